Source: an optimization exercise on an open RTL-to-GDS flow (aim: small area, a short achievable clock period and few clock cycles). Production flows keep margins and buffers that such runs may drop.
RTL that was checked went through simulation tests only; none was proved equivalent to the original.
Order is by start time. A run may have started before the one above it ended, and the first run may already hold edits.
The series may have gaps, and a smaller design here may also do less where the tests do not look.
The RTL of runs 2 to 8, 11, 12, 15 and 16 was laid out without a check of its function.
Power and IR drop assume default switching activity.

==> flow/design.v <==
module alpide_decoder (
    input  wire        clk,
    input  wire        rst,
    input  wire        in_valid,
    output wire        in_ready,
    input  wire [1:0]  in_kind,
    input  wire [7:0]  in_data,
    output wire        out_valid,
    input  wire        out_ready,
    output wire        out_is_result,
    output wire [3:0]  hit_chip,
    output wire [5:0]  hit_region,
    output wire [9:0]  hit_dcol,
    output wire [10:0] hit_addr,
    output wire [3:0]  hit_flag,
    output wire        hit_prev_stuck,
    output wire [9:0]  hit_row,
    output wire [10:0] hit_col,
    output wire [2:0]  res_code,
    output wire        res_corrupt,
    output wire [2:0]  res_cause,
    output wire [15:0] res_pc,
    output wire [7:0]  res_byte,
    output wire [1:0]  res_remain,
    output wire [3:0]  st_chip,
    output wire [5:0]  st_region,
    output wire [3:0]  st_flags,
    output wire        st_new_event,
    output wire [3:0]  st_word_kind
);
    localparam [3:0] CHIP_ID_NONE = 4'd15;
    localparam [5:0] REGION_NONE  = 6'd32;
    localparam [1:0] BEAT_BYTE  = 2'd0;
    localparam [1:0] BEAT_END   = 2'd1;
    localparam [1:0] BEAT_CLEAR = 2'd2;
    localparam [3:0] K_IDLE     = 4'd0;
    localparam [3:0] K_BUSYON   = 4'd1;
    localparam [3:0] K_BUSYOFF  = 4'd2;
    localparam [3:0] K_EMPTY    = 4'd3;
    localparam [3:0] K_CHIPHDR  = 4'd4;
    localparam [3:0] K_CHIPTRL  = 4'd5;
    localparam [3:0] K_REGION   = 4'd6;
    localparam [3:0] K_DSHORT   = 4'd7;
    localparam [3:0] K_DLONG    = 4'd8;
    localparam [3:0] K_UNKNOWN  = 4'd9;
    localparam [3:0] Q_OK       = 4'd0;
    localparam [3:0] Q_BADCHIP  = 4'd1;
    localparam [3:0] Q_BADDCOL  = 4'd3;
    localparam [3:0] Q_BADADDR  = 4'd4;
    localparam [3:0] Q_STUCK    = 4'd5;
    localparam [2:0] R_SUCCESS    = 3'd0;
    localparam [2:0] R_FRAMING    = 3'd1;
    localparam [2:0] R_UNKNOWN    = 3'd2;
    localparam [2:0] R_INCOMPLETE = 3'd3;
    localparam [2:0] R_NOSTART    = 3'd4;
    localparam [2:0] R_TRUNCATED  = 3'd5;
    localparam [2:0] C_TRL_BEFORE_START = 3'd1;
    localparam [2:0] C_TRL_AFTER_FINISH = 3'd2;
    localparam [2:0] C_REG_BEFORE_START = 3'd3;
    localparam [2:0] C_DAT_BEFORE_START = 3'd4;
    localparam [2:0] ST_WORD  = 3'd0;   
    localparam [2:0] ST_SKIP  = 3'd1;   
    localparam [2:0] ST_B2    = 3'd2;   
    localparam [2:0] ST_B3    = 3'd3;   
    localparam [2:0] ST_EMIT  = 3'd4;   
    localparam [2:0] ST_DRAIN = 3'd5;   
    reg  [2:0]  state;
    reg  [3:0]  s_chip;
    reg  [5:0]  s_region;
    reg  [3:0]  s_flags;
    reg         s_new_event;
    reg  [3:0]  s_word_kind;
    reg         l_started;
    reg         l_finished;
    reg         l_corrupt;
    reg  [15:0] pc;           
    reg  [15:0] w_pc;
    reg  [7:0]  w_b0;
    reg  [7:0]  w_b1;
    reg  [6:0]  w_map;
    reg  [3:0]  emit_idx;     
    reg         f_valid;
    reg  [2:0]  f_code;
    reg  [2:0]  f_cause;
    reg  [15:0] f_pc;
    reg  [7:0]  f_byte;
    reg  [1:0]  f_remain;
    reg         last_valid;
    reg  [5:0]  last_region;
    reg  [9:0]  last_dcol;
    reg  [10:0] last_addr;
    reg         o_valid;
    reg         o_is_result;
    reg  [3:0]  o_chip;
    reg  [5:0]  o_region;
    reg  [9:0]  o_dcol;
    reg  [10:0] o_addr;
    reg  [3:0]  o_flag;
    reg         o_prev_stuck;
    reg  [9:0]  o_row;
    reg  [10:0] o_col;
    reg  [2:0]  o_code;
    reg         o_corrupt;
    reg  [2:0]  o_cause;
    reg  [15:0] o_pc;
    reg  [7:0]  o_byte;
    reg  [1:0]  o_remain;
    function [3:0] classify;
        input [7:0] b;
        begin
            if (b == 8'hFF)                  classify = K_IDLE;
            else if (b == 8'hF1)             classify = K_BUSYON;
            else if (b == 8'hF0)             classify = K_BUSYOFF;
            else if ((b & 8'hF0) == 8'hA0)   classify = K_CHIPHDR;
            else if ((b & 8'hF0) == 8'hB0)   classify = K_CHIPTRL;
            else if ((b & 8'hF0) == 8'hE0)   classify = K_EMPTY;
            else if ((b & 8'hE0) == 8'hC0)   classify = K_REGION;
            else if ((b & 8'hC0) == 8'h40)   classify = K_DSHORT;
            else if ((b & 8'hC0) == 8'h00)   classify = K_DLONG;
            else                             classify = K_UNKNOWN;
        end
    endfunction
    assign in_ready = !o_valid && (state != ST_EMIT);
    wire in_fire  = in_valid && in_ready;
    wire out_fire = o_valid && out_ready;
    wire is_byte  = in_kind == BEAT_BYTE;
    wire is_end   = in_kind == BEAT_END;
    wire is_clear = in_kind == BEAT_CLEAR;
    wire [3:0] kind = classify(in_data);
    wire [15:0] w_short  = {w_b0, in_data};
    wire [15:0] w_long   = {w_b0, w_b1};
    wire        emit_short = in_fire && is_byte && (state == ST_B2) &&
                             (w_b0[7:6] == 2'b01);
    wire [2:0]  map_sel    = emit_idx[2:0] - 3'd1;
    wire        emit_long  = (state == ST_EMIT) && !o_valid &&
                             ((emit_idx == 4'd0) || w_map[map_sel]);
    wire [3:0]  h_enc  = emit_short ? w_short[13:10] : w_long[13:10];
    wire [10:0] h_base = emit_short ? {1'b0, w_short[9:0]} : {1'b0, w_long[9:0]};
    wire [10:0] h_addr = emit_short ? h_base : (h_base + {7'd0, emit_idx});
    wire [9:0]  h_dcol = {s_region, 4'd0} + {6'd0, h_enc};
    reg  [3:0]  h_range_flag;
    always @(*) begin
        h_range_flag = Q_OK;
        if (s_chip > 4'd14)    h_range_flag = Q_BADCHIP;
        if (s_region > 6'd31)  h_range_flag = 4'd2;           
        if (h_dcol > 10'd511)  h_range_flag = Q_BADDCOL;
        if (h_addr > 11'd1023) h_range_flag = Q_BADADDR;
    end
    wire        h_same_dc = (s_region == last_region) && (h_dcol == last_dcol);
    wire        h_fire    = last_valid && !s_new_event && h_same_dc &&
                            (h_addr <= last_addr);
    wire [3:0]  h_flag    = h_fire ? Q_STUCK : h_range_flag;
    wire [1:0]  h_sub = h_addr[1:0];
    wire [10:0] h_col = {h_dcol, 1'b0} + ((h_sub == 2'd1 || h_sub == 2'd2) ? 11'd1 : 11'd0);
    wire [9:0]  h_half = h_addr[10:1];
    wire [9:0]  h_row = (h_sub == 2'd3) ? (h_half - 10'd1) :
                        (h_sub == 2'd0) ? (h_half + 10'd1) : h_half;
    wire        emit_hit = emit_short || emit_long;
    always @(posedge clk) begin
        if (rst) begin
            state       <= ST_WORD;
            s_chip      <= CHIP_ID_NONE;
            s_region    <= REGION_NONE;
            s_flags     <= 4'd0;
            s_new_event <= 1'b1;
            l_started   <= 1'b0;
            l_finished  <= 1'b0;
            l_corrupt   <= 1'b0;
            pc          <= 16'd0;
            f_valid     <= 1'b0;
            last_valid  <= 1'b0;
            o_valid     <= 1'b0;
            emit_idx    <= 4'd0;
        end else begin
            if (out_fire) begin
                o_valid <= 1'b0;
                if (o_is_result) begin
                    l_started  <= 1'b0;
                    l_finished <= 1'b0;
                    l_corrupt  <= 1'b0;
                    s_region   <= REGION_NONE;
                    s_chip     <= CHIP_ID_NONE;
                    s_flags    <= 4'd0;
                    pc         <= 16'd0;
                    f_valid    <= 1'b0;
                    state      <= ST_WORD;
                end
            end
            if (emit_hit) begin
                o_valid      <= 1'b1;
                o_is_result  <= 1'b0;
                o_chip       <= s_chip;
                o_region     <= s_region;
                o_dcol       <= h_dcol;
                o_addr       <= h_addr;
                o_flag       <= h_flag;
                o_prev_stuck <= h_fire;
                o_row        <= h_row;
                o_col        <= h_col;
                last_valid   <= 1'b1;
                last_region  <= s_region;
                last_dcol    <= h_dcol;
                last_addr    <= h_addr;
                if (h_flag != Q_OK)
                    l_corrupt <= 1'b1;
            end
            if (state == ST_EMIT && !o_valid) begin
                if (emit_idx == 4'd7) begin
                    s_new_event <= 1'b0;
                    state       <= ST_WORD;
                end
                emit_idx <= emit_idx + 4'd1;
            end
            if (in_fire) begin
                if (is_clear) begin
                    last_valid <= 1'b0;
                end else if (is_end) begin
                    o_valid     <= 1'b1;
                    o_is_result <= 1'b1;
                    o_corrupt   <= 1'b0;
                    o_cause     <= 3'd0;
                    o_pc        <= 16'd0;
                    o_byte      <= 8'd0;
                    o_remain    <= 2'd0;
                    if (f_valid) begin
                        o_code   <= f_code;
                        o_cause  <= f_cause;
                        o_pc     <= f_pc;
                        o_byte   <= f_byte;
                        o_remain <= f_remain;
                    end else if (state == ST_B2 || state == ST_B3) begin
                        o_code   <= R_TRUNCATED;
                        o_pc     <= w_pc;
                        o_byte   <= w_b0;
                        o_remain <= (state == ST_B2) ? 2'd1 : 2'd2;
                    end else if (l_started && !l_finished) begin
                        o_code   <= R_INCOMPLETE;
                    end else if (!l_started) begin
                        o_code   <= R_NOSTART;
                    end else begin
                        o_code    <= R_SUCCESS;
                        o_corrupt <= l_corrupt;
                    end
                end else if (is_byte) begin
                    pc <= pc + 16'd1;
                    case (state)
                        ST_WORD: begin
                            s_word_kind <= kind;
                            w_pc        <= pc;
                            w_b0        <= in_data;
                            case (kind)
                                K_UNKNOWN: begin
                                    f_valid <= 1'b1;
                                    f_code  <= R_UNKNOWN;
                                    f_cause <= 3'd0;
                                    f_pc    <= pc;
                                    f_byte  <= in_data;
                                    f_remain <= 2'd0;
                                    state   <= ST_DRAIN;
                                end
                                K_EMPTY: begin
                                    l_started  <= 1'b1;
                                    l_finished <= 1'b1;
                                    s_chip     <= in_data[3:0];
                                    state      <= ST_SKIP;
                                end
                                K_CHIPHDR: begin
                                    l_started   <= 1'b1;
                                    l_finished  <= 1'b0;
                                    s_new_event <= 1'b1;
                                    s_chip      <= in_data[3:0];
                                    state       <= ST_SKIP;
                                end
                                K_CHIPTRL: begin
                                    if (!l_started || l_finished) begin
                                        f_valid <= 1'b1;
                                        f_code  <= R_FRAMING;
                                        f_cause <= !l_started ? C_TRL_BEFORE_START
                                                              : C_TRL_AFTER_FINISH;
                                        f_pc    <= pc;
                                        f_byte  <= in_data;
                                        f_remain <= 2'd0;
                                        state   <= ST_DRAIN;
                                    end else begin
                                        s_flags    <= in_data[3:0];
                                        l_finished <= 1'b1;
                                        s_chip     <= CHIP_ID_NONE;
                                    end
                                end
                                K_REGION: begin
                                    if (!l_started) begin
                                        f_valid <= 1'b1;
                                        f_code  <= R_FRAMING;
                                        f_cause <= C_REG_BEFORE_START;
                                        f_pc    <= pc;
                                        f_byte  <= in_data;
                                        f_remain <= 2'd0;
                                        state   <= ST_DRAIN;
                                    end else begin
                                        s_region    <= {1'b0, in_data[4:0]};
                                        s_new_event <= 1'b0;
                                    end
                                end
                                K_DSHORT, K_DLONG: begin
                                    if (!l_started) begin
                                        f_valid <= 1'b1;
                                        f_code  <= R_FRAMING;
                                        f_cause <= C_DAT_BEFORE_START;
                                        f_pc    <= pc;
                                        f_byte  <= in_data;
                                        f_remain <= 2'd0;
                                        state   <= ST_DRAIN;
                                    end else begin
                                        state <= ST_B2;
                                    end
                                end
                                default: ;   
                            endcase
                        end
                        ST_SKIP: begin
                            state <= ST_WORD;
                        end
                        ST_B2: begin
                            w_b1 <= in_data;
                            if (w_b0[7:6] == 2'b01) begin
                                s_new_event <= 1'b0;
                                state       <= ST_WORD;
                            end else begin
                                state <= ST_B3;
                            end
                        end
                        ST_B3: begin
                            w_map    <= in_data[6:0];
                            emit_idx <= 4'd0;
                            state    <= ST_EMIT;
                        end
                        default: ;   
                    endcase
                end
            end
        end
    end
    assign out_valid      = o_valid;
    assign out_is_result  = o_is_result;
    assign hit_chip       = o_chip;
    assign hit_region     = o_region;
    assign hit_dcol       = o_dcol;
    assign hit_addr       = o_addr;
    assign hit_flag       = o_flag;
    assign hit_prev_stuck = o_prev_stuck;
    assign hit_row        = o_row;
    assign hit_col        = o_col;
    assign res_code       = o_code;
    assign res_corrupt    = o_corrupt;
    assign res_cause      = o_cause;
    assign res_pc         = o_pc;
    assign res_byte       = o_byte;
    assign res_remain     = o_remain;
    assign st_chip        = s_chip;
    assign st_region      = s_region;
    assign st_flags       = s_flags;
    assign st_new_event   = s_new_event;
    assign st_word_kind   = s_word_kind;
endmodule
==> flow/run.sh <==
#!/bin/bash
# synth_recipe.tcl (not shown) runs the flow's synth.tcl, then flattens the netlist and writes it again
# the make line also repeats each setting of config.mk as NAME=value (left out here)
make -C /OpenROAD-flow-scripts/flow DESIGN_CONFIG=/design/flow/config.mk WORK_HOME=/design/flow/orfs CLKGATE_MAP_FILE= SYNTH_SCRIPT=/design/flow/synth_recipe.tcl finish
==> flow/config.mk <==
export PLATFORM = sky130hd
export DESIGN_NAME = alpide_decoder
export DESIGN_NICKNAME = alpide_decoder
export VERILOG_FILES = /design/flow/design.v
export SDC_FILE = /design/flow/constraint.sdc
export NUM_CORES = 4
export LEC_CHECK = 0
export CAP_MARGIN = 20
export CORE_MARGIN = 2
export CORE_UTILIZATION = 40
export SLEW_MARGIN = 20
==> flow/constraint.sdc <==
create_clock -name core_clock -period 8.0 [get_ports {clk}]
set_input_delay 1.6000 -clock core_clock [delete_from_list [all_inputs] [get_ports {clk}]]
set_output_delay 1.6000 -clock core_clock [all_outputs]
set_load 0.01 [all_outputs]
==> results of run 1 <==
==> state kept, by name, indices dropped and copies added (netlist names), 8 cells and up <==
signal,cells
f_byte,8
f_pc,16
last_addr,11
o_byte,8
o_col,11
o_pc,16
o_row,10
pc,16
w_b0,8
w_b1,8
w_pc,16
==> final cells by class <==
type / instances / area, um^2
multi-input cells: 455 / 2968
inverters: 34 / 127.6
clock buffers: 17 / 425.4
fillers: 1841 / 10450
flip-flops and latches: 190 / 5265
repair buffers: 133 / 1309
well taps: 275 / 344.1
clock inverters: 15 / 200.2
==> synth_stat cells (all sizes together) (20+ instances only) <==
| cell | instances | area share [%] |
|---|---|---|
| nand2 | 76 | 3.3 |
| xor2 | 22 | 2.2 |
| buf | 26 | 2.3 |
| a22o | 24 | 2.4 |
| nand3 | 40 | 2.5 |
| inv | 33 | 1.4 |
| ha | 26 | 3.8 |
| nor2 | 49 | 2.1 |
| dfxtp | 44 | 10 |
| edfxtp | 146 | 51 |
| clkbuf | 23 | 1.0 |
| o21ai | 20 | 1.2 |
| a21oi | 36 | 2.1 |
==> final timing paths <==
| kind | to | cells past startpoint | from |
|---|---|---|---|
| setup / recovery | o_flag[1] | 20 | in_kind[0] |
| hold / removal | s_flags[1] | 2 | s_flags[1] |
| setup reg to reg | o_flag[1] | 17 | state[2] |
| hold reg to reg | s_flags[1] | 2 | s_flags[1] |
==> through the flow <==
stage	hold WS, ns	instances	worst slack [ns]
after floorplan	0.4418	728	2.363
after detailed placement	0.4876	1087	1.064
final	0.4975	1119	1.486
after global routing	0.5188	1119	1.020
after global placement	0.4857	1087	1.419
after CTS	0.5002	1119	1.502
==> layer usage <==
layer	global-route usage, %	up-vias
li1	-	2867
met1	24.76	2926
met2	28.93	207
met3	3.705	26
met4	6.542	0
met5	0	-
==> critical path, cell delays in order <==
cell and delay, ns:
clkdlybuf4s50_1 0.43, inv_1 0.09, ha_1 0.18, nand3b_1 0.17
nor4_4 0.64, nand2_1 0.17, nand2_1 0.10, ha_1 0.19
inv_1 0.07, fa_1 0.40, nand2b_1 0.22, a21oi_1 0.23
nor3b_1 0.38, xor2_1 0.55, ha_1 0.37, nand4_1 0.13
a221oi_1 0.06, o21ai_0 0.37, nand2_1 0.15, and3_1 0.19
==> kinds of logic (layout without fill, tap and decap cells) <==
logic type / after synthesis / after routing
flops: 190 / 190
buf+inv: 83 / 199
mux: 10 / 10
compound gates: 132 / 132
simple gates: 251 / 251
other cells: 1 / 1
fa+ha+maj: 27 / 27
xor+xnor: 34 / 34
==> power by group through the flow <==
stage	sequential (mW)	clock, mW	combinational [mW]
floorplan	1.09	0	0.0492
global placement	1.09	0	0.0915
detailed placement	1.09	0	0.0932
CTS	1.07	0.899	0.0937
global route	1.07	0.939	0.103
finish	1.07	0.884	0.0934
==> results_dict.tcl, run 1 <==
set metrics [dict create \
    status "no timing/DRC/antenna violations" \
    die_x_um 150.9 \
    grt_max_degree 42 \
    synth_compound_area_share_pct 10.79 \
    dp_hpwl_um 14340 \
    tns_ns 0 \
    fin_util_pct 50.45 \
    fmax_ghz 0.1535 \
    power_density_nw_per_um2 192.6 \
    rsz0062_at_grt "false" \
    htree_levels 4 \
    drt_iter0_markers 557 \
    clockPowerShare_pct 43.1 \
    p_int_mw 1.579 \
    met3_length_um 1182 \
    ys_seq_elements 190 \
    routedWlPerCell_um 17.98 \
    layout_commonest_cell "edfxtp_1" \
    synthMuxAreaShare_pct 1.349 \
    route.top_layer_used "met4" \
    num_antenna_cells 0 \
    core_region_area_um2 21090 \
    grt_pass1_wl_um 31370 \
    synthToLayoutAreaGrowth_pct 23.34 \
    final-setup-viol-count 0 \
    grt_pass1_vias 5801 \
    yosys.area_share.adder_pct 4.003 \
    fin_area_um2 10640 \
    route.detailed.drc 0 \
    synth_comb_area_leader "simple AND/OR/NAND/NOR gates" \
    totalPowerFinal_mw 2.049 \
    maxCapViolCount 0 \
    cts_hold_buf 0 \
    synth_edf_count 146 \
    finClkSkew_ns 0.01387 \
    worstPathMaxFanout 17 \
    cts.clk_slew.worst_paths_ns 0.07 \
    synth_xor_area_share_pct 3.452 \
    cts.sinks 190 \
    hold_path_class "reg2reg" \
    overflow 0 \
    vdd_drop_max_mv 0.1556 \
    antenna_found_initial 0 \
    start_kind "input port" \
    clkLatencyLatePin_ns 0.44 \
    wl_met2_um 9722 \
    combPwrFrac_pct 4.6 \
    min_period_ns 6.514 \
    postCtsSetupBuffers 0 \
    postCtsResizedCells 0 \
    cts-buffers-inserted 17 \
    syn-instance-count 728 \
    ys_seq_area_share_pct 61.04 \
    layout_common_cells "edfxtp_1 (146), clkdlybuf4s50_1 (124), nand2_1 (76)" \
    ant_nets 0 \
    fp.dieH_um 150.9 \
    arrival_ns 6.71 \
    syn_area_per_cell_um2 11.85 \
    post_synth_and_or_nand_nor_area_fraction_pct 14.52 \
    worstSetupEndpointType "flip-flop" \
    cp.required_ns 8.20 \
    post_drt_via_cell_ratio 5.385 \
    clock_path_buffers 2 \
    wl_um 20120 \
    finalCritPeriodShare_pct 81.42 \
    syn_nets 769 \
    yosys_most_used_dff "edfxtp_1" \
    async_flop_share_pct 0 \
    tightest_slew_ns 0.9067 \
    ys_warn_count 1 \
    max_slew_margin_pct 39.09 \
    layout-drive-gt1-share_pct 7.346 \
    start_util_pct 40.90 \
    sw_frac_of_total_pct 22.97 \
    rrSetupSlack_ns 2.53 \
    final-hold-violation-count 0 \
    p_switching_mw 0.4707 \
    drt-met1-wl_um 8952 \
    port_buffers 124 \
    nets 872 \
    netlist_area_um2 8626 \
    grt_usage_pct 18.17 \
    root_buffer "clkbuf_16" \
    place_congestion 0.9346 \
    setup.worst_path.class "in2reg" \
    num_vias 6026 \
    p_leak_nw 3.808 \
    drv_slew 0 \
    p_seq_share_pct 52.3 \
    placed_cell_area_um2 10010 \
    die_area_um2 22760 \
    first_pass_iters 7 \
    cts_tree "done" \
    synth_cell_types 66 \
    io_pins 126 \
    rows 53 \
]
Testbench counts, summed over its fixed seeds: cycles 246,568.
==> run 2, diff against run 1 <==
==> flow/design.v (replaced) <==
module alpide_decoder (
    input  wire        clk,
    input  wire        rst,
    input  wire        in_valid,
    output wire        in_ready,
    input  wire [1:0]  in_kind,
    input  wire [7:0]  in_data,
    output wire        out_valid,
    input  wire        out_ready,
    output wire        out_is_result,
    output wire [3:0]  hit_chip,
    output wire [5:0]  hit_region,
    output wire [9:0]  hit_dcol,
    output wire [10:0] hit_addr,
    output wire [3:0]  hit_flag,
    output wire        hit_prev_stuck,
    output wire [9:0]  hit_row,
    output wire [10:0] hit_col,
    output wire [2:0]  res_code,
    output wire        res_corrupt,
    output wire [2:0]  res_cause,
    output wire [15:0] res_pc,
    output wire [7:0]  res_byte,
    output wire [1:0]  res_remain,
    output wire [3:0]  st_chip,
    output wire [5:0]  st_region,
    output wire [3:0]  st_flags,
    output wire        st_new_event,
    output wire [3:0]  st_word_kind
);
    localparam [3:0] CHIP_ID_NONE = 4'd15;
    localparam [5:0] REGION_NONE  = 6'd32;
    localparam [3:0] K_IDLE     = 4'd0;
    localparam [3:0] K_BUSYON   = 4'd1;
    localparam [3:0] K_BUSYOFF  = 4'd2;
    localparam [3:0] K_EMPTY    = 4'd3;
    localparam [3:0] K_CHIPHDR  = 4'd4;
    localparam [3:0] K_CHIPTRL  = 4'd5;
    localparam [3:0] K_REGION   = 4'd6;
    localparam [3:0] K_DSHORT   = 4'd7;
    localparam [3:0] K_DLONG    = 4'd8;
    localparam [3:0] K_UNKNOWN  = 4'd9;
    localparam [2:0] R_SUCCESS    = 3'd0;
    localparam [2:0] R_FRAMING    = 3'd1;
    localparam [2:0] R_UNKNOWN    = 3'd2;
    localparam [2:0] R_INCOMPLETE = 3'd3;
    localparam [2:0] R_NOSTART    = 3'd4;
    localparam [2:0] R_TRUNCATED  = 3'd5;
    localparam [2:0] ST_WORD  = 3'd0;   
    localparam [2:0] ST_SKIP  = 3'd1;   
    localparam [2:0] ST_B2    = 3'd2;   
    localparam [2:0] ST_B3    = 3'd3;   
    localparam [2:0] ST_DRAIN = 3'd4;   
    reg  [2:0]  state;
    reg         in_rdy;
    reg  [3:0]  s_chip;
    reg  [5:0]  s_region;
    reg  [3:0]  s_flags;
    reg         s_new_event;
    reg  [3:0]  s_word_kind;
    reg         l_started;
    reg         l_finished;
    reg  [15:0] pc;           
    reg  [7:0]  w_b0;         
    reg  [7:0]  w_b1;         
    reg         pend;         
    reg         pend_long;    
    reg  [2:0]  r_code;
    reg  [2:0]  r_cause;
    reg         res_wait;     
    reg         o_valid;
    reg         o_res;
    reg  [3:0]  e_chip;
    reg  [5:0]  e_region;
    reg  [3:0]  e_enc;
    reg  [10:0] o_addr;       
    reg         o_stuck;
    reg  [9:0]  e_base;
    reg  [6:0]  e_map;        
    reg         last_valid;
    reg         corrupt;
    function [3:0] classify;
        input [7:0] b;
        begin
            if (b == 8'hFF)                  classify = K_IDLE;
            else if (b == 8'hF1)             classify = K_BUSYON;
            else if (b == 8'hF0)             classify = K_BUSYOFF;
            else if ((b & 8'hF0) == 8'hA0)   classify = K_CHIPHDR;
            else if ((b & 8'hF0) == 8'hB0)   classify = K_CHIPTRL;
            else if ((b & 8'hF0) == 8'hE0)   classify = K_EMPTY;
            else if ((b & 8'hE0) == 8'hC0)   classify = K_REGION;
            else if ((b & 8'hC0) == 8'h40)   classify = K_DSHORT;
            else if ((b & 8'hC0) == 8'h00)   classify = K_DLONG;
            else                             classify = K_UNKNOWN;
        end
    endfunction
    wire [3:0] kind = classify(in_data);
    wire in_fire   = in_valid && in_rdy;
    wire out_free  = !o_valid || out_ready;
    wire res_fire  = o_valid && o_res && out_ready;
    wire hit_fire  = o_valid && !o_res && out_ready;
    wire beat_byte = in_fire && (in_kind == 2'd0);
    wire beat_end  = in_fire && (in_kind == 2'd1);
    wire beat_clr  = in_fire && (in_kind == 2'd2);
    wire map_now   = beat_byte && (state == ST_B3);
    wire        map_busy = (e_map != 7'd0);
    wire [9:0]  b_addr   = {w_b0[1:0], w_b1};
    wire [3:0]  b_enc    = w_b0[5:2];
    wire        b_stuck  = last_valid && !s_new_event &&
                           ({s_region, b_enc} == {e_region, e_enc}) &&
                           ({1'b0, b_addr} <= o_addr);
    reg  [2:0]  x_idx;
    always @(*) begin
        casez (e_map)
            7'b??????1: x_idx = 3'd0;
            7'b?????10: x_idx = 3'd1;
            7'b????100: x_idx = 3'd2;
            7'b???1000: x_idx = 3'd3;
            7'b??10000: x_idx = 3'd4;
            7'b?100000: x_idx = 3'd5;
            default:    x_idx = 3'd6;
        endcase
    end
    wire [10:0] x_addr = {1'b0, e_base} + {8'd0, x_idx} + 11'd1;
    wire emit_pend  = out_free && pend && (pend_long || !map_busy);
    wire emit_now   = out_free && map_now && !pend && !map_busy;
    wire emit_base  = emit_pend || emit_now;
    wire emit_extra = out_free && !emit_base && map_busy && !(pend && pend_long);
    wire res_ready  = !pend && !map_busy && !emit_base && !emit_extra;
    wire emit_res   = out_free && res_ready && (res_wait || beat_end);
    wire [3:0]  o_flag = o_stuck       ? 4'd5 :
                         o_addr[10]    ? 4'd4 :
                         e_region[5]   ? 4'd3 :
                         (e_chip == CHIP_ID_NONE) ? 4'd1 : 4'd0;
    reg  [2:0]  state_n;
    reg         pend_n;
    reg         pend_long_n;
    reg  [6:0]  e_map_n;
    reg         o_valid_n;
    reg         o_res_n;
    reg         res_wait_n;
    always @(*) begin
        state_n = state;
        if (res_fire)
            state_n = ST_WORD;
        else if (beat_byte) begin
            case (state)
                ST_WORD: begin
                    case (kind)
                        K_UNKNOWN: state_n = ST_DRAIN;
                        K_EMPTY, K_CHIPHDR: state_n = ST_SKIP;
                        K_CHIPTRL: if (!l_started || l_finished) state_n = ST_DRAIN;
                        K_REGION:  if (!l_started) state_n = ST_DRAIN;
                        K_DSHORT, K_DLONG:
                                   state_n = l_started ? ST_B2 : ST_DRAIN;
                        default: ;
                    endcase
                end
                ST_SKIP: state_n = ST_WORD;
                ST_B2:   state_n = w_b0[6] ? ST_WORD : ST_B3;
                ST_B3:   state_n = ST_WORD;
                default: ;
            endcase
        end
        pend_n      = pend;
        pend_long_n = pend_long;
        if (emit_pend) pend_n = 1'b0;
        if (beat_byte && state == ST_B2 && w_b0[6]) begin
            pend_n = 1'b1; pend_long_n = 1'b0;
        end
        if (map_now && !emit_now) begin
            pend_n = 1'b1; pend_long_n = 1'b1;
        end
        e_map_n = e_map;
        if (emit_extra) e_map_n = e_map & (e_map - 7'd1);
        if (map_now)    e_map_n = in_data[6:0];
        o_valid_n = o_valid && !out_ready;
        o_res_n   = o_res;
        if (emit_base || emit_extra) begin
            o_valid_n = 1'b1; o_res_n = 1'b0;
        end
        if (emit_res) begin
            o_valid_n = 1'b1; o_res_n = 1'b1;
        end
        res_wait_n = (res_wait || beat_end) && !emit_res;
    end
    wire rdy_n = !res_wait_n && !(o_valid_n && o_res_n) &&
                 !(pend_n && (o_valid_n || (!pend_long_n && e_map_n != 7'd0))) &&
                 !(state_n == ST_B3 && e_map_n != 7'd0);
    reg [1:0] pc_inc;
    always @(*) begin
        case (state)
            ST_WORD: pc_inc = 2'd1;
            ST_B3:   pc_inc = 2'd3;
            default: pc_inc = 2'd2;
        endcase
    end
    wire pc_step = beat_byte &&
                   ((state == ST_WORD && state_n == ST_WORD) ||
                    state == ST_SKIP || state == ST_B3 ||
                    (state == ST_B2 && w_b0[6]));
    always @(posedge clk) begin
        if (rst) begin
            state       <= ST_WORD;
            in_rdy      <= 1'b1;
            s_chip      <= CHIP_ID_NONE;
            s_region    <= REGION_NONE;
            s_flags     <= 4'd0;
            s_new_event <= 1'b1;
            l_started   <= 1'b0;
            l_finished  <= 1'b0;
            pc          <= 16'd0;
            pend        <= 1'b0;
            pend_long   <= 1'b0;
            res_wait    <= 1'b0;
            o_valid     <= 1'b0;
            o_res       <= 1'b0;
            e_map       <= 7'd0;
            last_valid  <= 1'b0;
            corrupt     <= 1'b0;
        end else begin
            state     <= state_n;
            in_rdy    <= rdy_n;
            pend      <= pend_n;
            pend_long <= pend_long_n;
            e_map     <= e_map_n;
            o_valid   <= o_valid_n;
            o_res     <= o_res_n;
            res_wait  <= res_wait_n;
            if (pc_step)
                pc <= pc + {14'd0, pc_inc};
            if (emit_base) begin
                e_chip      <= s_chip;
                e_region    <= s_region;
                e_enc       <= b_enc;
                e_base      <= b_addr;
                o_addr      <= {1'b0, b_addr};
                o_stuck     <= b_stuck;
                last_valid  <= 1'b1;
                s_new_event <= 1'b0;
            end
            if (emit_extra) begin
                o_addr  <= x_addr;
                o_stuck <= 1'b0;
            end
            if (hit_fire && o_flag != 4'd0)
                corrupt <= 1'b1;
            if (res_fire) begin
                l_started  <= 1'b0;
                l_finished <= 1'b0;
                s_region   <= REGION_NONE;
                s_chip     <= CHIP_ID_NONE;
                s_flags    <= 4'd0;
                pc         <= 16'd0;
                corrupt    <= 1'b0;
            end
            if (beat_clr)
                last_valid <= 1'b0;
            if (beat_end) begin
                if (state == ST_B2 || state == ST_B3)
                    r_code <= R_TRUNCATED;
                else if (state != ST_DRAIN) begin
                    if (l_started && !l_finished) r_code <= R_INCOMPLETE;
                    else if (!l_started)          r_code <= R_NOSTART;
                    else                          r_code <= R_SUCCESS;
                end
            end
            if (beat_byte) begin
                case (state)
                    ST_WORD: begin
                        s_word_kind <= kind;
                        w_b0        <= in_data;
                        case (kind)
                            K_UNKNOWN: r_code <= R_UNKNOWN;
                            K_EMPTY: begin
                                l_started  <= 1'b1;
                                l_finished <= 1'b1;
                                s_chip     <= in_data[3:0];
                            end
                            K_CHIPHDR: begin
                                l_started   <= 1'b1;
                                l_finished  <= 1'b0;
                                s_new_event <= 1'b1;
                                s_chip      <= in_data[3:0];
                            end
                            K_CHIPTRL: begin
                                if (!l_started || l_finished) begin
                                    r_code  <= R_FRAMING;
                                    r_cause <= !l_started ? 3'd1 : 3'd2;
                                end else begin
                                    s_flags    <= in_data[3:0];
                                    l_finished <= 1'b1;
                                    s_chip     <= CHIP_ID_NONE;
                                end
                            end
                            K_REGION: begin
                                if (!l_started) begin
                                    r_code  <= R_FRAMING;
                                    r_cause <= 3'd3;
                                end else begin
                                    s_region    <= {1'b0, in_data[4:0]};
                                    s_new_event <= 1'b0;
                                end
                            end
                            K_DSHORT, K_DLONG: begin
                                if (!l_started) begin
                                    r_code  <= R_FRAMING;
                                    r_cause <= 3'd4;
                                end
                            end
                            default: ;
                        endcase
                    end
                    ST_B2: w_b1 <= in_data;
                    default: ;
                endcase
            end
        end
    end
    assign in_ready       = in_rdy;
    assign out_valid      = o_valid;
    assign out_is_result  = o_res;
    assign hit_chip       = e_chip;
    assign hit_region     = e_region;
    assign hit_dcol       = {e_region, e_enc};
    assign hit_addr       = o_addr;
    assign hit_flag       = o_flag;
    assign hit_prev_stuck = o_stuck;
    assign hit_row        = {o_addr[10:2], ~o_addr[0]};
    assign hit_col        = {e_region, e_enc, o_addr[1] ^ o_addr[0]};
    assign res_code       = r_code;
    assign res_corrupt    = corrupt;
    assign res_cause      = r_cause;
    assign res_pc         = pc;
    assign res_byte       = w_b0;
    assign res_remain     = (state == ST_B3) ? 2'd2 : 2'd1;
    assign st_chip        = s_chip;
    assign st_region      = s_region;
    assign st_flags       = s_flags;
    assign st_new_event   = s_new_event;
    assign st_word_kind   = s_word_kind;
endmodule
==> run 2 against run 1 <==
- fmax grew 57%
- final cell count shrank 22%
- clock skew shrank 0.0015 ns
- combinational power is 29% lower
- register-to-register slack gained 2.7 ns
- worst setup slack better by 2.4 ns
- critical path depth decreased by 15
- global-route usage grew 1.5 points
- sequential share of layout area shrank 11 points
- die area is 33% lower
- clock-buffer cell count is the same
- sequential power decreased by 42%
- largest power group is now the clock network
==> results_dict.tcl, run 2 <==
set metrics [dict create \
    cts-buffers-inserted 17 \
    grt_pass1_vias 4502 \
    start_util_pct 41.12 \
    maxCapViolCount 0 \
    routedWlPerCell_um 16.47 \
    synth_comb_area_leader "simple AND/OR/NAND/NOR gates" \
    clock_path_buffers 2 \
    rows 43 \
    whs_path_depth 2 \
    overflow 0 \
    rrSetupSlack_ns 5.21 \
    ys_seq_elements 113 \
    htree_levels 4 \
    yosys.area.top_type "edfxtp_1" \
    grt_usage_pct 19.68 \
    setup.worst_path.class "in2reg" \
    yosys.area_share.adder_pct 3.975 \
    synth.area.top_cells "edfxtp_1 (32%), dfxtp_1 (18%), a21oi_1 (4.1%), nand2_1 (3.9%), buf_4 (3.8%)" \
    synth_cell_types 64 \
    synthToLayoutAreaGrowth_pct 30.97 \
    port_buffers 124 \
    yosys_most_used_dff "edfxtp_1" \
    min_period_ns 4.148 \
    async_flop_share_pct 0 \
    fp.dieH_um 123.7 \
    p_leak_nw 2.676 \
    num_antenna_cells 0 \
    place_ws_ns 3.077 \
    postCtsSetupBuffers 0 \
    nets 710 \
    synth_compound_area_share_pct 16.25 \
    layout_common_cells "clkdlybuf4s50_1 (124), edfxtp_1 (62), nand2_1 (60)" \
    yosysTopAreaCellShare_pct 32.50 \
    postCtsResizedCells 0 \
    root_buffer "clkbuf_16" \
    worstPathMaxFanout 24 \
    syn-instance-count 586 \
    grt_max_degree 35 \
    die_area_um2 15300 \
    synth_edf_count 62 \
    worst_slack_ns 3.852 \
    slowest_delay_ns 0.61 \
    netlist_area_um2 5729 \
    ys_warn_count 1 \
    cts_tree "done" \
    clkLatencyLatePin_ns 0.41 \
    nFillCells 1264 \
    arrival_ns 4.19 \
    syn_nets 617 \
    synthMostInstantiatedCell "edfxtp_1" \
    layout-drive-gt1-share_pct 6.647 \
    hold_path_class "reg2reg" \
    route.detailed.drc 0 \
    antenna_found_initial 0 \
    power_density_nw_per_um2 192.2 \
    syn_area_per_cell_um2 9.777 \
    layout_commonest_cell "clkdlybuf4s50_1" \
    finClkSkew_ns 0.01238 \
    status "no timing/DRC/antenna violations" \
    ys_top_cells_by_count "edfxtp_1 (62), nand2_1 (60), dfxtp_1 (51)" \
    drt_iter0_markers 391 \
    fin_util_pct 53.85 \
    drv_slew 0 \
    first_pass_iters 5 \
    max_slew_margin_pct 42.19 \
    regMostFlops "pc" \
    worstSetupEndpointType "flip-flop" \
    reg2reg_depth 4 \
    min-delay-start "s_flags[0]" \
    fmax_ghz 0.2411 \
    finalCritPeriodShare_pct 51.85 \
    r2r-start "in_rdy" \
    critPathTopFamily "simple AND/OR/NAND/NOR gates" \
    vdd_drop_max_mv 0.1199 \
    cts_hold_buf 0 \
    regToRegEndpoint "e_region[3]" \
    synth_xor_area_share_pct 3.210 \
    dp_hpwl_um 10430 \
    wl_um 14360 \
    cts.sinks 113 \
    place_congestion 0.8598 \
    critPathSlowestCell "or2_2" \
    synthMuxAreaShare_pct 0.5241 \
    start_kind "input port" \
    post_synth_and_or_nand_nor_area_fraction_pct 18.08 \
    crit_buf_inv 1 \
    reg_top3 "pc x16, o_addr x11, e_base x10" \
    ant_nets 0 \
    grt_pass1_wl_um 22860 \
    post_drt_via_cell_ratio 5.390 \
    largest_reg_flops 16 \
    rsz0062_at_grt "false" \
    num_vias 4700 \
    tns_ns 0 \
    holdPathEnd "s_flags[0]" \
    final-hold-violation-count 0 \
    cts.clk_slew.worst_paths_ns 0.05 \
    cp.required_ns 8.04 \
    io_pins 126 \
    tightest_slew_ns 0.8669 \
    crit_chain "clkdlybuf4s50_1 -> nand4bb_1 -> or2_2 -> o32a_1 -> nor2_4" \
    die_x_um 123.7 \
    totalPowerFinal_mw 1.442 \
    core_region_area_um2 13930 \
    ys_seq_area_share_pct 50.32 \
    final-setup-viol-count 0 \
]
-- run 2: power breakdown --
group / total (mW) / switching, mW / internal [mW] / leakage (nW)
sequential: 0.621 / 0.00546 / 0.615 / 0.984
clock: 0.756 / 0.270 / 0.486 / 0.286
combinational: 0.0660 / 0.0394 / 0.0265 / 1.41
-- run 2: worst register-to-register path: stages (launching register included) --
cell and delay (ns):
dfxtp_1 0.38, nand4bb_1 0.50, or2_2 0.61, o32a_1 0.40, nor2_4 0.54
-- run 2: layer usage --
metal / part of all wire, % / GRT usage [%] / up-vias
li1: - / - / 2294
met1: 46 / 26.15 / 2198
met2: 46 / 30.32 / 180
met3: 5.9 / 4.579 / 28
met4: 2.2 / 9.375 / 0
met5: 0 / 0 / -
-- run 2: final cells by class --
| class | instances | area [um^2] | area share [%] |
|---|---|---|---|
| timing repair buffer | 127 | 1264 | 16.84 |
| sequential | 113 | 2883 | 38.42 |
| multi-input combinational | 389 | 2422 | 32.28 |
| clock buffer | 17 | 425.4 | 5.669 |
| clock inverter | 15 | 167.7 | 2.234 |
| inverter | 31 | 116.4 | 1.551 |
| tap | 180 | 225.2 | 3.001 |
-- run 2: logic make-up after synthesis --
kind of cell	count (synthesis)
compound gates	143
other cells	1
simple gates	204
buf+inv	84
xor+xnor	21
flops	113
mux	3
fa+ha+maj	17
-- run 2: how the worst max path moves through the flow --
stage                    start           to  slack, ns  cells after the start
floorplan           in_kind[0]    e_base[0]       3.88                      5
global placement    in_kind[0]  e_region[3]       3.16                      5
detailed placement  in_kind[0]  e_region[4]       3.08                      5
CTS                 in_kind[0]  e_region[4]       3.51                      5
global route        in_kind[0]       pc[15]       3.62                      7
finish              in_kind[0]  e_region[3]       3.85                      5
-- run 2: stage by stage --
step	std cells	instance area (um^2)	hold slack [ns]
CTS	872	7498	0.4771
global placement	840	6903	0.4550
detailed placement	840	6905	0.4660
global route	872	7503	0.4971
finish	872	7503	0.4708
floorplan	586	5729	0.4498
==> run 3, diff against run 2 <==
--- a/flow/design.v
+++ b/flow/design.v
@@ -59,3 +59,2 @@
     reg         s_new_event;
-    reg  [3:0]  s_word_kind;
     reg         l_started;
@@ -66,5 +65,2 @@
     reg         pend;         
-    reg         pend_long;    
-    reg  [2:0]  r_code;
-    reg  [2:0]  r_cause;
     reg         res_wait;     
@@ -77,3 +73,2 @@
     reg         o_stuck;
-    reg  [9:0]  e_base;
     reg  [6:0]  e_map;        
@@ -96,3 +91,5 @@
     endfunction
-    wire [3:0] kind = classify(in_data);
+    wire [3:0] kind   = classify(in_data);
+    wire [3:0] b0kind = classify(w_b0);    
+    wire       pend_long = pend && !w_b0[6];
     wire in_fire   = in_valid && in_rdy;
@@ -123,3 +120,15 @@
     end
-    wire [10:0] x_addr = {1'b0, e_base} + {8'd0, x_idx} + 11'd1;
+    wire [10:0] x_addr = o_addr + {8'd0, x_idx} + 11'd1;
+    reg  [6:0]  x_map;
+    always @(*) begin
+        case (x_idx)
+            3'd0:    x_map = {1'b0, e_map[6:1]};
+            3'd1:    x_map = {2'b0, e_map[6:2]};
+            3'd2:    x_map = {3'b0, e_map[6:3]};
+            3'd3:    x_map = {4'b0, e_map[6:4]};
+            3'd4:    x_map = {5'b0, e_map[6:5]};
+            3'd5:    x_map = {6'b0, e_map[6]};
+            default: x_map = 7'd0;
+        endcase
+    end
     wire emit_pend  = out_free && pend && (pend_long || !map_busy);
@@ -136,3 +145,2 @@
     reg         pend_n;
-    reg         pend_long_n;
     reg  [6:0]  e_map_n;
@@ -164,13 +172,8 @@
         end
-        pend_n      = pend;
-        pend_long_n = pend_long;
+        pend_n = pend;
         if (emit_pend) pend_n = 1'b0;
-        if (beat_byte && state == ST_B2 && w_b0[6]) begin
-            pend_n = 1'b1; pend_long_n = 1'b0;
-        end
-        if (map_now && !emit_now) begin
-            pend_n = 1'b1; pend_long_n = 1'b1;
-        end
+        if (beat_byte && state == ST_B2 && w_b0[6]) pend_n = 1'b1;
+        if (map_now && !emit_now) pend_n = 1'b1;
         e_map_n = e_map;
-        if (emit_extra) e_map_n = e_map & (e_map - 7'd1);
+        if (emit_extra) e_map_n = x_map;
         if (map_now)    e_map_n = in_data[6:0];
@@ -187,3 +190,3 @@
     wire rdy_n = !res_wait_n && !(o_valid_n && o_res_n) &&
-                 !(pend_n && (o_valid_n || (!pend_long_n && e_map_n != 7'd0))) &&
+                 !(pend_n && (o_valid_n || (w_b0[6] && e_map_n != 7'd0))) &&
                  !(state_n == ST_B3 && e_map_n != 7'd0);
@@ -213,3 +216,2 @@
             pend        <= 1'b0;
-            pend_long   <= 1'b0;
             res_wait    <= 1'b0;
@@ -224,3 +226,2 @@
             pend      <= pend_n;
-            pend_long <= pend_long_n;
             e_map     <= e_map_n;
@@ -235,3 +236,2 @@
                 e_enc       <= b_enc;
-                e_base      <= b_addr;
                 o_addr      <= {1'b0, b_addr};
@@ -258,11 +258,2 @@
                 last_valid <= 1'b0;
-            if (beat_end) begin
-                if (state == ST_B2 || state == ST_B3)
-                    r_code <= R_TRUNCATED;
-                else if (state != ST_DRAIN) begin
-                    if (l_started && !l_finished) r_code <= R_INCOMPLETE;
-                    else if (!l_started)          r_code <= R_NOSTART;
-                    else                          r_code <= R_SUCCESS;
-                end
-            end
             if (beat_byte) begin
@@ -270,6 +261,4 @@
                     ST_WORD: begin
-                        s_word_kind <= kind;
                         w_b0        <= in_data;
                         case (kind)
-                            K_UNKNOWN: r_code <= R_UNKNOWN;
                             K_EMPTY: begin
@@ -286,6 +275,3 @@
                             K_CHIPTRL: begin
-                                if (!l_started || l_finished) begin
-                                    r_code  <= R_FRAMING;
-                                    r_cause <= !l_started ? 3'd1 : 3'd2;
-                                end else begin
+                                if (l_started && !l_finished) begin
                                     s_flags    <= in_data[3:0];
@@ -296,6 +282,3 @@
                             K_REGION: begin
-                                if (!l_started) begin
-                                    r_code  <= R_FRAMING;
-                                    r_cause <= 3'd3;
-                                end else begin
+                                if (l_started) begin
                                     s_region    <= {1'b0, in_data[4:0]};
@@ -304,8 +287,2 @@
                             end
-                            K_DSHORT, K_DLONG: begin
-                                if (!l_started) begin
-                                    r_code  <= R_FRAMING;
-                                    r_cause <= 3'd4;
-                                end
-                            end
                             default: ;
@@ -330,5 +307,19 @@
     assign hit_col        = {e_region, e_enc, o_addr[1] ^ o_addr[0]};
+    reg [2:0] r_code;
+    always @(*) begin
+        if (state == ST_DRAIN)
+            r_code = (b0kind == K_UNKNOWN) ? R_UNKNOWN : R_FRAMING;
+        else if (state == ST_B2 || state == ST_B3)
+            r_code = R_TRUNCATED;
+        else if (l_started && !l_finished)
+            r_code = R_INCOMPLETE;
+        else if (!l_started)
+            r_code = R_NOSTART;
+        else
+            r_code = R_SUCCESS;
+    end
     assign res_code       = r_code;
     assign res_corrupt    = corrupt;
-    assign res_cause      = r_cause;
+    assign res_cause      = {!w_b0[7], w_b0[7] & (w_b0[6] | l_started),
+                             w_b0[7] & (w_b0[6] | !l_started)};
     assign res_pc         = pc;
@@ -340,3 +331,3 @@
     assign st_new_event   = s_new_event;
-    assign st_word_kind   = s_word_kind;
+    assign st_word_kind   = b0kind;
 endmodule
==> run 3 against run 2 <==
- critical endpoint is now res_code[1]
- die area is 10% lower
- fmax fell by 3.4%
- final cell count fell by 5.3%
- clock-buffer cell count is 6 lower
- still clean on timing, DRC and antenna
- worst setup slack lost 0.15 ns
- global-route usage increased by 0.32 points
- largest power group is now sequential cells
- sequential cell count decreased by 21
- highest routed layer unchanged
- combinational power decreased by about 30%
- critical path type is now reg2out
- synthesized cell count shrank 4.4%
- utilization is 1.3 points lower
==> results_dict.tcl, run 3 <==
set metrics [dict create \
    grt_usage_pct 20.00 \
    rrSetupSlack_ns 4.31 \
    p_leak_nw 2.395 \
    holdPathEnd "e_chip[3]" \
    crit_chain "and4_1 -> o21ai_0 -> a21oi_1 -> o21ai_0 -> nand3_1 -> a22oi_1 -> clkdlybuf4s50_1" \
    syn_nets 592 \
    yosys_most_used_dff "dfxtp_1" \
    rows 41 \
    regMostFlops "pc" \
    core_region_area_um2 12570 \
    root_buffer "clkbuf_16" \
    arrival_ns 2.70 \
    drv_slew 0 \
    rsz0062_at_grt "false" \
    netlist_area_um2 5130 \
    synthMostInstantiatedCell "nor2_1" \
    p_seq_share_pct 50.6 \
    min-delay-start "s_chip[3]" \
    start_kind "flip-flop" \
    hold_path_class "reg2reg" \
    die_area_um2 13750 \
    htree_levels 3 \
    num_vias 4377 \
    maxCapViolCount 0 \
    clockPowerShare_pct 44.7 \
    reg_top3 "pc x16, o_addr x11" \
    finClkSkew_ns 0.005314 \
    r2r-start "e_map[0]" \
    grt_max_degree 36 \
    synth.area.top_cells "edfxtp_1 (25%), dfxtp_1 (20%), buf_4 (4.1%), nor2_1 (4.1%), a21oi_1 (3.9%)" \
    synthToLayoutAreaGrowth_pct 28.85 \
    cts_tree "done" \
    die_x_um 117.2 \
    yosysTopAreaCellShare_pct 24.59 \
    layout_commonest_cell "clkdlybuf4s50_1" \
    postCtsResizedCells 0 \
    power_density_nw_per_um2 148.1 \
    finalCritPeriodShare_pct 53.69 \
    cts-buffers-inserted 9 \
    min_period_ns 4.295 \
    place_congestion 0.8902 \
    tns_ns 0 \
    ys_warn_count 1 \
    first_pass_iters 5 \
    syn-instance-count 560 \
    synth_edf_count 42 \
    cts.sinks 92 \
    worstPathMaxFanout 6 \
    sw_frac_of_total_pct 21.99 \
    ant_nets 0 \
    vdd_drop_max_mv 0.1077 \
    slowest_delay_ns 0.59 \
    largest_reg_flops 16 \
    ys_top_cells_by_count "nor2_1 (56), nand2_1 (53), dfxtp_1 (50)" \
    start_util_pct 40.82 \
    ys_seq_elements 92 \
    fmax_ghz 0.2328 \
    yosys.area.top_type "edfxtp_1" \
    grt_pass1_wl_um 21090 \
    nets 681 \
    dp_hpwl_um 10190 \
    worstSetupEndpointType "output pin" \
    critPathSlowestCell "clkdlybuf4s50_1" \
    postCtsSetupBuffers 0 \
    antenna_found_initial 0 \
    layout-drive-gt1-share_pct 4.740 \
    fin_util_pct 52.59 \
    combPwrFrac_pct 4.7 \
    cp.required_ns 6.40 \
    drt_iter0_markers 305 \
    tightest_slew_ns 0.8444 \
    p_switching_mw 0.2153 \
    clock_path_buffers 2 \
    clkLatencyLatePin_ns 0.34 \
    port_buffers 124 \
    layout_common_cells "clkdlybuf4s50_1 (124), nor2_1 (55), nand2_1 (53)" \
    fp.dieH_um 117.2 \
    final-setup-viol-count 0 \
    route.detailed.drc 0 \
    cpMostUsedCell "o21ai_0" \
    whs_path_depth 0 \
    overflow 0 \
    setup.worst_path.class "reg2out" \
    ys_seq_area_share_pct 44.10 \
    wl_um 13660 \
    post_drt_via_cell_ratio 5.299 \
    syn_area_per_cell_um2 9.161 \
    async_flop_share_pct 0 \
    status "no timing/DRC/antenna violations" \
    final-hold-violation-count 0 \
    max_slew_margin_pct 43.71 \
    cts_hold_buf 0 \
    regToRegEndpoint "o_addr[8]" \
    num_antenna_cells 0 \
    p_int_mw 0.7635 \
    synth_cell_types 71 \
    reg2reg_depth 13 \
    grt_pass1_vias 4012 \
    io_pins 126 \
    nFillCells 1183 \
    cts.clk_slew.worst_paths_ns 0.06 \
    routedWlPerCell_um 16.53 \
]
-- run 3: logic make-up (layout without fill, tap and decap cells) --
logic type / Yosys count / after routing / synth area share, %
AND/OR/NAND/NOR: 217 / 217 / 21.85
adder cells (fa/ha/maj): 18 / 18 / 4.683
other: 1 / 1 / 0.07310
buffers and inverters: 74 / 168 / 7.780
multiplexers: 2 / 2 / 0.3903
flip-flops: 92 / 92 / 44.10
XOR/XNOR: 31 / 31 / 5.293
AO/OA/AOI/OAI: 125 / 125 / 15.83
-- run 3: final cells by class --
type	instances	area (um^2)	area share, %
clock buffers	11	242.7	3.672
clock inverters	5	61.31	0.9275
inverters	26	97.59	1.476
multi-input cells	394	2475	37.44
flip-flops and latches	92	2262	34.22
well taps	172	215.2	3.256
repair buffers	126	1256	19.00
-- run 3: worst max-delay path: cells and delay by family (launching register included) --
family | cells | cell delay, ns
AO/OA/AOI/OAI | 4 | 0.78
flip-flops | 1 | 0.49
buffers and inverters | 1 | 0.59
AND/OR/NAND/NOR | 2 | 0.49
-- run 3: power groups by stage --
| stage | logic, mW | clock network [mW] | registers, mW |
|---|---|---|---|
| 3_3_place_gp | 0.0443 | 0 | 0.505 |
| 6_report | 0.0461 | 0.438 | 0.495 |
| 3_5_place_dp | 0.0456 | 0 | 0.505 |
| 2_1_floorplan | 0.0223 | 0 | 0.504 |
| 5_1_grt | 0.0504 | 0.458 | 0.495 |
| 4_1_cts | 0.0458 | 0.442 | 0.495 |
-- run 3: metal layers --
metal  global-route usage [%]  vias up  part of all wire [%]
met5                        0        -                     0
met4                    5.882        0                   1.2
met3                    3.141       10                   5.5
met2                    31.72      164                    46
met1                    28.28     2054                    47
li1                         -     2149                     -
-- run 3: stage by stage --
stage,power [mW],instance area (um^2),instances,setup slack (ns),hold slack [ns]
final,0.9787,6610,826,3.705,0.4802
after detailed placement,0.5507,6295,809,3.143,0.4633
after floorplan,0.5266,5130,560,4.645,0.4324
after global placement,0.5496,6292,809,3.275,0.4591
after CTS,0.9822,6599,825,3.522,0.4768
after global routing,1.003,6610,826,3.575,0.4962
-- run 3: worst max-delay path by stage --
stage	startpoint	to	slack, ns	cells past startpoint
6_report	w_b0[2]	res_code[1]	3.70	7
5_1_grt	w_b0[1]	res_code[0]	3.58	7
4_1_cts	out_ready	pc[15]	3.52	8
3_5_place_dp	out_ready	pc[5]	3.14	8
3_3_place_gp	out_ready	pc[15]	3.28	8
2_1_floorplan	in_kind[0]	e_chip[0]	4.65	5
==> run 4, diff against run 3 <==
--- a/flow/config.mk
+++ b/flow/config.mk
@@ -10,2 +10,3 @@
 export CORE_UTILIZATION = 40
+export SETUP_SLACK_MARGIN = 5
 export SLEW_MARGIN = 20
==> run 4 against run 3 <==
- worst setup slack gained 0.72 ns
- largest cell class unchanged
- largest power group unchanged
- sequential share of layout area fell by 4.2 points
- total power decreased by 2.1%
- critical path depth unchanged
- global-route usage is 2.7 points higher
- first-iteration DRC count is 14% lower
- critical endpoint is now res_code[0]
- clock power down 9.6%
- utilization is 8.2 points higher
- clock-buffer cell count up 3
- critical path type unchanged
- combinational power is about 50% higher
- via count grew 10%
==> results_dict.tcl, run 4 <==
set metrics [dict create \
    ys_seq_area_share_pct 44.10 \
    synthMuxAreaShare_pct 0.3902 \
    drt_iter0_markers 263 \
    yosys.area_share.adder_pct 4.683 \
    worstPathMaxFanout 3 \
    wl_um 15720 \
    grt_usage_pct 22.68 \
    cts-buffers-inserted 9 \
    met3_length_um 996 \
    final-setup-viol-count 0 \
    synth_cell_types 71 \
    die_area_um2 13750 \
    grt_pass1_vias 4546 \
    clockPowerShare_pct 41.3 \
    synth.area.top_cells "edfxtp_1 (25%), dfxtp_1 (20%), buf_4 (4.1%), nor2_1 (4.1%), a21oi_1 (3.9%)" \
    drt-met1-wl_um 6946 \
    dp_hpwl_um 10190 \
    ys_top_cells_by_count "nor2_1 (56), nand2_1 (53), dfxtp_1 (50)" \
    routedWlPerCell_um 17.46 \
    drv_slew 0 \
    setup.worst_path.class "reg2out" \
    combPwrFrac_pct 7.2 \
    synth_comb_area_leader "simple AND/OR/NAND/NOR gates" \
    tightest_slew_ns 0.6739 \
    num_antenna_cells 0 \
    synth_xor_area_share_pct 5.293 \
    route.top_layer_used "met4" \
    synthToLayoutAreaGrowth_pct 48.83 \
    start_util_pct 40.82 \
    clock_path_buffers 2 \
    sw_frac_of_total_pct 22.52 \
    wl_met2_um 7519 \
    p_switching_mw 0.2158 \
    yosys_most_used_dff "dfxtp_1" \
    cpMostUsedCell "o21ai_2" \
    grt_max_degree 36 \
    regMostFlops "pc" \
    post_synth_and_or_nand_nor_area_fraction_pct 21.85 \
    largest_reg_flops 16 \
    ant_nets 0 \
    synthMostInstantiatedCell "nor2_1" \
    syn_nets 592 \
    core_region_area_um2 12570 \
    ys_warn_count 1 \
    cts.clk_slew.worst_paths_ns 0.06 \
    route.detailed.drc 0 \
    r2r-start "e_map[0]" \
    overflow 0 \
    io_pins 126 \
    layout_common_cells "clkdlybuf4s50_1 (81), buf_4 (66), nand2_1 (49), nor2_1 (49), edfxtp_1 (42)" \
    yosysTopAreaCellShare_pct 24.59 \
    tns_ns 0 \
    netlist_area_um2 5130 \
    htree_levels 3 \
    stdcell_count 900 \
    cts_tree "done" \
    worstSetupEndpointType "output pin" \
    min-delay-start "s_flags[2]" \
    first_pass_iters 4 \
    cts.sinks 92 \
    rsz0062_at_grt "true" \
    fp.dieH_um 117.2 \
    max_slew_margin_pct 54.91 \
    cp.required_ns 6.40 \
    clkLatencyLatePin_ns 0.34 \
    p_leak_nw 2.948 \
    maxCapViolCount 0 \
    rows 41 \
    min_period_ns 3.578 \
    slowest_delay_ns 0.46 \
    fin_util_pct 60.75 \
    fmax_ghz 0.2795 \
    finClkSkew_ns 0.008148 \
    nets 755 \
    reg_top3 "pc x16, o_addr x11" \
    power_density_nw_per_um2 125.5 \
    syn-instance-count 560 \
    die_x_um 117.2 \
    post_drt_via_cell_ratio 5.357 \
    yosys.area.top_type "edfxtp_1" \
    layout-drive-gt1-share_pct 27.06 \
    worst_slack_ns 4.422 \
    vdd_drop_max_mv 0.1189 \
    ys_seq_elements 92 \
    dp_cells 810 \
    num_vias 4821 \
    grt_pass1_wl_um 24010 \
    p_int_mw 0.7425 \
    layout_commonest_cell "clkdlybuf4s50_1" \
    cp-startpoint "w_b0[2]" \
    status "no timing/DRC/antenna violations" \
    totalPowerFinal_mw 0.9583 \
    hold_path_class "reg2reg" \
    async_flop_share_pct 0 \
    synth_edf_count 42 \
    critPathSlowestCell "edfxtp_1" \
    p_seq_share_pct 51.5 \
    synth_compound_area_share_pct 15.83 \
    start_kind "flip-flop" \
    antenna_found_initial 0 \
    syn_area_per_cell_um2 9.161 \
    root_buffer "clkbuf_16" \
    crit_chain "and4_4 -> o21ai_2 -> a21oi_2 -> o21ai_2 -> nand3_2 -> a22o_1 -> buf_2" \
    arrival_ns 1.98 \
    final-hold-violation-count 0 \
    finalCritPeriodShare_pct 44.72 \
    place_congestion 0.8695 \
    place_ws_ns 3.808 \
    port_buffers 124 \
]
-- run 4: final timing paths --
check	cells past startpoint	endpoint	slack [ns]
setup / recovery	7	res_code[0]	4.42
hold / removal	2	s_flags[2]	0.48
setup reg to reg	13	o_addr[8]	5.23
hold reg to reg	2	s_flags[2]	0.48
-- run 4: final cells by class --
| class | instances | area, um^2 |
|---|---|---|
| clock buffer | 14 | 254.0 |
| clock inverter | 2 | 12.51 |
| fill | 1084 | 4933 |
| inverter | 26 | 103.9 |
| multi-input combinational | 395 | 2869 |
| sequential | 92 | 2293 |
| tap | 172 | 215.2 |
| timing repair buffer | 199 | 1887 |
-- run 4: stage by stage --
step                      hold WS (ns)  area, um^2
final                           0.4751        7635
after global routing            0.4965        7635
after CTS                       0.4839        7227
after detailed placement        0.4698        6344
after global placement          0.4641        6344
after floorplan                 0.4324        5179
-- run 4: power by group through the flow --
stage	Clock, mW	Combinational [mW]	Sequential [mW]
CTS	0.399	0.0570	0.493
global placement	0	0.0467	0.505
detailed placement	0	0.0472	0.505
floorplan	0	0.0234	0.504
finish	0.396	0.0692	0.493
global route	0.421	0.0736	0.493
-- run 4: repair_timing --
action | in CTS | in global routing
setup buffers | 55 | 18
cloned | 1 | 0
hold endpoints to repair | 0 | 0
setup endpoints to repair | 117 | 74
gates resized for setup | 178 | 77
pin swaps | 36 | 27
hold buffers | 0 | 0
-- run 4: routing by layer --
layer | track usage [%] | vias up
li1 | - | 2305
met1 | 31.46 | 2307
met2 | 36.02 | 187
met3 | 3.965 | 22
met4 | 7.451 | 0
met5 | 0 | -
-- run 4: worst max-delay path: cells and delay by family, from the launching register on --
kind / cells / cell delay, ns
AO/OA/AOI/OAI: 4 / 0.63
buffers and inverters: 1 / 0.15
flip-flops: 1 / 0.46
AND/OR/NAND/NOR: 2 / 0.40
-- run 4: kinds of logic after synthesis --
logic type / count (synthesis)
simple gates: 217
compound gates: 125
flops: 92
buf+inv: 74
xor+xnor: 31
fa+ha+maj: 18
mux: 2
other cells: 1
==> run 5, diff against run 4 <==
--- a/flow/config.mk
+++ b/flow/config.mk
@@ -10,2 +10,5 @@
 export CORE_UTILIZATION = 40
+export CTS_BUF_LIST = sky130_fd_sc_hd__clkbuf_4 sky130_fd_sc_hd__clkbuf_8
+export CTS_CLUSTER_DIAMETER = 100
+export CTS_CLUSTER_SIZE = 40
 export SETUP_SLACK_MARGIN = 5
==> run 5 against run 4 <==
- final cell count increased by 0.22%
- worst setup slack got worse by 0.0094 ns
- global-route usage decreased by 0.30 points
- non-clock buffer count increased by 2
- combinational power decreased by 2%
- critical endpoint unchanged
==> results_dict.tcl, run 5 <==
set metrics [dict create \
    status "no timing/DRC/antenna violations" \
    largest_reg_flops 16 \
    port_buffers 124 \
    synth.area.top_cells "edfxtp_1 (25%), dfxtp_1 (20%), buf_4 (4.1%), nor2_1 (4.1%), a21oi_1 (3.9%)" \
    ys_seq_elements 92 \
    yosys.area.top_type "edfxtp_1" \
    place_ws_ns 3.808 \
    num_antenna_cells 0 \
    grt_max_degree 36 \
    netlist_area_um2 5130 \
    grt_pass1_wl_um 23760 \
    first_pass_iters 5 \
    drv_slew 0 \
    setup.worst_path.class "reg2out" \
    die_area_um2 13750 \
    synthToLayoutAreaGrowth_pct 45.95 \
    place_congestion 0.8695 \
    finalCritPeriodShare_pct 44.84 \
    p_leak_nw 2.898 \
    cts.sinks 92 \
    nFillCells 1109 \
    hold_path_class "reg2reg" \
    reg_top3 "pc x16, o_addr x11" \
    fp.dieH_um 117.2 \
    root_buffer "clkbuf_8" \
    worstSetupEndpointType "output pin" \
    start_util_pct 40.82 \
    routedWlPerCell_um 17.32 \
    overflow 0 \
    ant_nets 0 \
    fin_area_um2 7487 \
    placed_cell_area_um2 6344 \
    worstPathMaxFanout 3 \
    ys_top_cells_by_count "nor2_1 (56), nand2_1 (53), dfxtp_1 (50)" \
    htree_levels 3 \
    rsz0062_at_grt "true" \
    synth_cell_types 71 \
    syn_area_per_cell_um2 9.161 \
    cts_tree "done" \
    synth_edf_count 42 \
    yosysTopAreaCellShare_pct 24.59 \
    tightest_slew_ns 0.6896 \
    tns_ns 0 \
    num_vias 4809 \
    power_density_nw_per_um2 115.0 \
    yosys_most_used_dff "dfxtp_1" \
    max_slew_margin_pct 53.85 \
    antenna_found_initial 0 \
    layout_common_cells "clkdlybuf4s50_1 (80), buf_4 (70), nand2_1 (51)" \
    die_x_um 117.2 \
    core_region_area_um2 12570 \
    layout-drive-gt1-share_pct 27.95 \
    worst_slack_ns 4.413 \
    wl_um 15630 \
    post_drt_via_cell_ratio 5.331 \
    async_flop_share_pct 0 \
    io_pins 126 \
    grt_usage_pct 22.38 \
    nets 757 \
    cts_hold_buf 0 \
    rows 41 \
    fmax_ghz 0.2788 \
    regMostFlops "pc" \
    grt_pass1_vias 4557 \
    synthMostInstantiatedCell "nor2_1" \
    start_kind "flip-flop" \
    syn-instance-count 560 \
    maxCapViolCount 0 \
    finClkSkew_ns 0.01076 \
    ys_warn_count 1 \
    syn_nets 592 \
    cts-buffers-inserted 9 \
    ys_seq_area_share_pct 44.10 \
    vdd_drop_max_mv 0.05987 \
    cts.clk_slew.worst_paths_ns 0.09 \
    cp.required_ns 6.40 \
    layout_commonest_cell "clkdlybuf4s50_1" \
    arrival_ns 1.99 \
    final-setup-viol-count 0 \
    route.detailed.drc 0 \
    drt_iter0_markers 280 \
    clock_path_buffers 2 \
    min_period_ns 3.587 \
    dp_hpwl_um 10190 \
    final-hold-violation-count 0 \
    rrSetupSlack_ns 5.22 \
    clkLatencyLatePin_ns 0.37 \
]
[run 5: layout make-up]
| type | count | area (um^2) | area share [%] |
|---|---|---|---|
| clock buffer | 14 | 167.7 | 2.239 |
| clock inverter | 2 | 12.51 | 0.1671 |
| inverter | 26 | 103.9 | 1.387 |
| multi-input combinational | 395 | 2855 | 38.14 |
| sequential | 92 | 2298 | 30.70 |
| tap | 172 | 215.2 | 2.874 |
| timing repair buffer | 201 | 1834 | 24.50 |
[run 5: kinds of logic after synthesis]
logic type | count (synthesis) | share of synthesized area (%)
compound gates | 125 | 15.83
fa+ha+maj | 18 | 4.683
buf+inv | 74 | 7.780
flops | 92 | 44.10
mux | 2 | 0.3903
xor+xnor | 31 | 5.293
simple gates | 217 | 21.85
other cells | 1 | 0.07310
[run 5: per-stage QoR]
| stage | utilization, % | cells | hold slack, ns | power, mW |
|---|---|---|---|---|
| after floorplan | - | 560 | 0.4324 | 0.5277 |
| after global placement | 50.47 | 810 | 0.4641 | 0.5521 |
| final | 59.57 | 902 | 0.4795 | 0.8607 |
| after global routing | 59.57 | 902 | 0.5092 | 0.8886 |
| after CTS | 55.95 | 872 | 0.4875 | 0.8490 |
| after detailed placement | 50.47 | 810 | 0.4698 | 0.5525 |
[run 5: worst max-delay path, stage by stage, from the launching register on]
cell	delay [ns]
edfxtp_1	0.48
nor4_4	0.37
o21ai_2	0.10
a21oi_2	0.15
o21ai_2	0.09
nand3_2	0.13
a22o_1	0.17
buf_2	0.14
[run 5: routing by layer]
metal  vias to the layer above  share of wire (%)  global-route usage [%]
li1                       2305                  -                       -
met3                        23                5.6                   3.965
met5                         -                  0                       0
met1                      2298                 45                   30.89
met4                         0                1.7                   7.373
met2                       183                 48                   35.67
[run 5: where the power goes]
group          switching, mW  internal [mW]  total [mW]
logic                 0.0363         0.0312      0.0675
clock network          0.166          0.136       0.302
registers            0.00299          0.489       0.492
[run 5: path summary, 6_finish.rpt]
check,start,endpoint,depth (start not counted)
worst min-delay path,s_flags[2],s_flags[2],2
worst max-delay path,w_b0[1],res_code[0],7
worst min register to register,s_flags[2],s_flags[2],2
worst max register to register,e_map[3],o_addr[8],13
[run 5: repair_timing]
| action | 4_1_cts | 5_1_grt |
|---|---|---|
| gates resized for setup | 160 | 100 |
| cloned | 1 | 0 |
| pin swaps | 24 | 26 |
| setup endpoints to repair | 124 | 96 |
| setup buffers | 45 | 30 |
==> run 6, diff against run 5 <==
--- a/flow/design.v
+++ b/flow/design.v
@@ -59,2 +59,3 @@
     reg         s_new_event;
+    reg  [3:0]  s_word_kind;
     reg         l_started;
@@ -66,2 +67,3 @@
     reg         res_wait;     
+    reg  [2:0]  r_code;       
     reg         o_valid;
@@ -92,3 +94,2 @@
     wire [3:0] kind   = classify(in_data);
-    wire [3:0] b0kind = classify(w_b0);    
     wire       pend_long = pend && !w_b0[6];
@@ -258,2 +259,11 @@
                 last_valid <= 1'b0;
+            if (beat_end) begin
+                if (state == ST_B2 || state == ST_B3)
+                    r_code <= R_TRUNCATED;
+                else if (state != ST_DRAIN) begin
+                    if (l_started && !l_finished) r_code <= R_INCOMPLETE;
+                    else if (!l_started)          r_code <= R_NOSTART;
+                    else                          r_code <= R_SUCCESS;
+                end
+            end
             if (beat_byte) begin
@@ -261,4 +271,6 @@
                     ST_WORD: begin
+                        s_word_kind <= kind;
                         w_b0        <= in_data;
                         case (kind)
+                            K_UNKNOWN: r_code <= R_UNKNOWN;
                             K_EMPTY: begin
@@ -275,3 +287,5 @@
                             K_CHIPTRL: begin
-                                if (l_started && !l_finished) begin
+                                if (!l_started || l_finished)
+                                    r_code <= R_FRAMING;
+                                else begin
                                     s_flags    <= in_data[3:0];
@@ -282,3 +296,5 @@
                             K_REGION: begin
-                                if (l_started) begin
+                                if (!l_started)
+                                    r_code <= R_FRAMING;
+                                else begin
                                     s_region    <= {1'b0, in_data[4:0]};
@@ -287,2 +303,4 @@
                             end
+                            K_DSHORT, K_DLONG:
+                                if (!l_started) r_code <= R_FRAMING;
                             default: ;
@@ -307,15 +325,2 @@
     assign hit_col        = {e_region, e_enc, o_addr[1] ^ o_addr[0]};
-    reg [2:0] r_code;
-    always @(*) begin
-        if (state == ST_DRAIN)
-            r_code = (b0kind == K_UNKNOWN) ? R_UNKNOWN : R_FRAMING;
-        else if (state == ST_B2 || state == ST_B3)
-            r_code = R_TRUNCATED;
-        else if (l_started && !l_finished)
-            r_code = R_INCOMPLETE;
-        else if (!l_started)
-            r_code = R_NOSTART;
-        else
-            r_code = R_SUCCESS;
-    end
     assign res_code       = r_code;
@@ -331,3 +336,3 @@
     assign st_new_event   = s_new_event;
-    assign st_word_kind   = b0kind;
+    assign st_word_kind   = s_word_kind;
 endmodule
==> run 6 against run 5 <==
- first-iteration DRC count up 28%
- sequential cell count grew 7
- worst setup slack improved by 0.37 ns
- hold slack better by 0.00082 ns
- register-to-register slack worse by 0.16 ns
- clock skew shrank 0.0030 ns
- final area rose by 5.3%
==> results_dict.tcl, run 6 <==
set metrics [dict create \
    core_region_area_um2 13350 \
    layout-drive-gt1-share_pct 24.70 \
    start_util_pct 41.27 \
    ant_nets 0 \
    hold_path_class "reg2reg" \
    htree_levels 3 \
    rows 42 \
    worstSetupEndpointType "flip-flop" \
    synthMostInstantiatedCell "dfxtp_1" \
    die_area_um2 14730 \
    grt_max_degree 30 \
    synth_edf_count 49 \
    num_antenna_cells 0 \
    layout_common_cells "clkdlybuf4s50_1 (86), buf_4 (62), edfxtp_1 (49)" \
    arrival_ns 3.53 \
    crit_chain "buf_12 -> buf_6 -> nand4_1 -> a311oi_4 -> o31ai_4 -> o22ai_4 -> and3_4 -> nand4_4 -> or3_1 -> a21oi_1" \
    nets 772 \
    wl_um 15890 \
    grt_usage_pct 20.90 \
    layout_commonest_cell "clkdlybuf4s50_1" \
    synth.area.top_cells "edfxtp_1 (27%), dfxtp_1 (18%), buf_4 (3.8%), ha_1 (3.6%), o21ai_0 (3.3%)" \
    worstPathMaxFanout 7 \
    num_vias 4994 \
    cts.clk_slew.worst_paths_ns 0.09 \
    async_flop_share_pct 0 \
    fp.dieH_um 121.4 \
    start_kind "input port" \
    ys_seq_area_share_pct 44.88 \
    yosys.area_share.adder_pct 4.361 \
    finClkSkew_ns 0.007775 \
    synth_cell_types 77 \
    grt_pass1_vias 4608 \
    clkLatencyLatePin_ns 0.38 \
    yosysTopAreaCellShare_pct 26.71 \
    cts.sinks 99 \
    first_pass_iters 5 \
    grt_pass1_wl_um 23950 \
    yosys.area.top_type "edfxtp_1" \
    drt_iter0_markers 358 \
    netlist_area_um2 5509 \
    cts-buffers-inserted 9 \
    synthToLayoutAreaGrowth_pct 43.06 \
    cts_hold_buf 0 \
    port_buffers 124 \
    min_period_ns 3.218 \
    crit_buf_inv 2 \
    cts_tree "done" \
    p_leak_nw 3.040 \
    antenna_found_initial 0 \
    synth_compound_area_share_pct 15.08 \
    rsz0062_at_grt "true" \
    critPathTopFamily "simple AND/OR/NAND/NOR gates" \
    clock_path_buffers 2 \
    ys_warn_count 1 \
    reg_top3 "pc x16, o_addr x11" \
    totalPowerFinal_mw 1.006 \
    ys_seq_elements 99 \
    synth_comb_area_leader "simple AND/OR/NAND/NOR gates" \
    place_congestion 0.8413 \
    status "no timing/DRC/antenna violations" \
    root_buffer "clkbuf_8" \
    ys_top_cells_by_count "dfxtp_1 (50), edfxtp_1 (49), nand2_1 (48)" \
    vdd_drop_max_mv 0.08418 \
    routedWlPerCell_um 17.25 \
    route.detailed.drc 0 \
    tns_ns 0 \
    io_pins 126 \
    finalCritPeriodShare_pct 40.22 \
    drv_slew 0 \
    setup.worst_path.class "in2reg" \
    syn-instance-count 588 \
    syn_nets 620 \
    final-setup-viol-count 0 \
    die_x_um 121.4 \
    regMostFlops "pc" \
    fmax_ghz 0.3108 \
    yosys_most_used_dff "dfxtp_1" \
    maxCapViolCount 0 \
    syn_area_per_cell_um2 9.369 \
    cp.required_ns 8.31 \
    overflow 0 \
    synth_xor_area_share_pct 4.610 \
    largest_reg_flops 16 \
    critPathSlowestCell "a311oi_4" \
    power_density_nw_per_um2 127.6 \
    synthMuxAreaShare_pct 1.454 \
    dp_hpwl_um 10470 \
    final-hold-violation-count 0 \
    post_synth_and_or_nand_nor_area_fraction_pct 21.46 \
    slowest_delay_ns 0.43 \
    post_drt_via_cell_ratio 5.422 \
]
-- run 6: cell count changes in the layout (fill, tap and decap cells not counted), moves of 7 or more --
cell | previous run | this run
nor2_1 | 50 | 40
buf_4 | 70 | 62
nor3_1 | 6 | 13
edfxtp_1 | 42 | 49
-- run 6: worst paths after layout --
check	end	slack, ns	cells after the start	startpoint
worst min-delay path	e_region[2]	0.48	0	s_region[2]
worst max register to register	in_rdy	5.06	9	e_map[1]
worst min register to register	e_region[2]	0.48	0	s_region[2]
worst max-delay path	pc[10]	4.78	10	in_data[3]
-- run 6: final cells by class --
type,instances,area (um^2)
repair buffers,195,1846
well taps,176,220.2
inverters,31,123.9
clock buffers,10,131.4
fillers,1172,5466
clock inverters,6,105.1
multi-input cells,404,2935
flip-flops and latches,99,2520
-- run 6: metal layers --
metal	vias to the layer above	global-route usage, %	part of all wire (%)
li1	2386	-	-
met1	2386	27.36	45
met2	188	33.95	47
met3	34	3.524	5.5
met4	0	9.195	2.5
met5	-	0	0
-- run 6: cell families after synthesis --
family                   Yosys count
AO/OA/AOI/OAI                    125
buffers and inverters             86
flip-flops                        99
AND/OR/NAND/NOR                  222
multiplexers                       8
XOR/XNOR                          29
other                              1
adder cells (fa/ha/maj)           18
-- run 6: repair_timing --
action                     in CTS  in global routing
pin swaps                      26                 21
setup endpoints to repair     128                 90
gates cloned                    1                  1
gates resized for setup       135                 72
setup buffers                  39                 29
-- run 6: worst reg2reg max path, delay by kind of cell, from the launching register on --
family,cells,cell delay (ns)
simple gates,3,0.85
compound gates,4,1.27
buf+inv,2,0.35
flops,1,0.40
-- run 6: report_power, final --
group / internal [mW] / switching [mW] / total, mW
Clock: 0.209 / 0.180 / 0.389
Sequential: 0.532 / 0.00515 / 0.537
Combinational: 0.0348 / 0.0450 / 0.0798
-- run 6: stage by stage --
step	cells	hold slack (ns)	cell area [um^2]	utilization (%)	setup slack, ns
final	921	0.4803	7881	59.05	4.782
after global routing	921	0.5071	7881	59.05	4.727
after CTS	891	0.4941	7485	56.07	4.673
after detailed placement	835	0.4763	6764	50.67	3.367
after global placement	835	0.4657	6764	50.67	3.470
after floorplan	588	0.4402	5650	-	4.431
==> run 7, diff against run 6 <==
==> flow/flow/run.sh (new file) <==
#!/bin/bash
# Standard ORFS layout (standard.sh, unchanged synthesis), except that
# the port buffers that global placement inserts use the small buf_1 cell.
set -euo pipefail
export BUFFER_PORTS_ARGS="-buffer_cell sky130_fd_sc_hd__buf_1"
bash standard.sh > standard.log 2>&1
==> flow/standard.sh (new file) <==
#!/bin/bash
# synth_recipe.tcl (not shown) runs the flow's synth.tcl, then flattens the netlist and writes it again
# the make line also repeats each setting of config.mk as NAME=value (left out here)
make -C /OpenROAD-flow-scripts/flow DESIGN_CONFIG=/design/flow/config.mk WORK_HOME=/design/flow/orfs CLKGATE_MAP_FILE= SYNTH_SCRIPT=/design/flow/synth_recipe.tcl "${@:-finish}"
removed: flow/run.sh
==> run 7 against run 6 <==
- via count down 4.2%
- synthesized area unchanged
- clock-buffer cell count up 2
- still clean on timing, DRC and antenna
- critical path depth unchanged
- non-clock buffer count down 30
- final cell count down 3.3%
- utilization down 8.3 points
- largest cell class unchanged
- sequential cell count unchanged
- sequential share of layout area up 4.8 points
==> results_dict.tcl, run 7 <==
set metrics [dict create \
    finClkSkew_ns 0.01529 \
    io_pins 126 \
    ys_seq_area_share_pct 44.88 \
    nets 742 \
    syn-instance-count 588 \
    synthToLayoutAreaGrowth_pct 22.89 \
    p_leak_nw 2.466 \
    max_slew_margin_pct 63.32 \
    cts.sinks 99 \
    syn_nets 620 \
    route.detailed.drc 0 \
    post_drt_via_cell_ratio 5.371 \
    finalCritPeriodShare_pct 41.01 \
    cts-buffers-inserted 9 \
    tightest_slew_ns 0.5502 \
    place_congestion 0.8339 \
    min_period_ns 3.281 \
    grt_usage_pct 19.51 \
    arrival_ns 3.59 \
    routedWlPerCell_um 16.52 \
    start_util_pct 41.27 \
    first_pass_iters 6 \
    async_flop_share_pct 0 \
    grt_pass1_vias 4300 \
    die_x_um 121.4 \
    ys_warn_count 1 \
    cts_tree "done" \
    start_kind "input port" \
    cts_hold_buf 0 \
    setup.worst_path.class "in2reg" \
    rrSetupSlack_ns 5.14 \
    yosys.area.top_type "edfxtp_1" \
    cp.required_ns 8.31 \
    root_buffer "clkbuf_8" \
    grt_max_degree 29 \
    fin_util_pct 50.72 \
    ant_nets 0 \
    synthMostInstantiatedCell "dfxtp_1" \
    worstPathMaxFanout 4 \
    clkLatencyLatePin_ns 0.38 \
    wl_um 14720 \
    num_antenna_cells 0 \
    num_vias 4786 \
    port_buffers 124 \
    synth_edf_count 49 \
    drv_slew 0 \
    crit_end "pc[15]" \
    power_density_nw_per_um2 135.4 \
    final-setup-viol-count 0 \
    fp.dieH_um 121.4 \
    hold_path_class "reg2reg" \
    maxCapViolCount 0 \
    htree_levels 3 \
    regMostFlops "pc" \
    totalPowerFinal_mw 0.9164 \
    overflow 0 \
    dp_hpwl_um 10200 \
    cp-startpoint "in_data[2]" \
    antenna_found_initial 0 \
    drt_iter0_markers 282 \
    tns_ns 0 \
    ys_top_cells_by_count "dfxtp_1 (50), edfxtp_1 (49), nand2_1 (48)" \
    cts.clk_slew.worst_paths_ns 0.10 \
    vdd_drop_max_mv 0.06534 \
    netlist_area_um2 5509 \
    r2r-start "e_map[2]" \
    synth_cell_types 77 \
    yosysTopAreaCellShare_pct 26.71 \
    yosys_most_used_dff "dfxtp_1" \
    final-hold-violation-count 0 \
    syn_area_per_cell_um2 9.369 \
    status "no timing/DRC/antenna violations" \
    fmax_ghz 0.3048 \
    grt_pass1_wl_um 22450 \
    layout_common_cells "buf_1 (114), edfxtp_1 (49), nand2_1 (45)" \
    rows 42 \
    die_area_um2 14730 \
    clock_path_buffers 2 \
    whs_path_depth 0 \
    reg2reg_depth 9 \
    nFillCells 1276 \
    reg_top3 "pc x16, o_addr x11" \
    largest_reg_flops 16 \
    ys_seq_elements 99 \
    synth.area.top_cells "edfxtp_1 (27%), dfxtp_1 (18%), buf_4 (3.8%), ha_1 (3.6%), o21ai_0 (3.3%)" \
    rsz0062_at_grt "true" \
    hold_ws_ns 0.4973 \
    regToRegEndpoint "in_rdy" \
    layout_commonest_cell "buf_1" \
    worstSetupEndpointType "flip-flop" \
    layout-drive-gt1-share_pct 18.46 \
    core_region_area_um2 13350 \
]
[run 7: cell counts after synthesis]
No cell type changed its count.
[run 7: worst min path at each step]
| stage | from | end | slack [ns] |
|---|---|---|---|
| after detailed placement | corrupt | corrupt | 0.47 |
| after global routing | corrupt | corrupt | 0.52 |
| after floorplan | last_valid | last_valid | 0.44 |
| after CTS | corrupt | corrupt | 0.49 |
| after global placement | corrupt | corrupt | 0.46 |
| final | s_chip[1] | e_chip[1] | 0.50 |
[run 7: cell type report]
type | instances | area (um^2) | area share, %
multi-input combinational | 404 | 2880 | 42.54
sequential | 99 | 2492 | 36.81
timing repair buffer | 165 | 882.1 | 13.03
tap | 176 | 220.2 | 3.253
clock buffer | 12 | 152.6 | 2.255
inverter | 31 | 116.4 | 1.719
clock inverter | 4 | 26.28 | 0.3881
[run 7: timing repair]
action | in CTS | in global routing
endpoints found under the setup margin | 65 | 36
endpoints found under the hold margin | 0 | 0
setup buffers | 22 | 16
gates cloned | 1 | 0
gates resized for setup | 56 | 32
pin swaps | 19 | 14
[run 7: per-layer routing]
| layer | vias to the layer above | part of all wire, % | track usage (%) |
|---|---|---|---|
| li1 | 2324 | - | - |
| met1 | 2264 | 46 | 26.70 |
| met2 | 178 | 47 | 31.04 |
| met3 | 20 | 5.4 | 3.383 |
| met4 | 0 | 1.8 | 7.040 |
| met5 | - | 0 | 0 |
[run 7: power by group]
group / internal, mW / switching [mW]
Clock: 0.128 / 0.177
Sequential: 0.533 / 0.00559
Combinational: 0.0284 / 0.0434
Total: 0.690 / 0.226
[run 7: stage by stage]
step	instances	worst slack [ns]	area, um^2
2_1_floorplan	588	4.431	5650
3_3_place_gp	836	3.748	5996
3_5_place_dp	836	3.657	5996
4_1_cts	875	4.651	6513
5_1_grt	891	4.631	6770
6_report	891	4.719	6770
[run 7: cells by family (layout without fill, tap and decap cells)]
family | after synthesis | count (layout) | synth area share, %
and+or+nand+nor | 222 | 223 | 21.46
AOI/OAI and AO/OA | 125 | 125 | 15.08
DFF | 99 | 99 | 44.88
buffers and inverters | 86 | 212 | 8.085
xor gates and xnor gates | 29 | 29 | 4.610
adders and majority gates | 18 | 18 | 4.361
muxes | 8 | 8 | 1.454
other | 1 | 1 | 0.06807
[run 7: critical path: stages]
cell and delay, ns:
buf_12 0.10, or3_4 0.40, a311oi_4 0.32, o31ai_4 0.14
o22ai_4 0.13, and3_4 0.26, buf_6 0.11, nand3_2 0.06
or3_1 0.32, a21oi_1 0.14
==> run 8, diff against run 7 <==
--- a/flow/config.mk
+++ b/flow/config.mk
@@ -7,2 +7,3 @@
 export LEC_CHECK = 0
+export ABC_CLOCK_PERIOD_IN_PS = 2500
 export CAP_MARGIN = 20
==> run 8 against run 7 <==
- via count unchanged
- non-clock buffer count is the same
- final area unchanged
- register-to-register slack about the same
- clock-buffer cell count unchanged
- wire length unchanged
- largest cell class unchanged
==> results_dict.tcl, run 8 <==
set metrics [dict create \
    final-hold-violation-count 0 \
    totalPowerFinal_mw 0.9164 \
    layout_commonest_cell "buf_1" \
    min_period_ns 3.281 \
    first_pass_iters 6 \
    grt_usage_pct 19.51 \
    num_antenna_cells 0 \
    drv_slew 0 \
    die_x_um 121.4 \
    power_density_nw_per_um2 135.4 \
    synthMostInstantiatedCell "dfxtp_1" \
    synthToLayoutAreaGrowth_pct 22.89 \
    yosys_most_used_dff "dfxtp_1" \
    sw_frac_of_total_pct 24.70 \
    use_met1_pct 26.70 \
    maxCapViolCount 0 \
    p_seq_share_pct 58.8 \
    synth.area.top_cells "edfxtp_1 (27%), dfxtp_1 (18%), buf_4 (3.8%), ha_1 (3.6%), o21ai_0 (3.3%)" \
    routedWlPerCell_um 16.52 \
    regMostFlops "pc" \
    clkLatencyLatePin_ns 0.38 \
    syn_area_per_cell_um2 9.369 \
    root_buffer "clkbuf_8" \
    worstPathMaxFanout 4 \
    tightest_slew_ns 0.5502 \
    yosysTopAreaCellShare_pct 26.71 \
    ant_nets 0 \
    grt_pass1_vias 4300 \
    ys_seq_area_share_pct 44.88 \
    hold_path_class "reg2reg" \
    cp.required_ns 8.31 \
    met2_usage_pct 31.04 \
    vdd_drop_max_mv 0.06534 \
    yosys.area.top_type "edfxtp_1" \
    grt_max_degree 29 \
    synth_edf_count 49 \
    p_int_mw 0.6901 \
    post_drt_via_cell_ratio 5.371 \
    max_slew_margin_pct 63.32 \
    io_pins 126 \
    start_kind "input port" \
    layout-drive-gt1-share_pct 18.46 \
    start_util_pct 41.27 \
    rows 42 \
    combPwrFrac_pct 7.8 \
    wl_um 14720 \
    finClkSkew_ns 0.01529 \
    async_flop_share_pct 0 \
    grt_util_met3_pct 3.383 \
    clockPowerShare_pct 33.4 \
    route.detailed.drc 0 \
    rsz0062_at_grt "true" \
    p_leak_nw 2.466 \
    largest_reg_flops 16 \
    port_buffers 124 \
    ys_warn_count 1 \
    die_area_um2 14730 \
    cts.clk_slew.worst_paths_ns 0.10 \
    synth_cell_types 77 \
    hold_ws_ns 0.4973 \
    layout_common_cells "buf_1 (114), edfxtp_1 (49), nand2_1 (45)" \
    status "no timing/DRC/antenna violations" \
    netlist_area_um2 5509 \
    antenna_found_initial 0 \
    dp_hpwl_um 10200 \
    cts_tree "done" \
    reg_top3 "pc x16, o_addr x11" \
    ys_seq_elements 99 \
    arrival_ns 3.59 \
    place_congestion 0.8339 \
    p_switching_mw 0.2264 \
    syn_nets 620 \
    grt_pass1_wl_um 22450 \
    tns_ns 0 \
    final-setup-viol-count 0 \
    ys_top_cells_by_count "dfxtp_1 (50), edfxtp_1 (49), nand2_1 (48)" \
    num_vias 4786 \
    finalCritPeriodShare_pct 41.01 \
    clock_path_buffers 2 \
    fmax_ghz 0.3048 \
    setup.worst_path.class "in2reg" \
    cts-buffers-inserted 9 \
    cts_hold_buf 0 \
    core_region_area_um2 13350 \
    busiest_layer "met2" \
    fp.dieH_um 121.4 \
    htree_levels 3 \
    overflow 0 \
    worstSetupEndpointType "flip-flop" \
    nets 742 \
    drt_iter0_markers 282 \
    syn-instance-count 588 \
    cts.sinks 99 \
]
-- run 8: layout make-up --
type                    instances  area, um^2
clock buffers                  12       152.6
clock inverters                 4       26.28
fillers                      1276        6578
inverters                      31       116.4
multi-input cells             404        2880
flip-flops and latches         99        2492
well taps                     176       220.2
repair buffers                165       882.1
-- run 8: cell families after synthesis --
group,after synthesis,synth area share [%]
compound gates,125,15.08
xor+xnor,29,4.610
fa+ha+maj,18,4.361
buf+inv,86,8.085
flops,99,44.88
mux,8,1.454
other cells,1,0.06807
simple gates,222,21.46
-- run 8: final timing paths --
| check | from | endpoint | slack (ns) | cells past startpoint |
|---|---|---|---|---|
| worst max-delay path | in_data[2] | pc[15] | 4.72 | 10 |
| worst min-delay path | s_chip[1] | e_chip[1] | 0.50 | 0 |
| worst max register to register | e_map[2] | in_rdy | 5.14 | 9 |
| worst min register to register | s_chip[1] | e_chip[1] | 0.50 | 0 |
-- run 8: power by group through the flow --
stage                     Clock, mW  Combinational [mW]  Sequential [mW]
after floorplan                   0              0.0370            0.552
after global placement            0              0.0560            0.551
after detailed placement          0              0.0571            0.551
after CTS                     0.312              0.0655            0.539
after global routing          0.332              0.0776            0.540
final                         0.306              0.0717            0.539
-- run 8: repair_timing --
item,4_1_cts,5_1_grt
pin swaps,19,14
setup buffers,22,16
resized for setup,56,32
setup endpoints to repair,65,36
cloned,1,0
-- run 8: metrics by stage --
stage | setup WS, ns | util (%) | cell area (um^2) | std cells
after floorplan | 4.431 | - | 5650 | 588
after global placement | 3.748 | 44.92 | 5996 | 836
after CTS | 4.651 | 48.79 | 6513 | 875
after detailed placement | 3.657 | 44.92 | 5996 | 836
final | 4.719 | 50.72 | 6770 | 891
after global routing | 4.631 | 50.72 | 6770 | 891
-- run 8: worst max-delay path: stages --
cell and delay (ns):
buf_12 0.10, or3_4 0.40, a311oi_4 0.32, o31ai_4 0.14, o22ai_4 0.13, and3_4 0.26, buf_6 0.11, nand3_2 0.06
or3_1 0.32, a21oi_1 0.14
-- run 8: layer usage --
| metal | wire (um) | vias up |
|---|---|---|
| li1 | - | 2324 |
| met1 | 6728 | 2264 |
| met2 | 6931 | 178 |
| met3 | 792 | 20 |
| met4 | 266 | 0 |
| met5 | 0 | - |
==> run 9, diff against run 8 <==
--- a/flow/design.v
+++ b/flow/design.v
@@ -63,2 +63,3 @@
     reg  [15:0] pc;           
+    reg         pc_fresh;     
     reg  [7:0]  w_b0;         
@@ -190,17 +191,10 @@
     end
+    wire [6:0] e_map_x = emit_extra ? x_map : e_map;
+    wire       b3_n    = (state == ST_B2 && beat_byte && !w_b0[6]) ||
+                         (state == ST_B3 && !map_now && !res_fire);
     wire rdy_n = !res_wait_n && !(o_valid_n && o_res_n) &&
-                 !(pend_n && (o_valid_n || (w_b0[6] && e_map_n != 7'd0))) &&
-                 !(state_n == ST_B3 && e_map_n != 7'd0);
-    reg [1:0] pc_inc;
-    always @(*) begin
-        case (state)
-            ST_WORD: pc_inc = 2'd1;
-            ST_B3:   pc_inc = 2'd3;
-            default: pc_inc = 2'd2;
-        endcase
-    end
-    wire pc_step = beat_byte &&
-                   ((state == ST_WORD && state_n == ST_WORD) ||
-                    state == ST_SKIP || state == ST_B3 ||
-                    (state == ST_B2 && w_b0[6]));
+                 !(pend_n && (o_valid_n || (w_b0[6] && e_map_x != 7'd0))) &&
+                 !(b3_n && e_map_x != 7'd0);
+    wire [1:0] w_len = w_b0[7] ? ((w_b0[5:4] == 2'b10) ? 2'd2 : 2'd1)
+                               : (w_b0[6] ? 2'd2 : 2'd3);
     always @(posedge clk) begin
@@ -215,3 +209,3 @@
             l_finished  <= 1'b0;
-            pc          <= 16'd0;
+            pc_fresh    <= 1'b1;
             pend        <= 1'b0;
@@ -231,4 +225,6 @@
             res_wait  <= res_wait_n;
-            if (pc_step)
-                pc <= pc + {14'd0, pc_inc};
+            if (beat_byte && state == ST_WORD) begin
+                pc       <= pc_fresh ? 16'd0 : pc + {14'd0, w_len};
+                pc_fresh <= 1'b0;
+            end
             if (emit_base) begin
@@ -254,3 +250,3 @@
                 s_flags    <= 4'd0;
-                pc         <= 16'd0;
+                pc_fresh   <= 1'b1;
                 corrupt    <= 1'b0;
--- a/flow/config.mk
+++ b/flow/config.mk
@@ -7,3 +7,2 @@
 export LEC_CHECK = 0
-export ABC_CLOCK_PERIOD_IN_PS = 2500
 export CAP_MARGIN = 20
==> run 9 against run 8 <==
- still clean
- clock power increased by about 20%
- clock-buffer cell count decreased by 3
- final cell count decreased by 5.4%
- sequential share of layout area increased by 5.6 points
- wire length decreased by 8.4%
- hold slack improved by 0.0052 ns
- first-iteration DRC count increased by 49%
- combinational power decreased by 17%
- non-clock buffer count decreased by 30
- fmax increased by 9.4%
- synthesized cell count decreased by 2.4%
- utilization decreased by 3.5 points
- critical endpoint is now in_rdy
- largest power group unchanged
- highest routed layer unchanged
==> results_dict.tcl, run 9 <==
set metrics [dict create \
    antenna_found_initial 0 \
    p_leak_nw 2.131 \
    p_seq_share_pct 56.9 \
    io_pins 126 \
    ys_top_cells_by_count "edfxtp_1 (65), nand2_1 (57), nor2_1 (50)" \
    overflow 0 \
    route.detailed.drc 0 \
    finalCritPeriodShare_pct 37.50 \
    finClkSkew_ns 0.01315 \
    multi_input_area_um2 2491 \
    num_antenna_cells 0 \
    rows 42 \
    critPathTopFamily "compound AO/OA/AOI/OAI gates" \
    synth_cell_types 61 \
    place_congestion 0.9511 \
    worstPathMaxFanout 9 \
    post_drt_via_cell_ratio 5.254 \
    reg2reg_depth 10 \
    crit_chain "buf_1 -> nor2b_1 -> a21oi_4 -> a21boi_0 -> a311oi_2 -> a41oi_1 -> a211oi_1" \
    crit_buf_inv 1 \
    vdd_drop_max_mv 0.09842 \
    first_pass_iters 5 \
    tns_ns 0 \
    critPathSlowestCell "a311oi_2" \
    worstSetupEndpointType "flip-flop" \
    rsz0062_at_grt "true" \
    wl_um 13490 \
    ys_warn_count 1 \
    clock_path_buffers 2 \
    largest_reg_flops 16 \
    ys_seq_area_share_pct 48.61 \
    cp.required_ns 8.29 \
    cts_tree "done" \
    reg_top3 "pc x16, o_addr x11" \
    start_util_pct 41.04 \
    dp_hpwl_um 9650 \
    p_int_mw 0.7522 \
    routedWlPerCell_um 16.00 \
    setup.worst_path.class "in2reg" \
    sw_frac_of_total_pct 23.90 \
    core_region_area_um2 13300 \
    synth_edf_count 65 \
    regToRegEndpoint "o_addr[8]" \
    synthToLayoutAreaGrowth_pct 14.95 \
    holdPathEnd "s_flags[1]" \
    cts_hold_buf 0 \
    synthMostInstantiatedCell "edfxtp_1" \
    die_area_um2 14590 \
    placed_cell_area_um2 5868 \
    regMostFlops "pc" \
    die_x_um 120.8 \
    final-hold-violation-count 0 \
    layout-drive-gt1-share_pct 9.595 \
    num_vias 4429 \
    slowest_delay_ns 0.34 \
    netlist_area_um2 5456 \
    yosys.area.top_type "edfxtp_1" \
    rrSetupSlack_ns 5.27 \
    whs_path_depth 2 \
    grt_pass1_wl_um 20870 \
    ys_seq_elements 100 \
    yosysTopAreaCellShare_pct 35.77 \
    ant_nets 0 \
    min-delay-start "s_flags[1]" \
    fmax_ghz 0.3334 \
    root_buffer "clkbuf_8" \
    layout_common_cells "buf_1 (120), edfxtp_1 (65), nand2_1 (55)" \
    syn-instance-count 574 \
    syn_nets 605 \
    syn_area_per_cell_um2 9.506 \
    async_flop_share_pct 0 \
    start_kind "input port" \
    drv_slew 0 \
    synth.area.top_cells "edfxtp_1 (36%), dfxtp_1 (13%), nand2_1 (3.9%), buf_4 (3.9%), ha_1 (3.4%)" \
    combPwrFrac_pct 6.0 \
    fp.dieH_um 120.8 \
    nFillCells 1272 \
    r2r-start "e_map[0]" \
    yosys_most_used_dff "edfxtp_1" \
    cp-startpoint "out_ready" \
    max_slew_margin_pct 48.76 \
    seq_area_um2 2658 \
    cts.clk_slew.worst_paths_ns 0.11 \
    clkLatencyLatePin_ns 0.38 \
    maxCapViolCount 0 \
    power_density_nw_per_um2 157.6 \
    nets 693 \
    fin_area_um2 6272 \
    grt_max_degree 31 \
    grt_pass1_vias 4086 \
    arrival_ns 3.29 \
    cts.sinks 100 \
    port_buffers 124 \
    clockPowerShare_pct 37.0 \
    status "no timing/DRC/antenna violations" \
    p_switching_mw 0.2362 \
    htree_levels 3 \
    final-setup-viol-count 0 \
    drt_iter0_markers 421 \
    tightest_slew_ns 0.7685 \
    cts-buffers-inserted 9 \
    grt_usage_pct 18.37 \
    layout_commonest_cell "buf_1" \
    min_period_ns 3.000 \
    hold_path_class "reg2reg" \
]
## run 9: metrics by stage
stage	setup slack (ns)	hold WS (ns)	power, mW	cells	utilization, %
finish	5.000	0.5025	0.9884	843	47.18
global route	4.924	0.5286	1.019	843	47.18
CTS	5.010	0.5060	0.9917	840	46.57
detailed placement	4.351	0.4833	0.6309	818	44.14
global placement	4.450	0.4767	0.6292	818	44.14
floorplan	4.842	0.4209	0.6098	574	-
## run 9: logic make-up (layout without fill, tap and decap cells)
family	after synthesis	count (layout)	synth area share [%]
adders and majority gates	17	17	4.173
xor gates and xnor gates	34	34	5.457
other	1	1	0.06873
muxes	1	1	0.1835
DFF	100	100	48.61
and+or+nand+nor	222	222	20.57
buffers and inverters	83	176	7.819
AOI/OAI and AO/OA	116	116	13.12
## run 9: worst register-to-register path, delay by kind of cell, from the launching register on
family                   cells  cell delay [ns]
AND/OR/NAND/NOR              5             1.10
flip-flops                   1             0.47
adder cells (fa/ha/maj)      1             0.44
AO/OA/AOI/OAI                2             0.25
XOR/XNOR                     1             0.14
buffers and inverters        1             0.09
## run 9: worst max-delay path by stage
stage	endpoint	cells past startpoint
floorplan	e_chip[0]	7
global placement	o_stuck	5
detailed placement	o_addr[10]	5
CTS	hit_flag[0]	3
global route	in_rdy	7
finish	in_rdy	7
## run 9: timing repair
item	4_1_cts	5_1_grt
setup endpoints to repair	87	43
pin swaps	1	2
setup buffers	6	3
gates cloned	0	0
hold endpoints to repair	0	0
resized for setup	10	14
## run 9: metal layers
metal	track usage (%)	part of all wire, %	up-vias
met5	0	0	-
met4	7.122	2.1	0
met3	2.972	4.8	21
met2	29.41	47	141
met1	24.95	46	2079
li1	-	-	2188
## run 9: layout make-up
| cell class | instances | area share, % |
|---|---|---|
| timing repair buffer | 135 | 9.316 |
| clock buffer | 9 | 1.975 |
| inverter | 25 | 1.496 |
| tap | 176 | 3.511 |
| sequential | 100 | 42.37 |
| clock inverter | 7 | 1.616 |
| multi-input combinational | 391 | 39.72 |
## run 9: power groups by stage
stage                     registers, mW  logic [mW]  clock network, mW
final                             0.563      0.0594              0.366
after global routing              0.564      0.0658              0.389
after CTS                         0.563      0.0587              0.370
after detailed placement          0.575      0.0562                  0
after global placement            0.574      0.0551                  0
after floorplan                   0.573      0.0371                  0
Testbench counts for the RTL of run 9, summed over its fixed seeds: cycles 102,851.
==> run 10, diff against run 9 <==
==> flow/flow/run.sh (replaced) <==
#!/bin/bash
# Standard ORFS layout (standard.sh, unchanged synthesis), except that
# the port buffers that global placement inserts use the small buf_1 cell and
# the timing repair aims at a tighter setup margin.
set -euo pipefail
MARGIN=$(cat flow/margin.txt)
bash standard.sh "BUFFER_PORTS_ARGS=-buffer_cell sky130_fd_sc_hd__buf_1" "SETUP_SLACK_MARGIN=$MARGIN" finish > standard.log 2>&1
==> flow/flow/margin.txt (new file) <==
5.6
--- a/flow/config.mk
+++ b/flow/config.mk
@@ -13,3 +13,2 @@
 export CTS_CLUSTER_SIZE = 40
-export SETUP_SLACK_MARGIN = 5
 export SLEW_MARGIN = 20
==> run 10 against run 9 <==
- first-iteration DRC count grew 34%
- wire length grew 26%
- sequential cell count did not move
- final cell count grew 17%
- via count increased by 21%
- still clean on timing, DRC and antenna
- largest power group unchanged
- sequential share of layout area decreased by 9.7 points
- global-route usage up 3.3 points
- final area rose by 33%
- largest cell class is now multi-input combinational cells
- critical path depth is 1 higher
==> results_dict.tcl, run 10 <==
set metrics [dict create \
    maxCapViolCount 0 \
    p_seq_share_pct 55.3 \
    ys_top_cells_by_count "edfxtp_1 (65), nand2_1 (57), nor2_1 (50)" \
    power_density_nw_per_um2 120.6 \
    synthMostInstantiatedCell "edfxtp_1" \
    place_congestion 0.8694 \
    whs_path_depth 2 \
    clkLatencyLatePin_ns 0.39 \
    min_period_ns 2.928 \
    finalCritPeriodShare_pct 36.60 \
    layout_commonest_cell "buf_4" \
    drv_slew 0 \
    drt_iter0_markers 565 \
    dp_hpwl_um 9715 \
    nFillCells 1069 \
    core_region_area_um2 13300 \
    netlist_area_um2 5456 \
    reg_top3 "pc x16, o_addr x11" \
    final-setup-viol-count 0 \
    yosysTopAreaCellShare_pct 35.77 \
    ys_seq_area_share_pct 48.61 \
    cts-buffers-inserted 9 \
    ys_warn_count 1 \
    grt_pass1_vias 4758 \
    hold_path_class "reg2reg" \
    tns_ns 0 \
    reg2reg_depth 12 \
    critPathSlowestCell "nand4bb_4" \
    p_leak_nw 3.333 \
    crit_buf_inv 3 \
    setup.worst_path.class "in2reg" \
    ys_seq_elements 100 \
    arrival_ns 3.04 \
    p_switching_mw 0.2577 \
    tightest_slew_ns 0.6535 \
    cts.sinks 100 \
    fmax_ghz 0.3416 \
    regToRegEndpoint "pc[14]" \
    start_kind "input port" \
    syn-instance-count 574 \
    worstPathMaxFanout 7 \
    max_slew_margin_pct 56.37 \
    die_area_um2 14590 \
    cts.clk_slew.worst_paths_ns 0.11 \
    largest_reg_flops 16 \
    synthToLayoutAreaGrowth_pct 52.69 \
    place_ws_ns 4.351 \
    cp.required_ns 8.11 \
    syn_area_per_cell_um2 9.506 \
    finClkSkew_ns 0.01280 \
    sw_frac_of_total_pct 25.64 \
    rows 42 \
    start_util_pct 41.04 \
    clockPowerShare_pct 34.6 \
    grt_pass1_wl_um 24540 \
    wl_um 17050 \
    antenna_found_initial 0 \
    io_pins 126 \
    r2r-start "w_b0[4]" \
    rrSetupSlack_ns 5.53 \
    async_flop_share_pct 0 \
    cts_tree "done" \
    slowest_delay_ns 0.27 \
    worstSetupEndpointType "flip-flop" \
    synth.area.top_cells "edfxtp_1 (36%), dfxtp_1 (13%), nand2_1 (3.9%), buf_4 (3.9%), ha_1 (3.4%)" \
    routedWlPerCell_um 17.23 \
    grt_max_degree 31 \
    synth_cell_types 61 \
    route.detailed.drc 0 \
    synth_edf_count 65 \
    layout-drive-gt1-share_pct 49.57 \
    crit_chain "buf_8 -> nand4bb_4 -> buf_6 -> or2_4 -> o21ai_2 -> nand2_2 -> nor2_4 -> buf_12" \
    nets 839 \
    syn_nets 605 \
    ant_nets 0 \
    layout_common_cells "buf_4 (117), edfxtp_1 (65), buf_6 (65)" \
    num_vias 5358 \
    port_buffers 124 \
    grt_usage_pct 21.70 \
    first_pass_iters 5 \
    worst_slack_ns 5.072 \
    critPathTopFamily "simple AND/OR/NAND/NOR gates" \
    min-delay-start "last_valid" \
    combPwrFrac_pct 10.1 \
    final-hold-violation-count 0 \
    htree_levels 3 \
    yosys.area.top_type "edfxtp_1" \
    status "no timing/DRC/antenna violations" \
    cts_hold_buf 0 \
    root_buffer "clkbuf_8" \
    post_drt_via_cell_ratio 5.418 \
    clock_path_buffers 2 \
    fp.dieH_um 120.8 \
    vdd_drop_max_mv 0.1245 \
    yosys_most_used_dff "edfxtp_1" \
    rsz0062_at_grt "true" \
    regMostFlops "pc" \
    die_x_um 120.8 \
    p_int_mw 0.7474 \
    holdPathEnd "last_valid" \
    num_antenna_cells 0 \
    overflow 0 \
]
## run 10: cell counts after synthesis
Identical to the previous run, type by type.
## run 10: cell families after synthesis
family                   synth area share, %
AO/OA/AOI/OAI                          13.12
buffers and inverters                  7.819
adder cells (fa/ha/maj)                4.173
AND/OR/NAND/NOR                        20.57
multiplexers                          0.1835
flip-flops                             48.61
XOR/XNOR                               5.457
other                                0.06873
## run 10: worst min-delay path: cells and delay by family (launching register included)
kind	cells	cell delay, ns
buf+inv	1	0.10
flops	1	0.32
compound gates	1	0.07
## run 10: per-layer routing
layer	GRT usage [%]	wire (um)	up-vias
met3	3.821	1003	40
li1	-	-	2489
met5	0	0	-
met1	29.45	7443	2589
met2	35.66	8239	240
met4	6.105	358	0
## run 10: through the flow
stage | hold slack, ns | instance area (um^2) | power (mW) | std cells | utilization (%)
final | 0.5201 | 8332 | 1.005 | 989 | 62.67
after global routing | 0.5347 | 8332 | 1.038 | 989 | 62.67
after CTS | 0.5042 | 7627 | 0.9976 | 941 | 57.37
after detailed placement | 0.4741 | 5946 | 0.6319 | 818 | 44.72
after global placement | 0.4733 | 5946 | 0.6308 | 818 | 44.72
after floorplan | 0.4209 | 5653 | 0.6130 | 574 | -
## run 10: worst max-delay path by stage
stage / start / end / slack, ns / cells past startpoint
after floorplan: in_kind[0] / e_chip[0] / 4.84 / 7
after global placement: in_kind[0] / o_addr[9] / 4.41 / 5
after detailed placement: in_kind[0] / o_addr[10] / 4.35 / 5
after CTS: e_region[5] / hit_flag[0] / 5.12 / 3
after global routing: e_region[5] / hit_flag[0] / 5.04 / 3
final: in_kind[1] / e_region[1] / 5.07 / 8
## run 10: layout make-up
class / count / area, um^2 / share of cell area (%)
tap: 176 / 220.2 / 2.643
sequential: 100 / 2724 / 32.69
clock inverter: 7 / 80.08 / 0.9611
inverter: 25 / 97.59 / 1.171
multi-input combinational: 392 / 2877 / 34.52
timing repair buffer: 280 / 2210 / 26.52
clock buffer: 9 / 123.9 / 1.487
## run 10: what timing repair did
action | 4_1_cts | 5_1_grt
gates resized for setup | 196 | 124
setup endpoints to repair | 226 | 233
setup buffers | 104 | 47
gates cloned | 3 | 1
pin swaps | 42 | 32
## run 10: power groups by stage
stage / Sequential (mW) / Combinational [mW] / Clock, mW
2_1_floorplan: 0.573 / 0.0403 / 0
3_3_place_gp: 0.574 / 0.0567 / 0
3_5_place_dp: 0.575 / 0.0574 / 0
4_1_cts: 0.556 / 0.0870 / 0.355
5_1_grt: 0.557 / 0.109 / 0.372
6_report: 0.556 / 0.101 / 0.348
==> run 11, diff against run 10 <==
--- a/flow/design.v
+++ b/flow/design.v
@@ -49,5 +49,5 @@
     localparam [2:0] ST_WORD  = 3'd0;   
-    localparam [2:0] ST_SKIP  = 3'd1;   
-    localparam [2:0] ST_B2    = 3'd2;   
-    localparam [2:0] ST_B3    = 3'd3;   
+    localparam [2:0] ST_B2    = 3'd1;   
+    localparam [2:0] ST_B3    = 3'd2;   
+    localparam [2:0] ST_SKIP  = 3'd3;   
     localparam [2:0] ST_DRAIN = 3'd4;   
@@ -69,2 +69,3 @@
     reg  [2:0]  r_code;       
+    reg  [2:0]  r_cause;      
     reg         o_valid;
@@ -76,2 +77,4 @@
     reg         o_stuck;
+    reg  [2:0]  o_fl;         
+    reg         o_col0;       
     reg  [6:0]  e_map;        
@@ -141,6 +144,6 @@
     wire emit_res   = out_free && res_ready && (res_wait || beat_end);
-    wire [3:0]  o_flag = o_stuck       ? 4'd5 :
-                         o_addr[10]    ? 4'd4 :
-                         e_region[5]   ? 4'd3 :
-                         (e_chip == CHIP_ID_NONE) ? 4'd1 : 4'd0;
+    wire [2:0]  b_fl = b_stuck ? 3'd5 : s_region[5] ? 3'd3 :
+                       (s_chip == CHIP_ID_NONE) ? 3'd1 : 3'd0;
+    wire [2:0]  x_fl = x_addr[10] ? 3'd4 : e_region[5] ? 3'd3 :
+                       (e_chip == CHIP_ID_NONE) ? 3'd1 : 3'd0;
     reg  [2:0]  state_n;
@@ -235,2 +238,4 @@
                 o_stuck     <= b_stuck;
+                o_fl        <= b_fl;
+                o_col0      <= b_addr[1] ^ b_addr[0];
                 last_valid  <= 1'b1;
@@ -241,4 +246,6 @@
                 o_stuck <= 1'b0;
+                o_fl    <= x_fl;
+                o_col0  <= x_addr[1] ^ x_addr[0];
             end
-            if (hit_fire && o_flag != 4'd0)
+            if (hit_fire && o_fl != 3'd0)
                 corrupt <= 1'b1;
@@ -283,5 +290,6 @@
                             K_CHIPTRL: begin
-                                if (!l_started || l_finished)
-                                    r_code <= R_FRAMING;
-                                else begin
+                                if (!l_started || l_finished) begin
+                                    r_code  <= R_FRAMING;
+                                    r_cause <= l_started ? 3'd2 : 3'd1;
+                                end else begin
                                     s_flags    <= in_data[3:0];
@@ -292,5 +300,6 @@
                             K_REGION: begin
-                                if (!l_started)
-                                    r_code <= R_FRAMING;
-                                else begin
+                                if (!l_started) begin
+                                    r_code  <= R_FRAMING;
+                                    r_cause <= 3'd3;
+                                end else begin
                                     s_region    <= {1'b0, in_data[4:0]};
@@ -300,3 +309,6 @@
                             K_DSHORT, K_DLONG:
-                                if (!l_started) r_code <= R_FRAMING;
+                                if (!l_started) begin
+                                    r_code  <= R_FRAMING;
+                                    r_cause <= 3'd4;
+                                end
                             default: ;
@@ -317,13 +329,12 @@
     assign hit_addr       = o_addr;
-    assign hit_flag       = o_flag;
+    assign hit_flag       = {1'b0, o_fl};
     assign hit_prev_stuck = o_stuck;
     assign hit_row        = {o_addr[10:2], ~o_addr[0]};
-    assign hit_col        = {e_region, e_enc, o_addr[1] ^ o_addr[0]};
+    assign hit_col        = {e_region, e_enc, o_col0};
     assign res_code       = r_code;
     assign res_corrupt    = corrupt;
-    assign res_cause      = {!w_b0[7], w_b0[7] & (w_b0[6] | l_started),
-                             w_b0[7] & (w_b0[6] | !l_started)};
+    assign res_cause      = r_cause;
     assign res_pc         = pc;
     assign res_byte       = w_b0;
-    assign res_remain     = (state == ST_B3) ? 2'd2 : 2'd1;
+    assign res_remain     = state[1:0];
     assign st_chip        = s_chip;
==> flow/flow/margin.txt (replaced) <==
5.3
==> run 11 against run 10 <==
- still clean
- final area shrank 12%
- critical path type is now reg2reg
- sequential power rose by 7.9%
- largest power group unchanged
- via count decreased by 4.5%
- global-route usage fell by 1.7 points
==> results_dict.tcl, run 11 <==
set metrics [dict create \
    fin_area_um2 7337 \
    hold_path_class "reg2reg" \
    ys_top_cells_by_count "edfxtp_1 (72), nand2_1 (69), nor2_1 (55)" \
    p_leak_nw 2.504 \
    status "no timing/DRC/antenna violations" \
    fmax_ghz 0.3683 \
    clockPowerShare_pct 34.1 \
    nFillCells 1396 \
    start_kind "flip-flop" \
    use_met1_pct 27.06 \
    vdd_drop_max_mv 0.08538 \
    yosys_most_used_dff "edfxtp_1" \
    io_pins 126 \
    grt_pass1_wl_um 25430 \
    syn_nets 650 \
    place_congestion 0.8946 \
    ys_seq_area_share_pct 48.24 \
    maxCapViolCount 0 \
    busiest_layer "met2" \
    cts.clk_slew.worst_paths_ns 0.10 \
    grt_usage_pct 20.05 \
    die_area_um2 15830 \
    netlist_area_um2 5934 \
    cts.sinks 107 \
    layout_commonest_cell "buf_1" \
    grt_max_degree 29 \
    p_seq_share_pct 58.8 \
    final-setup-viol-count 0 \
    layout-drive-gt1-share_pct 19.60 \
    synth.area.top_cells "edfxtp_1 (36%), dfxtp_1 (12%), nand2_1 (4.4%), buf_4 (4.2%), a21oi_1 (4.0%)" \
    yosys.area.top_type "edfxtp_1" \
    worstPathMaxFanout 5 \
    cts_tree "done" \
    fp.dieH_um 125.8 \
    clkLatencyLatePin_ns 0.38 \
    first_pass_iters 5 \
    port_buffers 124 \
    synthToLayoutAreaGrowth_pct 23.63 \
    htree_levels 3 \
    largest_reg_flops 16 \
    finalCritPeriodShare_pct 33.94 \
    start_util_pct 40.83 \
    placed_cell_area_um2 6422 \
    layout_common_cells "buf_1 (112), edfxtp_1 (72), nand2_1 (63)" \
    wl_um 16440 \
    cts-buffers-inserted 9 \
    route.detailed.drc 0 \
    syn-instance-count 618 \
    max_slew_margin_pct 55.34 \
    ys_seq_elements 107 \
    nets 777 \
    stdcell_count 934 \
    arrival_ns 2.86 \
    p_int_mw 0.7734 \
    rows 44 \
    synth_edf_count 72 \
    dp_cells 870 \
    sw_frac_of_total_pct 24.25 \
    drt_iter0_markers 426 \
    post_drt_via_cell_ratio 5.481 \
    yosysTopAreaCellShare_pct 36.43 \
    die_x_um 125.8 \
    p_switching_mw 0.2476 \
    core_region_area_um2 14530 \
    r2r-start "e_map[1]" \
    dp_hpwl_um 11390 \
    min-delay-start "s_flags[2]" \
    power_density_nw_per_um2 139.2 \
    cp-startpoint "e_map[1]" \
    regMostFlops "pc" \
    routedWlPerCell_um 17.60 \
    clock_path_buffers 2 \
    reg_top3 "pc x16, o_addr x11" \
    antenna_found_initial 0 \
    drv_slew 0 \
    final-hold-violation-count 0 \
    finClkSkew_ns 0.01046 \
    grt_util_met3_pct 3.441 \
    synthMostInstantiatedCell "edfxtp_1" \
    grt_pass1_vias 4829 \
    cp.required_ns 8.15 \
    totalPowerFinal_mw 1.021 \
    ys_warn_count 1 \
    tightest_slew_ns 0.6689 \
    worstSetupEndpointType "flip-flop" \
    min_period_ns 2.715 \
    tns_ns 0 \
    num_antenna_cells 0 \
    synth_cell_types 71 \
    rsz0062_at_grt "true" \
    root_buffer "clkbuf_8" \
    syn_area_per_cell_um2 9.603 \
    setup.worst_path.class "reg2reg" \
    num_vias 5119 \
    overflow 0 \
    combPwrFrac_pct 7.1 \
    rrSetupSlack_ns 5.28 \
    ant_nets 0 \
    async_flop_share_pct 0 \
    met2_usage_pct 32.66 \
]
==> run 11: changes by cell type after synthesis, moves of 5 or more <==
cell / change
a21o_1: +6
nor2_1: +5
xor2_1: -5
xnor2_1: +7
edfxtp_1: +7
clkbuf_1: -7
nand2_1: +12
buf_4: +5
a21oi_1: +11
==> run 11: cells by family after synthesis <==
family	share of synthesized area [%]
flops	48.24
compound gates	14.55
buf+inv	7.653
xor+xnor	5.313
simple gates	19.80
other cells	0.06319
fa+ha+maj	4.048
mux	0.3374
==> run 11: power by group through the flow <==
stage	Clock, mW	Combinational, mW	Sequential, mW
6_report	0.348	0.0727	0.600
5_1_grt	0.374	0.0785	0.601
4_1_cts	0.355	0.0637	0.600
3_5_place_dp	0	0.0575	0.614
3_3_place_gp	0	0.0569	0.614
2_1_floorplan	0	0.0374	0.612
==> run 11: path summary, 6_finish.rpt <==
path	end	cells past startpoint
setup / recovery	o_fl[0]	12
hold / removal	s_flags[2]	2
setup reg to reg	o_fl[0]	12
hold reg to reg	s_flags[2]	2
==> run 11: critical path: stages, from the launching register on <==
cell and delay, ns:
dfxtp_4 0.38, nor4_4 0.32, o21ai_2 0.13, ha_4 0.20, nor3_4 0.14, nor3_2 0.08
fa_2 0.38, a21oi_4 0.21, nor4_4 0.05, and3_4 0.20, xnor2_4 0.15, a31oi_1 0.16
o21ai_1 0.08
==> run 11: layout make-up <==
cell class | instances | area (um^2) | share of cell area [%]
clock buffer | 11 | 138.9 | 1.893
tap | 184 | 230.2 | 3.138
clock inverter | 5 | 60.06 | 0.8186
sequential | 107 | 2884 | 39.31
inverter | 25 | 97.59 | 1.330
timing repair buffer | 173 | 965.9 | 13.17
multi-input combinational | 429 | 2960 | 40.35
==> run 11: repair_timing <==
item                                    4_1_cts  5_1_grt
setup buffers                                28       19
resized for setup                            39       46
cloned                                        0        1
endpoints found under the setup margin      116      110
hold buffers                                  0        0
pin swaps                                    15       20
==> run 11: per-layer routing <==
layer	wire [um]	vias up
met5	0	-
met4	252	0
met3	972	19
met2	7848	180
met1	7363	2479
li1	-	2441
==> run 11: metrics by stage <==
stage / util [%] / hold WS, ns / worst slack [ns]
final: 50.48 / 0.4922 / 5.285
after global routing: 50.48 / 0.5108 / 5.194
after CTS: 48.23 / 0.4977 / 5.222
after detailed placement: 44.19 / 0.4795 / 4.366
after global placement: 44.19 / 0.4533 / 4.429
after floorplan: - / 0.4197 / 4.983
==> run 12, diff against run 11 <==
==> flow/flow/margin.txt (replaced) <==
5.0
==> run 12 against run 11 <==
- register-to-register slack worse by 0.28 ns
- sequential share of layout area up 2.0 points
- clock-buffer cell count unchanged
- non-clock buffer count down 22
==> results_dict.tcl, run 12 <==
set metrics [dict create \
    status "no timing/DRC/antenna violations" \
    die_x_um 125.8 \
    antenna_found_initial 0 \
    synth_comb_area_leader "simple AND/OR/NAND/NOR gates" \
    cts.sinks 107 \
    grt_usage_pct 19.33 \
    regToRegEndpoint "o_fl[0]" \
    rrSetupSlack_ns 5.01 \
    cp.required_ns 8.15 \
    nFillCells 1406 \
    layout_common_cells "buf_1 (117), edfxtp_1 (72), nand2_1 (64)" \
    ys_seq_area_share_pct 48.24 \
    rsz0062_at_grt "true" \
    cts.clk_slew.worst_paths_ns 0.10 \
    yosys_most_used_dff "edfxtp_1" \
    whs_path_depth 2 \
    grt_pass1_wl_um 24330 \
    port_buffers 124 \
    clock_path_buffers 2 \
    synth_edf_count 72 \
    cts_hold_buf 0 \
    synthToLayoutAreaGrowth_pct 17.44 \
    grt_pass1_vias 4596 \
    worstSetupEndpointType "flip-flop" \
    yosysTopAreaCellShare_pct 36.43 \
    post_synth_and_or_nand_nor_area_fraction_pct 19.80 \
    layout-drive-gt1-share_pct 12.91 \
    place_congestion 0.8903 \
    routedWlPerCell_um 17.53 \
    r2r-start "e_map[0]" \
    min_period_ns 2.994 \
    post_drt_via_cell_ratio 5.525 \
    final-setup-viol-count 0 \
    power_density_nw_per_um2 145.4 \
    syn_nets 650 \
    fp.dieH_um 125.8 \
    reg_top3 "pc x16, o_addr x11" \
    wl_um 15990 \
    drv_slew 0 \
    fin_util_pct 47.95 \
    cts-buffers-inserted 9 \
    synth_compound_area_share_pct 14.55 \
    die_area_um2 15830 \
    maxCapViolCount 0 \
    ys_warn_count 1 \
    ys_top_cells_by_count "edfxtp_1 (72), nand2_1 (69), nor2_1 (55)" \
    tns_ns 0 \
    overflow 0 \
    layout_commonest_cell "buf_1" \
    synthMostInstantiatedCell "edfxtp_1" \
    synth_cell_types 71 \
    yosys.area.top_type "edfxtp_1" \
    io_pins 126 \
    tightest_slew_ns 0.6749 \
    first_pass_iters 5 \
    start_util_pct 40.83 \
    num_vias 5039 \
    worstPathMaxFanout 7 \
    route.detailed.drc 0 \
    final-hold-violation-count 0 \
    reg2reg_depth 14 \
    drt_iter0_markers 504 \
    syn-instance-count 618 \
    ys_seq_elements 107 \
    num_antenna_cells 0 \
    fmax_ghz 0.3340 \
    p_leak_nw 2.341 \
    finClkSkew_ns 0.01213 \
    placed_cell_area_um2 6385 \
    max_slew_margin_pct 54.76 \
    yosys.area_share.adder_pct 4.048 \
    synth.area.top_cells "edfxtp_1 (36%), dfxtp_1 (12%), nand2_1 (4.4%), buf_4 (4.2%), a21oi_1 (4.0%)" \
    vdd_drop_max_mv 0.1008 \
    finalCritPeriodShare_pct 37.43 \
    hold_path_class "reg2reg" \
    dp_hpwl_um 11250 \
    clkLatencyLatePin_ns 0.39 \
    netlist_area_um2 5934 \
    nets 755 \
    min-delay-start "s_flags[1]" \
    fin_area_um2 6969 \
    syn_area_per_cell_um2 9.603 \
    htree_levels 3 \
    root_buffer "clkbuf_8" \
    start_kind "flip-flop" \
    synthMuxAreaShare_pct 0.3373 \
    setup.worst_path.class "reg2reg" \
    largest_reg_flops 16 \
    ant_nets 0 \
    cts_tree "done" \
    async_flop_share_pct 0 \
    grt_max_degree 29 \
    synth_xor_area_share_pct 5.313 \
    arrival_ns 3.14 \
    rows 44 \
    regMostFlops "pc" \
    core_region_area_um2 14530 \
    holdPathEnd "s_flags[1]" \
]
==> run 12: cell count changes in the layout (fill, tap and decap cells not counted), sizes merged <==
| cell | previous run | this run |
|---|---|---|
| clkinvlp | 2 | 1 |
| clkbuf | 18 | 16 |
| clkinv | 1 | 2 |
| buf | 166 | 146 |
==> run 12: cells by family (layout without fill, tap and decap cells) <==
| logic type | after synthesis | count (layout) |
|---|---|---|
| other | 1 | 1 |
| adder cells (fa/ha/maj) | 18 | 18 |
| multiplexers | 2 | 2 |
| XOR/XNOR | 36 | 36 |
| flip-flops | 107 | 107 |
| AO/OA/AOI/OAI | 138 | 138 |
| buffers and inverters | 82 | 192 |
| AND/OR/NAND/NOR | 234 | 234 |
==> run 12: metrics by stage <==
step	setup WS, ns	total power [mW]	cells	hold WS [ns]
2_1_floorplan	4.951	0.6495	618	0.4197
3_5_place_dp	4.339	0.6715	871	0.4662
4_1_cts	5.005	1.023	889	0.4802
5_1_grt	4.862	1.049	912	0.5036
3_3_place_gp	4.412	0.6708	871	0.4581
6_report	5.006	1.013	912	0.4755
==> run 12: worst max path at each step <==
| stage | startpoint | depth (start not counted) | slack, ns | end |
|---|---|---|---|---|
| floorplan | in_kind[0] | 5 | 4.95 | r_cause[0] |
| global placement | in_kind[0] | 6 | 4.41 | o_addr[8] |
| detailed placement | in_kind[0] | 6 | 4.34 | o_addr[7] |
| CTS | in_kind[0] | 6 | 5.01 | r_cause[1] |
| global route | e_map[0] | 13 | 4.86 | o_addr[9] |
| finish | e_map[0] | 14 | 5.01 | o_fl[0] |
==> run 12: what timing repair did <==
action	in CTS	in global routing
setup buffers	2	23
setup endpoints to repair	37	46
pin swaps	3	12
resized for setup	18	24
==> run 12: layout make-up <==
cell class,instances,area (um^2),area share [%]
Inverter,25,93.84,1.346
Clock buffer,11,145.1,2.083
Timing Repair Buffer,151,714.4,10.25
Clock inverter,5,61.31,0.8797
Multi-Input combinational cell,429,2848,40.86
Tap cell,184,230.2,3.303
Sequential cell,107,2877,41.27
==> run 12: worst max-delay path, stage by stage, from the launching register on <==
cell and delay (ns):
dfxtp_4 0.40, nor4_4 0.37, o21ai_4 0.13, ha_4 0.20, nand2_4 0.06, nand2_2 0.06, ha_4 0.18, inv_2 0.05
fa_2 0.24, a21oi_4 0.07, nor4_4 0.35, and3_4 0.28, xnor2_4 0.10, a31oi_1 0.18, o21ai_1 0.08
==> run 12: report_power, final <==
| part | internal [mW] | total, mW | switching, mW |
|---|---|---|---|
| Combinational | 0.0197 | 0.0605 | 0.0407 |
| Clock | 0.159 | 0.352 | 0.193 |
| Sequential | 0.592 | 0.601 | 0.00812 |
| Total | 0.772 | 1.01 | 0.241 |
==> run 12: per-layer routing <==
metal  share of wire [%]  vias up  GRT usage [%]
met5                   0        -              0
met4                 1.6        0          5.688
met3                 6.1       20          3.696
met2                  48      202          32.27
met1                  44     2413          25.71
li1                    -     2404              -
==> run 13, diff against run 12 <==
==> flow/design.v: back to that of run 9 <==
==> flow/flow/margin.txt (replaced) <==
4.8
==> run 13 against run 12 <==
- critical path depth fell by 7
- clock power fell by 5%
- final area fell by 12%
- sequential cell count fell by 7
- global-route usage fell by 1.3 points
- fmax fell by 3.0%
- critical endpoint is now r_code[1]
- highest routed layer unchanged
==> results_dict.tcl, run 13 <==
set metrics [dict create \
    nets 686 \
    grt_pass1_vias 3994 \
    route.top_layer_used "met4" \
    io_pins 126 \
    layout_commonest_cell "buf_1" \
    fin_util_pct 45.99 \
    max_slew_margin_pct 44.81 \
    die_x_um 120.8 \
    worstPathMaxFanout 9 \
    r2r-start "e_map[0]" \
    vdd_drop_max_mv 0.09091 \
    largest_reg_flops 16 \
    layout_common_cells "buf_1 (122), edfxtp_1 (65), nand2_1 (57)" \
    syn-instance-count 574 \
    finalCritPeriodShare_pct 38.58 \
    ant_nets 0 \
    cts.sinks 100 \
    finClkSkew_ns 0.01207 \
    grt_max_degree 31 \
    syn_area_per_cell_um2 9.506 \
    final-hold-violation-count 0 \
    placed_cell_area_um2 5847 \
    power_density_nw_per_um2 155.8 \
    core_region_area_um2 13300 \
    grt_usage_pct 18.06 \
    status "no timing/DRC/antenna violations" \
    min-delay-start "s_flags[1]" \
    rsz0062_at_grt "false" \
    regMostFlops "pc" \
    start_kind "input port" \
    final-setup-viol-count 0 \
    cp.required_ns 8.14 \
    post_drt_via_cell_ratio 5.292 \
    fin_area_um2 6115 \
    synthToLayoutAreaGrowth_pct 12.06 \
    routedWlPerCell_um 15.74 \
    async_flop_share_pct 0 \
    met3_length_um 743 \
    maxCapViolCount 0 \
    num_vias 4424 \
    tns_ns 0 \
    start_util_pct 41.04 \
    drt_iter0_markers 345 \
    setup.worst_path.class "in2reg" \
    netlist_area_um2 5456 \
    fmax_ghz 0.3240 \
    ys_seq_area_share_pct 48.61 \
    nFillCells 1288 \
    syn_nets 605 \
    route.detailed.drc 0 \
    wl_met2_um 6102 \
    cts_tree "done" \
    rows 42 \
    worstSetupEndpointType "flip-flop" \
    p_leak_nw 2.056 \
    num_antenna_cells 0 \
    htree_levels 3 \
    synth.area.top_cells "edfxtp_1 (36%), dfxtp_1 (13%), nand2_1 (3.9%), buf_4 (3.9%), ha_1 (3.4%)" \
    arrival_ns 3.22 \
    drt-met1-wl_um 6137 \
    reg_top3 "pc x16, o_addr x11" \
    dp_cells 818 \
    synth_edf_count 65 \
    hold_path_class "reg2reg" \
    port_buffers 124 \
    overflow 0 \
    fp.dieH_um 120.8 \
    yosysTopAreaCellShare_pct 35.77 \
    ys_seq_elements 100 \
    yosys_most_used_dff "edfxtp_1" \
    ys_top_cells_by_count "edfxtp_1 (65), nand2_1 (57), nor2_1 (50)" \
    place_congestion 0.9409 \
    cts.clk_slew.worst_paths_ns 0.10 \
    min_period_ns 3.086 \
    layout-drive-gt1-share_pct 6.061 \
    clock_path_buffers 2 \
    cts-buffers-inserted 9 \
    ys_warn_count 1 \
    wl_um 13160 \
    stdcell_count 836 \
    cp-startpoint "in_kind[0]" \
    drv_slew 0 \
    grt_pass1_wl_um 20730 \
    dp_hpwl_um 9592 \
    root_buffer "clkbuf_8" \
    clkLatencyLatePin_ns 0.37 \
    antenna_found_initial 0 \
    yosys.area.top_type "edfxtp_1" \
    tightest_slew_ns 0.8279 \
    die_area_um2 14590 \
    synthMostInstantiatedCell "edfxtp_1" \
    synth_cell_types 61 \
    first_pass_iters 7 \
]
run 13: changes by cell type in the layout (fill, tap and decap cells not counted), moves of 5 or more:
cell / delta
a21oi_1: -10
xor2_1: +5
dfxtp_1: +5
buf_1: +5
buf_4: -21
xnor2_1: -6
edfxtp_1: -7
a21o_1: -6
nand2_1: -7
run 13: cell families (layout without fill, tap and decap cells):
| kind of cell | after synthesis | after routing | share of synthesized area, % |
|---|---|---|---|
| adders and majority gates | 17 | 17 | 4.173 |
| DFF | 100 | 100 | 48.61 |
| xor gates and xnor gates | 34 | 34 | 5.457 |
| buffers and inverters | 83 | 169 | 7.819 |
| other | 1 | 1 | 0.06873 |
| AOI/OAI and AO/OA | 116 | 116 | 13.12 |
| and+or+nand+nor | 222 | 222 | 20.57 |
| muxes | 1 | 1 | 0.1835 |
run 13: final cells by class:
class / count / area (um^2) / share of cell area (%)
well taps: 176 / 220.2 / 3.601
clock inverters: 7 / 80.08 / 1.310
flip-flops and latches: 100 / 2653 / 43.38
clock buffers: 9 / 123.9 / 2.026
multi-input cells: 391 / 2421 / 39.59
repair buffers: 128 / 523.0 / 8.553
inverters: 25 / 93.84 / 1.535
run 13: path summary, 6_finish.rpt:
path | end | slack, ns | cells past startpoint
worst max-delay path | r_code[1] | 4.91 | 7
worst min-delay path | s_flags[1] | 0.49 | 2
worst max register to register | o_addr[8] | 5.07 | 10
worst min register to register | s_flags[1] | 0.49 | 2
run 13: metrics by stage:
| stage | setup slack, ns | power (mW) | hold WS [ns] |
|---|---|---|---|
| 3_5_place_dp | 4.079 | 0.6292 | 0.4764 |
| 3_3_place_gp | 4.165 | 0.6281 | 0.4698 |
| 5_1_grt | 4.823 | 0.9902 | 0.5095 |
| 6_report | 4.914 | 0.9527 | 0.4927 |
| 2_1_floorplan | 4.762 | 0.6088 | 0.4209 |
| 4_1_cts | 4.855 | 0.9645 | 0.4945 |
run 13: critical path: stages:
cell,delay (ns)
buf_1,0.10
nand4bb_2,0.37
or2_1,0.36
nand2b_2,0.29
nor3_4,0.27
inv_1,0.08
a21o_1,0.15
run 13: report_power, final:
| part | total [mW] | internal, mW | leakage (nW) | switching, mW |
|---|---|---|---|---|
| Sequential | 0.562 | 0.554 | 0.879 | 0.00837 |
| Clock | 0.334 | 0.148 | 0.0968 | 0.185 |
| Combinational | 0.0566 | 0.0192 | 1.08 | 0.0374 |
| Total | 0.953 | 0.722 | 2.06 | 0.231 |
run 13: repair_timing:
item,4_1_cts,5_1_grt
pin swaps,1,1
endpoints found under the setup margin,47,17
setup buffers,1,1
gates resized for setup,5,2
hold buffers,0,0
run 13: metal layers:
| metal | vias up | GRT usage, % |
|---|---|---|
| met5 | - | 0 |
| met4 | 0 | 4.506 |
| met3 | 16 | 3.915 |
| met2 | 168 | 28.99 |
| met1 | 2067 | 24.84 |
| li1 | 2173 | - |
Testbench counts for the RTL of run 13, summed over its fixed seeds: cycles 102,851.
==> run 14, diff against run 13 <==
==> flow/flow/margin.txt (replaced) <==
5.0
--- a/flow/config.mk
+++ b/flow/config.mk
@@ -7,2 +7,3 @@
 export LEC_CHECK = 0
+export ABC_AREA = 1
 export CAP_MARGIN = 20
==> run 14 against run 13 <==
- still clean on timing, DRC and antenna
- synthesized cell count increased by 20%
- final area increased by 6.8%
- combinational power increased by 39%
- via count increased by 17%
- global-route usage increased by 2.8 points
- non-clock buffer count increased by 16
- total power increased by 0.14%
- die area increased by 3.1%
- critical path type is now reg2out
- critical endpoint is now hit_flag[0]
- largest cell class unchanged
- highest routed layer unchanged
==> results_dict.tcl, run 14 <==
set metrics [dict create \
    layout_common_cells "nand2_1 (132), buf_1 (117), inv_1 (100)" \
    tightest_slew_ns 0.7066 \
    worstPathMaxFanout 2 \
    worstSetupEndpointType "output pin" \
    grt_usage_pct 20.83 \
    fin_util_pct 47.24 \
    drv_slew 0 \
    clock_path_buffers 2 \
    port_buffers 124 \
    root_buffer "clkbuf_8" \
    p_leak_nw 2.669 \
    setup.worst_path.class "reg2out" \
    final-setup-viol-count 0 \
    fmax_ghz 0.3410 \
    async_flop_share_pct 0 \
    clkLatencyLatePin_ns 0.39 \
    rows 43 \
    route.detailed.drc 0 \
    cts.sinks 100 \
    rsz0062_at_grt "true" \
    synthMostInstantiatedCell "nand2_1" \
    critPathSlowestCell "edfxtp_1" \
    finClkSkew_ns 0.01791 \
    post_drt_via_cell_ratio 5.201 \
    slowest_delay_ns 0.41 \
    die_x_um 122.6 \
    hold_path_class "reg2reg" \
    htree_levels 3 \
    drt_iter0_markers 340 \
    tns_ns 0 \
    layout_commonest_cell "nand2_1" \
    regMostFlops "pc" \
    totalPowerFinal_mw 0.9540 \
    io_pins 126 \
    final-hold-violation-count 0 \
    grt_pass1_wl_um 24060 \
    reg_top3 "pc x16, o_addr x11" \
    crit_buf_inv 1 \
    netlist_area_um2 5629 \
    syn-instance-count 689 \
    antenna_found_initial 0 \
    ant_nets 0 \
    layout-drive-gt1-share_pct 10.36 \
    arrival_ns 1.33 \
    syn_area_per_cell_um2 8.170 \
    ys_top_cells_by_count "nand2_1 (134), inv_1 (106), nor2_1 (71)" \
    crit_chain "a41oi_2 -> o21ai_2 -> buf_1" \
    num_antenna_cells 0 \
    place_congestion 0.9020 \
    num_vias 5154 \
    wl_um 15560 \
    nFillCells 1418 \
    min_period_ns 2.933 \
    cts-buffers-inserted 9 \
    routedWlPerCell_um 15.71 \
    die_area_um2 15040 \
    finalCritPeriodShare_pct 36.66 \
    synth.area.top_cells "edfxtp_1 (35%), dfxtp_1 (12%), nand2_1 (8.9%), inv_1 (7.1%), nor2_1 (4.7%)" \
    start_util_pct 40.71 \
    yosysTopAreaCellShare_pct 34.67 \
    grt_pass1_vias 4771 \
    vdd_drop_max_mv 0.06561 \
    ys_warn_count 1 \
    max_slew_margin_pct 52.72 \
    ys_seq_area_share_pct 47.12 \
    first_pass_iters 5 \
    fp.dieH_um 122.6 \
    core_region_area_um2 13830 \
    grt_max_degree 30 \
    critPathTopFamily "flip-flops" \
    cp.required_ns 6.40 \
    power_density_nw_per_um2 146.0 \
    syn_nets 720 \
    synth_edf_count 65 \
    dp_hpwl_um 11470 \
    cts_tree "done" \
    largest_reg_flops 16 \
    cts.clk_slew.worst_paths_ns 0.09 \
    overflow 0 \
    yosys.area.top_type "edfxtp_1" \
    start_kind "flip-flop" \
    synth_cell_types 40 \
    status "no timing/DRC/antenna violations" \
    ys_seq_elements 100 \
    yosys_most_used_dff "edfxtp_1" \
    maxCapViolCount 0 \
    nets 837 \
    synthToLayoutAreaGrowth_pct 16.05 \
]
[run 14: logic make-up after synthesis]
| kind of cell | count (synthesis) | synth area share (%) |
|---|---|---|
| and+or+nand+nor | 281 | 21.76 |
| xor gates and xnor gates | 9 | 1.400 |
| buffers and inverters | 150 | 12.09 |
| AOI/OAI and AO/OA | 131 | 13.51 |
| DFF | 100 | 47.12 |
| other | 1 | 0.06662 |
| adders and majority gates | 17 | 4.045 |
[run 14: final cells by class]
type                            instances  area, um^2  share of cell area [%]
Sequential cell                       100        2654                   40.62
Timing Repair Buffer                  144       643.1                   9.845
Multi-Input combinational cell        440        2404                   36.79
Clock inverter                          5       36.28                  0.5554
Timing Repair inverter                  1       5.005                 0.07661
Tap cell                              180       225.2                   3.448
Inverter                              110       420.4                   6.436
Clock buffer                           11       145.1                   2.222
[run 14: report_power, final]
group / switching [mW] / total [mW] / internal [mW]
registers: 0.00827 / 0.564 / 0.556
logic: 0.0556 / 0.0786 / 0.0231
clock network: 0.185 / 0.311 / 0.126
total: 0.249 / 0.954 / 0.705
[run 14: layer usage]
metal,up-vias,routed length (um),GRT usage [%]
met5,-,0,0
met4,0,310,7.830
met3,24,854,3.578
met2,197,7166,33.19
met1,2411,7233,28.38
li1,2522,-,-
[run 14: path summary, 6_finish.rpt]
check	start	to	slack, ns	cells after the start
max	e_chip[0]	hit_flag[0]	5.07	3
min	s_chip[1]	e_chip[1]	0.49	0
max reg2reg	e_map[2]	o_addr[10]	5.26	12
min reg2reg	s_chip[1]	e_chip[1]	0.49	0
[run 14: per-stage QoR]
| stage | worst slack [ns] | area [um^2] | cells | hold WS [ns] |
|---|---|---|---|---|
| floorplan | 5.037 | 5657 | 689 | 0.4420 |
| global placement | 4.098 | 6078 | 953 | 0.4658 |
| detailed placement | 3.918 | 6078 | 953 | 0.4749 |
| CTS | 4.895 | 6360 | 976 | 0.4947 |
| global route | 4.992 | 6533 | 991 | 0.5001 |
| finish | 5.067 | 6533 | 991 | 0.4895 |
[run 14: what timing repair did]
action,CTS,global route
hold buffers,0,0
endpoints found under the setup margin,83,46
resized for setup,16,17
pin swaps,1,5
setup buffers,6,14
cloned,1,1
==> run 15, diff against run 14 <==
--- a/flow/design.v
+++ b/flow/design.v
@@ -109,3 +109,5 @@
                            ({s_region, b_enc} == {e_region, e_enc}) &&
-                           ({1'b0, b_addr} <= o_addr);
+                           b_le;
+    wire [10:0] b_diff   = {1'b0, o_addr[9:0]} - {1'b0, b_addr};
+    wire        b_le     = o_addr[10] | !b_diff[10];
     reg  [2:0]  x_idx;
--- a/flow/config.mk
+++ b/flow/config.mk
@@ -7,3 +7,2 @@
 export LEC_CHECK = 0
-export ABC_AREA = 1
 export CAP_MARGIN = 20
==> run 15 against run 14 <==
- die area is 4.3% lower
- critical endpoint is now r_code[2]
- worst setup slack worse by 0.050 ns
- synthesized area is 4.4% lower
- clock skew is 0.0084 ns lower
- sequential share of layout area hardly changed
- critical path depth is 4 higher
==> results_dict.tcl, run 15 <==
set metrics [dict create \
    route.detailed.drc 0 \
    synthMostInstantiatedCell "edfxtp_1" \
    critPathSlowestCell "or3_4" \
    regMostFlops "pc" \
    ys_top_cells_by_count "edfxtp_1 (65), nand2_1 (57), nor2_1 (54)" \
    finalCritPeriodShare_pct 37.28 \
    cp.required_ns 8.10 \
    antenna_found_initial 0 \
    overflow 0 \
    largest_reg_flops 16 \
    grt_pass1_wl_um 21400 \
    synthToLayoutAreaGrowth_pct 22.30 \
    start_util_pct 40.80 \
    crit_buf_inv 2 \
    num_vias 4644 \
    async_flop_share_pct 0 \
    die_x_um 120.0 \
    netlist_area_um2 5381 \
    rows 42 \
    clock_path_buffers 2 \
    dp_cells 813 \
    min_period_ns 2.982 \
    final-setup-viol-count 0 \
    combPwrFrac_pct 5.8 \
    die_area_um2 14400 \
    yosys.area.top_type "edfxtp_1" \
    first_pass_iters 5 \
    p_int_mw 0.7474 \
    drv_slew 0 \
    wl_um 13870 \
    root_buffer "clkbuf_8" \
    io_pins 126 \
    synth_cell_types 56 \
    worst_slack_ns 5.018 \
    syn_area_per_cell_um2 9.525 \
    critPathTopFamily "simple AND/OR/NAND/NOR gates" \
    start_kind "input port" \
    grt_pass1_vias 4093 \
    synth_edf_count 65 \
    core_region_area_um2 13190 \
    synth.area.top_cells "edfxtp_1 (36%), dfxtp_1 (13%), nand2_1 (4.0%), buf_4 (3.9%), a21oi_1 (3.8%)" \
    rsz0062_at_grt "true" \
    cts-buffers-inserted 9 \
    clockPowerShare_pct 36.3 \
    final-hold-violation-count 0 \
    status "no timing/DRC/antenna violations" \
    drt_iter0_markers 425 \
    hold_path_class "reg2reg" \
    maxCapViolCount 0 \
    nets 721 \
    grt_max_degree 32 \
    port_buffers 124 \
    setup.worst_path.class "in2reg" \
    vdd_drop_max_mv 0.07515 \
    layout_commonest_cell "buf_1" \
    yosysTopAreaCellShare_pct 36.27 \
    fmax_ghz 0.3353 \
    sw_frac_of_total_pct 22.55 \
    reg_top3 "pc x16, o_addr x11" \
    syn_nets 596 \
    power_density_nw_per_um2 146.6 \
    ant_nets 0 \
    place_congestion 0.8627 \
    yosys_most_used_dff "edfxtp_1" \
    cts.clk_slew.worst_paths_ns 0.09 \
    place_ws_ns 4.204 \
    htree_levels 3 \
    tns_ns 0 \
    cts_hold_buf 0 \
    post_drt_via_cell_ratio 5.332 \
    p_switching_mw 0.2177 \
    clkLatencyLatePin_ns 0.37 \
    cts_tree "done" \
    stdcell_count 871 \
    dp_hpwl_um 9833 \
    p_seq_share_pct 57.8 \
    cts.sinks 100 \
    num_antenna_cells 0 \
    max_slew_margin_pct 59.11 \
    grt_usage_pct 18.89 \
    finClkSkew_ns 0.009518 \
    layout_common_cells "buf_1 (114), edfxtp_1 (65), nand2_1 (57)" \
    ys_seq_area_share_pct 49.29 \
    ys_seq_elements 100 \
    slowest_delay_ns 0.37 \
    routedWlPerCell_um 15.92 \
    arrival_ns 3.08 \
    syn-instance-count 565 \
    ys_warn_count 1 \
    layout-drive-gt1-share_pct 15.68 \
    fp.dieH_um 120.0 \
    tightest_slew_ns 0.6125 \
    worstSetupEndpointType "flip-flop" \
    worstPathMaxFanout 5 \
    p_leak_nw 2.340 \
    crit_chain "buf_8 -> nand4bb_4 -> or2_4 -> or3_4 -> buf_6 -> a2111oi_4 -> a311oi_1" \
]
-- run 15: final timing paths --
path | startpoint | endpoint | slack, ns | cells past startpoint
min reg2reg | l_finished | l_finished | 0.47 | 2
min | l_finished | l_finished | 0.47 | 2
max reg2reg | e_map[3] | o_addr[8] | 5.05 | 13
max | in_kind[0] | r_code[2] | 5.02 | 7
-- run 15: repair_timing --
item	CTS	global route
setup buffers	15	27
pin swaps	12	10
setup endpoints to repair	80	67
resized for setup	34	22
cloned	0	0
-- run 15: area by class of cell --
| cell class | instances | area (um^2) |
|---|---|---|
| Fill cell | 1267 | 6609 |
| Inverter | 29 | 108.9 |
| Tap cell | 176 | 220.2 |
| Clock buffer | 9 | 123.9 |
| Sequential cell | 100 | 2673 |
| Timing Repair Buffer | 169 | 877.1 |
| Clock inverter | 7 | 90.09 |
| Multi-Input combinational cell | 381 | 2489 |
-- run 15: metrics by stage --
stage	cell area, um^2	utilization, %	hold WS (ns)	total power [mW]
5_1_grt	6581	49.90	0.4980	1.003
2_1_floorplan	5449	-	0.4337	0.5986
3_5_place_dp	5827	44.18	0.4525	0.6182
6_report	6581	49.90	0.4728	0.9650
4_1_cts	6287	47.67	0.4748	0.9720
3_3_place_gp	5827	44.18	0.4553	0.6173
-- run 15: logic make-up (layout without fill, tap and decap cells) --
group	count (synthesis)	in the layout	share of synthesized area, %
flops	100	100	49.29
xor+xnor	35	35	5.696
buf+inv	84	214	7.905
other cells	1	1	0.06968
simple gates	203	203	18.28
fa+ha+maj	17	17	4.232
compound gates	124	124	14.35
mux	1	1	0.1860
-- run 15: layer usage --
metal	track usage [%]	share of wire (%)
met5	0	0
met4	4.853	1.1
met3	3.992	6.6
met2	29.44	46
met1	26.76	47
-- run 15: power groups by stage --
stage               clock, mW  sequential, mW  combinational [mW]
floorplan                   0           0.570              0.0283
global placement            0           0.571              0.0458
detailed placement          0           0.572              0.0467
CTS                     0.360           0.559              0.0528
global route            0.382           0.559              0.0621
finish                  0.351           0.558              0.0564
-- run 15: worst register-to-register path, stage by stage (launching register included) --
cell and delay [ns]:
dfxtp_4 0.37, nor4_4 0.30, o21a_1 0.22, inv_2 0.07
ha_4 0.18, a211oi_2 0.15, o21bai_1 0.13, ha_2 0.22
fa_2 0.37, nor2b_2 0.14, o2111a_2 0.26, nand3_1 0.10
xor2_1 0.14, o21ai_0 0.08
==> run 16, diff against run 15 <==
==> flow/flow/margin.txt (replaced) <==
4.8
==> run 16 against run 15 <==
- sequential cell count unchanged
- synthesized cell count unchanged
- non-clock buffer count decreased by 24
- sequential share of layout area increased by 1.2 points
- worst setup slack got worse by 0.17 ns
- still clean
- register-to-register slack got worse by 0.13 ns
- hold slack improved by 0.0057 ns
- via count decreased by 3.4%
- final cell count decreased by 2.8%
- total power increased by 6.6%
- largest cell class unchanged
- clock power increased by 19%
==> results_dict.tcl, run 16 <==
set metrics [dict create \
    status "no timing/DRC/antenna violations" \
    nets 697 \
    grt_usage_pct 18.36 \
    ys_seq_area_share_pct 49.29 \
    nFillCells 1219 \
    cts_tree "done" \
    overflow 0 \
    port_buffers 124 \
    yosys_most_used_dff "edfxtp_1" \
    routedWlPerCell_um 16.00 \
    rsz0062_at_grt "true" \
    clkLatencyLatePin_ns 0.37 \
    ys_top_cells_by_count "edfxtp_1 (65), nand2_1 (57), nor2_1 (54)" \
    syn-instance-count 565 \
    wl_um 13550 \
    synth.area.top_cells "edfxtp_1 (36%), dfxtp_1 (13%), nand2_1 (4.0%), buf_4 (3.9%), a21oi_1 (3.8%)" \
    cts_hold_buf 0 \
    syn_nets 596 \
    power_density_nw_per_um2 161.2 \
    finClkSkew_ns 0.01422 \
    htree_levels 3 \
    layout-drive-gt1-share_pct 11.18 \
    io_pins 126 \
    yosys.area.top_type "edfxtp_1" \
    stdcell_count 847 \
    multi_input_area_um2 2450 \
    num_antenna_cells 0 \
    post_drt_via_cell_ratio 5.296 \
    synthToLayoutAreaGrowth_pct 18.58 \
    setup.worst_path.class "in2reg" \
    drt_iter0_markers 368 \
    synth_cell_types 56 \
    min_period_ns 3.148 \
    cts.sinks 100 \
    root_buffer "clkbuf_8" \
    async_flop_share_pct 0 \
    reg_top3 "pc x16, o_addr x11" \
    dp_cells 812 \
    fmax_ghz 0.3176 \
    maxCapViolCount 0 \
    netlist_area_um2 5381 \
    p_leak_nw 2.206 \
    start_kind "input port" \
    regMostFlops "pc" \
    grt_pass1_vias 3897 \
    placed_cell_area_um2 5793 \
    max_slew_margin_pct 50.69 \
    drv_slew 0 \
    cts-buffers-inserted 9 \
    cts.clk_slew.worst_paths_ns 0.10 \
    worstPathMaxFanout 6 \
    fin_util_pct 48.38 \
    rows 42 \
    final-hold-violation-count 0 \
    die_area_um2 14400 \
    clock_path_buffers 2 \
    grt_pass1_wl_um 20730 \
    dp_hpwl_um 9733 \
    ant_nets 0 \
    totalPowerFinal_mw 1.029 \
    vdd_drop_max_mv 0.07615 \
    layout_common_cells "buf_1 (120), edfxtp_1 (65), nand2_1 (57)" \
    yosysTopAreaCellShare_pct 36.27 \
    synthMostInstantiatedCell "edfxtp_1" \
    route.detailed.drc 0 \
    hold_path_class "reg2reg" \
    synth_edf_count 65 \
    seq_area_um2 2669 \
    largest_reg_flops 16 \
    die_x_um 120.0 \
    antenna_found_initial 0 \
    layout_commonest_cell "buf_1" \
    place_congestion 0.8869 \
    final-setup-viol-count 0 \
    grt_max_degree 32 \
    syn_area_per_cell_um2 9.525 \
    worstSetupEndpointType "flip-flop" \
    cp.required_ns 8.27 \
    arrival_ns 3.42 \
    tightest_slew_ns 0.7397 \
    tns_ns 0 \
    fin_area_um2 6381 \
    core_region_area_um2 13190 \
    num_vias 4486 \
    ys_seq_elements 100 \
    first_pass_iters 5 \
    start_util_pct 40.80 \
    fp.dieH_um 120.0 \
    finalCritPeriodShare_pct 39.36 \
    ys_warn_count 1 \
]
==> run 16: cell types whose count changed in the layout (fill, tap and decap cells not counted), sizes merged <==
cell,previous run,this run
clkinv,3,0
buf,163,141
bufinv,2,4
clkbuf,15,14
==> run 16: area by class of cell <==
cell class                      count  area share [%]
Timing Repair Buffer              145           10.43
Clock buffer                       10           2.059
Multi-Input combinational cell    381           38.39
Tap cell                          176           3.451
Inverter                           29           1.706
Sequential cell                   100           41.82
Clock inverter                      6           2.137
==> run 16: power by group <==
group / internal [mW] / switching, mW
registers: 0.551 / 0.00690
logic: 0.0170 / 0.0340
clock network: 0.244 / 0.175
==> run 16: per-stage QoR <==
stage | setup slack (ns) | hold slack (ns)
global route | 4.745 | 0.5066
CTS | 4.754 | 0.4804
floorplan | 4.495 | 0.4337
global placement | 4.168 | 0.4582
detailed placement | 4.086 | 0.4579
finish | 4.852 | 0.4785
==> run 16: critical path: stages <==
cell and delay (ns):
buf_1 0.13, nand4bb_4 0.26, or2_4 0.31, or3_4 0.44
or3_4 0.39, a311o_1 0.27
==> run 16: final timing paths <==
kind | endpoint | slack, ns | startpoint | cells after the start
worst max-delay path | s_new_event | 4.85 | in_kind[0] | 6
worst min-delay path | s_flags[0] | 0.48 | s_flags[0] | 2
worst max register to register | o_addr[8] | 4.92 | e_map[3] | 13
worst min register to register | s_flags[0] | 0.48 | s_flags[0] | 2
==> run 16: kinds of logic (layout without fill, tap and decap cells) <==
logic type	after synthesis	in the layout	synth area share, %
muxes	1	1	0.1860
AOI/OAI and AO/OA	124	124	14.35
DFF	100	100	49.29
buffers and inverters	84	190	7.905
xor gates and xnor gates	35	35	5.696
other	1	1	0.06968
and+or+nand+nor	203	203	18.28
adders and majority gates	17	17	4.232
==> run 16: repair_timing <==
action | 4_1_cts | 5_1_grt
setup buffers | 3 | 16
pin swaps | 3 | 9
endpoints found under the setup margin | 75 | 71
gates resized for setup | 15 | 25
==> run 16: routing by layer <==
| metal | up-vias | track usage, % | part of all wire, % |
|---|---|---|---|
| met5 | - | 0 | 0 |
| li1 | 2185 | - | - |
| met3 | 14 | 2.899 | 5.7 |
| met4 | 0 | 5.809 | 1.3 |
| met1 | 2123 | 26.44 | 47 |
| met2 | 164 | 28.34 | 46 |
==> run 17, diff against run 16 <==
--- a/flow/design.v
+++ b/flow/design.v
@@ -109,5 +109,3 @@
                            ({s_region, b_enc} == {e_region, e_enc}) &&
-                           b_le;
-    wire [10:0] b_diff   = {1'b0, o_addr[9:0]} - {1'b0, b_addr};
-    wire        b_le     = o_addr[10] | !b_diff[10];
+                           ({1'b0, b_addr} <= o_addr);
     reg  [2:0]  x_idx;
==> flow/flow/margin.txt (replaced) <==
5.0
--- a/flow/config.mk
+++ b/flow/config.mk
@@ -10,5 +10,5 @@
 export CORE_UTILIZATION = 40
-export CTS_BUF_LIST = sky130_fd_sc_hd__clkbuf_4 sky130_fd_sc_hd__clkbuf_8
-export CTS_CLUSTER_DIAMETER = 100
-export CTS_CLUSTER_SIZE = 40
+export CTS_BUF_LIST = sky130_fd_sc_hd__clkbuf_8 sky130_fd_sc_hd__clkbuf_16
+export CTS_CLUSTER_DIAMETER = 200
+export CTS_CLUSTER_SIZE = 80
 export SLEW_MARGIN = 20
==> run 17 against run 16 <==
- fmax is 3.4% higher
- first-iteration DRC count is 0.82% lower
- total power is 4.2% higher
- hold slack better by 0.016 ns
- largest power group unchanged
- synthesized area is 1.4% higher
- still clean on timing, DRC and antenna
- critical path depth is 1 higher
- via count is 0.62% lower
- critical path type unchanged
- die area is 1.3% higher
- clock power is 7.2% higher
- register-to-register slack better by 0.36 ns
==> results_dict.tcl, run 17 <==
set metrics [dict create \
    status "no timing/DRC/antenna violations" \
    cts-buffers-inserted 9 \
    rows 42 \
    overflow 0 \
    route.top_layer_used "met4" \
    cts.sinks 100 \
    yosys_most_used_dff "edfxtp_1" \
    fin_util_pct 47.98 \
    post_drt_via_cell_ratio 5.282 \
    rsz0062_at_grt "true" \
    totalPowerFinal_mw 1.072 \
    max_slew_margin_pct 46.39 \
    met3_length_um 668 \
    ys_seq_elements 100 \
    die_x_um 120.8 \
    nets 694 \
    final-setup-viol-count 0 \
    hold_path_class "reg2reg" \
    grt_pass1_vias 4046 \
    stdcell_count 844 \
    wl_um 13510 \
    tightest_slew_ns 0.8041 \
    route.detailed.drc 0 \
    wl_met2_um 6433 \
    grt_usage_pct 18.24 \
    synth.area.top_cells "edfxtp_1 (36%), dfxtp_1 (13%), nand2_1 (3.9%), buf_4 (3.9%), ha_1 (3.4%)" \
    nFillCells 1249 \
    grt_pass1_wl_um 20780 \
    tns_ns 0 \
    cp.required_ns 8.25 \
    arrival_ns 3.30 \
    final-hold-violation-count 0 \
    clock_path_buffers 2 \
    core_region_area_um2 13300 \
    syn-instance-count 574 \
    dp_hpwl_um 9650 \
    power_density_nw_per_um2 168.1 \
    htree_levels 3 \
    yosysTopAreaCellShare_pct 35.77 \
    num_antenna_cells 0 \
    syn_area_per_cell_um2 9.506 \
    port_buffers 124 \
    first_pass_iters 5 \
    regMostFlops "pc" \
    layout_common_cells "buf_1 (120), edfxtp_1 (65), nand2_1 (53)" \
    fmax_ghz 0.3284 \
    synthMostInstantiatedCell "edfxtp_1" \
    synthToLayoutAreaGrowth_pct 16.90 \
    start_kind "input port" \
    crit_chain "buf_1 -> nor2b_1 -> a21oi_4 -> a21boi_0 -> a311oi_1 -> a41oi_1 -> a211oi_1" \
    ys_warn_count 1 \
    setup.worst_path.class "in2reg" \
    critPathSlowestCell "a311oi_1" \
    dp_cells 818 \
    finClkSkew_ns 0.006292 \
    synth_cell_types 61 \
    cts.clk_slew.worst_paths_ns 0.07 \
    fp.dieH_um 120.8 \
    finalCritPeriodShare_pct 38.06 \
    root_buffer "clkbuf_16" \
    num_vias 4458 \
    hold_ws_ns 0.4941 \
    antenna_found_initial 0 \
    grt_max_degree 31 \
    p_leak_nw 2.186 \
    ant_nets 0 \
    vdd_drop_max_mv 0.1329 \
    routedWlPerCell_um 16.01 \
    async_flop_share_pct 0 \
    layout_commonest_cell "buf_1" \
    netlist_area_um2 5456 \
    place_congestion 0.9511 \
    worstSetupEndpointType "flip-flop" \
    ys_seq_area_share_pct 48.61 \
    drt-met1-wl_um 6208 \
    cts_tree "done" \
    drt_iter0_markers 365 \
    ys_top_cells_by_count "edfxtp_1 (65), nand2_1 (57), nor2_1 (50)" \
    die_area_um2 14590 \
    start_util_pct 41.04 \
    worstPathMaxFanout 9 \
    layout-drive-gt1-share_pct 9.731 \
    syn_nets 605 \
    reg_top3 "pc x16, o_addr x11" \
    clkLatencyLatePin_ns 0.35 \
    largest_reg_flops 16 \
    min_period_ns 3.045 \
    slowest_delay_ns 0.40 \
    synth_edf_count 65 \
    yosys.area.top_type "edfxtp_1" \
    drv_slew 0 \
    maxCapViolCount 0 \
    io_pins 126 \
]
## run 17: changes by cell type after synthesis, sizes merged, moves of 5 or more
cell / delta
xor2: -7
xnor2: +6
nand3: +5
nand4: +5
nor2b: +5
nor3: +5
## run 17: logic make-up (layout without fill, tap and decap cells)
family / after synthesis / count (layout) / synth area share (%)
adders and majority gates: 17 / 17 / 4.173
DFF: 100 / 100 / 48.61
and+or+nand+nor: 222 / 222 / 20.57
buffers and inverters: 83 / 177 / 7.819
AOI/OAI and AO/OA: 116 / 116 / 13.12
xor gates and xnor gates: 34 / 34 / 5.457
other: 1 / 1 / 0.06873
muxes: 1 / 1 / 0.1835
## run 17: layout make-up
| type | instances | area (um^2) | share of cell area (%) |
|---|---|---|---|
| flip-flops and latches | 100 | 2658 | 41.66 |
| multi-input cells | 391 | 2499 | 39.17 |
| repair buffers | 136 | 591.8 | 9.278 |
| clock buffers | 11 | 275.3 | 4.315 |
| well taps | 176 | 220.2 | 3.452 |
| inverters | 25 | 93.84 | 1.471 |
| clock inverters | 5 | 41.29 | 0.6473 |
## run 17: worst max-delay path: cells and delay by family
family          cells  cell delay (ns)
compound gates      5             1.34
buf+inv             1             0.20
simple gates        1             0.15
## run 17: through the flow
step                      cell area [um^2]  setup slack (ns)
after detailed placement              5868             4.351
after floorplan                       5514             4.842
after CTS                             6246             4.904
after global routing                  6379             4.834
after global placement                5868             4.450
final                                 6379             4.955
## run 17: final timing paths
path	from	to	slack, ns	cells after the start
worst max-delay path	out_ready	in_rdy	4.95	7
worst min-delay path	s_chip[3]	e_chip[3]	0.49	0
worst max register to register	e_map[0]	o_addr[8]	5.28	10
worst min register to register	s_chip[3]	e_chip[3]	0.49	0
## run 17: repair_timing
action	4_1_cts	5_1_grt
setup buffers	2	8
endpoints found under the setup margin	86	68
pin swaps	2	4
resized for setup	9	19
hold buffers	0	0
cloned	0	0
## run 17: report_power, final
part           leakage (nW)  switching, mW  internal [mW]
logic                  1.16         0.0393         0.0207
registers             0.880        0.00862          0.554
clock network         0.148          0.199          0.251
## run 17: per-layer routing
layer | vias to the layer above | global-route usage (%)
met4 | 0 | 7.413
li1 | 2195 | -
met5 | - | 0
met1 | 2109 | 25.05
met2 | 143 | 29.20
met3 | 11 | 2.311
Testbench counts for the RTL of run 17, summed over its fixed seeds: cycles 102,851.
==> run 18, diff against run 17 <==
--- a/flow/config.mk
+++ b/flow/config.mk
@@ -9,6 +9,6 @@
 export CORE_MARGIN = 2
-export CORE_UTILIZATION = 40
-export CTS_BUF_LIST = sky130_fd_sc_hd__clkbuf_8 sky130_fd_sc_hd__clkbuf_16
-export CTS_CLUSTER_DIAMETER = 200
-export CTS_CLUSTER_SIZE = 80
+export CORE_UTILIZATION = 60
+export CTS_BUF_LIST = sky130_fd_sc_hd__clkbuf_4 sky130_fd_sc_hd__clkbuf_8
+export CTS_CLUSTER_DIAMETER = 100
+export CTS_CLUSTER_SIZE = 40
 export SLEW_MARGIN = 20
==> run 18 against run 17 <==
- first-iteration DRC count down 30%
- fmax up 4.3%
- final cell count down 8.2%
- clock power down 5.8%
- sequential power about the same
- critical path type is now reg2out
- highest routed layer unchanged
==> results_dict.tcl, run 18 <==
set metrics [dict create \
    use_met1_pct 36.57 \
    wl_um 13030 \
    yosys_most_used_dff "edfxtp_1" \
    ys_seq_area_share_pct 48.61 \
    tns_ns 0 \
    cts-buffers-inserted 9 \
    grt_pass1_wl_um 20670 \
    root_buffer "clkbuf_8" \
    rows 34 \
    fp.dieH_um 99.37 \
    worstSetupEndpointType "output pin" \
    ys_warn_count 1 \
    routedWlPerCell_um 16.82 \
    dp_cells 750 \
    ant_nets 0 \
    status "no timing/DRC/antenna violations" \
    ys_top_cells_by_count "edfxtp_1 (65), nand2_1 (57), nor2_1 (50)" \
    grt_pass1_vias 4120 \
    num_vias 4530 \
    layout_commonest_cell "buf_1" \
    totalPowerFinal_mw 1.044 \
    worstPathMaxFanout 10 \
    ys_seq_elements 100 \
    syn_nets 605 \
    drv_slew 0 \
    critPathSlowestCell "dfxtp_1" \
    min_period_ns 2.921 \
    core_region_area_um2 8763 \
    syn_area_per_cell_um2 9.506 \
    grt_max_degree 31 \
    cts_tree "done" \
    synth.area.top_cells "edfxtp_1 (36%), dfxtp_1 (13%), nand2_1 (3.9%), buf_4 (3.9%), ha_1 (3.4%)" \
    num_antenna_cells 0 \
    place_congestion 0.8553 \
    async_flop_share_pct 0 \
    met2_usage_pct 44.07 \
    rsz0062_at_grt "true" \
    layout-drive-gt1-share_pct 8.546 \
    io_pins 126 \
    multi_input_area_um2 2470 \
    clkLatencyLatePin_ns 0.37 \
    clockPowerShare_pct 40.6 \
    cp.required_ns 6.40 \
    p_int_mw 0.8156 \
    grt_util_met3_pct 3.303 \
    fmax_ghz 0.3424 \
    layout_common_cells "buf_1 (120), edfxtp_1 (65), nand2_1 (55)" \
    power_density_nw_per_um2 168.4 \
    synth_edf_count 65 \
    cts.sinks 100 \
    clock_path_buffers 2 \
    first_pass_iters 5 \
    nFillCells 679 \
    start_kind "flip-flop" \
    netlist_area_um2 5456 \
    p_leak_nw 2.158 \
    slowest_delay_ns 0.51 \
    htree_levels 3 \
    yosys.area.top_type "edfxtp_1" \
    p_switching_mw 0.2286 \
    overflow 0 \
    seq_area_um2 2656 \
    crit_chain "nand3b_1 -> inv_1 -> buf_1" \
    finClkSkew_ns 0.01058 \
    combPwrFrac_pct 5.6 \
    synthToLayoutAreaGrowth_pct 13.67 \
    regMostFlops "pc" \
    route.detailed.drc 0 \
    yosysTopAreaCellShare_pct 35.77 \
    die_area_um2 9873 \
    synthMostInstantiatedCell "edfxtp_1" \
    port_buffers 124 \
    nets 693 \
    reg_top3 "pc x16, o_addr x11" \
    largest_reg_flops 16 \
    final-hold-violation-count 0 \
    start_util_pct 62.26 \
    drt_iter0_markers 257 \
    dp_hpwl_um 9376 \
    cts.clk_slew.worst_paths_ns 0.10 \
    grt_usage_pct 26.33 \
    vdd_drop_max_mv 0.1057 \
    die_x_um 99.37 \
    p_seq_share_pct 53.8 \
    synth_cell_types 61 \
    max_slew_margin_pct 46.54 \
    sw_frac_of_total_pct 21.89 \
    maxCapViolCount 0 \
    stdcell_count 775 \
    post_drt_via_cell_ratio 5.845 \
    final-setup-viol-count 0 \
    arrival_ns 1.32 \
    hold_path_class "reg2reg" \
    setup.worst_path.class "reg2out" \
    busiest_layer "met2" \
    fin_area_um2 6202 \
    syn-instance-count 574 \
    finalCritPeriodShare_pct 36.51 \
    hold_ws_ns 0.4774 \
    placed_cell_area_um2 5783 \
    tightest_slew_ns 0.8020 \
    antenna_found_initial 0 \
]
-- run 18: cell counts after synthesis --
No cell type changed its count.
-- run 18: layout make-up --
| type | count | share of cell area [%] |
|---|---|---|
| Tap cell | 108 | 2.179 |
| Clock inverter | 7 | 2.340 |
| Timing Repair Buffer | 135 | 9.320 |
| Sequential cell | 100 | 42.83 |
| Inverter | 25 | 1.513 |
| Multi-Input combinational cell | 391 | 39.82 |
| Clock buffer | 9 | 1.997 |
-- run 18: logic make-up after synthesis --
kind of cell	after synthesis	synth area share, %
AOI/OAI and AO/OA	116	13.12
xor gates and xnor gates	34	5.457
adders and majority gates	17	4.173
buffers and inverters	83	7.819
DFF	100	48.61
muxes	1	0.1835
other	1	0.06873
and+or+nand+nor	222	20.57
-- run 18: power groups by stage --
stage / Sequential (mW) / Combinational, mW / Clock [mW]
after global placement: 0.574 / 0.0540 / 0
after global routing: 0.563 / 0.0648 / 0.449
after floorplan: 0.573 / 0.0371 / 0
final: 0.562 / 0.0588 / 0.423
after CTS: 0.562 / 0.0574 / 0.427
after detailed placement: 0.574 / 0.0555 / 0
-- run 18: final timing paths --
check | startpoint | to | slack (ns) | depth (start not counted)
max | state[2] | res_remain[1] | 5.08 | 3
min | last_valid | last_valid | 0.48 | 2
max reg2reg | e_map[0] | o_addr[8] | 5.18 | 10
min reg2reg | last_valid | last_valid | 0.48 | 2
-- run 18: worst max-delay path, delay by kind of cell, from the launching register on --
kind	cells	cell delay, ns
buf+inv	2	0.18
simple gates	1	0.25
flops	1	0.51
-- run 18: through the flow --
stage / util [%] / setup slack (ns)
after floorplan: - / 4.842
after global placement: 65.99 / 4.501
after detailed placement: 65.99 / 4.426
after CTS: 70.02 / 5.008
after global routing: 70.77 / 4.935
final: 70.77 / 5.079
-- run 18: repair_timing --
| action | CTS | global route |
|---|---|---|
| hold buffers | 0 | 0 |
| setup endpoints to repair | 61 | 56 |
| gates cloned | 0 | 0 |
| gates resized for setup | 6 | 13 |
| setup buffers | 6 | 3 |
| pin swaps | 2 | 1 |
-- run 18: routing by layer --
metal	up-vias	routed length, um
li1	2185	-
met1	2171	5911
met2	162	6277
met3	12	721
met4	0	122
met5	-	0
==> run 19, diff against run 18 <==
--- a/flow/config.mk
+++ b/flow/config.mk
@@ -9,3 +9,3 @@
 export CORE_MARGIN = 2
-export CORE_UTILIZATION = 60
+export CORE_UTILIZATION = 70
 export CTS_BUF_LIST = sky130_fd_sc_hd__clkbuf_4 sky130_fd_sc_hd__clkbuf_8
==> run 19 against run 18 <==
- wire length rose by 3.3%
- global-route usage rose by 5.4 points
- clock-buffer cell count is the same
- final area increased by 0.30%
- largest power group unchanged
==> results_dict.tcl, run 19 <==
set metrics [dict create \
    r2r-start "e_map[0]" \
    reg2reg_depth 10 \
    synth.area.top_cells "edfxtp_1 (36%), dfxtp_1 (13%), nand2_1 (3.9%), buf_4 (3.9%), ha_1 (3.4%)" \
    layout_common_cells "buf_1 (121), edfxtp_1 (65), nand2_1 (56)" \
    reg_top3 "pc x16, o_addr x11" \
    vdd_drop_max_mv 0.09197 \
    async_flop_share_pct 0 \
    grt_max_degree 31 \
    cp.required_ns 8.26 \
    clockPowerShare_pct 40.4 \
    syn_nets 605 \
    combPwrFrac_pct 5.7 \
    dp_cells 744 \
    stdcell_count 772 \
    synthMostInstantiatedCell "edfxtp_1" \
    min-delay-start "last_valid" \
    p_int_mw 0.8160 \
    nets 696 \
    place_congestion 0.8921 \
    maxCapViolCount 0 \
    drt_iter0_markers 402 \
    start_util_pct 71.35 \
    htree_levels 3 \
    grt_pass1_wl_um 21080 \
    p_switching_mw 0.2279 \
    num_antenna_cells 0 \
    worst_slack_ns 5.049 \
    arrival_ns 3.21 \
    antenna_found_initial 0 \
    setup.worst_path.class "in2reg" \
    synth_edf_count 65 \
    p_leak_nw 2.162 \
    layout-drive-gt1-share_pct 9.104 \
    holdPathEnd "last_valid" \
    netlist_area_um2 5456 \
    placed_cell_area_um2 5776 \
    grt_pass1_vias 4238 \
    ys_seq_elements 100 \
    start_kind "input port" \
    clock_path_buffers 2 \
    finalCritPeriodShare_pct 36.89 \
    post_drt_via_cell_ratio 6.079 \
    syn_area_per_cell_um2 9.506 \
    nFillCells 509 \
    min_period_ns 2.951 \
    io_pins 126 \
    wl_um 13460 \
    cts.clk_slew.worst_paths_ns 0.09 \
    regMostFlops "pc" \
    drv_slew 0 \
    route.detailed.drc 0 \
    core_region_area_um2 7647 \
    ant_nets 0 \
    num_vias 4693 \
    final-setup-viol-count 0 \
    power_density_nw_per_um2 167.8 \
    cts_tree "done" \
    rows 32 \
    status "no timing/DRC/antenna violations" \
    largest_reg_flops 16 \
    cts_hold_buf 0 \
    fin_area_um2 6221 \
    totalPowerFinal_mw 1.044 \
    hold_path_class "reg2reg" \
    port_buffers 124 \
    ys_warn_count 1 \
    hold_ws_ns 0.4563 \
    worstPathMaxFanout 7 \
    cts.sinks 100 \
    overflow 0 \
    max_slew_margin_pct 45.87 \
    tightest_slew_ns 0.8120 \
    grt_usage_pct 31.70 \
    rsz0062_at_grt "true" \
    layout_commonest_cell "buf_1" \
    fmax_ghz 0.3388 \
    p_seq_share_pct 53.8 \
    root_buffer "clkbuf_8" \
    rrSetupSlack_ns 5.32 \
    ys_top_cells_by_count "edfxtp_1 (65), nand2_1 (57), nor2_1 (50)" \
    yosysTopAreaCellShare_pct 35.77 \
    fp.dieH_um 92.29 \
    dp_hpwl_um 9339 \
    syn-instance-count 574 \
    yosys.area.top_type "edfxtp_1" \
    worstSetupEndpointType "flip-flop" \
    cts-buffers-inserted 9 \
    clkLatencyLatePin_ns 0.37 \
    first_pass_iters 5 \
    final-hold-violation-count 0 \
    die_x_um 92.29 \
    synthToLayoutAreaGrowth_pct 14.01 \
    yosys_most_used_dff "edfxtp_1" \
    tns_ns 0 \
    die_area_um2 8517 \
    sw_frac_of_total_pct 21.83 \
    finClkSkew_ns 0.01388 \
    regToRegEndpoint "o_addr[8]" \
    routedWlPerCell_um 17.43 \
    fin_util_pct 81.35 \
    synth_cell_types 61 \
    ys_seq_area_share_pct 48.61 \
    place_ws_ns 4.427 \
    whs_path_depth 2 \
]
-- run 19: cell type report --
cell class / instances / area (um^2) / area share, %
Clock inverter: 7 / 145.1 / 2.333
Tap cell: 102 / 127.6 / 2.051
Timing Repair Buffer: 138 / 599.3 / 9.634
Inverter: 25 / 93.84 / 1.508
Sequential cell: 100 / 2655 / 42.68
Clock buffer: 9 / 123.9 / 1.991
Multi-Input combinational cell: 391 / 2476 / 39.80
-- run 19: worst max path at each step --
stage,startpoint,end,slack [ns],cells after the start
floorplan,in_kind[0],e_chip[0],4.84,7
global placement,in_kind[0],o_stuck,4.50,5
detailed placement,in_kind[0],o_addr[10],4.43,5
CTS,in_kind[0],s_chip[0],5.00,6
global route,out_ready,in_rdy,4.96,7
finish,out_ready,in_rdy,5.05,7
-- run 19: cells by family after synthesis --
logic type / count (synthesis) / share of synthesized area (%)
adders and majority gates: 17 / 4.173
and+or+nand+nor: 222 / 20.57
xor gates and xnor gates: 34 / 5.457
muxes: 1 / 0.1835
buffers and inverters: 83 / 7.819
DFF: 100 / 48.61
AOI/OAI and AO/OA: 116 / 13.12
other: 1 / 0.06873
-- run 19: critical path: stages --
cell	delay [ns]
buf_1	0.14
nor2b_1	0.34
a21oi_4	0.11
buf_4	0.16
a311oi_2	0.32
a41oi_1	0.21
a211oi_1	0.32
-- run 19: what timing repair did --
| action | CTS | global route |
|---|---|---|
| setup buffers | 5 | 7 |
| endpoints found under the setup margin | 56 | 64 |
| pin swaps | 3 | 1 |
| gates resized for setup | 7 | 10 |
-- run 19: power by group through the flow --
stage	Sequential (mW)	Combinational, mW	Clock (mW)
6_report	0.562	0.0598	0.422
5_1_grt	0.563	0.0656	0.444
4_1_cts	0.561	0.0568	0.423
3_5_place_dp	0.574	0.0550	0
3_3_place_gp	0.573	0.0533	0
2_1_floorplan	0.573	0.0371	0
-- run 19: metal layers --
metal	vias to the layer above	GRT usage (%)	part of all wire, %
met2	244	53.62	50
met1	2232	40.94	41
li1	2185	-	-
met4	0	11.19	2.4
met5	-	0	0
met3	32	6.428	7.2
==> run 20, diff against run 19 <==
--- a/flow/design.v
+++ b/flow/design.v
@@ -49,5 +49,5 @@
     localparam [2:0] ST_WORD  = 3'd0;   
-    localparam [2:0] ST_SKIP  = 3'd1;   
-    localparam [2:0] ST_B2    = 3'd2;   
-    localparam [2:0] ST_B3    = 3'd3;   
+    localparam [2:0] ST_B2    = 3'd1;   
+    localparam [2:0] ST_B3    = 3'd2;   
+    localparam [2:0] ST_SKIP  = 3'd3;   
     localparam [2:0] ST_DRAIN = 3'd4;   
@@ -327,3 +327,3 @@
     assign res_byte       = w_b0;
-    assign res_remain     = (state == ST_B3) ? 2'd2 : 2'd1;
+    assign res_remain     = state[1:0];
     assign st_chip        = s_chip;
--- a/flow/config.mk
+++ b/flow/config.mk
@@ -9,3 +9,3 @@
 export CORE_MARGIN = 2
-export CORE_UTILIZATION = 70
+export CORE_UTILIZATION = 60
 export CTS_BUF_LIST = sky130_fd_sc_hd__clkbuf_4 sky130_fd_sc_hd__clkbuf_8
==> run 20 against run 19 <==
- still clean on timing, DRC and antenna
- critical path depth shrank 4
- non-clock buffer count shrank 1
- sequential power is essentially flat
- wire length grew 1.8%
- die area grew 18%
- via count shrank 0.58%
- sequential cell count is the same
- largest cell class unchanged
- largest power group unchanged
==> results_dict.tcl, run 20 <==
set metrics [dict create \
    status "no timing/DRC/antenna violations" \
    start_kind "flip-flop" \
    synth.area.top_cells "edfxtp_1 (35%), dfxtp_1 (13%), buf_4 (4.0%), o21ai_0 (3.7%), a21oi_1 (3.6%)" \
    cts_hold_buf 0 \
    setup.worst_path.class "reg2out" \
    largest_reg_flops 16 \
    worstPathMaxFanout 2 \
    ys_warn_count 1 \
    nets 697 \
    port_buffers 124 \
    syn_area_per_cell_um2 9.683 \
    routedWlPerCell_um 17.52 \
    num_vias 4666 \
    ant_nets 0 \
    cts-buffers-inserted 9 \
    synthToLayoutAreaGrowth_pct 11.98 \
    post_synth_and_or_nand_nor_area_fraction_pct 20.09 \
    grt_pass1_wl_um 21480 \
    worstSetupEndpointType "output pin" \
    synth_compound_area_share_pct 14.76 \
    syn_nets 606 \
    layout_commonest_cell "buf_1" \
    hold_path_class "reg2reg" \
    synth_cell_types 68 \
    die_x_um 100.3 \
    dp_hpwl_um 9757 \
    num_antenna_cells 0 \
    antenna_found_initial 0 \
    grt_max_degree 29 \
    place_congestion 0.8836 \
    final-hold-violation-count 0 \
    final-setup-viol-count 0 \
    tightest_slew_ns 0.6708 \
    first_pass_iters 5 \
    root_buffer "clkbuf_8" \
    core_region_area_um2 9109 \
    ys_seq_area_share_pct 47.64 \
    cts.sinks 100 \
    cp.required_ns 6.40 \
    grt_pass1_vias 4233 \
    synth_edf_count 65 \
    ys_top_cells_by_count "edfxtp_1 (65), nand2_1 (53), nor2_1 (46)" \
    finalCritPeriodShare_pct 36.81 \
    htree_levels 3 \
    dp_cells 754 \
    rsz0062_at_grt "false" \
    synthMostInstantiatedCell "edfxtp_1" \
    reg_top3 "pc x16, o_addr x11" \
    clkLatencyLatePin_ns 0.37 \
    syn-instance-count 575 \
    route.detailed.drc 0 \
    io_pins 126 \
    grt_usage_pct 27.54 \
    tns_ns 0 \
    cp-startpoint "e_chip[0]" \
    clock_path_buffers 2 \
    maxCapViolCount 0 \
    yosys.area_share.adder_pct 4.090 \
    r2r-start "e_map[0]" \
    max_slew_margin_pct 54.94 \
    fp.dieH_um 100.3 \
    start_util_pct 61.13 \
    worst_slack_ns 5.055 \
    layout_common_cells "buf_1 (116), edfxtp_1 (65), nand2_1 (52)" \
    layout-drive-gt1-share_pct 10.28 \
    arrival_ns 1.34 \
    die_area_um2 10070 \
    totalPowerFinal_mw 0.9248 \
    vdd_drop_max_mv 0.08559 \
    fmax_ghz 0.3396 \
    place_ws_ns 4.049 \
    async_flop_share_pct 0 \
    p_leak_nw 2.137 \
    cts.clk_slew.worst_paths_ns 0.09 \
    finClkSkew_ns 0.01224 \
    post_drt_via_cell_ratio 5.967 \
    nFillCells 747 \
    power_density_nw_per_um2 148.3 \
    netlist_area_um2 5568 \
    ys_seq_elements 100 \
    synth_xor_area_share_pct 5.034 \
    regMostFlops "pc" \
    synthMuxAreaShare_pct 0.3596 \
    synth_comb_area_leader "simple AND/OR/NAND/NOR gates" \
    cts_tree "done" \
    min_period_ns 2.945 \
    yosys_most_used_dff "edfxtp_1" \
    stdcell_count 782 \
    rows 35 \
    yosys.area.top_type "edfxtp_1" \
    overflow 0 \
    drv_slew 0 \
    wl_um 13700 \
    yosysTopAreaCellShare_pct 35.06 \
    drt_iter0_markers 215 \
    min-delay-start "last_valid" \
]
[run 20: cell count changes in the layout (fill, tap and decap cells not counted), sizes merged, moves of 3 or more]
cell	change
bufinv	-4
o41ai	+3
o211ai	-3
nand2	-4
nand2b	-4
nor2	-5
xor2	-5
xnor2	+3
or2	-4
o21ai	+13
nand4	+3
clkinv	+4
[run 20: per-stage QoR]
stage                     utilization, %  instance area [um^2]  hold slack (ns)
after floorplan                        -                  5604           0.4273
after global placement             64.35                  5862           0.4524
after detailed placement           64.35                  5862           0.4575
after CTS                          67.73                  6170           0.4718
after global routing               68.45                  6235           0.4781
final                              68.45                  6235           0.4729
[run 20: what timing repair did]
| item | in CTS | in global routing |
|---|---|---|
| setup buffers | 10 | 2 |
| gates resized for setup | 12 | 13 |
| endpoints found under the hold margin | 0 | 0 |
| setup endpoints to repair | 66 | 41 |
| pin swaps | 4 | 2 |
[run 20: layout make-up]
cell class	instances	area (um^2)	share of cell area, %
Clock buffer	10	131.4	2.107
Sequential cell	100	2656	42.60
Clock inverter	6	40.04	0.6422
Tap cell	111	138.9	2.228
Timing Repair Buffer	137	598.1	9.593
Inverter	26	97.59	1.565
Multi-Input combinational cell	392	2572	41.26
[run 20: path summary, 6_finish.rpt]
kind	slack, ns	end	cells past startpoint
max	5.06	hit_flag[0]	3
min	0.47	last_valid	2
max reg2reg	5.23	o_addr[8]	10
min reg2reg	0.47	last_valid	2
[run 20: metal layers]
layer	part of all wire (%)	vias up	global-route usage, %
met3	7.1	27	4.387
met4	2.0	0	10.96
met5	0	-	0
met2	47	199	44.71
met1	44	2198	37.16
li1	-	2242	-
[run 20: critical path, stage by stage (launching register included)]
cell	delay, ns
edfxtp_1	0.45
a41oi_4	0.31
o21bai_1	0.09
buf_1	0.13
[run 20: power breakdown]
group | switching [mW] | internal [mW] | total, mW
clock | 0.178 | 0.117 | 0.295
combinational | 0.0445 | 0.0229 | 0.0674
sequential | 0.00849 | 0.554 | 0.563
[run 20: kinds of logic (layout without fill, tap and decap cells)]
group	count (synthesis)	count (layout)
flip-flops	100	100
AND/OR/NAND/NOR	209	209
multiplexers	2	2
other	1	1
AO/OA/AOI/OAI	131	131
XOR/XNOR	32	32
buffers and inverters	83	179
adder cells (fa/ha/maj)	17	17
Testbench counts for the RTL of run 20, summed over its fixed seeds: cycles 102,851.
==> run 21, diff against run 20 <==
--- a/flow/flow/run.sh
+++ b/flow/flow/run.sh
@@ -6,2 +6,2 @@
 MARGIN=$(cat flow/margin.txt)
-bash standard.sh "BUFFER_PORTS_ARGS=-buffer_cell sky130_fd_sc_hd__buf_1" "SETUP_SLACK_MARGIN=$MARGIN" finish > standard.log 2>&1
+bash standard.sh "BUFFER_PORTS_ARGS=-buffer_cell sky130_fd_sc_hd__buf_1" "SETUP_SLACK_MARGIN=$MARGIN" "RECOVER_POWER=100" finish > standard.log 2>&1
==> run 21 against run 20 <==
- clock-buffer cell count stayed put
- critical path depth is 1 higher
- via count is 0.49% lower
- synthesized cell count stayed put
- first-iteration DRC count is 13% lower
- register-to-register slack worse by 0.43 ns
- utilization is 2.1 points lower
- die area stayed put
- the layout now fails its checks (max-capacitance violations, max-slew violations)
- synthesized area stayed put
- hold slack worse by 0.0010 ns
- sequential cell count stayed put
==> results_dict.tcl, run 21 <==
set metrics [dict create \
    status "failed layout checks" \
    so_faults "max-capacitance violations, max-slew violations" \
    worstPathMaxFanout 28 \
    first_pass_iters 5 \
    layout_commonest_cell "buf_1" \
    async_flop_share_pct 0 \
    min_period_ns 3.783 \
    finClkSkew_ns 0.009161 \
    syn_area_per_cell_um2 9.683 \
    grt_max_degree 29 \
    rsz0062_at_grt "false" \
    core_region_area_um2 9109 \
    nets 697 \
    rows 35 \
    max_slew_margin_pct -12.40 \
    fmax_ghz 0.2643 \
    hold_ws_ns 0.4719 \
    port_buffers 124 \
    start_util_pct 61.13 \
    tightest_slew_ns 1.668 \
    wl_um 13730 \
    num_vias 4643 \
    grt_usage_pct 27.54 \
    start_kind "input port" \
    synth.area.top_cells "edfxtp_1 (35%), dfxtp_1 (13%), buf_4 (4.0%), o21ai_0 (3.7%), a21oi_1 (3.6%)" \
    clock_path_buffers 2 \
    root_buffer "clkbuf_8" \
    syn-instance-count 575 \
    clkLatencyLatePin_ns 0.37 \
    fin_util_pct 66.39 \
    final-setup-viol-count 0 \
    layout-drive-gt1-share_pct 5.365 \
    num_antenna_cells 0 \
    place_congestion 0.8836 \
    maxCapViolCount 2 \
    yosysTopAreaCellShare_pct 35.06 \
    cts.sinks 100 \
    post_drt_via_cell_ratio 5.937 \
    regMostFlops "pc" \
    final-hold-violation-count 0 \
    largest_reg_flops 16 \
    dp_cells 754 \
    antenna_found_initial 0 \
    synthMostInstantiatedCell "edfxtp_1" \
    power_density_nw_per_um2 152.3 \
    dp_hpwl_um 9757 \
    placed_cell_area_um2 5862 \
    route.detailed.drc 0 \
    cts-buffers-inserted 9 \
    synth_edf_count 65 \
    cts_tree "done" \
    grt_pass1_wl_um 21480 \
    grt_pass1_vias 4233 \
    ant_nets 0 \
    yosys_most_used_dff "edfxtp_1" \
    ys_seq_elements 100 \
    ys_warn_count 1 \
    routedWlPerCell_um 17.55 \
    fin_area_um2 6047 \
    die_x_um 100.3 \
    synth_cell_types 68 \
    drv_slew 45 \
    hold_path_class "reg2reg" \
    whs_path_depth 0 \
    arrival_ns 3.83 \
    drt_iter0_markers 187 \
    ys_top_cells_by_count "edfxtp_1 (65), nand2_1 (53), nor2_1 (46)" \
    reg_top3 "pc x16, o_addr x11" \
    fp.dieH_um 100.3 \
    layout_common_cells "buf_1 (116), edfxtp_1 (65), nand2_1 (52)" \
    p_leak_nw 2.040 \
    cts.clk_slew.worst_paths_ns 0.10 \
    finalCritPeriodShare_pct 47.29 \
    vdd_drop_max_mv 0.08603 \
    die_area_um2 10070 \
    worstSetupEndpointType "flip-flop" \
    htree_levels 3 \
    yosys.area.top_type "edfxtp_1" \
    cp.required_ns 8.05 \
    netlist_area_um2 5568 \
    stdcell_count 782 \
    overflow 0 \
    synthToLayoutAreaGrowth_pct 8.607 \
    reg2reg_depth 4 \
    setup.worst_path.class "in2reg" \
    tns_ns 0 \
    ys_seq_area_share_pct 47.64 \
    io_pins 126 \
    syn_nets 606 \
]
==> run 21: cell counts after synthesis <==
Identical to the previous run, type by type.
==> run 21: per-layer routing <==
metal  GRT usage, %  vias to the layer above  wire length, um  share of wire [%]
met5              0                        -                0                  0
met4          10.96                        0              230                1.7
met3          4.387                       20              975                7.1
met2          44.71                      194             6395                 47
met1          37.16                     2198             6125                 45
li1               -                     2231                -                  -
==> run 21: final timing paths <==
kind,from,end,slack (ns)
setup / recovery,rst,w_b1[1],4.22
hold / removal,s_chip[0],e_chip[0],0.47
setup reg to reg,w_b0[6],o_addr[7],4.80
hold reg to reg,s_chip[0],e_chip[0],0.47
==> run 21: cell type report <==
type                    count  area [um^2]
inverters                  26        97.59
multi-input cells         392         2459
well taps                 111        138.9
flip-flops and latches    100         2655
clock inverters             6        40.04
fillers                   791         3062
repair buffers            137        525.5
clock buffers              10        131.4
==> run 21: power breakdown <==
| group | internal [mW] | switching (mW) | total [mW] |
|---|---|---|---|
| Sequential | 0.555 | 0.00826 | 0.563 |
| Combinational | 0.0199 | 0.0433 | 0.0632 |
| Clock | 0.117 | 0.178 | 0.295 |
==> run 21: cell families after synthesis <==
kind of cell | Yosys count | share of synthesized area, %
AOI/OAI and AO/OA | 131 | 14.76
muxes | 2 | 0.3596
buffers and inverters | 83 | 7.955
xor gates and xnor gates | 32 | 5.034
DFF | 100 | 47.64
adders and majority gates | 17 | 4.090
other | 1 | 0.06735
and+or+nand+nor | 209 | 20.09
==> run 21: timing repair <==
| action | CTS | global route |
|---|---|---|
| setup buffers | 10 | 2 |
| gates cloned | 0 | 0 |
| pin swaps | 4 | 2 |
| setup endpoints to repair | 66 | 41 |
| hold buffers | 0 | 0 |
| gates resized for setup | 12 | 13 |
==> run 21: critical path, cell delays in order <==
cell and delay, ns:
buf_1 0.06, clkbuf_1 1.09, inv_1 0.58, and2_0 0.49
==> run 21: stage by stage <==
stage                     worst slack [ns]  power [mW]
after floorplan                      4.808      0.6159
after global placement               4.137      0.6368
after detailed placement             4.049      0.6380
after CTS                            5.008      0.9257
after global routing                 4.033      0.9507
final                                4.217      0.9212
==> run 22, diff against run 21 <==
--- a/flow/flow/run.sh
+++ b/flow/flow/run.sh
@@ -6,2 +6,2 @@
 MARGIN=$(cat flow/margin.txt)
-bash standard.sh "BUFFER_PORTS_ARGS=-buffer_cell sky130_fd_sc_hd__buf_1" "SETUP_SLACK_MARGIN=$MARGIN" "RECOVER_POWER=100" finish > standard.log 2>&1
+bash standard.sh "BUFFER_PORTS_ARGS=-buffer_cell sky130_fd_sc_hd__buf_1" "SETUP_SLACK_MARGIN=$MARGIN" finish > standard.log 2>&1
==> flow/flow/margin.txt (replaced) <==
5.15
==> run 22 against run 21 <==
- clock skew increased by 0.00090 ns
- clock power increased by 32%
- total power increased by 11%
- die area unchanged
- the run now finishes clean
- critical path type is now reg2out
- non-clock buffer count increased by 12
==> results_dict.tcl, run 22 <==
set metrics [dict create \
    status "no timing/DRC/antenna violations" \
    tightest_slew_ns 0.6746 \
    num_vias 4693 \
    multi_input_area_um2 2599 \
    rsz0062_at_grt "true" \
    slowest_delay_ns 0.44 \
    die_x_um 100.3 \
    reg_top3 "pc x16, o_addr x11" \
    netlist_area_um2 5568 \
    die_area_um2 10070 \
    syn_area_per_cell_um2 9.683 \
    start_util_pct 61.13 \
    grt_pass1_vias 4200 \
    critPathSlowestCell "edfxtp_1" \
    antenna_found_initial 0 \
    synthToLayoutAreaGrowth_pct 16.38 \
    layout_common_cells "buf_1 (112), edfxtp_1 (65), nand2_1 (52)" \
    overflow 0 \
    synthMostInstantiatedCell "edfxtp_1" \
    start_kind "flip-flop" \
    drv_slew 0 \
    largest_reg_flops 16 \
    holdPathEnd "last_valid" \
    first_pass_iters 4 \
    post_drt_via_cell_ratio 5.911 \
    ys_seq_elements 100 \
    syn-instance-count 575 \
    cts.sinks 100 \
    r2r-start "e_map[1]" \
    fmax_ghz 0.3452 \
    arrival_ns 1.30 \
    setup.worst_path.class "reg2out" \
    wl_um 14100 \
    final-setup-viol-count 0 \
    worstPathMaxFanout 2 \
    clock_path_buffers 2 \
    seq_area_um2 2658 \
    yosysTopAreaCellShare_pct 35.06 \
    totalPowerFinal_mw 1.026 \
    reg2reg_depth 9 \
    hold_path_class "reg2reg" \
    layout_commonest_cell "buf_1" \
    route.detailed.drc 0 \
    layout-drive-gt1-share_pct 13.76 \
    synth_edf_count 65 \
    final-hold-violation-count 0 \
    syn_nets 606 \
    yosys_most_used_dff "edfxtp_1" \
    power_density_nw_per_um2 158.4 \
    cp.required_ns 6.40 \
    num_antenna_cells 0 \
    nets 709 \
    nFillCells 743 \
    regMostFlops "pc" \
    port_buffers 124 \
    cts_tree "done" \
    finClkSkew_ns 0.01006 \
    htree_levels 3 \
    synth.area.top_cells "edfxtp_1 (35%), dfxtp_1 (13%), buf_4 (4.0%), o21ai_0 (3.7%), a21oi_1 (3.6%)" \
    routedWlPerCell_um 17.76 \
    ys_seq_area_share_pct 47.64 \
    clkLatencyLatePin_ns 0.37 \
    io_pins 126 \
    rrSetupSlack_ns 5.41 \
    ant_nets 0 \
    rows 35 \
    crit_chain "a41oi_2 -> o21bai_1 -> buf_1" \
    place_congestion 0.8432 \
    maxCapViolCount 0 \
    max_slew_margin_pct 54.68 \
    ys_top_cells_by_count "edfxtp_1 (65), nand2_1 (53), nor2_1 (46)" \
    grt_max_degree 29 \
    finalCritPeriodShare_pct 36.21 \
    regToRegEndpoint "o_addr[8]" \
    ys_warn_count 1 \
    tns_ns 0 \
    synth_cell_types 68 \
    fp.dieH_um 100.3 \
    grt_usage_pct 28.00 \
    p_leak_nw 2.274 \
    root_buffer "clkbuf_8" \
    worstSetupEndpointType "output pin" \
    yosys.area.top_type "edfxtp_1" \
    drt_iter0_markers 236 \
    min_period_ns 2.897 \
    dp_hpwl_um 9928 \
    min-delay-start "last_valid" \
    whs_path_depth 2 \
    grt_pass1_wl_um 21910 \
    async_flop_share_pct 0 \
    cts.clk_slew.worst_paths_ns 0.09 \
    core_region_area_um2 9109 \
    vdd_drop_max_mv 0.1227 \
    cts-buffers-inserted 9 \
]
run 22: changes by cell type in the layout (fill, tap and decap cells not counted), moves of 4 or more:
| cell | delta |
|---|---|
| buf_1 | -4 |
| and2_0 | -4 |
| buf_4 | +16 |
| buf_6 | +4 |
| nor2_1 | -5 |
| buf_2 | +8 |
| clkbuf_1 | -18 |
run 22: cell type report:
type                    count  share of cell area [%]
flip-flops and latches    100                   41.01
clock inverters             6                   1.738
multi-input cells         392                   40.10
clock buffers              10                   2.027
well taps                 111                   2.143
inverters                  26                   1.506
repair buffers            149                   11.47
run 22: cells by family (layout without fill, tap and decap cells):
| group | Yosys count | after routing | synth area share, % |
|---|---|---|---|
| adder cells (fa/ha/maj) | 17 | 17 | 4.090 |
| AO/OA/AOI/OAI | 131 | 131 | 14.76 |
| buffers and inverters | 83 | 191 | 7.955 |
| AND/OR/NAND/NOR | 209 | 209 | 20.09 |
| multiplexers | 2 | 2 | 0.3596 |
| flip-flops | 100 | 100 | 47.64 |
| other | 1 | 1 | 0.06735 |
| XOR/XNOR | 32 | 32 | 5.034 |
run 22: worst max-delay path by stage:
stage	from	to	slack (ns)
6_report	e_chip[0]	hit_flag[0]	5.10
5_1_grt	e_chip[0]	hit_flag[0]	5.08
4_1_cts	e_chip[0]	hit_flag[0]	5.10
3_5_place_dp	in_kind[0]	o_addr[9]	4.06
3_3_place_gp	in_kind[0]	o_stuck	4.17
2_1_floorplan	in_kind[0]	e_chip[0]	4.81
run 22: layer usage:
metal	vias up	part of all wire (%)	wire (um)	track usage (%)
li1	2250	-	-	-
met2	205	48	6758	45.17
met1	2215	44	6247	39.18
met5	-	0	0	0
met4	0	1.9	272	10.43
met3	23	5.8	820	3.203
run 22: repair_timing:
item,in CTS,in global routing
pin swaps,10,4
setup buffers,15,8
hold buffers,0,0
endpoints found under the setup margin,95,63
gates resized for setup,19,22
cloned,1,0
run 22: worst max-delay path, delay by kind of cell (launching register included):
family	cells	cell delay [ns]
AO/OA/AOI/OAI	2	0.37
buffers and inverters	1	0.13
flip-flops	1	0.44
run 22: where the power goes:
group | leakage (nW) | total [mW] | internal [mW] | switching (mW)
clock | 0.124 | 0.390 | 0.212 | 0.178
combinational | 1.27 | 0.0728 | 0.0266 | 0.0461
sequential | 0.880 | 0.563 | 0.554 | 0.00850
total | 2.27 | 1.03 | 0.793 | 0.233
run 22: per-stage QoR:
step	setup WS (ns)	util [%]	instances	cell area (um^2)	hold WS [ns]
final	5.103	71.14	794	6480	0.4811
after detailed placement	4.056	64.56	754	5881	0.4588
after global placement	4.169	64.56	754	5881	0.4550
after global routing	5.079	71.14	794	6480	0.4844
after floorplan	4.808	-	575	5623	0.4273
after CTS	5.099	69.67	786	6346	0.4757
==> run 23, diff against run 22 <==
--- a/flow/design.v
+++ b/flow/design.v
@@ -75,3 +75,3 @@
     reg  [10:0] o_addr;       
-    reg         o_stuck;
+    reg  [2:0]  o_fl;         
     reg  [6:0]  e_map;        
@@ -141,6 +141,6 @@
     wire emit_res   = out_free && res_ready && (res_wait || beat_end);
-    wire [3:0]  o_flag = o_stuck       ? 4'd5 :
-                         o_addr[10]    ? 4'd4 :
-                         e_region[5]   ? 4'd3 :
-                         (e_chip == CHIP_ID_NONE) ? 4'd1 : 4'd0;
+    wire [2:0]  b_fl = b_stuck ? 3'd5 : s_region[5] ? 3'd3 :
+                       (s_chip == CHIP_ID_NONE) ? 3'd1 : 3'd0;
+    wire [2:0]  x_fl = x_addr[10] ? 3'd4 : e_region[5] ? 3'd3 :
+                       (e_chip == CHIP_ID_NONE) ? 3'd1 : 3'd0;
     reg  [2:0]  state_n;
@@ -234,3 +234,3 @@
                 o_addr      <= {1'b0, b_addr};
-                o_stuck     <= b_stuck;
+                o_fl        <= b_fl;
                 last_valid  <= 1'b1;
@@ -240,5 +240,5 @@
                 o_addr  <= x_addr;
-                o_stuck <= 1'b0;
+                o_fl    <= x_fl;
             end
-            if (hit_fire && o_flag != 4'd0)
+            if (hit_fire && o_fl != 3'd0)
                 corrupt <= 1'b1;
@@ -317,4 +317,4 @@
     assign hit_addr       = o_addr;
-    assign hit_flag       = o_flag;
-    assign hit_prev_stuck = o_stuck;
+    assign hit_flag       = {1'b0, o_fl};
+    assign hit_prev_stuck = o_fl[2] & o_fl[0];
     assign hit_row        = {o_addr[10:2], ~o_addr[0]};
==> flow/flow/margin.txt (replaced) <==
5.1
==> run 23 against run 22 <==
- clock-buffer cell count shrank 1
- largest power group unchanged
- still clean
- total power shrank 4.9%
- synthesized area grew 0.20%
- non-clock buffer count shrank 4
- clock skew grew 0.011 ns
==> results_dict.tcl, run 23 <==
set metrics [dict create \
    ant_nets 0 \
    nets 714 \
    setup.worst_path.class "in2reg" \
    max_slew_margin_pct 53.84 \
    fp.dieH_um 100.4 \
    yosys_most_used_dff "edfxtp_1" \
    place_congestion 0.9072 \
    maxCapViolCount 0 \
    cts-buffers-inserted 9 \
    yosysTopAreaCellShare_pct 36.06 \
    finalCritPeriodShare_pct 36.45 \
    cts.clk_slew.worst_paths_ns 0.11 \
    drv_slew 0 \
    worstPathMaxFanout 5 \
    clkLatencyLatePin_ns 0.36 \
    reg_top3 "pc x16, o_addr x11" \
    grt_max_degree 30 \
    grt_pass1_wl_um 21780 \
    overflow 0 \
    min_period_ns 2.916 \
    largest_reg_flops 16 \
    yosys.area.top_type "edfxtp_1" \
    grt_pass1_vias 4255 \
    dp_hpwl_um 9928 \
    worstSetupEndpointType "flip-flop" \
    start_kind "input port" \
    whs_path_depth 2 \
    p_seq_share_pct 59.4 \
    io_pins 126 \
    ys_top_cells_by_count "edfxtp_1 (67), nand2_1 (59), nor2_1 (50)" \
    p_int_mw 0.7191 \
    start_util_pct 61.25 \
    async_flop_share_pct 0 \
    cp.required_ns 8.10 \
    fmax_ghz 0.3430 \
    port_buffers 124 \
    layout_commonest_cell "buf_1" \
    tightest_slew_ns 0.6905 \
    die_area_um2 10090 \
    stdcell_count 799 \
    antenna_found_initial 0 \
    layout_common_cells "buf_1 (114), edfxtp_1 (67), nand2_1 (56)" \
    reg2reg_depth 11 \
    ys_warn_count 1 \
    vdd_drop_max_mv 0.1082 \
    p_leak_nw 2.304 \
    drt_iter0_markers 228 \
    synth.area.top_cells "edfxtp_1 (36%), dfxtp_1 (13%), buf_4 (4.4%), nand2_1 (4.0%), a21oi_1 (3.6%)" \
    clock_path_buffers 2 \
    sw_frac_of_total_pct 26.33 \
    cpMostUsedCell "nor2_4" \
    seq_area_um2 2718 \
    rrSetupSlack_ns 5.32 \
    cts_tree "done" \
    root_buffer "clkbuf_8" \
    finClkSkew_ns 0.02078 \
    p_switching_mw 0.2571 \
    wl_um 13970 \
    grt_usage_pct 27.57 \
    layout-drive-gt1-share_pct 11.63 \
    synth_compound_area_share_pct 13.90 \
    multi_input_area_um2 2582 \
    combPwrFrac_pct 9.3 \
    rsz0062_at_grt "true" \
    synth_comb_area_leader "simple AND/OR/NAND/NOR gates" \
    first_pass_iters 6 \
    ys_seq_area_share_pct 48.62 \
    slowest_delay_ns 0.43 \
    post_synth_and_or_nand_nor_area_fraction_pct 19.44 \
    num_antenna_cells 0 \
    syn_area_per_cell_um2 9.537 \
    synth_edf_count 67 \
    synth_cell_types 66 \
    synthMostInstantiatedCell "edfxtp_1" \
    hold_path_class "reg2reg" \
    status "no timing/DRC/antenna violations" \
    num_vias 4722 \
    syn-instance-count 585 \
    final-hold-violation-count 0 \
    yosys.area_share.adder_pct 4.283 \
    cts.sinks 102 \
    netlist_area_um2 5579 \
    nFillCells 738 \
    arrival_ns 3.01 \
    power_density_nw_per_um2 151.6 \
    regMostFlops "pc" \
    ys_seq_elements 102 \
    routedWlPerCell_um 17.48 \
    die_x_um 100.4 \
    final-setup-viol-count 0 \
    htree_levels 3 \
    regToRegEndpoint "o_fl[1]" \
    tns_ns 0 \
    holdPathEnd "s_flags[0]" \
    clockPowerShare_pct 31.2 \
    min-delay-start "s_flags[0]" \
    core_region_area_um2 9109 \
    rows 35 \
    post_drt_via_cell_ratio 5.910 \
    crit_chain "buf_8 -> nand4bb_4 -> or3_4 -> nor2_4 -> o21ai_4 -> nor2_4 -> clkbuf_16" \
    synthToLayoutAreaGrowth_pct 15.38 \
    critPathSlowestCell "or3_4" \
    syn_nets 616 \
    r2r-start "e_map[5]" \
    route.detailed.drc 0 \
    synth_xor_area_share_pct 5.181 \
    synthMuxAreaShare_pct 0.6279 \
    dp_cells 763 \
]
run 23: metrics by stage:
stage          power (mW)  worst slack, ns  hold WS [ns]  area (um^2)  util, %
2_1_floorplan      0.6464            4.871        0.4284         5657        -
3_3_place_gp       0.6698            4.172        0.4522         5904    64.82
3_5_place_dp       0.6723            4.017        0.4689         5904    64.82
4_1_cts            0.9731            5.054        0.4850         6241    68.52
5_1_grt             1.010            5.063        0.5091         6437    70.67
6_report           0.9762            5.084        0.4793         6437    70.67
run 23: worst max-delay path by stage:
stage               start           to  depth (start not counted)
2_1_floorplan  in_kind[1]    e_chip[0]                          6
3_3_place_gp   in_kind[1]    o_addr[7]                          5
3_5_place_dp   in_kind[1]    o_addr[8]                          5
4_1_cts        in_kind[1]    s_chip[0]                          7
5_1_grt        in_kind[0]  e_region[2]                          7
6_report       in_kind[0]  e_region[3]                          7
run 23: layer usage:
layer / GRT usage [%] / vias to the layer above / routed length [um]
met1: 38.23 / 2250 / 5934
met3: 4.596 / 12 / 945
met5: 0 / - / 0
met4: 5.374 / 0 / 108
met2: 46.15 / 197 / 6982
li1: - / 2263 / -
run 23: logic make-up after synthesis:
logic type | Yosys count
mux | 3
fa+ha+maj | 18
xor+xnor | 33
other cells | 1
compound gates | 128
buf+inv | 82
simple gates | 218
flops | 102
run 23: power groups by stage:
stage	Combinational, mW	Clock (mW)	Sequential [mW]
4_1_cts	0.0848	0.308	0.580
5_1_grt	0.101	0.327	0.582
2_1_floorplan	0.0559	0	0.591
3_5_place_dp	0.0804	0	0.592
6_report	0.0912	0.305	0.580
3_3_place_gp	0.0784	0	0.591
run 23: critical path, delay by kind of cell:
kind / cells / cell delay [ns]
and+or+nand+nor: 4 / 1.05
buffers and inverters: 2 / 0.29
AOI/OAI and AO/OA: 1 / 0.08
run 23: what timing repair did:
| action | CTS | global route |
|---|---|---|
| cloned | 0 | 1 |
| setup buffers | 9 | 10 |
| resized for setup | 12 | 24 |
| pin swaps | 4 | 7 |
| hold buffers | 0 | 0 |
| hold endpoints to repair | 0 | 0 |
| setup endpoints to repair | 88 | 83 |
run 23: area by class of cell:
type	instances	share of cell area, %
Clock buffer	9	1.924
Clock inverter	7	0.8552
Inverter	24	1.458
Multi-Input combinational cell	401	40.12
Sequential cell	102	42.22
Tap cell	111	2.157
Timing Repair Buffer	145	11.27
Testbench counts for the RTL of run 23, summed over its fixed seeds: cycles 102,851.
==> run 24, diff against run 23 <==
==> flow/flow/margin.txt (replaced) <==
5.0
==> run 24 against run 23 <==
- critical endpoint is now o_fl[2]
- final area fell by 3.0%
- largest power group unchanged
- fmax rose by 0.84%
- die area stayed put
- sequential share of layout area grew 1.2 points
- synthesized area unchanged
- utilization shrank 2.1 points
- sequential cell count unchanged
- wire length fell by 1.8%
- register-to-register slack got worse by 0.14 ns
- critical path type unchanged
==> results_dict.tcl, run 24 <==
set metrics [dict create \
    drt_iter0_markers 238 \
    yosysTopAreaCellShare_pct 36.06 \
    synth_edf_count 67 \
    final-hold-violation-count 0 \
    syn_nets 616 \
    grt_usage_pct 27.37 \
    synthToLayoutAreaGrowth_pct 11.93 \
    overflow 0 \
    hold_path_class "reg2reg" \
    cts.sinks 102 \
    regMostFlops "pc" \
    cts.clk_slew.worst_paths_ns 0.10 \
    nets 702 \
    setup.worst_path.class "in2reg" \
    tns_ns 0 \
    syn-instance-count 585 \
    sw_frac_of_total_pct 26.14 \
    port_buffers 124 \
    arrival_ns 2.98 \
    min_period_ns 2.892 \
    layout-drive-gt1-share_pct 8.580 \
    ys_seq_area_share_pct 48.62 \
    wl_um 13720 \
    min-delay-start "s_flags[2]" \
    rows 35 \
    grt_max_degree 30 \
    worstPathMaxFanout 11 \
    start_kind "input port" \
    largest_reg_flops 16 \
    post_drt_via_cell_ratio 5.956 \
    root_buffer "clkbuf_8" \
    max_slew_margin_pct 51.39 \
    reg_top3 "pc x16, o_addr x11" \
    critPathTopFamily "simple AND/OR/NAND/NOR gates" \
    cp-startpoint "in_kind[1]" \
    ys_warn_count 1 \
    multi_input_area_um2 2539 \
    core_region_area_um2 9109 \
    num_antenna_cells 0 \
    first_pass_iters 5 \
    num_vias 4687 \
    synth_cell_types 66 \
    ys_seq_elements 102 \
    routedWlPerCell_um 17.43 \
    cts_tree "done" \
    grt_pass1_wl_um 21480 \
    p_switching_mw 0.2525 \
    dp_hpwl_um 9914 \
    final-setup-viol-count 0 \
    async_flop_share_pct 0 \
    nFillCells 773 \
    critPathSlowestCell "nor3_4" \
    rsz0062_at_grt "false" \
    slowest_delay_ns 0.43 \
    status "no timing/DRC/antenna violations" \
    combPwrFrac_pct 9.0 \
    clockPowerShare_pct 30.9 \
    crit_buf_inv 2 \
    yosys_most_used_dff "edfxtp_1" \
    totalPowerFinal_mw 0.9660 \
    grt_pass1_vias 4240 \
    p_leak_nw 2.193 \
    io_pins 126 \
    p_seq_share_pct 60.1 \
    synthMostInstantiatedCell "edfxtp_1" \
    netlist_area_um2 5579 \
    fmax_ghz 0.3458 \
    antenna_found_initial 0 \
    synth.area.top_cells "edfxtp_1 (36%), dfxtp_1 (13%), buf_4 (4.4%), nand2_1 (4.0%), a21oi_1 (3.6%)" \
    layout_common_cells "buf_1 (118), edfxtp_1 (67), nand2_1 (57)" \
    cp.required_ns 8.09 \
    maxCapViolCount 0 \
    start_util_pct 61.25 \
    syn_area_per_cell_um2 9.537 \
    p_int_mw 0.7134 \
    cts-buffers-inserted 9 \
    layout_commonest_cell "buf_1" \
    crit_chain "buf_1 -> nand4bb_4 -> nor3_4 -> o31ai_1 -> nor2_4 -> buf_12" \
    die_x_um 100.4 \
    power_density_nw_per_um2 154.7 \
    ant_nets 0 \
    hold_ws_ns 0.4708 \
    yosys.area.top_type "edfxtp_1" \
    clock_path_buffers 2 \
    worstSetupEndpointType "flip-flop" \
    tightest_slew_ns 0.7231 \
    die_area_um2 10090 \
    finalCritPeriodShare_pct 36.15 \
    r2r-start "e_map[5]" \
    finClkSkew_ns 0.01279 \
    fp.dieH_um 100.4 \
    place_congestion 0.8559 \
    drv_slew 0 \
    seq_area_um2 2714 \
    htree_levels 3 \
    cts_hold_buf 0 \
    clkLatencyLatePin_ns 0.37 \
    ys_top_cells_by_count "edfxtp_1 (67), nand2_1 (59), nor2_1 (50)" \
    route.detailed.drc 0 \
    vdd_drop_max_mv 0.08056 \
]
run 24: area by class of cell:
type	instances	area share [%]
inverters	24	1.443
flip-flops and latches	102	43.46
well taps	111	2.224
multi-input cells	401	40.65
clock inverters	7	0.7814
clock buffers	9	1.984
repair buffers	133	9.457
run 24: power by group through the flow:
| stage | Combinational (mW) | Sequential, mW | Clock (mW) |
|---|---|---|---|
| after floorplan | 0.0555 | 0.591 | 0 |
| after global placement | 0.0780 | 0.591 | 0 |
| after detailed placement | 0.0803 | 0.592 | 0 |
| after CTS | 0.0837 | 0.580 | 0.303 |
| after global routing | 0.0958 | 0.582 | 0.319 |
| final | 0.0869 | 0.580 | 0.299 |
run 24: per-layer routing:
layer  GRT usage, %  part of all wire [%]  vias up
met2          43.93                    47      185
li1               -                     -     2235
met1          37.79                    45     2245
met4          10.54                   1.6        0
met5              0                     0        -
met3          3.969                   6.3       22
run 24: cell families after synthesis:
| kind of cell | synth area share, % |
|---|---|
| AND/OR/NAND/NOR | 19.44 |
| AO/OA/AOI/OAI | 13.90 |
| flip-flops | 48.62 |
| buffers and inverters | 7.872 |
| XOR/XNOR | 5.180 |
| adder cells (fa/ha/maj) | 4.283 |
| multiplexers | 0.6279 |
| other | 0.06722 |
run 24: path summary, 6_finish.rpt:
path	endpoint	slack, ns	cells past startpoint
max reg2reg	o_addr[8]	5.18	11
max	o_fl[2]	5.11	6
min	s_flags[2]	0.47	2
min reg2reg	s_flags[2]	0.47	2
run 24: per-stage QoR:
step	cells	utilization [%]	instance area (um^2)	setup WS, ns
2_1_floorplan	585	-	5650	4.871
3_3_place_gp	763	64.77	5899	4.140
3_5_place_dp	763	64.77	5899	4.078
4_1_cts	784	67.77	6173	5.000
5_1_grt	787	68.56	6245	5.003
6_report	787	68.56	6245	5.108
run 24: worst min-delay path, delay by kind of cell (launching register included):
family	cells	cell delay (ns)
and+or+nand+nor	1	0.06
AOI/OAI and AO/OA	1	0.06
DFF	1	0.32
run 24: timing repair:
item | 4_1_cts | 5_1_grt
setup endpoints to repair | 67 | 49
pin swaps | 3 | 1
resized for setup | 9 | 10
setup buffers | 5 | 3
==> run 25, diff against run 24 <==
--- a/flow/config.mk
+++ b/flow/config.mk
@@ -7,3 +7,3 @@
 export LEC_CHECK = 0
-export CAP_MARGIN = 20
+export CAP_MARGIN = 0
 export CORE_MARGIN = 2
@@ -13,2 +13,2 @@
 export CTS_CLUSTER_SIZE = 40
-export SLEW_MARGIN = 20
+export SLEW_MARGIN = 0
==> run 25 against run 24 <==
- still clean
- first-iteration DRC count stayed put
- synthesized area stayed put
- sequential power hardly changed
- sequential cell count stayed put
- worst setup slack stayed put
- clock skew stayed put
- final area stayed put
- via count stayed put
- non-clock buffer count stayed put
- clock-buffer cell count stayed put
- register-to-register slack hardly changed
==> results_dict.tcl, run 25 <==
set metrics [dict create \
    ys_warn_count 1 \
    cts.clk_slew.worst_paths_ns 0.10 \
    rsz0062_at_grt "false" \
    clkLatencyLatePin_ns 0.37 \
    route.detailed.drc 0 \
    setup.worst_path.class "in2reg" \
    num_antenna_cells 0 \
    layout_common_cells "buf_1 (118), edfxtp_1 (67), nand2_1 (57)" \
    synthMostInstantiatedCell "edfxtp_1" \
    synthToLayoutAreaGrowth_pct 11.93 \
    io_pins 126 \
    p_switching_mw 0.2525 \
    busiest_layer "met2" \
    use_met1_pct 37.79 \
    nets 702 \
    async_flop_share_pct 0 \
    largest_reg_flops 16 \
    yosys_most_used_dff "edfxtp_1" \
    netlist_area_um2 5579 \
    p_seq_share_pct 60.1 \
    reg_top3 "pc x16, o_addr x11" \
    ys_top_cells_by_count "edfxtp_1 (67), nand2_1 (59), nor2_1 (50)" \
    tightest_slew_ns 0.7231 \
    first_pass_iters 5 \
    worstSetupEndpointType "flip-flop" \
    nFillCells 773 \
    drv_slew 0 \
    yosysTopAreaCellShare_pct 36.06 \
    maxCapViolCount 0 \
    die_x_um 100.4 \
    fp.dieH_um 100.4 \
    core_region_area_um2 9109 \
    synth_cell_types 66 \
    post_drt_via_cell_ratio 5.956 \
    yosys.area.top_type "edfxtp_1" \
    final-setup-viol-count 0 \
    hold_ws_ns 0.4708 \
    cp.required_ns 8.09 \
    layout_commonest_cell "buf_1" \
    die_area_um2 10090 \
    final-hold-violation-count 0 \
    fin_area_um2 6245 \
    totalPowerFinal_mw 0.9660 \
    synth_edf_count 67 \
    synth.area.top_cells "edfxtp_1 (36%), dfxtp_1 (13%), buf_4 (4.4%), nand2_1 (4.0%), a21oi_1 (3.6%)" \
    syn-instance-count 585 \
    ys_seq_area_share_pct 48.62 \
    rows 35 \
    syn_area_per_cell_um2 9.537 \
    sw_frac_of_total_pct 26.14 \
    overflow 0 \
    p_leak_nw 2.193 \
    cts.sinks 102 \
    power_density_nw_per_um2 154.7 \
    antenna_found_initial 0 \
    grt_pass1_wl_um 21480 \
    placed_cell_area_um2 5899 \
    max_slew_margin_pct 51.39 \
    clockPowerShare_pct 30.9 \
    vdd_drop_max_mv 0.08056 \
    num_vias 4687 \
    start_util_pct 61.25 \
    place_congestion 0.8559 \
    grt_usage_pct 27.37 \
    finClkSkew_ns 0.01279 \
    fmax_ghz 0.3458 \
    root_buffer "clkbuf_8" \
    finalCritPeriodShare_pct 36.15 \
    cts-buffers-inserted 9 \
    ant_nets 0 \
    port_buffers 124 \
    drt_iter0_markers 238 \
    cts_hold_buf 0 \
    hold_path_class "reg2reg" \
    cts_tree "done" \
    combPwrFrac_pct 9.0 \
    syn_nets 616 \
    grt_max_degree 30 \
    routedWlPerCell_um 17.43 \
    dp_hpwl_um 9914 \
    grt_pass1_vias 4240 \
    regMostFlops "pc" \
    worstPathMaxFanout 11 \
    clock_path_buffers 2 \
    status "no timing/DRC/antenna violations" \
    start_kind "input port" \
    htree_levels 3 \
    met2_usage_pct 43.93 \
    p_int_mw 0.7134 \
    min_period_ns 2.892 \
    ys_seq_elements 102 \
    tns_ns 0 \
    wl_um 13720 \
    grt_util_met3_pct 3.969 \
    layout-drive-gt1-share_pct 8.580 \
    arrival_ns 2.98 \
]
==> run 25: cell counts after synthesis <==
Identical to the previous run, type by type.
==> run 25: through the flow <==
step           setup slack, ns  std cells  util (%)
5_1_grt                  5.003        787     68.56
3_5_place_dp             4.078        763     64.77
3_3_place_gp             4.140        763     64.77
6_report                 5.108        787     68.56
2_1_floorplan            4.871        585         -
4_1_cts                  5.000        784     67.77
==> run 25: layout make-up <==
class	instances	area, um^2	share of cell area (%)
clock buffers	9	123.9	1.984
clock inverters	7	48.80	0.7814
inverters	24	90.09	1.443
multi-input cells	401	2539	40.65
flip-flops and latches	102	2714	43.46
well taps	111	138.9	2.224
repair buffers	133	590.6	9.457
==> run 25: logic make-up after synthesis <==
family	after synthesis	synth area share [%]
DFF	102	48.62
muxes	3	0.6279
adders and majority gates	18	4.283
buffers and inverters	82	7.872
other	1	0.06722
AOI/OAI and AO/OA	128	13.90
and+or+nand+nor	218	19.44
xor gates and xnor gates	33	5.180
==> run 25: per-layer routing <==
| layer | up-vias | routed length (um) |
|---|---|---|
| li1 | 2235 | - |
| met1 | 2245 | 6117 |
| met2 | 185 | 6512 |
| met3 | 22 | 864 |
| met4 | 0 | 225 |
| met5 | - | 0 |
==> run 25: worst paths after layout <==
| check | startpoint | cells after the start | slack [ns] | to |
|---|---|---|---|---|
| setup reg to reg | e_map[5] | 11 | 5.18 | o_addr[8] |
| hold reg to reg | s_flags[2] | 2 | 0.47 | s_flags[2] |
| setup / recovery | in_kind[1] | 6 | 5.11 | o_fl[2] |
| hold / removal | s_flags[2] | 2 | 0.47 | s_flags[2] |
==> run 25: what timing repair did <==
| action | 4_1_cts | 5_1_grt |
|---|---|---|
| setup endpoints to repair | 67 | 49 |
| setup buffers | 5 | 3 |
| pin swaps | 3 | 1 |
| resized for setup | 9 | 10 |
| hold endpoints to repair | 0 | 0 |
==> run 25: worst max-delay path, cell delays in order <==
cell and delay (ns):
buf_1 0.11, nand4bb_4 0.33, nor3_4 0.43, o31ai_1 0.20, nor2_4 0.15, buf_12 0.15
==> run 25: power by group through the flow <==
stage               Sequential (mW)  Combinational (mW)  Clock (mW)
global route                  0.582              0.0958       0.319
floorplan                     0.591              0.0555           0
detailed placement            0.592              0.0803           0
finish                        0.580              0.0869       0.299
CTS                           0.580              0.0837       0.303
global placement              0.591              0.0780           0
==> run 26, diff against run 25 <==
--- a/flow/config.mk
+++ b/flow/config.mk
@@ -7,3 +7,3 @@
 export LEC_CHECK = 0
-export CAP_MARGIN = 0
+export CAP_MARGIN = 20
 export CORE_MARGIN = 2
@@ -13,2 +13,3 @@
 export CTS_CLUSTER_SIZE = 40
-export SLEW_MARGIN = 0
+export SLEW_MARGIN = 20
+export TNS_END_PERCENT = 10
==> run 26 against run 25 <==
- synthesized cell count did not move
- final cell count fell by 0.51%
- non-clock buffer count fell by 4
- hold slack barely moved
- register-to-register slack got worse by 0.03 ns
- final area fell by 1.3%
- clock skew fell by 0.0019 ns
- utilization fell by 0.89 points
- clock power barely moved
==> results_dict.tcl, run 26 <==
set metrics [dict create \
    status "no timing/DRC/antenna violations" \
    port_buffers 124 \
    overflow 0 \
    layout_common_cells "buf_1 (119), edfxtp_1 (67), nand2_1 (58)" \
    syn_area_per_cell_um2 9.537 \
    clock_path_buffers 2 \
    die_area_um2 10090 \
    slowest_delay_ns 0.56 \
    cts.clk_slew.worst_paths_ns 0.10 \
    grt_max_degree 30 \
    grt_usage_pct 27.29 \
    synth_edf_count 67 \
    layout_commonest_cell "buf_1" \
    dp_hpwl_um 9899 \
    netlist_area_um2 5579 \
    nets 698 \
    io_pins 126 \
    final-setup-viol-count 0 \
    tns_ns 0 \
    yosysTopAreaCellShare_pct 36.06 \
    cp.required_ns 6.40 \
    min-delay-start "s_flags[2]" \
    grt_pass1_wl_um 21370 \
    yosys_most_used_dff "edfxtp_1" \
    vdd_drop_max_mv 0.07546 \
    crit_buf_inv 2 \
    fmax_ghz 0.3317 \
    htree_levels 3 \
    worstSetupEndpointType "output pin" \
    num_vias 4691 \
    root_buffer "clkbuf_8" \
    drv_slew 0 \
    cp-startpoint "w_b0[6]" \
    reg_top3 "pc x16, o_addr x11" \
    r2r-start "e_map[5]" \
    maxCapViolCount 0 \
    syn_nets 616 \
    cts.sinks 102 \
    crit_chain "inv_2 -> a21oi_1 -> buf_1" \
    synth_cell_types 66 \
    place_congestion 0.9091 \
    yosys.area.top_type "edfxtp_1" \
    ys_warn_count 1 \
    fp.dieH_um 100.4 \
    hold_path_class "reg2reg" \
    core_region_area_um2 9109 \
    critPathSlowestCell "edfxtp_1" \
    finalCritPeriodShare_pct 37.69 \
    antenna_found_initial 0 \
    first_pass_iters 5 \
    cts-buffers-inserted 9 \
    post_drt_via_cell_ratio 5.991 \
    ys_top_cells_by_count "edfxtp_1 (67), nand2_1 (59), nor2_1 (50)" \
    clkLatencyLatePin_ns 0.37 \
    synth.area.top_cells "edfxtp_1 (36%), dfxtp_1 (13%), buf_4 (4.4%), nand2_1 (4.0%), a21oi_1 (3.6%)" \
    largest_reg_flops 16 \
    final-hold-violation-count 0 \
    num_antenna_cells 0 \
    synthMostInstantiatedCell "edfxtp_1" \
    min_period_ns 3.015 \
    max_slew_margin_pct 49.55 \
    routedWlPerCell_um 17.50 \
    die_x_um 100.4 \
    rsz0062_at_grt "true" \
    critPathTopFamily "flip-flops" \
    arrival_ns 1.41 \
    totalPowerFinal_mw 0.9606 \
    finClkSkew_ns 0.01086 \
    grt_pass1_vias 4123 \
    power_density_nw_per_um2 155.9 \
    tightest_slew_ns 0.7505 \
    worstPathMaxFanout 6 \
    drt_iter0_markers 309 \
    start_util_pct 61.25 \
    rows 35 \
    ant_nets 0 \
    p_leak_nw 2.172 \
    fin_util_pct 67.66 \
    synthToLayoutAreaGrowth_pct 10.47 \
    syn-instance-count 585 \
    ys_seq_elements 102 \
    async_flop_share_pct 0 \
    ys_seq_area_share_pct 48.62 \
    layout-drive-gt1-share_pct 6.994 \
    cts_tree "done" \
    wl_um 13700 \
    regMostFlops "pc" \
    setup.worst_path.class "reg2out" \
    start_kind "flip-flop" \
    route.detailed.drc 0 \
]
run 26: worst paths after layout:
path / to / slack, ns / cells after the start
max: res_cause[0] / 4.99 / 3
min reg2reg: s_flags[2] / 0.47 / 2
min: s_flags[2] / 0.47 / 2
max reg2reg: o_addr[8] / 5.15 / 11
run 26: routing by layer:
layer	vias to the layer above	wire, um	track usage, %
li1	2229	-	-
met1	2215	5979	38.62
met2	223	6442	43.57
met3	24	1051	3.412
met4	0	228	9.589
met5	-	0	0
run 26: final cells by class:
type / count / area [um^2]
Sequential cell: 102 / 2713
Multi-Input combinational cell: 401 / 2501
Inverter: 24 / 90.09
Clock inverter: 7 / 50.05
Timing Repair Buffer: 129 / 546.8
Fill cell: 766 / 2945
Tap cell: 111 / 138.9
Clock buffer: 9 / 123.9
run 26: cells by family after synthesis:
group | after synthesis | share of synthesized area, %
compound gates | 128 | 13.90
xor+xnor | 33 | 5.180
fa+ha+maj | 18 | 4.283
buf+inv | 82 | 7.872
flops | 102 | 48.62
mux | 3 | 0.6279
other cells | 1 | 0.06722
simple gates | 218 | 19.44
run 26: where the power goes:
| group | internal, mW | switching, mW | total [mW] |
|---|---|---|---|
| logic | 0.0284 | 0.0548 | 0.0832 |
| clock network | 0.114 | 0.184 | 0.297 |
| registers | 0.569 | 0.0109 | 0.580 |
run 26: timing repair:
action,in CTS,in global routing
hold buffers,0,0
pin swaps,1,2
endpoints found under the setup margin,49,80
resized for setup,3,8
setup buffers,1,2
run 26: stage by stage:
step	std cells	setup slack, ns	hold slack [ns]	area, um^2
2_1_floorplan	585	4.871	0.4284	5642
3_3_place_gp	764	4.532	0.4532	5902
3_5_place_dp	764	4.472	0.4612	5902
4_1_cts	781	4.928	0.4757	6105
5_1_grt	783	4.908	0.4939	6163
6_report	783	4.985	0.4712	6163
run 26: worst min-delay path: stages, from the launching register on:
cell and delay, ns:
dfxtp_1 0.32, nand3_1 0.06, a21oi_1 0.05

-- what the ideal ports hide --
The results above use ideal ports. As a check the final layouts listed here were re-extracted and re-timed, cells and wires unchanged.
Step 1: set_driving_cell puts a clkbuf_16 on clk and a buf_2 on each other input, an assumption about the parent block.
Step 2 adds t to the input delays and takes it off the output delays; t is the mean of the earliest and latest rising clock arrival at the registers after step 1. Input paths then give back, and output paths get back, about the clock's delay inside the block.
Three values: no drivers, after step 1, after step 2; two values: the first two.
| run | t (ns) | setup slack, ns | clock arrival spread, ns |
|---|---|---|---|
| run 1 | 0.478 | 1.486 / 1.507 / 1.029 | 0.015 / 0.014 |
| run 2 | 0.452 | 3.852 / 3.874 / 3.422 | 0.013 / 0.013 |
| run 3 | 0.380 | 3.705 / 3.665 / 3.550 | 0.005 / 0.005 |
| run 4 | 0.381 | 4.422 / 4.379 / 4.608 | 0.008 / 0.008 |
| run 5 | 0.401 | 4.413 / 4.375 / 4.498 | 0.010 / 0.011 |
| run 6 | 0.409 | 4.782 / 4.735 / 4.325 | 0.008 / 0.009 |
| run 7 | 0.408 | 4.719 / 4.694 / 4.286 | 0.016 / 0.016 |
| run 8 | 0.408 | 4.719 / 4.694 / 4.286 | 0.016 / 0.016 |
| run 9 | 0.410 | 5.000 / 5.010 / 4.600 | 0.013 / 0.013 |
| run 10 | 0.426 | 5.072 / 5.068 / 4.642 | 0.014 / 0.014 |
| run 11 | 0.415 | 5.285 / 5.285 / 4.889 | 0.010 / 0.011 |
| run 12 | 0.417 | 5.006 / 5.006 / 4.649 | 0.015 / 0.015 |
| run 13 | 0.404 | 4.914 / 4.884 / 4.520 | 0.013 / 0.013 |
| run 14 | 0.414 | 5.067 / 5.031 / 4.728 | 0.018 / 0.018 |
| run 15 | 0.404 | 5.018 / 5.016 / 4.612 | 0.010 / 0.010 |
| run 16 | 0.401 | 4.852 / 4.870 / 4.469 | 0.015 / 0.016 |
| run 17 | 0.386 | 4.955 / 4.972 / 4.586 | 0.008 / 0.008 |
| run 18 | 0.394 | 5.079 / 5.048 / 4.700 | 0.010 / 0.011 |
| run 19 | 0.399 | 5.049 / 5.053 / 4.662 | 0.015 / 0.015 |
| run 20 | 0.400 | 5.055 / 5.022 / 4.709 | 0.012 / 0.013 |
| run 21 | 0.403 | 4.217 / 4.228 / 3.825 | 0.009 / 0.010 |
| run 22 | 0.397 | 5.103 / 5.070 / 4.744 | 0.010 / 0.011 |
| run 23 | 0.386 | 5.084 / 5.080 / 4.694 | 0.020 / 0.021 |
| run 24 | 0.392 | 5.108 / 5.113 / 4.730 | 0.013 / 0.013 |
| run 25 | 0.392 | 5.108 / 5.113 / 4.730 | 0.013 / 0.013 |
| run 26 | 0.397 | 4.985 / 4.952 / 4.625 | 0.011 / 0.011 |
